From an optimization exercise on the open Yosys and OpenROAD flow, aimed at small area, a short achievable clock period and few clock cycles; shortcuts taken in it are not production practice. RTL that was checked went through simulation tests only; none was proved equivalent to the original. Runs are listed by start time; runs that overlapped did not see each other's results, and the first one shown may already differ from the original design. Not every run is shown, and edits may drop behaviour that the tests do not exercise. No functional check of the RTL was part of runs 2 to 5, 12, 14, 15, 18 and 19. Power and IR drop assume default switching activity.

===== flow/run.sh =====
#!/bin/bash
# synth_recipe.tcl (not shown) runs the flow's synth.tcl, then flattens the netlist and writes it again
# the make line also repeats each setting of config.mk as NAME=value (left out here)
make -C /OpenROAD-flow-scripts/flow DESIGN_CONFIG=/design/flow/config.mk WORK_HOME=/design/flow/orfs CLKGATE_MAP_FILE= SYNTH_SCRIPT=/design/flow/synth_recipe.tcl finish

===== flow/config.mk =====
export PLATFORM = sky130hd
export DESIGN_NAME = i2b_lutgen
export DESIGN_NICKNAME = i2b_lutgen
export VERILOG_FILES = /design/flow/design.v
export SDC_FILE = /design/flow/constraint.sdc
export NUM_CORES = 4
export LEC_CHECK = 0
export CAP_MARGIN = 20
export CORE_MARGIN = 2
export CORE_UTILIZATION = 40
export PLACE_DENSITY = 0.6
export SLEW_MARGIN = 20

===== flow/constraint.sdc =====
create_clock -name core_clock -period 10.0 [get_ports {clk}]
set_input_delay 2.0000 -clock core_clock [delete_from_list [all_inputs] [get_ports {clk}]]
set_output_delay 2.0000 -clock core_clock [all_outputs]
set_load 0.01 [all_outputs]

===== flow/design.v =====
module i2b_lutgen (
    input  wire        clk,
    input  wire        rst,         
    input  wire        start,       
    input  wire [15:0] amount,      
    output wire        busy,
    output reg         out_valid,
    output reg  [7:0]  out_idx,
    output reg  [7:0]  out_val
);
    localparam [1:0] S_IDLE = 2'd0, S_SETUP = 2'd1, S_DIV = 2'd2, S_FIN = 2'd3;
    reg  [1:0]  state;
    reg  [7:0]  c;             
    reg         is259;         
    reg  signed [26:0] kmul;   
    reg  signed [26:0] dn;     
    reg  [30:0] dvd;           
    reg  [24:0] rem;           
    reg  [23:0] dvs;           
    reg         neg;           
    reg  [4:0]  cnt;
    assign busy = (state != S_IDLE) || out_valid;
    wire signed [17:0] a_ext  = {{2{amount[15]}}, amount};
    wire signed [26:0] k_next = 27'sd259 * (a_ext + 18'sd255);
    wire signed [26:0] d_next = 27'sd255 * (18'sd259 - a_ext);
    wire signed [8:0]  cm = $signed({1'b0, c}) - 9'sd128;
    wire signed [35:0] nm = kmul * cm;
    wire        [35:0] nm_abs = nm[35] ? -nm : nm;
    wire        [26:0] dn_abs = dn[26] ? -dn : dn;
    wire [25:0] trial = {rem, dvd[30]} - {2'b00, dvs};
    wire        fits  = ~trial[25];
    wire [30:0] q     = dvd;
    wire        exact = (rem == 25'd0);
    wire signed [33:0] qs = neg ? -$signed({3'b000, q}) - (exact ? 34'sd0 : 34'sd1)
                                : $signed({3'b000, q});
    wire signed [33:0] v  = qs + 34'sd128;
    wire [7:0] v_clamp = (v < 0) ? 8'd0 : (v > 255) ? 8'd255 : v[7:0];
    wire [7:0] v_259   = (c < 8'd128) ? 8'd0 : (c == 8'd128) ? 8'd128 : 8'd255;
    always @(posedge clk) begin
        if (rst) begin
            state     <= S_IDLE;
            out_valid <= 1'b0;
            c         <= 8'd0;
        end else begin
            out_valid <= 1'b0;
            case (state)
                S_IDLE: if (start && !out_valid) begin
                    is259 <= (amount == 16'd259);
                    kmul  <= k_next;
                    dn    <= d_next;
                    c     <= 8'd0;
                    state <= S_SETUP;
                end
                S_SETUP: begin
                    dvd   <= nm_abs[30:0];
                    dvs   <= dn_abs[23:0];
                    rem   <= 25'd0;
                    neg   <= (nm != 0) && (nm[35] != dn[26]);
                    cnt   <= 5'd0;
                    state <= is259 ? S_FIN : S_DIV;
                end
                S_DIV: begin
                    rem   <= fits ? trial[24:0] : {rem[23:0], dvd[30]};
                    dvd   <= {dvd[29:0], fits};
                    cnt   <= cnt + 5'd1;
                    if (cnt == 5'd30) state <= S_FIN;
                end
                S_FIN: begin
                    out_valid <= 1'b1;
                    out_idx   <= c;
                    out_val   <= is259 ? v_259 : v_clamp;
                    c         <= c + 8'd1;
                    state     <= (c == 8'd255) ? S_IDLE : S_SETUP;
                end
            endcase
        end
    end
endmodule

==> metrics.md, run 1 <==
| Metric | Value |
|---|---|
| Router iterations before antenna repair | `6` |
| Detail Route Antenna Nets | `0` |
| Die Height | `257 um` |
| Hold Crit Class | `reg2reg` |
| Number of antenna violations at the first check in global routing | `0` |
| Share of layout cells above drive strength 1 | `0.0376` |
| Post-synthesis cell area | `25500 um2` |
| Post-synthesis async set-or-reset flop share | `0` |
| Critical path class | `in2reg` |
| Initial Util | `0.404` |
| Fmax achieved | `116 MHz` |
| Top-count cell post-synth | `inv_1` |
| Post-synth top flop | `edfxtp_1` |
| Row Count | `92` |
| Top cells by area, synth | `fa_1 (23%), edfxtp_1 (18%), ha_1 (13%)` |
| Top cells by count, synth | `inv_1 (495), fa_1 (290), ha_1 (257), nand2_1 (222), edfxtp_1 (154)` |
| Worst EP arrival | `8890 ps` |
| Slew Limit Fails | `0` |
| Die Width | `257 um` |
| Die ar. | `65800 um2` |
| Crit-path most repeated cell | `inv_1` |
| Flops & latches, synth | `165` |
| Setup_tns | `0 ps` |
| DRC | `0` |
| Sequential share of the synthesized area | `0.190` |
| Dpl hpwl | `46600 um` |
| H-tree Lvls | `4` |
| Clk buf depth | `2` |
| Final Hold Viols | `0` |
| CTS tree | `built` |
| Worst r2r src | `kmul[0]$_DFFE_PP_` |
| CTS sink cnt | `165` |
| Status | `complete, no violations` |
| Max-cap violations | `0` |
| Post-synth top area share | `0.228` |
| Cells after synthesis | `2789` |
| Post-DP Area | `26800 um2` |
| Layout area overhead | `7.10%` |
| Final WL | `57300 um` |
| CP max stage cell | `clkdlybuf4s50_1` |
| Startpoint Class | `input pin` |
| Via count | `19000` |
| Hold path start | `c[7]$_SDFFE_PP0P_` |
| Num CTS Buffers | `17` |
| Synth cell types | `92` |
| Largest net degree at the start of global routing | `69` |
| Avg Cell Area, Syn | `9.15 um2` |
| Fin crit period | `8650 ps` |
| Post-synth top area cell | `fa_1` |
| First-pass GRT wire length | `96200 um` |
| Number of global-route vias before repair | `19500` |
| Max_slew headroom | `0.410` |
| # hold bufs at CTS | `0` |
| CP peak stage delay | `710 ps` |
| RSZ-0062 raised after global routing | `no` |
| I/O pin count | `37` |
| Gr usage total | `0.178` |
| Antenna diodes | `0` |
| Final WS setup | `1350 ps` |
| CP Capture Type | `flop` |
| Postcts setup bufs | `0` |
| Clk_skew | `13.1 ps` |
| Grt total ovfl | `0` |
| Initial DRC Count | `1073` |
| Worst-path fanout max | `8` |
| Drt wl/cell | `15.7 um` |
| Data required time of the critical path | `10230 ps` |
| Critical Path Source | `amount[2]` |
| Routability Congestion | `0.856` |
| # port buffers | `36` |
| Worst slack at placement | `830 ps` |
| Skew-Pair Late Insertion Delay | `490 ps` |
| Clk root buf | `clkbuf_16` |
| Syn Nets | `3355` |
| Vias per std cell | `5.23` |
| Core area | `63100 um2` |
| # nets final | `3348` |
| Yosys warnings | `1` |
| Final Setup Violations | `0` |
| Post-synth EDFFs | `154` |
| Post-CTS sizing | `0` |
| Worst-Margin Slew | `885 ps` |
| Clk slew on worst S/H paths | `70 ps` |
| Final Instance Area | `27300 um2` |
| Final core utilization | `0.433` |
| Tcrit/Tclk final | `0.865` |
| Layout fillers | `6159` |
worst paths after layout:
check                      endpoint  slack, ps  cells after the start
setup / recovery   dn[23]$_DFFE_PP_       1350                     27
hold / removal    c[7]$_SDFFE_PP0P_        540                      2
setup reg to reg  dvd[26]$_DFFE_PP_       2200                     24
hold reg to reg   c[7]$_SDFFE_PP0P_        540                      2
per-layer routing:
layer | track usage | part of all wire | up-vias
li1 | - | - | 9235
met1 | 0.230 | 0.45 | 9434
met2 | 0.314 | 0.50 | 304
met3 | 0.0208 | 0.030 | 60
met4 | 0.0465 | 0.015 | 0
met5 | 0 | 0 | -
cell usage in the layout, fill, tap and decap left out, drive strengths merged, types with 5 or more instances in the layout:
cell             n
o31ai           25
nand4           15
nand4b           5
nand3           55
o211a            6
nor2           146
mux2i           55
ha             257
edfxtp         154
a21oi          101
fa             290
nand2b          32
a21boi          12
a31o             5
xnor2          139
or2             24
o21bai           7
clkbuf          19
nor3            58
o21a            23
buf             15
or3             17
xor2            57
and3            16
a31oi           29
a2111oi          8
o21ai           92
clkdlybuf4s50   36
nor4            19
a211oi          14
nor2b           55
o31a             8
inv            501
a21o            39
o41ai           12
nor3b           12
and2           112
dfxtp           11
or4             15
nand2          222
final cells by class:
cell class	count	area, um2	share of cell area
repair buffers	51	480	0.0176
clock inverters	13	98.8	0.00362
multi-input cells	2051	18500	0.679
well taps	846	1060	0.0387
flip-flops and latches	165	4850	0.177
clock buffers	19	433	0.0158
inverters	496	1860	0.0682
critical path, delay by kind of cell:
| kind | cells | cell delay [ps] |
|---|---|---|
| compound gates | 11 | 2430 |
| fa+ha+maj | 6 | 2420 |
| buf+inv | 6 | 1180 |
| xor+xnor | 2 | 520 |
| simple gates | 2 | 320 |
kinds of logic (layout without fill, tap and decap cells):
family / Yosys count / count (layout) / synth area share
DFF: 165 / 165 / 0.190
xor gates and xnor gates: 196 / 196 / 0.0676
muxes: 57 / 57 / 0.0225
buffers and inverters: 573 / 579 / 0.0847
adders and majority gates: 547 / 547 / 0.354
AOI/OAI and AO/OA: 435 / 435 / 0.118
and+or+nand+nor: 816 / 816 / 0.164
stage by stage:
step | cells | hold WS [ps]
final | 3641 | 542
after global routing | 3641 | 587
after CTS | 3640 | 555
after detailed placement | 3608 | 539
after global placement | 3608 | 527
after floorplan | 2789 | 442
sequential cells by signal, indices dropped and copies added (netlist names):
signal     cells
is259          1
cnt            5
dvd           31
state          2
out_valid      1
out_val        8
kmul          27
rem           25
c              8
out_idx        8
neg            1
dvs           24
dn            24
Testbench counts, summed over its fixed seeds: cycles 811,200.
Power of run 1 is not shown: the default activity estimate is doubtful for this run.
==> run 2, diff against run 1 <==
==> flow/design.v (replaced) <==
module i2b_lutgen (
    input  wire        clk,
    input  wire        rst,         
    input  wire        start,       
    input  wire [15:0] amount,      
    output reg         busy,
    output reg         out_valid,
    output reg  [7:0]  out_idx,
    output reg  [7:0]  out_val
);
    localparam [1:0] S_IDLE = 2'd0, S_SETUP = 2'd1, S_DIV = 2'd2, S_WALK = 2'd3;
    reg  [1:0]  state;
    reg  [2:0]  cnt;
    reg  [23:0] R;       
    reg  [6:0]  F;       
    reg  [23:0] D;       
    reg  [23:0] rk;      
    reg  [6:0]  qk;      
    reg         sat;     
    reg         big;     
    reg         neg;     
    wire signed [15:0] a    = R[15:0];
    wire        negu = (a < -16'sd255);
    wire        negw = (a >  16'sd259);
    wire signed [17:0] u    = a + 18'sd255;
    wire signed [17:0] w    = 18'sd259 - a;
    wire [16:0] absu = negu ? -u[16:0] : u[16:0];
    wire [16:0] absw = negw ? -w[16:0] : w[16:0];
    wire [23:0] kp   = absu * 24'd259;
    wire [23:0] dp   = absw * 24'd255;
    wire        big_n = (a >= 16'sd255) && (a <= 16'sd263);
    wire        div     = (state == S_DIV);
    wire        restart = (state == S_WALK) && (out_idx == 8'd254);
    wire [24:0] X  = div ? {R, F[6]} : (restart ? 25'd0 : {1'b0, R});
    wire [24:0] s  = X + {1'b0, rk};
    wire [25:0] t  = {1'b0, s} - {2'b00, D};
    wire        cy = ~t[25];
    wire [23:0] Rn = cy ? t[23:0] : s[23:0];
    wire [6:0]  Fx = div ? {F[5:0], 1'b0} : (restart ? 7'd0 : F);
    wire [7:0]  Fs = {1'b0, Fx} + {1'b0, qk} + {7'd0, cy};
    wire [6:0]  Fn7 = Fs[6:0];
    wire        satn = (restart ? 1'b0 : sat) | Fs[7];
    wire [7:0]  idx_n = out_idx[7] ? ((out_idx == 8'd255) ? 8'd127 : out_idx + 8'd1)
                                   : out_idx - 8'd1;
    wire        pos   = idx_n[7] ^ neg;
    wire        S     = sat | big;
    wire        nz    = |R;
    wire [7:0]  vneg  = {1'b0, ~F} + {7'd0, ~nz};
    wire [7:0]  val   = pos ? (S ? 8'd255 : {1'b1, F}) : (S ? 8'd0 : vneg);
    wire        last  = (out_idx == 8'd1);
    always @(posedge clk) begin
        if (rst) begin
            state     <= S_IDLE;
            busy      <= 1'b0;
            out_valid <= 1'b0;
        end else begin
            out_valid <= 1'b0;
            case (state)
                S_IDLE: begin
                    R <= {8'd0, amount};
                    if (start && !busy) begin
                        state     <= S_SETUP;
                        busy      <= 1'b1;
                        out_valid <= 1'b1;
                        out_idx   <= 8'd128;
                        out_val   <= 8'd128;
                    end else begin
                        busy      <= 1'b0;
                    end
                end
                S_SETUP: begin
                    R     <= {7'd0, kp[23:7]};
                    F     <= kp[6:0];
                    D     <= dp;
                    rk    <= 24'd0;
                    qk    <= 7'd0;
                    neg   <= negu | negw;
                    big   <= big_n;
                    cnt   <= 3'd0;
                    state <= S_DIV;
                end
                S_DIV: begin
                    R   <= Rn;
                    F   <= Fn7;
                    sat <= 1'b0;
                    cnt <= cnt + 3'd1;
                    if (cnt == 3'd6) begin
                        rk    <= Rn;
                        qk    <= Fn7;
                        state <= S_WALK;
                    end
                end
                S_WALK: begin
                    R         <= Rn;
                    F         <= Fn7;
                    sat       <= satn;
                    out_valid <= 1'b1;
                    out_idx   <= idx_n;
                    out_val   <= val;
                    if (last) state <= S_IDLE;
                end
            endcase
        end
    end
endmodule
==> run 2 against run 1 <==
First-iteration DRC count fell by 20%. Worst hold slack worse by 31 ps. Global-route usage rose by 2.1 points. Sequential share of layout area increased by 3.9 points. Critical endpoint is now F[6]$_DFFE_PP_. Largest cell class unchanged.
==> metrics.md, run 2 <==
| Metric | Value |
|---|---|
| Status | `complete, no violations` |
| CTS tree | `built` |
| Worst-Margin Slew | `1060 ps (+172 ps)` |
| Worst EP arrival | `8170 ps (-720 ps)` |
| Commonest non-fill, non-tap cell in the layout | `inv_1` |
| Initial Util | `0.409 (+0.00463)` |
| Detail Route Antenna Nets | `0 (unchanged)` |
| Post-CTS sizing | `0 (unchanged)` |
| # nets final | `1868 (-44%)` |
| Fmax achieved | `124 MHz (+7.4%)` |
| Worst r2r src | `out_idx[2]$_SDFFCE_PN0P_` |
| Tcrit/Tclk final | `0.805 (-0.0598)` |
| Top Registers | `D: 24 flops, R: 24 flops, rk: 24 flops` |
| Cells on worst reg2reg path | `32 (+33%)` |
| Hold path start | `busy$_SDFFE_PP0P_` |
| Final Hold Viols | `0 (unchanged)` |
| I/O pin count | `37 (unchanged)` |
| Worst-path fanout max | `13 (+5)` |
| Post-synth top area share | `0.228 (+0.000823)` |
| Synth cell types | `79 (-14%)` |
| Core area | `34700 um2 (-45%)` |
| Clk_skew | `16.4 ps (+3.29 ps)` |
| CP max stage cell | `a31oi_2` |
| Hold Crit Class | `reg2reg` |
| Sequential share of the synthesized area | `0.234 (+0.0441)` |
| Final Setup Violations | `0 (unchanged)` |
| Final WS setup | `1950 ps (+598 ps)` |
| Commonest cells after routing, fill and taps aside | `inv_1 (210), ha_1 (179), nor2_1 (116)` |
| Fin crit period | `8050 ps (-598 ps)` |
| Flops & latches, synth | `112 (-32%)` |
| Cells after synthesis | `1570 (-44%)` |
| Layout fillers | `3407 (-45%)` |
| Worst Hold Depth | `2 (unchanged)` |
| Die ar. | `37000 um2 (-44%)` |
| Clk root buf | `clkbuf_16` |
| Number of antenna violations at the first check in global routing | `0 (unchanged)` |
| Postcts setup bufs | `0 (unchanged)` |
| Post-synth EDFFs | `108 (-30%)` |
| Die Width | `192 um (-25%)` |
| Die Height | `192 um (-25%)` |
| Data required time of the critical path | `10120 ps (-110 ps)` |
| First-pass GRT wire length | `57700 um (-40%)` |
| R2r setup slk | `1950 ps (-250 ps)` |
| Crit path buffers/inverters | `2 (-4)` |
| Via count | `11100 (-41%)` |
| Grt total ovfl | `0 (unchanged)` |
| Largest net degree at the start of global routing | `42 (-39%)` |
| Dpl hpwl | `28500 um (-39%)` |
| Post-synth top area cell | `edfxtp_1` |
| Register Area | `3320 um2 (-31%)` |
| Syn Nets | `1860 (-45%)` |
| Number of global-route vias before repair | `10900 (-44%)` |
| Largest delay share family, worst path | `compound AO/OA/AOI/OAI gates` |
| Gr usage total | `0.199 (+0.0209)` |
| Yosys warnings | `1 (unchanged)` |
| H-tree Lvls | `3 (-1)` |
| Top cells by count, synth | `inv_1 (210), ha_1 (180), nor2_1 (116), edfxtp_1 (108), nand2_1 (103)` |
| CP peak stage delay | `700 ps (about the same)` |
| DRC | `0 (unchanged)` |
| Startpoint Class | `flop` |
| Layout area overhead | `8.03%` |
| Critical path class | `reg2reg` |
| Crit-path most repeated cell | `a21oi_1` |
| Router iterations before antenna repair | `7 (+1)` |
| CTS sink cnt | `112 (-32%)` |
| Multi-input logic area | `9900 um2 (-47%)` |
| Row Count | `68 (-26%)` |
| Worst reg2reg endpoint | `F[6]$_DFFE_PP_` |
| Skew-Pair Late Insertion Delay | `370 ps (-120 ps)` |
| Top-count cell post-synth | `inv_1` |
| Post-synthesis cell area | `14200 um2 (-44%)` |
| Drt wl/cell | `17.5 um (+11%)` |
| Top cells by area, synth | `edfxtp_1 (23%), ha_1 (16%), fa_1 (13%)` |
| Routability Congestion | `0.917 (+7.2%)` |
| Avg Cell Area, Syn | `9.04 um2 (-1.1%)` |
| Num CTS Buffers | `9 (-8)` |
| Clk buf depth | `2 (unchanged)` |
| Setup_tns | `0 ps (unchanged)` |
| Max-cap violations | `0 (unchanged)` |
| # hold bufs at CTS | `0 (unchanged)` |
| Final WL | `35600 um (-38%)` |
| # port buffers | `36 (unchanged)` |
| Endpoint, Worst Hold | `busy$_SDFFE_PP0P_` |
| RSZ-0062 raised after global routing | `no` |
| Share of layout cells above drive strength 1 | `0.0379 (+0.000336)` |
| Clk slew on worst S/H paths | `90 ps (+20 ps)` |
| Final core utilization | `0.442 (+0.00877)` |
| Post-synthesis async set-or-reset flop share | `0 (unchanged)` |
| Max_slew headroom | `0.295 (-0.115)` |
| Initial DRC Count | `859 (-20%)` |
| CP Capture Type | `flop` |
| Slew Limit Fails | `0 (unchanged)` |
| Antenna diodes | `0 (unchanged)` |
| Post-synth top flop | `edfxtp_1` |
| Worst slack at placement | `2020 ps (+1190 ps)` |
| Vias per std cell | `5.47 (+4.6%)` |
## run 2: worst max path at each step
stage | startpoint | cells past startpoint | to | slack, ps
2_1_floorplan | out_idx[2]$_SDFFCE_PN0P_ | 33 | qk[6]$_SDFFCE_PN0P_ | 2720
3_3_place_gp | out_idx[2]$_SDFFCE_PN0P_ | 32 | F[6]$_DFFE_PP_ | 2110
3_5_place_dp | out_idx[2]$_SDFFCE_PN0P_ | 31 | F[6]$_DFFE_PP_ | 2020
4_1_cts | out_idx[2]$_SDFFCE_PN0P_ | 31 | F[6]$_DFFE_PP_ | 1970
5_1_grt | out_idx[2]$_SDFFCE_PN0P_ | 31 | F[6]$_DFFE_PP_ | 1310
6_report | out_idx[2]$_SDFFCE_PN0P_ | 32 | F[6]$_DFFE_PP_ | 1950
## run 2: through the flow
| stage | instances | cell area (um2) | hold WS (ps) |
|---|---|---|---|
| finish | 2038 | 15300 | 512 |
| global route | 2038 | 15300 | 559 |
| CTS | 2038 | 15300 | 519 |
| detailed placement | 2022 | 15000 | 504 |
| global placement | 2022 | 15000 | 493 |
| floorplan | 1570 | 14200 | 510 |
## run 2: cells by family (layout without fill, tap and decap cells)
family / Yosys count / after routing / share of synthesized area
AOI/OAI and AO/OA: 364 / 364 / 0.170
buffers and inverters: 261 / 274 / 0.0705
adders and majority gates: 271 / 271 / 0.287
DFF: 112 / 112 / 0.234
xor gates and xnor gates: 134 / 134 / 0.0832
muxes: 13 / 13 / 0.00987
and+or+nand+nor: 415 / 415 / 0.145
## run 2: cell type report
class / instances / share of cell area
clock inverter: 7 / 0.00563
tap: 455 / 0.0371
inverter: 211 / 0.0516
clock buffer: 9 / 0.0147
sequential: 112 / 0.217
timing repair buffer: 47 / 0.0289
multi-input combinational: 1197 / 0.645
## run 2: layer usage
metal / GRT usage / vias to the layer above / part of all wire
met5: 0 / - / 0
met4: 0.0399 / 0 / 0.016
met3: 0.0260 / 29 / 0.055
met2: 0.318 / 309 / 0.44
met1: 0.286 / 5349 / 0.49
li1: - / 5456 / -
## run 2: tightest hold or removal path, cell delays in order (launching register included)
cell,delay [ps]
dfxtp_1,340
nand2b_1,70
a21oi_1,60
Power of run 2 is left out: the tool's default activity adds up to more than one toggle a clock period on the data nets, which glitch-free logic cannot reach.
==> run 3, diff against run 2 <==
==> flow/design.v (replaced) <==
module i2b_lutgen (
    input  wire        clk,
    input  wire        rst,         
    input  wire        start,       
    input  wire [15:0] amount,      
    output reg         busy,
    output reg         out_valid,
    output reg  [7:0]  out_idx,
    output reg  [7:0]  out_val
);
    reg         setup, div, fix, walk;
    reg         restart;   
    reg         last;      
    reg         div_end;   
    reg  [23:0] R;         
    reg  [7:0]  F;         
    reg  [23:0] Z;         
    reg  [23:0] Y;         
    reg  [7:0]  qk;        
    reg         sat;       
    reg         big;       
    reg         dsg;       
    wire        idle = ~(setup | div | fix | walk);
    wire        go   = idle & start & ~busy;
    wire signed [15:0] a = R[15:0];
    wire        dsg_n = (a > 16'sd259);
    wire        big_n = (a >= 16'sd255) && (a <= 16'sd263);
    wire [16:0] jj    = {a[15], a} + 17'd33022;           
    wire [24:0] b     = {{9{a[15]}}, a} ^ {25{dsg_n}};
    wire [24:0] negd  = {b[16:0], 8'd0} + ~b + (dsg_n ? 25'd66301 : -25'd66044);
    wire [24:0] X  = div ? {R, F[6]} : (restart ? 25'd0 : {1'b0, R});
    wire [25:0] t  = {1'b0, X} + {2'b11, Z};
    wire [24:0] s  = X + {1'b0, Y};
    wire        cy = ~t[25];
    wire [23:0] Rn = cy ? t[23:0] : s[23:0];
    wire [7:0]  Fx = div ? {1'b0, F[5:0], 1'b0} : (restart ? 8'd0 : F);
    wire [7:0]  Q  = qk | (fix ? {{7{~dsg}}, 1'b1} : 8'd0);
    wire [8:0]  Fs = {Fx[7], Fx} + {Q[7], Q} + {8'd0, cy};
    wire        ovf  = ~Fs[8] & Fs[7];
    wire [7:0]  idx_n = out_idx[7] ? ((out_idx == 8'd255) ? 8'd127 : out_idx + 8'd1)
                                   : out_idx - 8'd1;
    wire        pos   = idx_n[7] ^ dsg;
    wire        S     = sat | big;
    wire        nz    = |R;
    wire [7:0]  vpos  = {~F[7], F[6:0]};
    wire [7:0]  vneg  = (~F + {7'd0, ~nz}) ^ 8'h80;
    wire [7:0]  val   = pos ? (S ? 8'd255 : vpos) : (S ? 8'd0 : vneg);
    wire        walk_n = (walk & ~last) | fix;
    wire        div_n  = setup | (div & ~div_end);
    always @(posedge clk) begin
        if (rst) begin
            setup <= 1'b0; div <= 1'b0; fix <= 1'b0; walk <= 1'b0;
            busy <= 1'b0; out_valid <= 1'b0;
        end else begin
            setup     <= go;
            div       <= div_n;
            fix       <= div & div_end;
            walk      <= walk_n;
            busy      <= go | setup | div | fix | walk;
            out_valid <= go | walk;
        end
    end
    always @(posedge clk) begin
        out_idx <= (setup | div | walk) ? idx_n : 8'd128;
        out_val <= walk ? val : 8'd128;
        restart <= walk_n & walk & (idx_n == 8'd254);
        last    <= walk_n & walk & (idx_n == 8'd1);
        div_end <= div_n & (idx_n == 8'd135);
        R       <= idle ? {8'd0, amount} : setup ? {12'd0, jj[16:5]} : Rn;
        F       <= setup ? {1'b0, jj[4:0], 2'b10} : Fs[7:0];
        sat     <= walk & ~restart & (sat | ovf) | walk & restart & ovf;
        if (setup) begin
            Z   <= negd[23:0];
            Y   <= 24'd0;
            qk  <= 8'd0;
            dsg <= dsg_n;
            big <= big_n;
        end
        if (fix) begin
            Y   <= R;
            Z   <= t[23:0];
            qk  <= Fs[7:0];
        end
    end
endmodule
==> run 3 against run 2 <==
Still clean on timing, DRC and antenna. Area after synthesis fell by 32%. Fmax rose by 52%. Global-route usage rose by 1.8 points. Non-clock buffer count fell by 1. Largest cell class unchanged. Highest routed layer unchanged.
==> metrics.md, run 3 <==
| Metric | Value |
|---|---|
| Clk slew on worst S/H paths | `70 ps (-20 ps)` |
| CP Capture Type | `flop` |
| Sequential share of the synthesized area | `0.300 (+0.0664)` |
| Top cells by count, synth | `nand2_1 (95), nor2_1 (90), ha_1 (89), a21oi_1 (87), o21ai_0 (70)` |
| RSZ-0062 raised after global routing | `no` |
| Data required time of the critical path | `10180 ps (+60 ps)` |
| Max_slew headroom | `0.427 (+0.132)` |
| Post-DP Area | `10300 um2 (-32%)` |
| Commonest non-fill, non-tap cell in the layout | `nand2_1` |
| Fmax achieved | `189 MHz (+52%)` |
| DRC | `0 (unchanged)` |
| Hold Crit Class | `reg2reg` |
| Initial Util | `0.409 (about the same)` |
| I/O pin count | `37 (unchanged)` |
| Die Height | `159 um (-17%)` |
| H-tree Lvls | `4 (+1)` |
| Vias per std cell | `5.78 (+5.8%)` |
| Comb pwr share | `0.607` |
| Clk root buf | `clkbuf_16` |
| CP peak stage delay | `680 ps (-20 ps)` |
| Die ar. | `25400 um2 (-31%)` |
| Routability Congestion | `0.909 (-0.86%)` |
| Number of antenna violations at the first check in global routing | `0 (unchanged)` |
| Worst reg2reg endpoint | `qk[6]$_SDFFCE_PN0P_` |
| Synth cell types | `87 (+10%)` |
| Worst EP arrival | `5470 ps (-2700 ps)` |
| Worst-Margin Slew | `856 ps (-201 ps)` |
| # port buffers | `36 (unchanged)` |
| Top-count cell post-synth | `nand2_1` |
| Avg Cell Area, Syn | `8.60 um2 (-4.9%)` |
| Num CTS Buffers | `17 (+8)` |
| P_int | `1.88 mW` |
| Share of layout cells above drive strength 1 | `0.0799 (+0.0420)` |
| Startpoint Class | `flop` |
| PwrDens | `324 nW/um2` |
| Post-synthesis async set-or-reset flop share | `0 (unchanged)` |
| Flops & latches, synth | `116 (+3.6%)` |
| Via count | `8500 (-24%)` |
| CTS tree | `built` |
| Core area | `23600 um2 (-32%)` |
| Endpoint, Worst Hold | `fix$_SDFF_PP0_` |
| Slew Limit Fails | `0 (unchanged)` |
| Drt wl/cell | `18.7 um (+7.2%)` |
| Status | `complete, no violations` |
| Post-synthesis cell area | `9660 um2 (-32%)` |
| Grt total ovfl | `0 (unchanged)` |
| Post-synth EDFFs | `58 (-46%)` |
| Top cells by area, synth | `edfxtp_1 (18%), dfxtp_1 (12%), ha_1 (12%)` |
| Cells on worst reg2reg path | `19 (-41%)` |
| Number of global-route vias before repair | `8182 (-25%)` |
| Reg power frac | `0.219` |
| Largest net degree at the start of global routing | `52 (+24%)` |
| Worst VDD drop | `0.261 mV` |
| Final Instance Area | `10900 um2 (-29%)` |
| First-pass GRT wire length | `43900 um (-24%)` |
| Cells after synthesis | `1123 (-28%)` |
| Initial DRC Count | `571 (-34%)` |
| Syn Nets | `1235 (-34%)` |
| Layout fillers | `2356 (-31%)` |
| Worst Hold Depth | `2 (unchanged)` |
| Final WL | `27500 um (-23%)` |
| Antenna diodes | `0 (unchanged)` |
| Placed Instances | `1438 (-29%)` |
| Hold path start | `div_end$_DFF_P_` |
| Detail Route Antenna Nets | `0 (unchanged)` |
| Skew-Pair Late Insertion Delay | `430 ps (+60 ps)` |
| Switching fraction of total power | `0.465` |
| Router iterations before antenna repair | `5 (-2)` |
| Dpl hpwl | `20400 um (-28%)` |
| Critical path class | `reg2reg` |
| CP Cell Sequence | `inv_1 > o31ai_1 > ha_1 > a211oi_1 > o21ai_2 > o21ai_2 > a21oi_2 > a21oi_2 > a21oi_4 > inv_4 > fa_1 > inv_1 > fa_1 > a21o_1 > a21oi_1 > o21ai_0 > a21oi_1 > xnor2_1 > and2_1` |
| Fin cells | `1470 (-28%)` |
| P_sw | `1.64 mW` |
| Final Setup Violations | `0 (unchanged)` |
| Post-synth top flop | `edfxtp_1` |
| Clock Power Share | `0.173` |
| Max-cap violations | `0 (unchanged)` |
| Gr usage total | `0.216 (+0.0179)` |
| # hold bufs at CTS | `0 (unchanged)` |
| Clk_skew | `16.8 ps (+0.383 ps)` |
| Worst r2r src | `R[1]$_DFF_P_` |
| Final Hold Viols | `0 (unchanged)` |
| Leakage | `4.52 nW` |
| CTS sink cnt | `116 (+3.6%)` |
| Worst-path fanout max | `19 (+6)` |
| Yosys warnings | `1 (unchanged)` |
| Clk buf depth | `2 (unchanged)` |
| Commonest cells after routing, fill and taps aside | `nand2_1 (95), nor2_1 (90), ha_1 (89)` |
| Min Hold Slack | `432 ps (-79.3 ps)` |
| Layout area overhead | `12.5%` |
| Tcrit/Tclk final | `0.529 (-0.276)` |
| Postcts setup bufs | `0 (unchanged)` |
| R2r setup slk | `4710 ps (+2760 ps)` |
| Row Count | `56 (-18%)` |
| Fin crit period | `5290 ps (-2760 ps)` |
| Setup_tns | `0 ps (unchanged)` |
| CP max stage cell | `o31ai_1` |
| Post-synth top area cell | `edfxtp_1` |
| Die Width | `159 um (-17%)` |
| Post-synth top area share | `0.180 (-0.0481)` |
| Post-CTS sizing | `0 (unchanged)` |
| # nets final | `1250 (-33%)` |
| Top Registers | `R: 24 flops, Y: 24 flops, Z: 24 flops` |
## run 3: cell types whose count changed in the layout (fill, tap and decap cells not counted), moves of 10 or more
| cell | before | now |
|---|---|---|
| o21a_1 | 21 | 11 |
| ha_1 | 179 | 89 |
| xnor2_1 | 86 | 44 |
| edfxtp_1 | 108 | 58 |
| nor2_1 | 116 | 90 |
| and2_1 | 26 | 37 |
| o21ai_0 | 85 | 70 |
| fa_1 | 91 | 4 |
| nand2b_1 | 19 | 30 |
| inv_1 | 210 | 33 |
| dfxtp_1 | 4 | 57 |
| mux2i_1 | 11 | 22 |
## run 3: worst max-delay path, delay by kind of cell (launching register included)
kind	cells	cell delay [ps]
AND/OR/NAND/NOR	1	160
XOR/XNOR	1	110
adder cells (fa/ha/maj)	3	1030
flip-flops	1	570
AO/OA/AOI/OAI	11	2600
buffers and inverters	3	540
## run 3: logic make-up (layout without fill, tap and decap cells)
logic type,count (synthesis),count (layout),share of synthesized area
AOI/OAI and AO/OA,327,327,0.226
xor gates and xnor gates,86,86,0.0809
DFF,116,116,0.300
and+or+nand+nor,386,386,0.201
buffers and inverters,85,113,0.0352
adders and majority gates,93,93,0.124
muxes,30,30,0.0321
## run 3: worst max-delay path by stage
stage	start	endpoint	slack, ps	cells past startpoint
2_1_floorplan	div$_SDFF_PP0_	qk[6]$_SDFFCE_PN0P_	5330	23
3_3_place_gp	R[1]$_DFF_P_	qk[6]$_SDFFCE_PN0P_	4840	19
3_5_place_dp	R[1]$_DFF_P_	qk[6]$_SDFFCE_PN0P_	4770	19
4_1_cts	R[1]$_DFF_P_	qk[6]$_SDFFCE_PN0P_	4720	19
5_1_grt	R[1]$_DFF_P_	sat$_DFF_P_	4240	21
6_report	R[1]$_DFF_P_	qk[6]$_SDFFCE_PN0P_	4710	19
## run 3: metrics by stage
| stage | power, mW | util | setup slack [ps] |
|---|---|---|---|
| finish | 3.52 | 0.460 | 4710 |
| global route | 3.79 | 0.460 | 4240 |
| CTS | 3.50 | 0.460 | 4720 |
| detailed placement | 2.88 | 0.436 | 4770 |
| global placement | 2.87 | 0.436 | 4840 |
| floorplan | 2.36 | - | 5330 |
## run 3: per-layer routing
layer / wire length, um / share of wire / vias to the layer above / global-route usage
met3: 1570 / 0.057 / 46 / 0.0365
met4: 616 / 0.022 / 0 / 0.0682
li1: - / - / 4160 / -
met5: 0 / 0 / - / 0
met1: 12800 / 0.47 / 4024 / 0.293
met2: 12500 / 0.46 / 270 / 0.353
## run 3: area by class of cell
type	count	area, um2	share of cell area
Sequential cell	116	2900	0.267
Multi-Input combinational cell	922	6420	0.590
Timing Repair Buffer	46	435	0.0401
Clock buffer	18	439	0.0404
Tap cell	319	399	0.0367
Clock inverter	14	141	0.0130
Inverter	35	134	0.0123
## run 3: power by group through the flow
stage	combinational, mW	clock [mW]	sequential, mW
detailed placement	2.10	0	0.780
global route	2.37	0.637	0.786
finish	2.14	0.611	0.772
global placement	2.09	0	0.780
CTS	2.12	0.615	0.771
floorplan	1.66	0	0.700
==> run 4, diff against run 3 <==
--- a/flow/config.mk
+++ b/flow/config.mk
@@ -5,8 +5,10 @@
 export SDC_FILE = /design/flow/constraint.sdc
 export NUM_CORES = 4
 export LEC_CHECK = 0
+export ABC_CLOCK_PERIOD_IN_PS = 3000
 export CAP_MARGIN = 20
 export CORE_MARGIN = 2
 export CORE_UTILIZATION = 40
 export PLACE_DENSITY = 0.6
+export SETUP_SLACK_MARGIN = 5
 export SLEW_MARGIN = 20
==> run 4 against run 3 <==
Still clean. Critical endpoint unchanged. Sequential power is 0.5% higher. Fmax is 12% higher. Largest cell class unchanged. Clock skew barely moved.
==> metrics.md, run 4 <==
| Metric | Value |
|---|---|
| Cells after synthesis | `1123 (unchanged)` |
| # nets final | `1251 (+0.080%)` |
| Final WL | `27600 um (+0.42%)` |
| Post-synth top flop | `edfxtp_1` |
| Max-cap violations | `0 (unchanged)` |
| Num CTS Buffers | `17 (unchanged)` |
| Clk root buf | `clkbuf_16` |
| Final WS setup | `5290 ps (+582 ps)` |
| Tcrit/Tclk final | `0.471 (-0.0582)` |
| # hold bufs at CTS | `0 (unchanged)` |
| Data required time of the critical path | `10180 ps (about the same)` |
| Clock Power Share | `0.172 (about the same)` |
| Post-synth EDFFs | `58 (unchanged)` |
| Share of layout cells above drive strength 1 | `0.0929 (+0.0130)` |
| Dpl hpwl | `20400 um (unchanged)` |
| Router iterations before antenna repair | `5 (unchanged)` |
| Post-synthesis async set-or-reset flop share | `0 (unchanged)` |
| Fin crit period | `4710 ps (-582 ps)` |
| Drt wl/cell | `18.8 um (+0.35%)` |
| Syn Nets | `1235 (unchanged)` |
| Hold Crit Class | `reg2reg` |
| Largest net degree at the start of global routing | `52 (unchanged)` |
| Commonest non-fill, non-tap cell in the layout | `nand2_1` |
| Grt total ovfl | `0 (unchanged)` |
| CP peak stage delay | `470 ps (-210 ps)` |
| Worst-Margin Slew | `878 ps (+21.7 ps)` |
| Clk buf depth | `2 (unchanged)` |
| Post-synthesis cell area | `9660 um2 (unchanged)` |
| Startpoint Class | `flop` |
| Sequential share of the synthesized area | `0.300 (unchanged)` |
| Crit path buffers/inverters | `3 (unchanged)` |
| Initial Util | `0.409 (unchanged)` |
| CP Capture Type | `flop` |
| Row Count | `56 (unchanged)` |
| PwrDens | `323 nW/um2 (-0.20%)` |
| CP max stage cell | `o31ai_1` |
| CTS sink cnt | `116 (unchanged)` |
| Top cells by count, synth | `nand2_1 (95), nor2_1 (90), ha_1 (89), a21oi_1 (87), o21ai_0 (70)` |
| Post-synth top area cell | `edfxtp_1` |
| Top cells by area, synth | `edfxtp_1 (18%), dfxtp_1 (12%), ha_1 (12%)` |
| Skew-Pair Late Insertion Delay | `430 ps (about the same)` |
| Die ar. | `25400 um2 (unchanged)` |
| Comb pwr share | `0.609 (+0.002)` |
| Flops & latches, synth | `116 (unchanged)` |
| Final Hold Viols | `0 (unchanged)` |
| Max_slew headroom | `0.413 (-0.0145)` |
| Top Registers | `R: 24 flops, Y: 24 flops, Z: 24 flops` |
| Critical path class | `reg2reg` |
| Post-synth top area share | `0.180 (unchanged)` |
| DRC | `0 (unchanged)` |
| Number of global-route vias before repair | `8204 (+0.27%)` |
| Routability Congestion | `0.909 (unchanged)` |
| Worst EP arrival | `4890 ps (-580 ps)` |
| Clk_skew | `17.1 ps (+0.323 ps)` |
| Status | `complete, no violations` |
| First-pass GRT wire length | `44100 um (+0.31%)` |
| CP Cell Sequence | `inv_1 > o31ai_1 > ha_1 > o211ai_1 > o21ai_2 > o21ai_2 > a21oi_2 > a21oi_2 > a21oi_4 > inv_6 > fa_1 > inv_1 > fa_1 > a21o_1 > a21oi_1 > o21ai_0 > a21oi_1 > xnor2_1 > and2_1` |
| Slew Limit Fails | `0 (unchanged)` |
| CTS tree | `built` |
| Number of antenna violations at the first check in global routing | `0 (unchanged)` |
| Worst-path fanout max | `19 (unchanged)` |
| RSZ-0062 raised after global routing | `yes` |
| Via count | `8562 (+0.73%)` |
| Yosys warnings | `1 (unchanged)` |
| P_int | `1.90 mW (+0.58%)` |
| Layout fillers | `2347 (-0.38%)` |
| Die Width | `159 um (unchanged)` |
| Avg Cell Area, Syn | `8.60 um2 (unchanged)` |
| Synth cell types | `87 (unchanged)` |
| Antenna diodes | `0 (unchanged)` |
| Final Setup Violations | `0 (unchanged)` |
| # port buffers | `36 (unchanged)` |
| Vias per std cell | `5.82 (+0.66%)` |
| Initial DRC Count | `560 (-1.9%)` |
| Clk slew on worst S/H paths | `60 ps (about the same)` |
| Detail Route Antenna Nets | `0 (unchanged)` |
| Worst VDD drop | `0.261 mV (+0.27%)` |
| Top-count cell post-synth | `nand2_1` |
| Die Height | `159 um (unchanged)` |
| P_sw | `1.65 mW (+0.58%)` |
| Core area | `23600 um2 (unchanged)` |
| Leakage | `4.53 nW (+0.33%)` |
| I/O pin count | `37 (unchanged)` |
| Layout area overhead | `13.4%` |
| Setup_tns | `0 ps (unchanged)` |
| Reg power frac | `0.219 (about the same)` |
| Switching fraction of total power | `0.465 (about the same)` |
| H-tree Lvls | `4 (unchanged)` |
| Commonest cells after routing, fill and taps aside | `nand2_1 (95), nor2_1 (89), ha_1 (89)` |
| Fmax achieved | `212 MHz (+12%)` |
| Gr usage total | `0.217 (+0.000776)` |
| Worst slack at placement | `4770 ps (unchanged)` |
| Largest delay share family, worst path | `compound AO/OA/AOI/OAI gates` |
==> run 4: cell counts after synthesis <==
Identical to the previous run, type by type.
==> run 4: cell families after synthesis <==
kind of cell             synth area share
AO/OA/AOI/OAI                       0.226
buffers and inverters              0.0352
XOR/XNOR                           0.0809
flip-flops                          0.300
adder cells (fa/ha/maj)             0.124
multiplexers                       0.0321
AND/OR/NAND/NOR                     0.201
==> run 4: repair_timing <==
action	4_1_cts	5_1_grt
setup buffers	1	0
setup endpoints to repair	5	15
pin swaps	1	1
gates resized for setup	5	18
==> run 4: layout make-up <==
type | instances | area [um2] | share of cell area
Multi-Input combinational cell | 922 | 6480 | 0.591
Sequential cell | 116 | 2910 | 0.266
Timing Repair Buffer | 47 | 450 | 0.0411
Clock buffer | 18 | 439 | 0.0401
Tap cell | 319 | 399 | 0.0364
Clock inverter | 14 | 141 | 0.0129
Inverter | 35 | 136 | 0.0124
==> run 4: per-stage QoR <==
stage / hold WS [ps] / power, mW / std cells / util / area [um2]
final: 433 / 3.54 / 1471 / 0.464 / 11000
after global routing: 460 / 3.82 / 1471 / 0.464 / 11000
after CTS: 435 / 3.51 / 1471 / 0.462 / 10900
after detailed placement: 421 / 2.88 / 1438 / 0.436 / 10300
after global placement: 434 / 2.87 / 1438 / 0.436 / 10300
after floorplan: 419 / 2.36 / 1123 / - / 9660
==> run 4: power by group through the flow <==
stage	Sequential (mW)	Combinational, mW	Clock, mW
6_report	0.776	2.16	0.609
5_1_grt	0.790	2.39	0.637
4_1_cts	0.771	2.12	0.615
3_5_place_dp	0.780	2.10	0
3_3_place_gp	0.780	2.09	0
2_1_floorplan	0.700	1.66	0
==> run 4: final timing paths <==
path              startpoint  cells after the start                  end  slack (ps)
max reg2reg     R[2]$_DFF_P_                     19  qk[6]$_SDFFCE_PN0P_        5290
max             R[2]$_DFF_P_                     19  qk[6]$_SDFFCE_PN0P_        5290
min reg2reg  div_end$_DFF_P_                      2       fix$_SDFF_PP0_         430
min          div_end$_DFF_P_                      2       fix$_SDFF_PP0_         430
==> run 4: layer usage <==
metal	global-route usage	vias to the layer above	part of all wire
met5	0	-	0
met4	0.0678	0	0.023
met3	0.0367	44	0.057
met2	0.356	253	0.46
met1	0.293	4102	0.46
li1	-	4163	-
==> run 4: worst register-to-register path: stages (launching register included) <==
cell	delay [ps]
dfxtp_2	460
inv_1	140
o31ai_1	470
ha_1	380
o211ai_1	220
o21ai_2	110
o21ai_2	250
a21oi_2	160
a21oi_2	200
a21oi_4	110
inv_6	230
fa_1	260
inv_1	60
fa_1	390
a21o_1	190
a21oi_1	210
o21ai_0	120
a21oi_1	230
xnor2_1	110
and2_1	160
==> run 5, diff against run 4 <==
==> flow/design.v (replaced) <==
module i2b_lutgen (
    input  wire        clk,
    input  wire        rst,         
    input  wire        start,       
    input  wire [15:0] amount,      
    output reg         busy,
    output reg         out_valid,
    output reg  [7:0]  out_idx,
    output reg  [7:0]  out_val
);
    reg         s1, s2, div, fix, walk;
    reg         restart;   
    reg         last;      
    reg         div_end;   
    reg  [23:0] R;         
    reg  [7:0]  F;         
    reg  [23:0] Z;         
    reg  [23:0] Y;         
    reg  [7:0]  qk;        
    reg         sat;       
    reg         big;       
    reg         dsg;       
    wire        idle = ~(s1 | s2 | div | fix | walk);
    wire        go   = idle & start & ~busy;
    wire [24:0] X  = div ? {R, F[6]} : (restart ? 25'd0 : {1'b0, R});
    wire [25:0] t  = {1'b0, X} + {2'b11, Z} + {25'd0, s1 & ~dsg};
    wire [24:0] s  = X + {1'b0, Y};
    wire        cy = ~t[25];
    wire [23:0] Rn = cy ? t[23:0] : s[23:0];
    wire [7:0]  Fx = div ? {1'b0, F[5:0], 1'b0} : (restart ? 8'd0 : F);
    wire [7:0]  Q  = qk | (fix ? {{7{~dsg}}, 1'b1} : 8'd0);
    wire [8:0]  Fs = {Fx[7], Fx} + {Q[7], Q} + {8'd0, cy};
    wire        ovf  = ~Fs[8] & Fs[7];
    wire signed [15:0] a = R[15:0];
    wire        big_n = (a >= 16'sd255) && (a <= 16'sd263);
    wire [16:0] g     = t[16:0] ^ {17{dsg}};            
    wire [7:0]  idx_n = out_idx[7] ? ((out_idx == 8'd255) ? 8'd127 : out_idx + 8'd1)
                                   : out_idx - 8'd1;
    wire        pos   = idx_n[7] ^ dsg;
    wire        S     = sat | big;
    wire        nz    = |R;
    wire [7:0]  vpos  = {~F[7], F[6:0]};
    wire [7:0]  vneg  = (~F + {7'd0, ~nz}) ^ 8'h80;
    wire [7:0]  val   = pos ? (S ? 8'd255 : vpos) : (S ? 8'd0 : vneg);
    wire        walk_n = (walk & ~last) | fix;
    wire        div_n  = s2 | (div & ~div_end);
    always @(posedge clk) begin
        if (rst) begin
            s1 <= 1'b0; s2 <= 1'b0; div <= 1'b0; fix <= 1'b0; walk <= 1'b0;
            busy <= 1'b0; out_valid <= 1'b0;
        end else begin
            s1        <= go;
            s2        <= s1;
            div       <= div_n;
            fix       <= div & div_end;
            walk      <= walk_n;
            busy      <= go | s1 | s2 | div | fix | walk;
            out_valid <= go | walk;
        end
    end
    always @(posedge clk) begin
        out_idx <= (s1 | s2 | div | walk) ? idx_n : 8'd128;
        out_val <= walk ? val : 8'd128;
        restart <= walk_n & walk & (idx_n == 8'd254);
        last    <= walk_n & walk & (idx_n == 8'd1);
        div_end <= div_n & (idx_n == 8'd136);
        sat     <= walk & ((sat & ~restart) | ovf);
        R       <= idle ? {{8{amount[15]}}, amount}
                 : s1   ? {g[15:0], 8'h01}
                 : s2   ? {12'd0, Y[16:5]}
                 : Rn;
        F       <= s2 ? {1'b0, Y[4:0], 2'b10} : Fs[7:0];
        if (idle) begin
            Z  <= 24'hFFFEFC;             
            Y  <= 24'd33022;
            qk <= 8'd0;
            dsg <= ($signed(amount) > 16'sd259);
        end
        if (s1) begin
            Z   <= {{7{~g[16]}}, ~g};
            Y   <= s[23:0];
            big <= big_n;
        end
        if (s2) begin
            Z <= t[23:0];                 
            Y <= 24'd0;
        end
        if (fix) begin
            Y  <= R;
            Z  <= t[23:0];
            qk <= Fs[7:0];
        end
    end
endmodule
--- a/flow/config.mk
+++ b/flow/config.mk
@@ -5,7 +5,6 @@
 export SDC_FILE = /design/flow/constraint.sdc
 export NUM_CORES = 4
 export LEC_CHECK = 0
-export ABC_CLOCK_PERIOD_IN_PS = 3000
 export CAP_MARGIN = 20
 export CORE_MARGIN = 2
 export CORE_UTILIZATION = 40
==> run 5 against run 4 <==
Sequential share of layout area is 2.7 points higher. Wire length down 5.2%. Critical path depth rose by 5. Die area shrank 9.5%. Clock skew is 9.3 ps lower. Synthesized cell count down 14%. Cell count down 13%. Register-to-register slack lost 130 ps. Flip-flop and latch count rose by 1. Still clean. Core utilization down 0.10 points. Global-route usage increased by 1.5 points. Via count is 12% lower.
==> metrics.md, run 5 <==
| Metric | Value |
|---|---|
| Final Setup Violations | `0 (unchanged)` |
| Max_slew headroom | `0.370 (-0.0432)` |
| Worst-Margin Slew | `940 ps (+62.3 ps)` |
| Fin crit period | `4840 ps (+126 ps)` |
| Skew-Pair Late Insertion Delay | `430 ps (about the same)` |
| Worst-path fanout max | `26 (+7)` |
| Status | `complete, no violations` |
| Clk_skew | `7.79 ps (-9.30 ps)` |
| Post-synth EDFFs | `58 (unchanged)` |
| Clk root buf | `clkbuf_16` |
| Flops & latches, synth | `117 (+0.86%)` |
| Cells after synthesis | `966 (-14%)` |
| Max-cap violations | `0 (unchanged)` |
| Setup_tns | `0 ps (unchanged)` |
| Post-synthesis async set-or-reset flop share | `0 (unchanged)` |
| Num CTS Buffers | `17 (unchanged)` |
| Drt wl/cell | `20.5 um (+8.9%)` |
| Layout area overhead | `14.8%` |
| Startpoint Class | `flop` |
| Final Hold Viols | `0 (unchanged)` |
| Via count | `7561 (-12%)` |
| Worst EP arrival | `5140 ps (+250 ps)` |
| Multi-input logic area | `5510 um2 (-15%)` |
| DRC | `0 (unchanged)` |
| Post-synthesis cell area | `8720 um2 (-9.7%)` |
| Slew Limit Fails | `0 (unchanged)` |
| Top cells by area, synth | `edfxtp_1 (20%), dfxtp_1 (14%), ha_1 (8.2%)` |
| Avg Cell Area, Syn | `9.03 um2 (+4.9%)` |
| Routability Congestion | `0.946 (+4.0%)` |
| Dpl hpwl | `18600 um (-9.1%)` |
| Syn Nets | `1047 (-15%)` |
| Initial DRC Count | `739 (+32%)` |
| CTS tree | `built` |
| CP Capture Type | `flop` |
| Top cells by count, synth | `nor2_1 (92), a21oi_1 (72), nand2_1 (72), dfxtp_1 (59), edfxtp_1 (58)` |
| Number of global-route vias before repair | `7201 (-12%)` |
| Die Width | `152 um (-4.9%)` |
| Largest net degree at the start of global routing | `60 (+15%)` |
| H-tree Lvls | `4 (unchanged)` |
| Row Count | `54 (-3.6%)` |
| Register Area | `2930 um2 (+0.56%)` |
| # hold bufs at CTS | `0 (unchanged)` |
| # port buffers | `36 (unchanged)` |
| Antenna diodes | `0 (unchanged)` |
| Post-synth top area share | `0.200 (+0.0195)` |
| CTS sink cnt | `117 (+0.86%)` |
| Die Height | `152 um (-4.9%)` |
| Vias per std cell | `5.90 (+1.4%)` |
| Die ar. | `23000 um2 (-9.5%)` |
| Top-count cell post-synth | `nor2_1` |
| Detail Route Antenna Nets | `0 (unchanged)` |
| Critical path class | `reg2reg` |
| # nets final | `1069 (-15%)` |
| Synth cell types | `78 (-10%)` |
| Top Registers | `R: 24 flops, Y: 24 flops, Z: 24 flops` |
| Number of antenna violations at the first check in global routing | `0 (unchanged)` |
| Layout fillers | `2120 (-9.7%)` |
| Gr usage total | `0.232 (+0.0150)` |
| RSZ-0062 raised after global routing | `no` |
| Tcrit/Tclk final | `0.484 (+0.0126)` |
| Core area | `21600 um2 (-8.4%)` |
| Commonest cells after routing, fill and taps aside | `nor2_1 (90), nand2_1 (72), a21oi_1 (70)` |
| I/O pin count | `37 (unchanged)` |
| Data required time of the critical path | `10310 ps (+130 ps)` |
| Grt total ovfl | `0 (unchanged)` |
| Min Hold Slack | `499 ps (+66.1 ps)` |
| Commonest non-fill, non-tap cell in the layout | `nor2_1` |
| First-pass GRT wire length | `40500 um (-8.1%)` |
| Share of layout cells above drive strength 1 | `0.109 (+0.0160)` |
| Post-synth top area cell | `edfxtp_1` |
| Hold Crit Class | `reg2reg` |
| Post-synth top flop | `dfxtp_1` |
| Fmax achieved | `207 MHz (-2.6%)` |
| Initial Util | `0.403 (-0.00583)` |
| Final WL | `26200 um (-5.2%)` |
| Clk buf depth | `2 (unchanged)` |
| Yosys warnings | `1 (unchanged)` |
| Router iterations before antenna repair | `5 (unchanged)` |
| Sequential share of the synthesized area | `0.335 (+0.0347)` |
| Clk slew on worst S/H paths | `60 ps (about the same)` |
-- run 5: cells by family (layout without fill, tap and decap cells) --
family	after synthesis	in the layout	share of synthesized area
AOI/OAI and AO/OA	323	323	0.265
xor gates and xnor gates	71	71	0.0739
adders and majority gates	62	62	0.0933
buffers and inverters	74	109	0.0347
DFF	117	117	0.335
muxes	34	34	0.0420
and+or+nand+nor	285	285	0.156
-- run 5: final timing paths --
kind	from	to	cells after the start	slack (ps)
worst max-delay path	div$_SDFF_PP0_	sat$_DFF_P_	24	5160
worst min-delay path	div_end$_DFF_P_	fix$_SDFF_PP0_	1	500
worst max register to register	div$_SDFF_PP0_	sat$_DFF_P_	24	5160
worst min register to register	div_end$_DFF_P_	fix$_SDFF_PP0_	1	500
-- run 5: critical path: stages, from the launching register on --
cell      delay, ps
dfxtp_4         390
buf_12          170
nor2_4           50
buf_12          150
a22o_1          210
ha_1            350
a21o_1          190
nand2b_1        180
o21a_4          240
a211oi_4        360
o21a_4          200
a21oi_4          50
buf_6           210
inv_6           120
fa_1            160
inv_1            60
fa_1            390
a21o_1          200
a21oi_2         170
o21bai_1        100
a21oi_2         190
nor3b_1          70
mux2_2          260
a32oi_1         130
a21boi_0         90
-- run 5: repair_timing --
item,in CTS,in global routing
pin swaps,1,2
setup buffers,0,1
gates resized for setup,6,8
cloned,0,2
endpoints found under the setup margin,4,3
-- run 5: through the flow --
stage               std cells  utilization  setup slack [ps]  cell area, um2
floorplan                 966            -              5270            8720
global placement         1246        0.431              4800            9320
detailed placement       1246        0.431              4730            9320
CTS                      1278        0.459              5010            9920
global route             1281        0.463              5000           10000
finish                   1281        0.463              5160           10000
-- run 5: area by class of cell --
cell class	count	share of cell area
Multi-Input combinational cell	775	0.551
Sequential cell	117	0.293
Timing Repair Buffer	51	0.0536
Clock buffer	21	0.0491
Tap cell	280	0.0350
Inverter	26	0.0102
Clock inverter	11	0.00875
-- run 5: layer usage --
metal,part of all wire,global-route usage,up-vias,routed length (um)
li1,-,-,3646,-
met1,0.47,0.334,3625,12400
met2,0.44,0.349,250,11500
met3,0.064,0.0440,40,1670
met4,0.025,0.0787,0,657
met5,0,0,-,0
Power of run 5 is not shown: the default activity estimate is doubtful for this run.
==> run 6, diff against run 5 <==
--- a/flow/design.v
+++ b/flow/design.v
@@ -29,7 +29,9 @@
     wire [23:0] Rn = cy ? t[23:0] : s[23:0];
     wire [7:0]  Fx = div ? {1'b0, F[5:0], 1'b0} : (restart ? 8'd0 : F);
     wire [7:0]  Q  = qk | (fix ? {{7{~dsg}}, 1'b1} : 8'd0);
-    wire [8:0]  Fs = {Fx[7], Fx} + {Q[7], Q} + {8'd0, cy};
+    wire [8:0]  Fa = {Fx[7], Fx} + {Q[7], Q};
+    wire [8:0]  Fb = {Fx[7], Fx} + {Q[7], Q} + 9'd1;
+    wire [8:0]  Fs = cy ? Fb : Fa;                    
     wire        ovf  = ~Fs[8] & Fs[7];
     wire signed [15:0] a = R[15:0];
     wire        big_n = (a >= 16'sd255) && (a <= 16'sd263);
==> run 6 against run 5 <==
Wire length rose by 5.3%. Flip-flop and latch count unchanged. Die area is 1.9% higher. Worst hold slack worse by 11 ps. First-iteration DRC count grew 0.81%. Core utilization shrank 0.074 points. Final area increased by 0.78%. Via count up 5.8%. Sequential share of layout area is 0.27 points lower. Non-clock buffer count is 5 lower. Critical endpoint is now R[10]$_DFF_P_.
==> metrics.md, run 6 <==
| Metric | Value |
|---|---|
| Fin crit period | `4470 ps (-369 ps)` |
| Worst-path fanout max | `27 (+3.8%)` |
| # nets final | `1105 (+3.4%)` |
| Post-synthesis async set-or-reset flop share | `0 (unchanged)` |
| RSZ-0062 raised after global routing | `no` |
| Cells after synthesis | `1001 (+3.6%)` |
| Worst r2r src | `s1$_SDFF_PP0_` |
| Post-synth top flop | `dfxtp_1` |
| Post-synthesis adder-cell area fraction | `0.0920 (-0.00125)` |
| Max_slew headroom | `0.204 (-0.166)` |
| CP Capture Type | `flop` |
| Number of antenna violations at the first check in global routing | `0 (unchanged)` |
| Critical path class | `reg2reg` |
| Tcrit/Tclk final | `0.447 (-0.0369)` |
| Compound-Gate Fraction of Synth Area | `0.265 (-0.000365)` |
| Core area | `21800 um2 (+0.94%)` |
| Post-synthesis mux area share | `0.0402 (-0.00180)` |
| Max-cap violations | `0 (unchanged)` |
| Detail Route Antenna Nets | `0 (unchanged)` |
| Worst-Margin Slew | `1190 ps (+250 ps)` |
| Initial DRC Count | `745 (+0.81%)` |
| Post-CTS sizing | `0 (-6)` |
| Worst Hold Depth | `1 (unchanged)` |
| Final Hold Viols | `0 (unchanged)` |
| Main combinational cell family by area after synthesis | `compound AO/OA/AOI/OAI gates` |
| Xor and xnor fraction of the mapped netlist area | `0.0713 (-0.00256)` |
| Initial Util | `0.407 (+0.00417)` |
| Dpl hpwl | `20200 um (+8.6%)` |
| Drt wl/cell | `21.0 um (+2.5%)` |
| Final Setup Violations | `0 (unchanged)` |
| Num CTS Buffers | `17 (unchanged)` |
| Grt total ovfl | `0 (unchanged)` |
| Post-synth top area share | `0.196 (-0.00388)` |
| Clk root buf | `clkbuf_16` |
| Worst EP arrival | `4820 ps (-320 ps)` |
| Fmax achieved | `224 MHz (+8.3%)` |
| Routability Congestion | `0.949 (+0.31%)` |
| Via count | `8000 (+5.8%)` |
| Post-synthesis cell area | `8890 um2 (+2.0%)` |
| Row Count | `54 (unchanged)` |
| # port buffers | `36 (unchanged)` |
| Data required time of the critical path | `10350 ps (+40 ps)` |
| Die Width | `153 um (+0.96%)` |
| CTS tree | `built` |
| Crit path to | `R[10]$_DFF_P_` |
| Die ar. | `23400 um2 (+1.9%)` |
| Top cells by count, synth | `nand2_1 (83), nor2_1 (82), a21oi_1 (71), o21ai_0 (69)` |
| Top cells by area, synth | `edfxtp_1 (20%), dfxtp_1 (13%), ha_1 (8.3%)` |
| Commonest cells after routing, fill and taps aside | `nand2_1 (83), nor2_1 (81), a21oi_1 (71)` |
| Post-synth EDFFs | `58 (unchanged)` |
| Setup_tns | `0 ps (unchanged)` |
| Status | `complete, no violations` |
| Cells on worst reg2reg path | `10 (-58%)` |
| Layout area overhead | `13.4%` |
| Syn Nets | `1083 (+3.4%)` |
| R2r setup slk | `5530 ps (+370 ps)` |
| Share of layout cells above drive strength 1 | `0.0840 (-0.0249)` |
| Number of global-route vias before repair | `7402 (+2.8%)` |
| Flops & latches, synth | `117 (unchanged)` |
| Worst reg2reg endpoint | `R[10]$_DFF_P_` |
| Antenna diodes | `0 (unchanged)` |
| I/O pin count | `37 (unchanged)` |
| Yosys warnings | `1 (unchanged)` |
| Sequential share of the synthesized area | `0.329 (-0.00651)` |
| Startpoint Class | `flop` |
| Simple-Gate Fraction of Synth Area | `0.168 (+0.0123)` |
| Top-count cell post-synth | `nand2_1` |
| Postcts setup bufs | `0 (unchanged)` |
| Final WL | `27600 um (+5.3%)` |
| DRC | `0 (unchanged)` |
| Avg Cell Area, Syn | `8.88 um2 (-1.6%)` |
| Vias per std cell | `6.08 (+3.0%)` |
| Skew-Pair Late Insertion Delay | `440 ps (about the same)` |
| # hold bufs at CTS | `0 (unchanged)` |
| Router iterations before antenna repair | `5 (unchanged)` |
| Clk_skew | `8.24 ps (+0.451 ps)` |
| H-tree Lvls | `4 (unchanged)` |
| Slew Limit Fails | `0 (unchanged)` |
| Hold Crit Class | `reg2reg` |
| Die Height | `153 um (+0.96%)` |
| Critical Path Source | `s1$_SDFF_PP0_` |
| Synth cell types | `85 (+9.0%)` |
| Clk slew on worst S/H paths | `60 ps (about the same)` |
| CTS sink cnt | `117 (unchanged)` |
| Clk buf depth | `2 (unchanged)` |
| First-pass GRT wire length | `42400 um (+4.8%)` |
| Post-synth top area cell | `edfxtp_1` |
| Top Registers | `R: 24 flops, Y: 24 flops, Z: 24 flops` |
| Commonest non-fill, non-tap cell in the layout | `nand2_1` |
| Largest net degree at the start of global routing | `44 (-27%)` |
| Gr usage total | `0.232 (about the same)` |
-- run 6: cell types whose count changed in the layout (fill, tap and decap cells not counted), sizes merged, moves of 8 or more --
cell	delta
o21ai	+24
xor2	-18
xnor2	+16
a21o	-15
nand2	+11
o22a	+11
mux2	-10
mux2i	+10
nand3	+10
nor2	-10
inv	+9
nand2b	-8
o211ai	-8
-- run 6: area by class of cell --
type,instances,area [um2]
Inverter,35,131
Multi-Input combinational cell,806,5670
Timing Repair Buffer,46,435
Clock buffer,20,468
Sequential cell,117,2920
Clock inverter,12,111
Tap cell,280,350
Fill cell,2135,11700
-- run 6: worst min-delay path by stage --
stage / start / to / slack (ps)
6_report: div_end$_DFF_P_ / fix$_SDFF_PP0_ / 490
5_1_grt: div_end$_DFF_P_ / fix$_SDFF_PP0_ / 510
4_1_cts: div_end$_DFF_P_ / fix$_SDFF_PP0_ / 480
3_5_place_dp: div_end$_DFF_P_ / fix$_SDFF_PP0_ / 480
3_3_place_gp: div_end$_DFF_P_ / fix$_SDFF_PP0_ / 470
2_1_floorplan: s1$_SDFF_PP0_ / big$_DFFE_PP_ / 430
-- run 6: cell families after synthesis --
| logic type | Yosys count |
|---|---|
| AOI/OAI and AO/OA | 335 |
| and+or+nand+nor | 304 |
| DFF | 117 |
| buffers and inverters | 78 |
| xor gates and xnor gates | 70 |
| adders and majority gates | 63 |
| muxes | 34 |
-- run 6: worst max-delay path, cell delays in order, from the launching register on --
cell	delay, ps
dfxtp_1	310
buf_4	330
clkinv_1	150
buf_4	280
nand2_1	230
nor3_2	180
nand2_1	410
clkinv_1	810
nor2_1	1090
o21ai_0	310
o21ai_0	260
-- run 6: metal layers --
| metal | up-vias | global-route usage | wire length (um) |
|---|---|---|---|
| li1 | 3796 | - | - |
| met1 | 3852 | 0.329 | 12700 |
| met2 | 316 | 0.363 | 12500 |
| met3 | 36 | 0.0397 | 1930 |
| met4 | 0 | 0.0710 | 489 |
| met5 | - | 0 | 0 |
-- run 6: per-stage QoR --
step,hold WS (ps),area (um2),worst slack [ps],instances,util
after detailed placement,476,9510,5640,1284,0.436
after global routing,512,10100,5230,1316,0.462
after floorplan,429,8890,6350,1001,-
after global placement,473,9500,5490,1284,0.435
after CTS,482,10100,5600,1316,0.462
final,488,10100,5530,1316,0.462
Testbench counts for the RTL of run 6, summed over its fixed seeds: cycles 25,632.
Power of run 6 is not shown: the default activity estimate is doubtful for this run.
==> run 7, diff against run 6 <==
==> flow/flow/run.sh (new file) <==
#!/bin/bash
set -o pipefail
cp standard.sh flow_standard_copy.sh.txt 2>/dev/null
export SETUP_SLACK_MARGIN=7
bash standard.sh > standard.log 2>&1
==> flow/standard.sh (new file) <==
#!/bin/bash
# synth_recipe.tcl (not shown) runs the flow's synth.tcl, then flattens the netlist and writes it again
# the make line also repeats each setting of config.mk as NAME=value (left out here)
make -C /OpenROAD-flow-scripts/flow DESIGN_CONFIG=/design/flow/config.mk WORK_HOME=/design/flow/orfs CLKGATE_MAP_FILE= SYNTH_SCRIPT=/design/flow/synth_recipe.tcl "${@:-finish}"
--- a/flow/config.mk
+++ b/flow/config.mk
@@ -9,5 +9,4 @@
 export CORE_MARGIN = 2
 export CORE_UTILIZATION = 40
 export PLACE_DENSITY = 0.6
-export SETUP_SLACK_MARGIN = 5
 export SLEW_MARGIN = 20
removed: flow/run.sh
==> run 7 against run 6 <==
Fmax up 28%. Final area is 30% higher. Flip-flop and latch count unchanged. Global-route usage up 3.6 points. Via count grew 11%. Wire length increased by 19%. Clock-buffer cell count down 2. Still clean. Critical path depth increased by 5. Clock skew down 1.5 ps. Synthesized cell count did not move. Worst hold slack gained 36 ps. Non-clock buffer count up 130.
==> metrics.md, run 7 <==
| Metric | Value |
|---|---|
| Number of antenna violations at the first check in global routing | `0 (unchanged)` |
| Antenna diodes | `0 (unchanged)` |
| # nets final | `1239 (+12%)` |
| Post-synth top area cell | `edfxtp_1` |
| Yosys warnings | `1 (unchanged)` |
| First-pass GRT wire length | `49000 um (+15%)` |
| Worst-path fanout max | `4 (-85%)` |
| Synth cell types | `85 (unchanged)` |
| Core area | `21800 um2 (unchanged)` |
| Simple-Gate Fraction of Synth Area | `0.168 (unchanged)` |
| Critical path class | `reg2reg` |
| Top cells by area, synth | `edfxtp_1 (20%), dfxtp_1 (13%), ha_1 (8.3%)` |
| CP max stage cell | `or4_4` |
| Grt total ovfl | `0 (unchanged)` |
| Drt wl/cell | `22.5 um (+7.6%)` |
| Row Count | `54 (unchanged)` |
| Tcrit/Tclk final | `0.348 (-0.0983)` |
| Compound-Gate Fraction of Synth Area | `0.265 (unchanged)` |
| Status | `complete, no violations` |
| Main combinational cell family by area after synthesis | `compound AO/OA/AOI/OAI gates` |
| Worst-Margin Slew | `1200 ps (+12.3 ps)` |
| CP Capture Type | `flop` |
| Share of layout cells above drive strength 1 | `0.374 (+0.290)` |
| CP Cell Sequence | `buf_12 > a22o_4 > fa_2 > inv_2 > fa_2 > and2b_2 > o2111ai_2 > and3_4 > nor4_4 > buf_4 > o211ai_4 > a21boi_2 > or4_4 > nand3_1 > nand2_1` |
| Post-synthesis adder-cell area fraction | `0.0920 (unchanged)` |
| Post-DP Area | `9580 um2 (+0.76%)` |
| Initial Util | `0.407 (unchanged)` |
| Clk slew on worst S/H paths | `60 ps (about the same)` |
| Sequential share of the synthesized area | `0.329 (unchanged)` |
| # port buffers | `36 (unchanged)` |
| Layout area overhead | `47.7%` |
| Post-synthesis cell area | `8890 um2 (unchanged)` |
| Layout fillers | `1717 (-20%)` |
| RSZ-0062 raised after global routing | `yes` |
| Die Height | `153 um (unchanged)` |
| Max_slew headroom | `0.195 (-0.00820)` |
| Die Width | `153 um (unchanged)` |
| Cells after synthesis | `1001 (unchanged)` |
| Top-count cell post-synth | `nand2_1` |
| Avg Cell Area, Syn | `8.88 um2 (unchanged)` |
| Num CTS Buffers | `17 (unchanged)` |
| Fmax achieved | `287 MHz (+28%)` |
| Register Area | `2960 um2 (+1.4%)` |
| Multi-input logic area | `7390 um2 (+30%)` |
| Syn Nets | `1083 (unchanged)` |
| CP peak stage delay | `430 ps (-660 ps)` |
| Max-cap violations | `0 (unchanged)` |
| Clk buf depth | `2 (unchanged)` |
| Initial DRC Count | `795 (+6.7%)` |
| I/O pin count | `37 (unchanged)` |
| Detail Route Antenna Nets | `0 (unchanged)` |
| Commonest non-fill, non-tap cell in the layout | `buf_4` |
| Via count | `8913 (+11%)` |
| Hold Crit Class | `reg2reg` |
| CTS tree | `built` |
| Startpoint Class | `flop` |
| Number of global-route vias before repair | `8594 (+16%)` |
| Largest net degree at the start of global routing | `49 (+11%)` |
| Commonest cells after routing, fill and taps aside | `buf_4 (92), nand2_1 (75), nor2_1 (69)` |
| Final Hold Viols | `0 (unchanged)` |
| Xor and xnor fraction of the mapped netlist area | `0.0713 (unchanged)` |
| Slew Limit Fails | `0 (unchanged)` |
| Top cells by count, synth | `nand2_1 (83), nor2_1 (82), a21oi_1 (71), o21ai_0 (69)` |
| Fin crit period | `3480 ps (-983 ps)` |
| DRC | `0 (unchanged)` |
| Router iterations before antenna repair | `5 (unchanged)` |
| CTS sink cnt | `117 (unchanged)` |
| Post-synthesis mux area share | `0.0402 (unchanged)` |
| Die ar. | `23400 um2 (unchanged)` |
| H-tree Lvls | `4 (unchanged)` |
| Final WL | `32700 um (+19%)` |
| Crit-path most repeated cell | `fa_2` |
| Dpl hpwl | `19700 um (-2.1%)` |
| Post-synth top flop | `dfxtp_1` |
| Vias per std cell | `6.15 (+1.1%)` |
| Post-synthesis async set-or-reset flop share | `0 (unchanged)` |
| Clk_skew | `6.69 ps (-1.55 ps)` |
| Clk root buf | `clkbuf_16` |
| Gr usage total | `0.269 (+0.0363)` |
| Worst EP arrival | `3660 ps (-1160 ps)` |
| Routability Congestion | `0.902 (-4.9%)` |
| Post-synth top area share | `0.196 (unchanged)` |
| Setup_tns | `0 ps (unchanged)` |
| Post-synth EDFFs | `58 (unchanged)` |
| Data required time of the critical path | `10170 ps (-180 ps)` |
| Skew-Pair Late Insertion Delay | `430 ps (about the same)` |
| Final Setup Violations | `0 (unchanged)` |
| Final Instance Area | `13100 um2 (+30%)` |
| Flops & latches, synth | `117 (unchanged)` |
| Top Registers | `R: 24 flops, Y: 24 flops, Z: 24 flops` |
run 7: timing repair:
item / CTS / global route
cloned: 6 / 0
hold buffers: 0 / 0
gates resized for setup: 337 / 102
setup endpoints to repair: 152 / 87
setup buffers: 96 / 33
pin swaps: 103 / 103
run 7: final cells by class:
cell class	instances	share of cell area
clock buffers	18	0.0343
clock inverters	14	0.00857
inverters	35	0.0131
repair inverters	1	0.00124
multi-input cells	809	0.563
flip-flops and latches	117	0.226
well taps	280	0.0267
repair buffers	176	0.128
run 7: cell families after synthesis:
| logic type | after synthesis |
|---|---|
| xor+xnor | 70 |
| mux | 34 |
| flops | 117 |
| compound gates | 335 |
| fa+ha+maj | 63 |
| simple gates | 304 |
| buf+inv | 78 |
run 7: worst paths after layout:
path	start	endpoint	slack, ps	cells past startpoint
setup / recovery	div$_SDFF_PP0_	Z[22]$_DFFE_PP_	6520	15
hold / removal	last$_DFF_P_	walk$_SDFF_PP0_	520	3
setup reg to reg	div$_SDFF_PP0_	Z[22]$_DFFE_PP_	6520	15
hold reg to reg	last$_DFF_P_	walk$_SDFF_PP0_	520	3
run 7: stage by stage:
step | hold WS [ps] | utilization | instances | worst slack (ps)
global placement | 480 | 0.439 | 1283 | 5780
detailed placement | 496 | 0.439 | 1283 | 5810
global route | 526 | 0.602 | 1450 | 6470
floorplan | 435 | - | 1001 | 6820
CTS | 516 | 0.571 | 1417 | 6560
finish | 524 | 0.602 | 1450 | 6520
run 7: per-layer routing:
layer / GRT usage / vias to the layer above / wire [um]
li1: - / 4081 / -
met1: 0.349 / 4335 / 13500
met2: 0.436 / 402 / 15500
met3: 0.0556 / 95 / 2440
met4: 0.113 / 0 / 1270
met5: 0 / - / 0
run 7: critical path, delay by kind of cell (launching register included):
family	cells	cell delay (ps)
AOI/OAI and AO/OA	4	760
adders and majority gates	2	560
buffers and inverters	3	380
DFF	1	380
and+or+nand+nor	6	1140
Power of run 7 is not shown: the default activity estimate is doubtful for this run.
==> run 8, diff against run 7 <==
==> flow/design.v (replaced) <==
module i2b_lutgen (
    input  wire        clk,
    input  wire        rst,         
    input  wire        start,       
    input  wire [15:0] amount,      
    output reg         busy,
    output reg         out_valid,
    output reg  [7:0]  out_idx,
    output reg  [7:0]  out_val
);
    reg         s1, s2, s3, div, fix, wa, wb;
    reg  [2:0]  cnt;       
    reg  [23:0] R;         
    reg  [7:0]  F;         
    reg  [23:0] Z;         
    reg  [23:0] Y;         
    reg  [7:0]  qk;        
    reg         nzr;       
    reg         sat;       
    reg         big;       
    reg         dsg;       
    wire        idle = ~(s1 | s2 | s3 | div | fix | wa | wb);
    wire        go   = idle & start & ~busy;
    wire        opy = s1 | wa;
    wire [24:0] X   = div ? {R, F[6]} : {1'b0, R};
    wire [25:0] sum = {1'b0, X} + (opy ? {2'b00, Y} : {2'b11, Z}) + {25'd0, s2 & ~dsg};
    wire        cy  = ~sum[25];
    wire        take = wa | ((div | wb) & cy);
    wire [7:0]  Fx  = div ? {1'b0, F[5:0], 1'b0} : F;
    wire [7:0]  Q   = fix ? {{7{~dsg}}, 1'b1} : wb ? qk : 8'd0;
    wire [8:0]  Fa  = {Fx[7], Fx} + {Q[7], Q};
    wire [8:0]  Fb  = {Fx[7], Fx} + {Q[7], Q} + 9'd1;
    wire [8:0]  Fs  = cy ? Fb : Fa;                   
    wire        ovf = ~Fs[8] & Fs[7];
    wire signed [15:0] a = R[15:0];
    wire        big_n = (a >= 16'sd255) && (a <= 16'sd263);
    wire [16:0] g     = sum[16:0] ^ {17{dsg}};
    wire [7:0]  idx_n = ~out_idx + {7'd0, wb};
    wire        pos   = wb ^ dsg;
    wire        S     = sat | big;
    wire        nz    = wa ? |R : nzr;
    wire [7:0]  vpos  = {~F[7], F[6:0]};
    wire [7:0]  vneg  = (~F + {7'd0, ~nz}) ^ 8'h80;
    wire [7:0]  val   = pos ? (S ? 8'd255 : vpos) : (S ? 8'd0 : vneg);
    wire        last  = wa & (out_idx == 8'd255);      
    always @(posedge clk) begin
        if (rst) begin
            s1 <= 1'b0; s2 <= 1'b0; s3 <= 1'b0; div <= 1'b0; fix <= 1'b0;
            wa <= 1'b0; wb <= 1'b0;
            busy <= 1'b0; out_valid <= 1'b0;
        end else begin
            s1        <= go;
            s2        <= s1;
            s3        <= s2;
            div       <= s3 | (div & (cnt != 3'd6));
            fix       <= div & (cnt == 3'd6);
            wa        <= fix | wb;
            wb        <= wa & ~last;
            busy      <= go | s1 | s2 | s3 | div | fix | wa | wb;
            out_valid <= go | wa | wb;
        end
    end
    always @(posedge clk) begin
        cnt     <= div ? cnt + 3'd1 : 3'd0;
        out_idx <= (wa | wb) ? idx_n : 8'd128;
        out_val <= (wa | wb) ? val : 8'd128;
        nzr     <= |R;
        R       <= idle ? {{8{amount[15]}}, amount}
                 : s2   ? {g[15:0], 8'h01}
                 : s3   ? {12'd0, Y[16:5]}
                 : take ? sum[23:0] : X[23:0];
        if (~wa) F <= s3 ? {1'b0, Y[4:0], 2'b10} : Fs[7:0];
        if (fix) sat <= 1'b0;
        else if (wb) sat <= sat | ovf;
        if (idle) begin
            Z   <= 24'hFFFEFC;            
            Y   <= 24'd33022;
            dsg <= ($signed(amount) > 16'sd259);
        end
        if (s1) begin
            Y   <= sum[23:0];             
            big <= big_n;
        end
        if (s2) Z <= {{7{~g[16]}}, ~g};
        if (s3) Z <= sum[23:0];           
        if (fix) begin
            Y  <= R;
            qk <= Fs[7:0];
        end
    end
endmodule
==> flow/run.sh (new file) <==
#!/bin/bash
# synth_recipe.tcl (not shown) runs the flow's synth.tcl, then flattens the netlist and writes it again
# the make line also repeats each setting of config.mk as NAME=value (left out here)
make -C /OpenROAD-flow-scripts/flow DESIGN_CONFIG=/design/flow/config.mk WORK_HOME=/design/flow/orfs CLKGATE_MAP_FILE= SYNTH_SCRIPT=/design/flow/synth_recipe.tcl finish
--- a/flow/config.mk
+++ b/flow/config.mk
@@ -9,4 +9,5 @@
 export CORE_MARGIN = 2
 export CORE_UTILIZATION = 40
 export PLACE_DENSITY = 0.6
+export SETUP_SLACK_MARGIN = 5
 export SLEW_MARGIN = 20
removed: flow/flow/run.sh
removed: flow/standard.sh
==> run 8 against run 7 <==
Area after synthesis fell by 7.6%. Still clean. Die area fell by 7.4%. Core utilization is 13 points lower. Critical endpoint is now R[15]$_DFF_P_. Global-route usage fell by 4.7 points. Final area fell by 28%. Highest routed layer unchanged. Clock-buffer cell count rose by 6.
==> metrics.md, run 8 <==
| Metric | Value |
|---|---|
| Antenna diodes | `0 (unchanged)` |
| Status | `complete, no violations` |
| Sequential share of the synthesized area | `0.373 (+0.0439)` |
| Max-cap violations | `0 (unchanged)` |
| Vias per std cell | `5.84 (-4.9%)` |
| DRC | `0 (unchanged)` |
| Commonest cells after routing, fill and taps aside | `edfxtp_1 (66), nor2_1 (63), nand2_1 (59)` |
| Cells after synthesis | `860 (-14%)` |
| PwrDens | `242 nW/um2` |
| Register Area | `3060 um2 (+3.4%)` |
| Initial DRC Count | `454 (-43%)` |
| Startpoint Class | `flop` |
| Die Width | `147 um (-3.8%)` |
| H-tree Lvls | `4 (unchanged)` |
| Post-synthesis cell area | `8220 um2 (-7.6%)` |
| R2r setup slk | `5200 ps (-1320 ps)` |
| Worst Hold Depth | `1 (-2)` |
| Dpl hpwl | `16100 um (-18%)` |
| # port buffers | `36 (unchanged)` |
| Layout fillers | `1957 (+14%)` |
| Worst EP arrival | `5050 ps (+1390 ps)` |
| Syn Nets | `921 (-15%)` |
| Number of antenna violations at the first check in global routing | `0 (unchanged)` |
| Core area | `20200 um2 (-7.6%)` |
| Post-synth top area share | `0.241 (+0.0452)` |
| Top cells by area, synth | `edfxtp_1 (24%), dfxtp_1 (13%), mux2_2 (7.7%)` |
| Hold Crit Class | `reg2reg` |
| Die Height | `147 um (-3.8%)` |
| Clk root buf | `clkbuf_16` |
| Fin cells | `1162 (-20%)` |
| Largest net degree at the start of global routing | `44 (-10%)` |
| Routability Congestion | `0.863 (-4.3%)` |
| Tcrit/Tclk final | `0.480 (+0.132)` |
| Fin crit period | `4800 ps (+1320 ps)` |
| Critical Path Source | `div$_SDFF_PP0_` |
| Max_slew headroom | `0.258 (+0.0626)` |
| Fmax achieved | `208 MHz (-27%)` |
| Grt total ovfl | `0 (unchanged)` |
| Post-synthesis mux area share | `0.113 (+0.0730)` |
| CTS sink cnt | `120 (+2.6%)` |
| RSZ-0062 raised after global routing | `no` |
| Worst VDD drop | `0.162 mV` |
| Number of global-route vias before repair | `6560 (-24%)` |
| Drt wl/cell | `20.4 um (-9.6%)` |
| Hold path start | `cnt[0]$_SDFF_PN0_` |
| Via count | `6791 (-24%)` |
| # hold bufs at CTS | `0 (unchanged)` |
| Setup_tns | `0 ps (unchanged)` |
| Multi-input logic area | `4840 um2 (-34%)` |
| Post-synth top flop | `edfxtp_1` |
| Commonest non-fill, non-tap cell in the layout | `edfxtp_1` |
| Flops & latches, synth | `120 (+2.6%)` |
| Die ar. | `21700 um2 (-7.4%)` |
| Router iterations before antenna repair | `5 (unchanged)` |
| Detail Route Antenna Nets | `0 (unchanged)` |
| Post-synthesis adder-cell area fraction | `0.0667 (-0.0254)` |
| Avg Cell Area, Syn | `9.56 um2 (+7.6%)` |
| Share of layout cells above drive strength 1 | `0.136 (-0.239)` |
| Layout area overhead | `14.7%` |
| CTS tree | `built` |
| Slew Limit Fails | `0 (unchanged)` |
| Postcts setup bufs | `0 (-100%)` |
| # nets final | `940 (-24%)` |
| Clk slew on worst S/H paths | `60 ps (about the same)` |
| Data required time of the critical path | `10250 ps (+80 ps)` |
| I/O pin count | `37 (unchanged)` |
| Post-synthesis async set-or-reset flop share | `0 (unchanged)` |
| Skew-Pair Late Insertion Delay | `430 ps (about the same)` |
| Cells on worst reg2reg path | `11 (-4)` |
| Worst-Margin Slew | `1100 ps (-107 ps)` |
| Clk buf depth | `2 (unchanged)` |
| Gr usage total | `0.221 (-0.0473)` |
| Row Count | `52 (-3.7%)` |
| Yosys warnings | `1 (unchanged)` |
| Num CTS Buffers | `17 (unchanged)` |
| Worst-path fanout max | `43 (+39)` |
| Worst r2r src | `div$_SDFF_PP0_` |
| Final WL | `23700 um (-28%)` |
| Worst reg2reg endpoint | `R[15]$_DFF_P_` |
| Top cells by count, synth | `edfxtp_1 (66), nor2_1 (64), nand2_1 (59), a21oi_1 (56), mux2_2 (56)` |
| Final Setup Violations | `0 (unchanged)` |
| Placed Instances | `1129 (-12%)` |
| Post-synth top area cell | `edfxtp_1` |
| Xor and xnor fraction of the mapped netlist area | `0.0650 (-0.00635)` |
| Clk_skew | `11.3 ps (+4.59 ps)` |
| Endpoint, Worst Hold | `cnt[0]$_SDFF_PN0_` |
| CP Capture Type | `flop` |
| Initial Util | `0.408 (about the same)` |
| First-pass GRT wire length | `36800 um (-25%)` |
| Leakage | `3.51 nW` |
| Post-synth EDFFs | `66 (+14%)` |
| Final Hold Viols | `0 (unchanged)` |
| Simple-Gate Fraction of Synth Area | `0.147 (-0.0214)` |
| Synth cell types | `75 (-12%)` |
| Critical path class | `reg2reg` |
| Compound-Gate Fraction of Synth Area | `0.195 (-0.0700)` |
| Top Registers | `R: 24 flops, Y: 24 flops, Z: 24 flops` |
| Main combinational cell family by area after synthesis | `compound AO/OA/AOI/OAI gates` |
| Top-count cell post-synth | `edfxtp_1` |
## run 8: kinds of logic (layout without fill, tap and decap cells)
group,count (synthesis),in the layout
adders and majority gates,42,42
AOI/OAI and AO/OA,235,235
DFF,120,120
xor gates and xnor gates,54,54
buffers and inverters,78,109
muxes,86,86
and+or+nand+nor,245,246
## run 8: timing repair
item	in CTS	in global routing
endpoints found under the setup margin	0	15
gates resized for setup	0	1
endpoints found under the hold margin	0	0
## run 8: power by group
| part | internal, mW | total (mW) | switching (mW) |
|---|---|---|---|
| clock | 0.402 | 0.651 | 0.249 |
| sequential | 0.610 | 0.676 | 0.0660 |
| combinational | 0.385 | 0.957 | 0.572 |
## run 8: worst max-delay path by stage
stage	to	slack, ps	depth (start not counted)
after floorplan	Y[22]$_DFFE_PP_	5990	15
after global placement	R[1]$_DFF_P_	5330	12
after detailed placement	R[1]$_DFF_P_	5210	12
after CTS	R[15]$_DFF_P_	5120	12
after global routing	R[15]$_DFF_P_	5010	11
final	R[15]$_DFF_P_	5200	11
## run 8: final cells by class
type | count | share of cell area
flip-flops and latches | 120 | 0.325
well taps | 270 | 0.0358
multi-input cells | 663 | 0.513
clock buffers | 24 | 0.0602
repair buffers | 46 | 0.0462
clock inverters | 8 | 0.00703
inverters | 31 | 0.0123
## run 8: worst max-delay path: stages, from the launching register on
cell and delay [ps]:
dfxtp_2 1040, mux2_2 450, ha_1 420, a21oi_2 250
o21ai_2 130, or3_1 350, a211oi_1 240, nor2_1 130
o211ai_1 670, buf_4 480, mux2i_1 280, o221ai_1 160
## run 8: through the flow
step	power, mW	worst slack (ps)	hold slack [ps]	util	instance area [um2]
after global routing	2.41	5010	494	0.468	9430
after global placement	1.62	5330	441	0.436	8780
final	2.28	5200	449	0.468	9430
after detailed placement	1.62	5210	446	0.436	8780
after CTS	2.28	5120	459	0.467	9420
after floorplan	1.38	5990	420	-	8220
## run 8: per-layer routing
metal  wire, um  track usage  part of all wire
met5          0            0                 0
met4        564       0.0779             0.024
met3       1260       0.0342             0.053
met2      11100        0.364              0.47
met1      10800        0.297              0.45
Testbench counts for the RTL of run 8, summed over its fixed seeds: cycles 25,728.
==> run 9, diff against run 8 <==
--- a/flow/config.mk
+++ b/flow/config.mk
@@ -7,7 +7,7 @@
 export LEC_CHECK = 0
 export CAP_MARGIN = 20
 export CORE_MARGIN = 2
-export CORE_UTILIZATION = 40
-export PLACE_DENSITY = 0.6
+export CORE_UTILIZATION = 65
+export PLACE_DENSITY = 0.8
 export SETUP_SLACK_MARGIN = 5
 export SLEW_MARGIN = 20
==> run 9 against run 8 <==
Area after synthesis is the same. Global-route usage up 12 points. Combinational power grew 0.7%. Final area decreased by 1.9%. Fmax up 3.5%. Largest power group unchanged.
==> metrics.md, run 9 <==
| Metric | Value |
|---|---|
| Status | `complete, no violations` |
| PwrDens | `244 nW/um2 (+0.55%)` |
| Antenna diodes | `0 (unchanged)` |
| Cells after synthesis | `860 (unchanged)` |
| Final WL | `22300 um (-5.8%)` |
| Skew-Pair Late Insertion Delay | `430 ps (about the same)` |
| Top-count cell post-synth | `edfxtp_1` |
| Postcts setup bufs | `0 (unchanged)` |
| CP max stage cell | `o211ai_1` |
| Fin crit period | `4640 ps (-164 ps)` |
| Fin cells | `1063 (-8.5%)` |
| Max_slew headroom | `0.246 (-0.0123)` |
| Met1 Use GR | `0.415 (+0.118)` |
| Post-DP Area | `8660 um2 (-1.4%)` |
| Commonest non-fill, non-tap cell in the layout | `edfxtp_1` |
| RSZ-0062 raised after global routing | `no` |
| Clock Power Share | `0.274 (-0.011)` |
| Clk slew on worst S/H paths | `70 ps (about the same)` |
| Total power | `2.25 mW (-1.4%)` |
| Worst-Margin Slew | `1130 ps (+30.6 ps)` |
| First-pass GRT wire length | `35200 um (-4.4%)` |
| Router iterations before antenna repair | `5 (unchanged)` |
| Worst VDD drop | `0.129 mV (-20%)` |
| Post-synthesis cell area | `8220 um2 (unchanged)` |
| Die ar. | `13600 um2 (-38%)` |
| Commonest cells after routing, fill and taps aside | `edfxtp_1 (66), nor2_1 (63), nand2_1 (59)` |
| Startpoint Class | `flop` |
| CTS sink cnt | `120 (unchanged)` |
| CP Cell Sequence | `nor2_2 > buf_4 > mux2_2 > ha_1 > a21oi_2 > o21ai_2 > or3_1 > a211oi_1 > nor2_1 > o211ai_1 > buf_4 > mux2_2 > o21ai_1` |
| Post-synthesis async set-or-reset flop share | `0 (unchanged)` |
| Die Width | `116 um (-21%)` |
| Post-CTS sizing | `0 (unchanged)` |
| Post-synth top flop | `edfxtp_1` |
| I/O pin count | `37 (unchanged)` |
| Critical path class | `reg2reg` |
| Met3 Usage GRT | `0.0607 (+0.0266)` |
| Tcrit/Tclk final | `0.464 (-0.0164)` |
| Placed Instances | `1031 (-8.7%)` |
| Largest net degree at the start of global routing | `44 (unchanged)` |
| Max-cap violations | `0 (unchanged)` |
| Post-synth top area share | `0.241 (unchanged)` |
| Initial DRC Count | `688 (+52%)` |
| Drt wl/cell | `21.0 um (+3.0%)` |
| Avg Cell Area, Syn | `9.56 um2 (unchanged)` |
| Num CTS Buffers | `17 (unchanged)` |
| Layout area overhead | `12.5%` |
| Setup_tns | `0 ps (unchanged)` |
| Die Height | `116 um (-21%)` |
| Syn Nets | `921 (unchanged)` |
| Yosys warnings | `1 (unchanged)` |
| CTS tree | `built` |
| # nets final | `939 (-0.11%)` |
| Top cells by area, synth | `edfxtp_1 (24%), dfxtp_1 (13%), mux2_2 (7.7%)` |
| Fmax achieved | `215 MHz (+3.5%)` |
| Sequential share of the synthesized area | `0.373 (unchanged)` |
| Final Instance Area | `9250 um2 (-1.9%)` |
| Worst EP arrival | `5000 ps (-50 ps)` |
| Switching fraction of total power | `0.404 (+0.0152)` |
| Data required time of the critical path | `10360 ps (+110 ps)` |
| Synth cell types | `75 (unchanged)` |
| Top Registers | `R: 24 flops, Y: 24 flops, Z: 24 flops` |
| Gr busiest metal | `met2` |
| Detail Route Antenna Nets | `0 (unchanged)` |
| Core area | `12500 um2 (-38%)` |
| Worst-path fanout max | `29 (-33%)` |
| Crit path buffers/inverters | `2 (+1)` |
| Number of global-route vias before repair | `6913 (+5.4%)` |
| Final Hold Viols | `0 (unchanged)` |
| Via count | `7076 (+4.2%)` |
| Clk_skew | `8.25 ps (-3.02 ps)` |
| Hold Crit Class | `reg2reg` |
| Clk buf depth | `2 (unchanged)` |
| Min Hold Slack | `462 ps (+13.4 ps)` |
| Row Count | `41 (-21%)` |
| Gr usage total | `0.341 (+0.119)` |
| Vias per std cell | `6.66 (+14%)` |
| Final Setup Violations | `0 (unchanged)` |
| DRC | `0 (unchanged)` |
| Grt total ovfl | `0 (unchanged)` |
| Share of layout cells above drive strength 1 | `0.137 (+0.00127)` |
| Leakage | `3.48 nW (-0.67%)` |
| P_sw | `909 uW (+2.5%)` |
| # port buffers | `36 (unchanged)` |
| Comb pwr share | `0.428 (+0.009)` |
| Dpl hpwl | `15200 um (-5.9%)` |
| Met2 usage | `0.570 (+0.207)` |
| Initial Util | `0.659 (+0.252)` |
| CP peak stage delay | `760 ps (-280 ps)` |
| # hold bufs at CTS | `0 (unchanged)` |
| Top cells by count, synth | `edfxtp_1 (66), nor2_1 (64), nand2_1 (59), a21oi_1 (56), mux2_2 (56)` |
| Post-synth top area cell | `edfxtp_1` |
| H-tree Lvls | `4 (unchanged)` |
| Clk root buf | `clkbuf_16` |
| Slew Limit Fails | `0 (unchanged)` |
| Largest delay share family, worst path | `compound AO/OA/AOI/OAI gates` |
| CP Capture Type | `flop` |
| Post-synth EDFFs | `66 (unchanged)` |
| P_int | `1.34 mW (-3.9%)` |
| Reg power frac | `0.298 (+0.002)` |
| Number of antenna violations at the first check in global routing | `0 (unchanged)` |
| Routability Congestion | `1.02 (+18%)` |
| Flops & latches, synth | `120 (unchanged)` |
-- run 9: cell counts after synthesis --
Identical to the previous run, type by type.
-- run 9: path summary, 6_finish.rpt --
check             slack (ps)                end  cells past startpoint               from
hold reg to reg          460  cnt[0]$_SDFF_PN0_                      1  cnt[0]$_SDFF_PN0_
setup reg to reg        5360       R[1]$_DFF_P_                     13      s1$_SDFF_PP0_
setup / recovery        5360       R[1]$_DFF_P_                     13      s1$_SDFF_PP0_
hold / removal           460  cnt[0]$_SDFF_PN0_                      1  cnt[0]$_SDFF_PN0_
-- run 9: area by class of cell --
cell class,count,area [um2]
multi-input combinational,662,4830
fill,888,3220
sequential,120,3060
timing repair buffer,46,435
clock buffer,18,450
tap,172,215
clock inverter,14,138
inverter,31,116
-- run 9: power by group through the flow --
stage               logic [mW]  clock network [mW]  registers [mW]
floorplan                0.728                   0           0.654
global placement         0.896                   0           0.677
detailed placement       0.925                   0           0.679
CTS                      0.941               0.616           0.669
global route              1.04               0.637           0.678
finish                   0.964               0.617           0.672
-- run 9: per-stage QoR --
stage | util | worst slack (ps)
final | 0.742 | 5360
after global routing | 0.742 | 5120
after global placement | 0.695 | 5650
after CTS | 0.742 | 5450
after floorplan | - | 5990
after detailed placement | 0.695 | 5500
-- run 9: logic make-up after synthesis --
group	count (synthesis)	synth area share
flops	120	0.373
buf+inv	78	0.0411
fa+ha+maj	42	0.0667
compound gates	235	0.195
mux	86	0.113
simple gates	245	0.147
xor+xnor	54	0.0650
-- run 9: routing by layer --
layer	vias up	wire, um
li1	3235	-
met1	3346	8630
met2	400	10800
met3	95	1840
met4	0	1070
met5	-	0
==> run 10, diff against run 9 <==
==> flow/flow/run.sh (new file) <==
#!/bin/bash
set -o pipefail
export SETUP_SLACK_MARGIN=7
bash standard.sh > standard.log 2>&1
==> flow/standard.sh (new file) <==
#!/bin/bash
# synth_recipe.tcl (not shown) runs the flow's synth.tcl, then flattens the netlist and writes it again
# the make line also repeats each setting of config.mk as NAME=value (left out here)
make -C /OpenROAD-flow-scripts/flow DESIGN_CONFIG=/design/flow/config.mk WORK_HOME=/design/flow/orfs CLKGATE_MAP_FILE= SYNTH_SCRIPT=/design/flow/synth_recipe.tcl "${@:-finish}"
--- a/flow/config.mk
+++ b/flow/config.mk
@@ -9,5 +9,4 @@
 export CORE_MARGIN = 2
 export CORE_UTILIZATION = 65
 export PLACE_DENSITY = 0.8
-export SETUP_SLACK_MARGIN = 5
 export SLEW_MARGIN = 20
removed: flow/run.sh
==> run 10 against run 9 <==
The flow now stops in 5_1_grt. Area after synthesis did not move. Synthesized cell count did not move.
==> metrics.md, run 10 <==
| Metric | Value |
|---|---|
| Top-count cell post-synth | `edfxtp_1` |
| Synth cell types | `75 (unchanged)` |
| Dpl hpwl | `16500 um (+8.7%)` |
| Post-synth top flop | `edfxtp_1` |
| Syn Nets | `921 (unchanged)` |
| Sequential share of the synthesized area | `0.373 (unchanged)` |
| Top cells by area, synth | `edfxtp_1 (24%), dfxtp_1 (13%), mux2_2 (7.7%)` |
| Post-GRT worst EP | `Y[22]$_DFFE_PP_/D` |
| Clk buf depth | `2 (unchanged)` |
| Row Count | `41 (unchanged)` |
| Die Width | `116 um (unchanged)` |
| Die Height | `116 um (unchanged)` |
| Post-synth EDFFs | `66 (unchanged)` |
| Post-synthesis cell area | `8220 um2 (unchanged)` |
| Initial Util | `0.659 (unchanged)` |
| # port buffers | `36 (unchanged)` |
| Status | `did not finish` |
| Num CTS Buffers | `17 (unchanged)` |
| Post-synth top area cell | `edfxtp_1` |
| Post-synthesis async set-or-reset flop share | `0 (unchanged)` |
| I/O pin count | `37 (unchanged)` |
| CTS sink cnt | `120 (unchanged)` |
| Err | `[ERROR DPL-0038] Utilization greater than 100%, impossible to legalize` |
| Largest net degree at the start of global routing | `38` |
| Top cells by count, synth | `edfxtp_1 (66), nor2_1 (64), nand2_1 (59), a21oi_1 (56), mux2_2 (56)` |
| Avg Cell Area, Syn | `9.56 um2 (unchanged)` |
| Flops & latches, synth | `120 (unchanged)` |
| Yosys warnings | `1 (unchanged)` |
| Routability Congestion | `0.971 (-4.5%)` |
| Stage reached | `5_1_grt` |
| Cells after synthesis | `860 (unchanged)` |
| Post-synth top area share | `0.241 (unchanged)` |
| Clk root buf | `clkbuf_16` |
| Worst-path end type | `sequential cell input` |
| # hold bufs at CTS | `0 (unchanged)` |
| H-tree Lvls | `4 (unchanged)` |
[run 10: logic make-up after synthesis]
group / count (synthesis) / share of synthesized area
mux: 86 / 0.113
fa+ha+maj: 42 / 0.0667
xor+xnor: 54 / 0.0650
simple gates: 245 / 0.147
flops: 120 / 0.373
compound gates: 235 / 0.195
buf+inv: 78 / 0.0411
[run 10: what timing repair did]
action / 4_1_cts
pin swaps: 75
cloned: 6
gates resized for setup: 232
setup endpoints to repair: 128
endpoints found under the hold margin: 0
setup buffers: 122
[run 10: stage by stage]
step                      cells  hold WS [ps]   util  worst slack (ps)  cell area, um2
after global placement     1031           432  0.717              5720            8940
after CTS                  1191           459  0.923              6490           11500
after floorplan             860           420      -              6420            8590
after detailed placement   1031           439  0.717              5530            8940
[run 10: how the worst max path moves through the flow]
stage,startpoint,to,slack [ps],cells after the start
2_1_floorplan,s1$_SDFF_PP0_,Y[22]$_DFFE_PP_,6420,15
3_3_place_gp,s1$_SDFF_PP0_,qk[3]$_DFFE_PP_,5720,11
3_5_place_dp,wa$_SDFF_PP0_,sat$_SDFFE_PP0P_,5530,11
4_1_cts,wa$_SDFF_PP0_,Z[19]$_DFFE_PP_,6490,15
==> run 11, diff against run 10 <==
==> flow/flow/run.sh (replaced) <==
#!/bin/bash
set -o pipefail
export SETUP_SLACK_MARGIN=6.5
bash standard.sh > standard.log 2>&1
--- a/flow/config.mk
+++ b/flow/config.mk
@@ -7,6 +7,6 @@
 export LEC_CHECK = 0
 export CAP_MARGIN = 20
 export CORE_MARGIN = 2
-export CORE_UTILIZATION = 65
-export PLACE_DENSITY = 0.8
+export CORE_UTILIZATION = 55
+export PLACE_DENSITY = 0.75
 export SLEW_MARGIN = 20
==> run 11 against run 10 <==
The run now finishes clean. Synthesized cell count unchanged. Area after synthesis unchanged.
==> metrics.md, run 11 <==
| Metric | Value |
|---|---|
| Status | `complete, no violations` |
| Clk root buf | `clkbuf_16` |
| Worst VDD drop | `0.142 mV` |
| RSZ-0062 raised after global routing | `yes` |
| Router iterations before antenna repair | `6` |
| Fin cells | `1192` |
| Layout area overhead | `40.5%` |
| Top Registers | `R: 24 flops, Y: 24 flops, Z: 24 flops` |
| Die Width | `126 um (+8.4%)` |
| Via count | `8407` |
| Skew-Pair Late Insertion Delay | `440 ps` |
| Post-synthesis cell area | `8220 um2 (unchanged)` |
| Die Height | `126 um (+8.4%)` |
| Final WS setup | `6220 ps` |
| Max_slew headroom | `0.0402` |
| Post-DP Area | `8740 um2 (-2.2%)` |
| Largest delay share family, worst path | `compound AO/OA/AOI/OAI gates` |
| Commonest cells after routing, fill and taps aside | `buf_4 (86), edfxtp_1 (66), nor2_1 (59)` |
| Leakage | `4.45 nW` |
| Crit path buffers/inverters | `5` |
| Post-synthesis async set-or-reset flop share | `0 (unchanged)` |
| Antenna diodes | `0` |
| Post-synth EDFFs | `66 (unchanged)` |
| Worst slack at placement | `5540 ps (+8.18 ps)` |
| Final Setup Violations | `0` |
| Final core utilization | `0.792` |
| Multi-input logic area | `5860 um2` |
| CTS sink cnt | `120 (unchanged)` |
| Final Hold Viols | `0` |
| Gr usage total | `0.344` |
| Post-synth top flop | `edfxtp_1` |
| Initial Util | `0.563 (-0.0960)` |
| Top cells by area, synth | `edfxtp_1 (24%), dfxtp_1 (13%), mux2_2 (7.7%)` |
| Synth cell types | `75 (unchanged)` |
| Clk buf depth | `2 (unchanged)` |
| Max-cap violations | `0` |
| # nets final | `1056` |
| Die ar. | `15900 um2` |
| CP peak stage delay | `380 ps` |
| Worst-path fanout max | `4` |
| Layout fillers | `800` |
| Share of layout cells above drive strength 1 | `0.349` |
| CP Cell Sequence | `nor2_4 > buf_12 > buf_12 > mux2_4 > fa_2 > inv_2 > fa_2 > nor2b_2 > o31a_1 > o31ai_4 > buf_4 > nand2_4 > a21oi_4 > xnor2_4 > buf_4 > xnor2_2 > o221ai_2` |
| Post-synth top area share | `0.241 (unchanged)` |
| Final WL | `32500 um` |
| Setup_tns | `0 ps` |
| Top cells by count, synth | `edfxtp_1 (66), nor2_1 (64), nand2_1 (59), a21oi_1 (56), mux2_2 (56)` |
| Cells after synthesis | `860 (unchanged)` |
| First-pass GRT wire length | `42300 um` |
| Commonest non-fill, non-tap cell in the layout | `buf_4` |
| Sequential share of the synthesized area | `0.373 (unchanged)` |
| Post-synth top area cell | `edfxtp_1` |
| Tcrit/Tclk final | `0.378` |
| Critical Path Source | `wa$_SDFF_PP0_` |
| Syn Nets | `921 (unchanged)` |
| Vias per std cell | `7.05` |
| Min Hold Slack | `459 ps` |
| Largest net degree at the start of global routing | `39` |
| Critical path class | `reg2reg` |
| Grt total ovfl | `0` |
| Total power | `2.90 mW` |
| Row Count | `44 (+7.3%)` |
| Data required time of the critical path | `10300 ps` |
| Fmax achieved | `264 MHz` |
| PwrDens | `251 nW/um2` |
| Initial DRC Count | `1143` |
| Hold path start | `cnt[0]$_SDFF_PN0_` |
| Clk_skew | `12.2 ps` |
| Register Area | `3080 um2` |
| DRC | `0` |
| Routability Congestion | `0.947 (-2.5%)` |
| Number of antenna violations at the first check in global routing | `0` |
| Detail Route Antenna Nets | `0` |
| Num CTS Buffers | `17 (unchanged)` |
| CP max stage cell | `fa_2` |
| Worst r2r src | `wa$_SDFF_PP0_` |
| # hold bufs at CTS | `0 (unchanged)` |
| Drt wl/cell | `27.2 um` |
| Worst EP arrival | `4080 ps` |
| CP Capture Type | `flop` |
| Number of global-route vias before repair | `7693` |
| # port buffers | `36 (unchanged)` |
| Dpl hpwl | `15700 um (-4.9%)` |
| Flops & latches, synth | `120 (unchanged)` |
| Fin crit period | `3780 ps` |
| Placed Instances | `1043 (+1.2%)` |
| Hold Crit Class | `reg2reg` |
| Worst-Margin Slew | `1420 ps` |
| Startpoint Class | `flop` |
| Core area | `14600 um2` |
| Yosys warnings | `1 (unchanged)` |
| Top-count cell post-synth | `edfxtp_1` |
| Avg Cell Area, Syn | `9.56 um2 (unchanged)` |
| I/O pin count | `37 (unchanged)` |
| Clk slew on worst S/H paths | `60 ps` |
| H-tree Lvls | `4 (unchanged)` |
| Final Instance Area | `11500 um2` |
| Slew Limit Fails | `0` |
| CTS tree | `built` |
[run 11: report_power, final]
part           switching [mW]  internal [mW]  leakage (nW)
Clock                   0.255          0.391         0.281
Combinational           0.851          0.720          3.08
Sequential             0.0705          0.610          1.08
[run 11: area by class of cell]
type,instances,share of cell area
clock inverter,15,0.0153
timing repair buffer,159,0.142
sequential,120,0.267
multi-input combinational,665,0.508
tap,184,0.0199
timing repair inverter,1,0.000433
clock buffer,17,0.0368
inverter,31,0.0107
[run 11: timing repair]
action                     CTS  global route
setup buffers               46            62
cloned                       7             2
setup endpoints to repair   79            84
gates resized for setup     72           138
pin swaps                   21            38
[run 11: metal layers]
metal / wire, um / share of wire / track usage
met1: 11000 / 0.34 / 0.421
met2: 14600 / 0.45 / 0.562
met3: 3770 / 0.12 / 0.0794
met4: 3020 / 0.093 / 0.191
met5: 0 / 0 / 0
[run 11: worst register-to-register path, delay by kind of cell (launching register included)]
| kind | cells | cell delay, ps |
|---|---|---|
| AND/OR/NAND/NOR | 3 | 280 |
| XOR/XNOR | 2 | 400 |
| buffers and inverters | 5 | 710 |
| multiplexers | 1 | 310 |
| AO/OA/AOI/OAI | 4 | 990 |
| adder cells (fa/ha/maj) | 2 | 590 |
| flip-flops | 1 | 360 |
[run 11: kinds of logic (layout without fill, tap and decap cells)]
family / after synthesis / count (layout) / share of synthesized area
AND/OR/NAND/NOR: 245 / 247 / 0.147
AO/OA/AOI/OAI: 235 / 235 / 0.195
flip-flops: 120 / 120 / 0.373
multiplexers: 86 / 86 / 0.113
buffers and inverters: 78 / 223 / 0.0411
XOR/XNOR: 54 / 55 / 0.0650
adder cells (fa/ha/maj): 42 / 42 / 0.0667
[run 11: worst paths after layout]
check	end	slack [ps]	cells after the start
worst max-delay path	R[18]$_DFF_P_	6220	17
worst min-delay path	cnt[0]$_SDFF_PN0_	460	1
worst max register to register	R[18]$_DFF_P_	6220	17
worst min register to register	cnt[0]$_SDFF_PN0_	460	1
==> run 12, diff against run 11 <==
==> flow/design.v (replaced) <==
module i2b_lutgen (
    input  wire        clk,
    input  wire        rst,         
    input  wire        start,       
    input  wire [15:0] amount,      
    output reg         busy,
    output reg         out_valid,
    output reg  [7:0]  out_idx,
    output reg  [7:0]  out_val
);
    reg         idle, s1, s2, s3, div, fix, wa, wb;
    reg         dl;        
    reg  [2:0]  cnt;       
    reg  [23:0] R;         
    reg  [7:0]  F;         
    reg  [24:0] P1;        
    reg  [24:0] P2;        
    reg  [7:0]  qk;        
    reg         nzr;       
    reg         sat;       
    reg         big;       
    reg         dsg;       
    wire        go = idle & start & ~busy;
    wire [25:0] sum = {2'b00, R} + {P1[24], P1} + {25'd0, s2 & ~dsg};
    wire        cy  = ~sum[25];
    wire        take = wa | ((div | wb) & cy);
    wire [7:0]  Fx  = div ? {1'b0, F[5:0], 1'b0} : F;
    wire [7:0]  Q   = fix ? {{7{~dsg}}, 1'b1} : wb ? qk : 8'd0;
    wire [8:0]  Fa  = {Fx[7], Fx} + {Q[7], Q};
    wire [8:0]  Fb  = {Fx[7], Fx} + {Q[7], Q} + 9'd1;
    wire [8:0]  Fs  = cy ? Fb : Fa;                   
    wire        ovf = ~Fs[8] & Fs[7];
    wire signed [15:0] a = R[15:0];
    wire        big_n = (a >= 16'sd255) && (a <= 16'sd263);
    wire [16:0] g     = sum[16:0] ^ {17{dsg}};
    wire [7:0]  idx_n = ~out_idx + {7'd0, wb};
    wire        pos   = wb ^ dsg;
    wire        S     = sat | big;
    wire        nz    = wa ? |R : nzr;
    wire [7:0]  vpos  = {~F[7], F[6:0]};
    wire [7:0]  vneg  = (~F + {7'd0, ~nz}) ^ 8'h80;
    wire [7:0]  val   = pos ? (S ? 8'd255 : vpos) : (S ? 8'd0 : vneg);
    wire        last  = wa & (out_idx == 8'd255);      
    always @(posedge clk) begin
        if (rst) begin
            idle <= 1'b1;
            s1 <= 1'b0; s2 <= 1'b0; s3 <= 1'b0; div <= 1'b0; fix <= 1'b0;
            wa <= 1'b0; wb <= 1'b0;
            busy <= 1'b0; out_valid <= 1'b0;
        end else begin
            idle      <= (idle & ~go) | last;
            s1        <= go;
            s2        <= s1;
            s3        <= s2;
            div       <= s3 | (div & ~dl);
            fix       <= dl;
            wa        <= fix | wb;
            wb        <= wa & ~last;
            busy      <= go | ~idle & ~last | last;
            out_valid <= go | wa | wb;
        end
    end
    always @(posedge clk) begin
        cnt     <= div ? cnt + 3'd1 : 3'd0;
        dl      <= div & (cnt == 3'd5);
        out_idx <= (wa | wb) ? idx_n : 8'd128;
        out_val <= (wa | wb) ? val : 8'd128;
        nzr     <= |R;
        R       <= idle ? {{8{amount[15]}}, amount}
                 : s2   ? {g[15:0], 8'h01}
                 : s3   ? {11'd0, P2[16:4]}                        
                 : (div & ~dl) ? {(take ? sum[22:0] : R[22:0]), F[6]}
                 : take ? sum[23:0] : R;
        if (~wa) F <= s3 ? {1'b0, P2[3:0], 3'b100} : Fs[7:0];   
        if (fix) sat <= 1'b0;
        else if (wb) sat <= sat | ovf;
        if (idle) begin
            P1  <= 25'd33022;
            dsg <= ($signed(amount) > 16'sd259);
        end
        if (s1) begin
            P1  <= -25'd260;              
            P2  <= sum[24:0];             
            big <= big_n;
        end
        if (s2) P1 <= {{8{~g[16]}}, ~g};
        if (s3) P1 <= {1'b1, sum[23:0]};  
        if (fix) begin
            P1 <= {1'b0, R};
            P2 <= P1;
            qk <= Fs[7:0];
        end
        if (wa | wb) begin
            P1 <= P2;
            P2 <= P1;
        end
    end
endmodule
==> flow/flow/run.sh (replaced) <==
#!/bin/bash
set -o pipefail
export SETUP_SLACK_MARGIN=6
bash standard.sh > standard.log 2>&1
--- a/flow/config.mk
+++ b/flow/config.mk
@@ -7,6 +7,6 @@
 export LEC_CHECK = 0
 export CAP_MARGIN = 20
 export CORE_MARGIN = 2
-export CORE_UTILIZATION = 55
-export PLACE_DENSITY = 0.75
+export CORE_UTILIZATION = 65
+export PLACE_DENSITY = 0.8
 export SLEW_MARGIN = 20
==> run 12 against run 11 <==
Still clean on timing, DRC and antenna. Clock skew down 1.2 ps. Power down 9.9%. Clock-buffer cell count up 3. Cell count down 1.7%. Via count down 3.4%. Critical path depth down 5. Clock power down 8.8%. Critical path type unchanged. Critical endpoint is now P1[8]$_DFFE_PP_. Largest cell class unchanged. Highest routed layer unchanged.
==> metrics.md, run 12 <==
| Metric | Value |
|---|---|
| Endpoint, Worst Hold | `cnt[0]$_SDFF_PN0_` |
| Post-synth top flop | `edfxtp_1` |
| Yosys warnings | `1 (unchanged)` |
| # nets final | `1043 (-1.2%)` |
| Fin crit period | `3920 ps (+134 ps)` |
| Top cells by area, synth | `edfxtp_1 (31%), dfxtp_1 (7.3%), nand2_1 (5.5%)` |
| Skew-Pair Late Insertion Delay | `430 ps (about the same)` |
| Total power | `2.61 mW (-9.9%)` |
| Clk buf depth | `2 (unchanged)` |
| Core area | `13200 um2 (-9.6%)` |
| Worst EP arrival | `4080 ps (about the same)` |
| Syn Nets | `1026 (+11%)` |
| Worst slack at placement | `5780 ps (+245 ps)` |
| Status | `complete, no violations` |
| Max-cap violations | `0 (unchanged)` |
| Final Setup Violations | `0 (unchanged)` |
| CTS tree | `built` |
| Worst reg2reg endpoint | `P1[8]$_DFFE_PP_` |
| Gr usage total | `0.384 (+0.0403)` |
| Initial Util | `0.666 (+0.102)` |
| Post-synthesis cell area | `8780 um2 (+6.8%)` |
| CP max stage cell | `fa_1` |
| Die ar. | `14500 um2 (-9.3%)` |
| Hold Crit Class | `reg2reg` |
| Data required time of the critical path | `10160 ps (-140 ps)` |
| Final core utilization | `0.748 (-0.0440)` |
| Setup_tns | `0 ps (unchanged)` |
| Hold path start | `cnt[0]$_SDFF_PN0_` |
| Routability Congestion | `1.02 (+7.9%)` |
| Tcrit/Tclk final | `0.392 (+0.0134)` |
| CTS sink cnt | `124 (+3.3%)` |
| DRC | `0 (unchanged)` |
| Detail Route Antenna Nets | `0 (unchanged)` |
| CP Capture Type | `flop` |
| # port buffers | `36 (unchanged)` |
| Drt wl/cell | `23.1 um (-15%)` |
| Row Count | `42 (-4.5%)` |
| Final WL | `27000 um (-17%)` |
| Die Width | `120 um (-4.8%)` |
| Crit path buffers/inverters | `1 (-4)` |
| Number of global-route vias before repair | `7829 (+1.8%)` |
| Clk slew on worst S/H paths | `60 ps (about the same)` |
| Crit-path most repeated cell | `fa_1` |
| RSZ-0062 raised after global routing | `yes` |
| Largest net degree at the start of global routing | `41 (+5.1%)` |
| Commonest non-fill, non-tap cell in the layout | `nand2_1` |
| Final Hold Viols | `0 (unchanged)` |
| Num CTS Buffers | `17 (unchanged)` |
| Via count | `8121 (-3.4%)` |
| Post-synth top area cell | `edfxtp_1` |
| Max_slew headroom | `0.443 (+0.402)` |
| Flops & latches, synth | `124 (+3.3%)` |
| Worst-path fanout max | `34 (+30)` |
| Cells on worst reg2reg path | `12 (-5)` |
| Initial DRC Count | `997 (-13%)` |
| Share of layout cells above drive strength 1 | `0.0954 (-0.254)` |
| Worst Hold Depth | `1 (unchanged)` |
| H-tree Lvls | `4 (unchanged)` |
| I/O pin count | `37 (unchanged)` |
| R2r setup slk | `6080 ps (-130 ps)` |
| CP peak stage delay | `440 ps (+60 ps)` |
| Clk_skew | `11.1 ps (-1.16 ps)` |
| Sequential share of the synthesized area | `0.388 (+0.0151)` |
| Layout area overhead | `12.3%` |
| Router iterations before antenna repair | `8 (+2)` |
| Commonest cells after routing, fill and taps aside | `nand2_1 (128), edfxtp_1 (92), o21ai_0 (69)` |
| Avg Cell Area, Syn | `9.09 um2 (-4.9%)` |
| Worst r2r src | `dsg$_DFFE_PP_` |
| Slew Limit Fails | `0 (unchanged)` |
| Clk root buf | `clkbuf_16` |
| Top cells by count, synth | `nand2_1 (128), edfxtp_1 (92), nor2_1 (70), o21ai_0 (69), a21oi_1 (55)` |
| Antenna diodes | `0 (unchanged)` |
| Final WS setup | `6080 ps (-134 ps)` |
| Leakage | `3.83 nW (-14%)` |
| Post-synthesis async set-or-reset flop share | `0 (unchanged)` |
| Layout fillers | `993 (+24%)` |
| Critical path class | `reg2reg` |
| Cells after synthesis | `966 (+12%)` |
| Die Height | `120 um (-4.8%)` |
| Post-synth EDFFs | `92 (+39%)` |
| Top Registers | `P1: 25 flops, P2: 25 flops, R: 24 flops` |
| Startpoint Class | `flop` |
| PwrDens | `265 nW/um2 (+5.5%)` |
| Worst-Margin Slew | `836 ps (-589 ps)` |
| Largest delay share family, worst path | `adder cells` |
| CP Cell Sequence | `buf_6 > nand2b_1 > fa_1 > fa_1 > nor2b_1 > o2111ai_1 > a21oi_1 > nor2_1 > xnor2_2 > mux2_2 > a221oi_1 > o21ai_0` |
| Post-synth top area share | `0.315 (+0.0736)` |
| Vias per std cell | `6.93 (-1.8%)` |
| Fmax achieved | `255 MHz (-3.4%)` |
| Worst VDD drop | `0.145 mV (+1.6%)` |
| Top-count cell post-synth | `nand2_1` |
| Dpl hpwl | `18900 um (+21%)` |
| # hold bufs at CTS | `0 (unchanged)` |
| Number of antenna violations at the first check in global routing | `0 (unchanged)` |
| Grt total ovfl | `0 (unchanged)` |
| First-pass GRT wire length | `42200 um (-0.13%)` |
| Synth cell types | `84 (+12%)` |
[run 12: cell types whose count changed in the layout (fill, tap and decap cells not counted), sizes merged, moves of 22 or more]
cell,before,now
o21ai,50,75
edfxtp,66,92
mux2,56,20
nand2,59,128
dfxtp,54,32
buf,118,12
[run 12: stage by stage]
step | cell area, um2 | instances | hold slack, ps
2_1_floorplan | 8780 | 966 | 426
6_report | 9860 | 1172 | 473
3_5_place_dp | 9230 | 1139 | 470
3_3_place_gp | 9230 | 1139 | 436
4_1_cts | 9800 | 1171 | 475
5_1_grt | 9860 | 1172 | 497
[run 12: where the power goes]
group / switching, mW / internal, mW
Clock: 0.244 / 0.346
Combinational: 0.751 / 0.469
Sequential: 0.0979 / 0.704
[run 12: per-layer routing]
layer  up-vias  routed length, um  global-route usage
met5         -                  0                   0
met1      3811              10100               0.478
met4         0               1440               0.211
met3       128               2940              0.0948
li1       3620                  -                   -
met2       562              12500               0.617
[run 12: timing repair]
action                     CTS  global route
pin swaps                    0             1
setup endpoints to repair   15            27
setup buffers                0             1
gates cloned                 0             0
hold endpoints to repair     0             0
gates resized for setup      2            11
[run 12: final cells by class]
| cell class | instances | area, um2 | area share |
|---|---|---|---|
| Sequential cell | 124 | 3400 | 0.345 |
| Multi-Input combinational cell | 760 | 5100 | 0.518 |
| Timing Repair Buffer | 48 | 454 | 0.0461 |
| Inverter | 32 | 120 | 0.0122 |
| Clock buffer | 20 | 478 | 0.0485 |
| Tap cell | 176 | 220 | 0.0223 |
| Clock inverter | 12 | 80.1 | 0.00812 |
[run 12: worst max path at each step]
stage / from / to / slack, ps / cells past startpoint
finish: dsg$_DFFE_PP_ / P1[8]$_DFFE_PP_ / 6080 / 12
global route: dsg$_DFFE_PP_ / P1[8]$_DFFE_PP_ / 5840 / 12
CTS: dsg$_DFFE_PP_ / P1[19]$_DFFE_PP_ / 6010 / 12
detailed placement: s2$_SDFF_PP0_ / P1[19]$_DFFE_PP_ / 5780 / 11
global placement: dsg$_DFFE_PP_ / P1[18]$_DFFE_PP_ / 6040 / 12
floorplan: dsg$_DFFE_PP_ / F[7]$_SDFFCE_PP0N_ / 6080 / 14
[run 12: cell families after synthesis]
kind of cell / count (synthesis) / synth area share
compound gates: 267 / 0.208
mux: 44 / 0.0530
buf+inv: 82 / 0.0382
xor+xnor: 61 / 0.0624
fa+ha+maj: 41 / 0.0610
simple gates: 347 / 0.189
flops: 124 / 0.388
==> run 13, diff against run 12 <==
==> flow/design.v: back to that of run 8 <==
==> run 13 against run 12 <==
Sequential power is 16% lower. Die area is 6.1% lower. Fmax is 1.3% lower. Highest routed layer unchanged. Largest power group unchanged.
==> metrics.md, run 13 <==
| Metric | Value |
|---|---|
| Antenna diodes | `0 (unchanged)` |
| Core area | `12500 um2 (-5.5%)` |
| Data required time of the critical path | `10170 ps (about the same)` |
| Final WL | `25000 um (-7.4%)` |
| Worst r2r src | `wb$_SDFF_PP0_` |
| Die Height | `116 um (-3.1%)` |
| # hold bufs at CTS | `0 (unchanged)` |
| Layout fillers | `833 (-16%)` |
| Vias per std cell | `6.78 (-2.1%)` |
| Worst EP arrival | `4140 ps (+60 ps)` |
| Router iterations before antenna repair | `7 (-1)` |
| Worst Hold Depth | `1 (unchanged)` |
| Num CTS Buffers | `17 (unchanged)` |
| Final Setup Violations | `0 (unchanged)` |
| Clk slew on worst S/H paths | `60 ps (about the same)` |
| Top-count cell post-synth | `edfxtp_1` |
| Top cells by area, synth | `edfxtp_1 (24%), dfxtp_1 (13%), mux2_2 (7.7%)` |
| Switching fraction of total power | `0.408 (-0.0107)` |
| Fmax achieved | `252 MHz (-1.3%)` |
| Gr usage total | `0.366 (-0.0180)` |
| Startpoint Class | `flop` |
| R2r setup slk | `6030 ps (-50 ps)` |
| First-pass GRT wire length | `37200 um (-12%)` |
| Critical path class | `reg2reg` |
| Fin crit period | `3970 ps (+52.1 ps)` |
| CTS sink cnt | `120 (-3.2%)` |
| Drt wl/cell | `23.0 um (-0.29%)` |
| Worst-path fanout max | `9 (-74%)` |
| Fin cells | `1088 (-7.2%)` |
| Slew Limit Fails | `0 (unchanged)` |
| Reg power frac | `0.290 (-0.017)` |
| Metal3 WL | `2390 um (-19%)` |
| Clk_skew | `9.60 ps (-1.47 ps)` |
| Die ar. | `13600 um2 (-6.1%)` |
| Clk buf depth | `2 (unchanged)` |
| # port buffers | `36 (unchanged)` |
| Number of global-route vias before repair | `6982 (-11%)` |
| Syn Nets | `921 (-10%)` |
| Hold path start | `cnt[0]$_SDFF_PN0_` |
| Max-cap violations | `0 (unchanged)` |
| Detail Route Antenna Nets | `0 (unchanged)` |
| Skew-Pair Late Insertion Delay | `430 ps (about the same)` |
| Post-synthesis async set-or-reset flop share | `0 (unchanged)` |
| Post-synth top area share | `0.241 (-0.0736)` |
| Final Instance Area | `9700 um2 (-1.6%)` |
| Final WS setup | `6030 ps (-52.1 ps)` |
| Setup_tns | `0 ps (unchanged)` |
| Die Width | `116 um (-3.1%)` |
| Worst reg2reg endpoint | `F[6]$_DFFE_PN_` |
| Yosys warnings | `1 (unchanged)` |
| Max_slew headroom | `0.218 (-0.224)` |
| Final core utilization | `0.778 (+0.0308)` |
| Sequential share of the synthesized area | `0.373 (-0.0151)` |
| Tcrit/Tclk final | `0.397 (+0.00521)` |
| Share of layout cells above drive strength 1 | `0.195 (+0.100)` |
| Post-synth top area cell | `edfxtp_1` |
| I/O pin count | `37 (unchanged)` |
| Clock Power Share | `0.252 (+0.026)` |
| Clk root buf | `clkbuf_16` |
| Max Used Layer | `met4` |
| Post-synth EDFFs | `66 (-28%)` |
| Total power | `2.33 mW (-11%)` |
| Top Registers | `R: 24 flops, Y: 24 flops, Z: 24 flops` |
| DRC | `0 (unchanged)` |
| Top cells by count, synth | `edfxtp_1 (66), nor2_1 (64), nand2_1 (59), a21oi_1 (56), mux2_2 (56)` |
| # nets final | `964 (-7.6%)` |
| PwrDens | `240 nW/um2 (-9.5%)` |
| Worst-Margin Slew | `1170 ps (+331 ps)` |
| Commonest cells after routing, fill and taps aside | `edfxtp_1 (66), nor2_1 (62), nand2_1 (58)` |
| Layout area overhead | `18.1%` |
| Flops & latches, synth | `120 (-3.2%)` |
| H-tree Lvls | `4 (unchanged)` |
| P_int | `1.38 mW (-9.3%)` |
| Initial Util | `0.659 (-0.00609)` |
| Status | `complete, no violations` |
| P_sw | `948 uW (-13%)` |
| Initial DRC Count | `907 (-9.0%)` |
| Final Hold Viols | `0 (unchanged)` |
| Placed Instances | `1030 (-9.6%)` |
| Avg Cell Area, Syn | `9.56 um2 (+5.2%)` |
| Post-synthesis cell area | `8220 um2 (-6.4%)` |
| Worst VDD drop | `0.159 mV (+10%)` |
| Cells after synthesis | `860 (-11%)` |
| Worst slack at placement | `5290 ps (-495 ps)` |
| RSZ-0062 raised after global routing | `yes` |
| Routability Congestion | `1.00 (-2.1%)` |
| CP Capture Type | `flop` |
| M1 WL | `9460 um (-6.6%)` |
| Row Count | `41 (-2.4%)` |
| Commonest non-fill, non-tap cell in the layout | `edfxtp_1` |
| Endpoint, Worst Hold | `cnt[0]$_SDFF_PN0_` |
| Min Hold Slack | `461 ps (-11.9 ps)` |
| Hold Crit Class | `reg2reg` |
| Comb pwr share | `0.457 (-0.010)` |
| Grt total ovfl | `0 (unchanged)` |
| Largest net degree at the start of global routing | `42 (+2.4%)` |
| Dpl hpwl | `15700 um (-17%)` |
| CTS tree | `built` |
| Post-synth top flop | `edfxtp_1` |
| Post-DP Area | `8650 um2 (-6.3%)` |
| Leakage | `3.66 nW (-4.2%)` |
| Cells on worst reg2reg path | `12 (unchanged)` |
| Synth cell types | `75 (-11%)` |
| Routed wl met2 | `11900 um (-4.8%)` |
| Number of antenna violations at the first check in global routing | `0 (unchanged)` |
| Via count | `7377 (-9.2%)` |
==> run 13: changes by cell type in the layout (fill, tap and decap cells not counted), sizes merged, moves of 20 or more <==
cell	previous run	this run
edfxtp	92	66
dfxtp	32	54
buf	12	32
mux2	20	56
o21ai	75	50
nand2	128	59
==> run 13: power groups by stage <==
stage                     logic, mW  registers (mW)  clock network, mW
after detailed placement      0.930           0.683                  0
final                          1.06           0.675              0.586
after global routing           1.14           0.681              0.602
after CTS                     0.974           0.672              0.585
after global placement        0.903           0.681                  0
after floorplan               0.728           0.654                  0
==> run 13: cell families after synthesis <==
family	synth area share
adders and majority gates	0.0667
DFF	0.373
muxes	0.113
and+or+nand+nor	0.147
xor gates and xnor gates	0.0650
AOI/OAI and AO/OA	0.195
buffers and inverters	0.0411
==> run 13: what timing repair did <==
item | in CTS | in global routing
resized for setup | 18 | 38
endpoints found under the setup margin | 59 | 44
gates cloned | 2 | 2
setup buffers | 4 | 18
pin swaps | 2 | 10
==> run 13: worst max path at each step <==
stage / start / endpoint / slack, ps
after detailed placement: div$_SDFF_PP0_ / R[18]$_DFF_P_ / 5290
after global routing: wb$_SDFF_PP0_ / F[6]$_DFFE_PN_ / 5910
final: wb$_SDFF_PP0_ / F[6]$_DFFE_PN_ / 6030
after global placement: div$_SDFF_PP0_ / Z[22]$_DFFE_PP_ / 5400
after CTS: s1$_SDFF_PP0_ / R[18]$_DFF_P_ / 5990
after floorplan: s1$_SDFF_PP0_ / Y[22]$_DFFE_PP_ / 6130
==> run 13: area by class of cell <==
| class | instances | area [um2] | area share |
|---|---|---|---|
| timing repair inverter | 1 | 5.00 | 0.000516 |
| clock inverter | 14 | 109 | 0.0112 |
| timing repair buffer | 70 | 714 | 0.0736 |
| sequential | 120 | 3070 | 0.317 |
| tap | 172 | 215 | 0.0222 |
| inverter | 31 | 120 | 0.0124 |
| clock buffer | 18 | 450 | 0.0464 |
| multi-input combinational | 662 | 5020 | 0.517 |
==> run 13: worst max-delay path, cell delays in order, from the launching register on <==
cell and delay, ps:
dfxtp_1 630, nor2b_4 330, a21o_1 170, inv_1 60, fa_1 530, inv_1 110, ha_1 230, nand2_1 100
or3_1 460, or4_1 460, mux2i_1 200, xnor2_1 140, mux2_2 300
==> run 13: per-layer routing <==
metal  vias up  GRT usage
li1       3289          -
met1      3530      0.459
met2       453      0.605
met3       105     0.0654
met4         0      0.195
met5         -          0
Testbench counts for the RTL of run 13, summed over its fixed seeds: cycles 25,728.
==> run 14, diff against run 13 <==
==> flow/design.v (replaced) <==
module i2b_lutgen (
    input  wire        clk,
    input  wire        rst,         
    input  wire        start,       
    input  wire [15:0] amount,      
    output reg         busy,
    output reg         out_valid,
    output reg  [7:0]  out_idx,
    output reg  [7:0]  out_val
);
    reg         idle, s1, s2, s3, div, fix, fix2, k0, wa, wb;
    reg         dl;        
    reg         stp;       
    reg         dvs;       
    reg         dvf;       
    reg         s23;       
    reg  [2:0]  cnt;       
    reg  [24:0] R;         
    reg  [7:0]  F;         
    reg  [23:0] Z;         
    reg  [23:0] Y;         
    reg  [7:0]  qk;        
    reg         sat;       
    reg         big;       
    reg         dsg;       
    wire        go   = idle & start & ~busy;
    wire        neg  = R[24];
    wire        step = stp;
    wire        sy   = s1 | (stp & neg);
    wire        sz   = s23 | fix2 | (dvs & ~neg);
    wire        snz  = dvf & neg;                          
    wire [24:0] X    = div ? {R[23:0], F[6]} : R;
    wire [25:0] OP   = ({26{sy}}  & {2'b00, Y})
                     | ({26{sz}}  & {2'b11, Z})
                     | ({26{snz}} & {2'b00, ~Z});
    wire [25:0] sum  = {X[24], X} + OP + {25'd0, snz | (s2 & ~dsg)};
    wire [7:0]  Q    = fix ? {{7{~dsg}}, 1'b1} : qk;
    wire [8:0]  Fs   = {F[7], F} + {Q[7], Q} + {8'd0, step & ~neg};
    wire        ovf  = ~Fs[8] & Fs[7];
    wire signed [15:0] a = R[15:0];
    wire        big_n = (a >= 16'sd255) && (a <= 16'sd263);
    wire [16:0] g     = sum[16:0] ^ {17{dsg}};
    wire [7:0]  idx_n = ~out_idx + {7'd0, wb};
    wire        pos   = wb ^ dsg;
    wire        S     = sat | big;
    wire        nz    = (R != {1'b1, Z});
    wire [7:0]  vpos  = {~F[7], F[6:0]};
    wire [7:0]  vneg  = (~F + {7'd0, ~nz}) ^ 8'h80;
    wire [7:0]  val   = pos ? (S ? 8'd255 : vpos) : (S ? 8'd0 : vneg);
    wire        last  = wa & (out_idx == 8'd255);      
    always @(posedge clk) begin
        if (rst) begin
            idle <= 1'b1;
            s1 <= 1'b0; s2 <= 1'b0; s3 <= 1'b0; div <= 1'b0; fix <= 1'b0;
            k0 <= 1'b0; wa <= 1'b0; wb <= 1'b0;
            busy <= 1'b0; out_valid <= 1'b0;
        end else begin
            idle      <= (idle & ~go) | last;
            s1        <= go;
            s2        <= s1;
            s3        <= s2;
            div       <= s3 | (div & ~dl);
            fix       <= dl;
            fix2      <= fix;
            k0        <= fix2;
            wa        <= k0 | wb;
            wb        <= wa & ~last;
            busy      <= go | (~idle & ~last) | last;
            out_valid <= k0 | wa | wb;
        end
        stp <= ~rst & (fix2 | (wa & ~last));
        dvs <= ~rst & (s3 | (div & ~dl) | fix2 | (wa & ~last));
        dvf <= ~rst & (s3 | div);
        s23 <= ~rst & (s1 | s2);
    end
    always @(posedge clk) begin
        cnt     <= div ? cnt + 3'd1 : 3'd0;
        dl      <= div & (cnt == 3'd5);
        out_idx <= (wa | wb) ? idx_n : 8'd128;
        out_val <= (wa | wb) ? val : 8'd128;
        R       <= idle ? {{9{amount[15]}}, amount}
                 : s2   ? {g, 8'h01}
                 : s3   ? {13'd0, Y[16:5]}                   
                 : sum[24:0];
        if (s3)        F <= {1'b0, Y[4:0], 2'b10};          
        else if (div)  F <= {1'b0, F[5:0], ~sum[24]};
        else if (fix2) F <= 8'd0;
        else if (step) F <= Fs[7:0];
        if (fix2)      sat <= 1'b0;
        else if (step) sat <= sat | ovf;
        if (fix)       qk  <= Fs[7:0];
        if (idle) begin
            Y   <= 24'd33022;
            Z   <= 24'hff7dfe;            
            dsg <= ($signed(amount) > 16'sd259);
        end
        if (s1) begin
            Y   <= sum[23:0];             
            big <= big_n;
        end
        if (s2) Z <= {{7{~g[16]}}, ~g};
        if (s3) Z <= sum[23:0];           
        if (fix2) begin
            Y <= R[23:0];                 
            Z <= sum[23:0];               
        end
    end
endmodule
==> run 14 against run 13 <==
Cell count shrank 3.5%. Critical path depth is 2 higher. Global-route usage rose by 1.2 points. Synthesized cell count down 2.1%. Worst hold slack got worse by 10 ps. Core utilization shrank 0.69 points. Critical path type unchanged. Largest power group unchanged.
==> metrics.md, run 14 <==
| Metric | Value |
|---|---|
| Post-synth top area share | `0.239 (-0.00255)` |
| Top cells by area, synth | `edfxtp_1 (24%), dfxtp_1 (16%), ha_1 (5.6%)` |
| DRC | `0 (unchanged)` |
| Worst VDD drop | `0.208 mV (+30%)` |
| Worst reg2reg endpoint | `Z[15]$_DFFE_PP_` |
| Syn Nets | `901 (-2.2%)` |
| Largest net degree at the start of global routing | `39 (-7.1%)` |
| Hold Crit Class | `reg2reg` |
| Commonest cells after routing, fill and taps aside | `o21ai_0 (72), dfxtp_1 (64), edfxtp_1 (64)` |
| Synth cell types | `73 (-2.7%)` |
| Critical path class | `reg2reg` |
| Vias per std cell | `6.94 (+2.3%)` |
| Max-cap violations | `0 (unchanged)` |
| Grt total ovfl | `0 (unchanged)` |
| Core area | `12100 um2 (-3.2%)` |
| Largest register FFs | `25` |
| Cells on worst reg2reg path | `14 (+2)` |
| Top Registers | `R: 25 flops, Y: 24 flops, Z: 24 flops` |
| # nets final | `928 (-3.7%)` |
| Share of layout cells above drive strength 1 | `0.137 (-0.0582)` |
| P_sw | `1.20 mW (+27%)` |
| Max_slew headroom | `0.374 (+0.156)` |
| Num CTS Buffers | `17 (unchanged)` |
| Gr busiest metal | `met2` |
| H-tree Lvls | `4 (unchanged)` |
| RSZ-0062 raised after global routing | `yes` |
| CTS sink cnt | `128 (+6.7%)` |
| Die Height | `115 um (-0.97%)` |
| Sequential share of the synthesized area | `0.398 (+0.0250)` |
| Status | `complete, no violations` |
| Worst EP arrival | `4070 ps (-70 ps)` |
| Clk_skew | `10.8 ps (+1.20 ps)` |
| Endpoint, Worst Hold | `cnt[0]$_SDFF_PN0_` |
| # port buffers | `36 (unchanged)` |
| Met2 usage | `0.627 (+0.0215)` |
| Hold path start | `cnt[0]$_SDFF_PN0_` |
| Detail Route Antenna Nets | `0 (unchanged)` |
| Number of global-route vias before repair | `6874 (-1.5%)` |
| Avg Cell Area, Syn | `9.57 um2 (+0.10%)` |
| Top-count cell post-synth | `o21ai_0` |
| CP Capture Type | `flop` |
| Worst Hold Depth | `1 (unchanged)` |
| Met1 Use GR | `0.478 (+0.0189)` |
| Routability Congestion | `1.01 (+0.72%)` |
| Top cells by count, synth | `o21ai_0 (73), dfxtp_1 (64), edfxtp_1 (64), nor2_1 (62), nand2_1 (57)` |
| Post-synthesis cell area | `8060 um2 (-2.0%)` |
| Clk root buf | `clkbuf_16` |
| Post-synthesis async set-or-reset flop share | `0 (unchanged)` |
| First-pass GRT wire length | `37800 um (+1.4%)` |
| Clk buf depth | `2 (unchanged)` |
| Clk slew on worst S/H paths | `60 ps (about the same)` |
| Commonest non-fill, non-tap cell in the layout | `o21ai_0` |
| Min Hold Slack | `451 ps (-10.1 ps)` |
| Final WL | `24600 um (-1.6%)` |
| Critical Path Source | `fix2$_DFFE_PN_` |
| Yosys warnings | `1 (unchanged)` |
| Post-synth top area cell | `edfxtp_1` |
| Via count | `7282 (-1.3%)` |
| Fmax achieved | `257 MHz (+1.8%)` |
| Worst r2r src | `fix2$_DFFE_PN_` |
| Post-synth EDFFs | `64 (-3.0%)` |
| I/O pin count | `37 (unchanged)` |
| Post-synth top flop | `edfxtp_1` |
| Clock Power Share | `0.220 (-0.032)` |
| # hold bufs at CTS | `0 (unchanged)` |
| Switching fraction of total power | `0.417 (+0.00892)` |
| Reg power frac | `0.281 (-0.009)` |
| Worst-Margin Slew | `935 ps (-232 ps)` |
| Flops & latches, synth | `128 (+6.7%)` |
| Met3 Usage GRT | `0.0822 (+0.0168)` |
| Die Width | `115 um (-0.97%)` |
| Die ar. | `13300 um2 (-1.9%)` |
| Initial DRC Count | `935 (+3.1%)` |
| Final Hold Viols | `0 (unchanged)` |
| R2r setup slk | `6100 ps (+70 ps)` |
| Router iterations before antenna repair | `6 (-1)` |
| Slew Limit Fails | `0 (unchanged)` |
| Comb pwr share | `0.499 (+0.042)` |
| Tcrit/Tclk final | `0.390 (-0.00692)` |
| Skew-Pair Late Insertion Delay | `430 ps (about the same)` |
| Cells after synthesis | `842 (-2.1%)` |
| P_int | `1.68 mW (+22%)` |
| Data required time of the critical path | `10180 ps (about the same)` |
| Final Setup Violations | `0 (unchanged)` |
| PwrDens | `310 nW/um2 (+29%)` |
| Dpl hpwl | `16700 um (+5.9%)` |
| Fin crit period | `3900 ps (-69.2 ps)` |
| Leakage | `3.58 nW (-2.3%)` |
| Worst-path fanout max | `26 (+17)` |
| Gr usage total | `0.379 (+0.0125)` |
| Number of antenna violations at the first check in global routing | `0 (unchanged)` |
| Initial Util | `0.668 (+0.00851)` |
| Layout area overhead | `15.5%` |
| Setup_tns | `0 ps (unchanged)` |
| Antenna diodes | `0 (unchanged)` |
| CTS tree | `built` |
| Row Count | `40 (-2.4%)` |
| Drt wl/cell | `23.5 um (+2.0%)` |
| Biggest register | `R` |
| Startpoint Class | `flop` |
run 14: cell types whose count changed after synthesis, sizes merged, moves of 8 or more:
cell and change:
nor3 -8, a221oi +11, dfxtp +10, a21oi -8
o21ai +25, a22oi +23, mux2 -17, mux2i -25
xor2 +20
run 14: cell type report:
class	instances	area [um2]
clock buffers	25	539
clock inverters	7	67.6
fillers	834	2760
inverters	34	128
multi-input cells	637	4680
flip-flops and latches	128	3200
well taps	168	210
repair buffers	51	480
run 14: worst max-delay path by stage:
stage / endpoint / slack (ps)
after global placement: Z[23]$_DFFE_PP_ / 5790
after detailed placement: Z[23]$_DFFE_PP_ / 5610
after floorplan: Z[9]$_DFFE_PP_ / 6440
after CTS: Z[8]$_DFFE_PP_ / 5990
final: Z[15]$_DFFE_PP_ / 6100
after global routing: Z[15]$_DFFE_PP_ / 5990
run 14: routing by layer:
metal	part of all wire	vias to the layer above
met4	0.043	0
met2	0.48	507
met5	0	-
li1	-	3197
met3	0.099	97
met1	0.38	3481
run 14: cells by family after synthesis:
logic type / after synthesis / synth area share
compound gates: 276 / 0.236
simple gates: 202 / 0.120
flops: 128 / 0.398
buf+inv: 77 / 0.0374
xor+xnor: 75 / 0.0825
mux: 44 / 0.0612
fa+ha+maj: 40 / 0.0658
run 14: power groups by stage:
stage	combinational [mW]	sequential, mW	clock, mW
final	1.44	0.811	0.633
after global routing	1.52	0.824	0.654
after CTS	1.33	0.806	0.631
after detailed placement	1.31	0.815	0
after global placement	1.28	0.811	0
after floorplan	1.01	0.775	0
run 14: critical path, cell delays in order (launching register included):
cell and delay (ps):
edfxtp_1 380, buf_6 210, nor2_2 150, o21ai_2 70, buf_6 200, a22oi_1 170
o21ai_0 210, ha_1 340, nor2b_1 160, o31a_1 270, o21ai_1 280, nand3b_1 200
xor2_1 430, mux2_2 400, a22o_1 180
run 14: stage by stage:
| stage | area, um2 | instances | util | total power, mW | setup WS [ps] |
|---|---|---|---|---|---|
| global route | 9310 | 1050 | 0.772 | 3.00 | 5990 |
| CTS | 9190 | 1047 | 0.762 | 2.77 | 5990 |
| finish | 9310 | 1050 | 0.772 | 2.88 | 6100 |
| floorplan | 8060 | 842 | - | 1.78 | 6440 |
| detailed placement | 8550 | 1015 | 0.709 | 2.12 | 5610 |
| global placement | 8550 | 1015 | 0.709 | 2.09 | 5790 |
run 14: what timing repair did:
item / 4_1_cts / 5_1_grt
pin swaps: 0 / 6
setup buffers: 0 / 3
hold endpoints to repair: 0 / 0
endpoints found under the setup margin: 32 / 42
resized for setup: 9 / 16
==> run 15, diff against run 14 <==
==> flow/flow/run.sh (replaced) <==
#!/bin/bash
set -o pipefail
export SETUP_SLACK_MARGIN=7
bash standard.sh > standard.log 2>&1
--- a/flow/config.mk
+++ b/flow/config.mk
@@ -7,6 +7,6 @@
 export LEC_CHECK = 0
 export CAP_MARGIN = 20
 export CORE_MARGIN = 2
-export CORE_UTILIZATION = 65
-export PLACE_DENSITY = 0.8
+export CORE_UTILIZATION = 55
+export PLACE_DENSITY = 0.75
 export SLEW_MARGIN = 20
==> run 15 against run 14 <==
Critical path depth grew 2. Die area grew 18%. Area after synthesis is the same. Critical path type unchanged. Highest routed layer unchanged.
==> metrics.md, run 15 <==
| Metric | Value |
|---|---|
| Final Setup Violations | `0 (unchanged)` |
| Vias per std cell | `7.20 (+3.8%)` |
| Hold Crit Class | `reg2reg` |
| Hold path start | `cnt[0]$_SDFF_PN0_` |
| Syn Nets | `901 (unchanged)` |
| Initial DRC Count | `1432 (+53%)` |
| Post-synth top area cell | `edfxtp_1` |
| Worst Hold Depth | `1 (unchanged)` |
| Metal3 WL | `3930 um (+62%)` |
| Max-cap violations | `0 (unchanged)` |
| First-pass GRT wire length | `43200 um (+14%)` |
| Commonest non-fill, non-tap cell in the layout | `edfxtp_1` |
| Critical path class | `reg2reg` |
| Slew Limit Fails | `0 (unchanged)` |
| PwrDens | `352 nW/um2 (+14%)` |
| DRC | `0 (unchanged)` |
| Share of layout cells above drive strength 1 | `0.352 (+0.215)` |
| Router iterations before antenna repair | `8 (+2)` |
| CTS sink cnt | `128 (unchanged)` |
| Flops & latches, synth | `128 (unchanged)` |
| # nets final | `1008 (+8.6%)` |
| Detail Route Antenna Nets | `0 (unchanged)` |
| Largest register FFs | `25 (unchanged)` |
| Clk root buf | `clkbuf_16` |
| Biggest register | `R` |
| Number of global-route vias before repair | `7870 (+14%)` |
| Worst VDD drop | `0.247 mV (+19%)` |
| Initial Util | `0.559 (-0.109)` |
| Synth cell types | `73 (unchanged)` |
| RSZ-0062 raised after global routing | `yes` |
| Final WS setup | `6160 ps (+53.6 ps)` |
| Routability Congestion | `0.930 (-7.8%)` |
| Die Height | `125 um (+8.4%)` |
| Post-synthesis cell area | `8060 um2 (unchanged)` |
| Cells on worst reg2reg path | `16 (+2)` |
| Worst-path fanout max | `6 (-77%)` |
| Top Registers | `R: 25 flops, Y: 24 flops, Z: 24 flops` |
| Max_slew headroom | `0.276 (-0.0987)` |
| Post-synth top flop | `edfxtp_1` |
| Avg Cell Area, Syn | `9.57 um2 (unchanged)` |
| Post-synth top area share | `0.239 (unchanged)` |
| Worst EP arrival | `4010 ps (-60 ps)` |
| Final WL | `31300 um (+27%)` |
| Fin crit period | `3840 ps (-53.6 ps)` |
| Num CTS Buffers | `17 (unchanged)` |
| Clk buf depth | `2 (unchanged)` |
| # port buffers | `36 (unchanged)` |
| Data required time of the critical path | `10160 ps (-20 ps)` |
| Via count | `8260 (+13%)` |
| Clk_skew | `15.2 ps (+4.37 ps)` |
| Startpoint Class | `flop` |
| Worst slack at placement | `5860 ps (+251 ps)` |
| Worst-Margin Slew | `1080 ps (+147 ps)` |
| Routed wl met2 | `14000 um (+17%)` |
| Skew-Pair Late Insertion Delay | `440 ps (about the same)` |
| M1 WL | `10900 um (+18%)` |
| Grt total ovfl | `0 (unchanged)` |
| Yosys warnings | `1 (unchanged)` |
| H-tree Lvls | `4 (unchanged)` |
| Top-count cell post-synth | `o21ai_0` |
| Die ar. | `15600 um2 (+18%)` |
| CTS tree | `built` |
| Post-synthesis async set-or-reset flop share | `0 (unchanged)` |
| Setup_tns | `0 ps (unchanged)` |
| Layout area overhead | `36.0%` |
| Critical Path Source | `fix2$_DFFE_PN_` |
| Layout fillers | `845 (+1.3%)` |
| Worst reg2reg endpoint | `Z[22]$_DFFE_PP_` |
| Drt wl/cell | `27.3 um (+16%)` |
| Dpl hpwl | `16700 um (about the same)` |
| Fmax achieved | `260 MHz (+1.4%)` |
| Final core utilization | `0.759 (-0.0121)` |
| Total power | `3.86 mW (+34%)` |
| Post-synth EDFFs | `64 (unchanged)` |
| Commonest cells after routing, fill and taps aside | `edfxtp_1 (64), buf_4 (59), nor2_1 (57)` |
| Gr usage total | `0.353 (-0.0256)` |
| Largest net degree at the start of global routing | `38 (-2.6%)` |
| Worst r2r src | `fix2$_DFFE_PN_` |
| Endpoint, Worst Hold | `cnt[0]$_SDFF_PN0_` |
| Status | `complete, no violations` |
| Top cells by count, synth | `o21ai_0 (73), dfxtp_1 (64), edfxtp_1 (64), nor2_1 (62), nand2_1 (57)` |
| I/O pin count | `37 (unchanged)` |
| Clk slew on worst S/H paths | `60 ps (about the same)` |
| Tcrit/Tclk final | `0.384 (-0.00536)` |
| Number of antenna violations at the first check in global routing | `1 (+1)` |
| R2r setup slk | `6160 ps (+50 ps)` |
| Cells after synthesis | `842 (unchanged)` |
| Max Used Layer | `met4` |
| Top cells by area, synth | `edfxtp_1 (24%), dfxtp_1 (16%), ha_1 (5.6%)` |
| Die Width | `125 um (+8.4%)` |
| Leakage | `4.25 nW (+19%)` |
| Row Count | `44 (+10%)` |
| CP Capture Type | `flop` |
| Final Hold Viols | `0 (unchanged)` |
| Core area | `14400 um2 (+20%)` |
| Sequential share of the synthesized area | `0.398 (unchanged)` |
-- run 15: worst max-delay path by stage --
stage | end | slack, ps
after floorplan | Z[9]$_DFFE_PP_ | 6810
after detailed placement | Z[23]$_DFFE_PP_ | 5860
after global routing | Z[22]$_DFFE_PP_ | 6100
after global placement | Z[23]$_DFFE_PP_ | 5970
after CTS | Z[23]$_DFFE_PP_ | 6490
final | Z[22]$_DFFE_PP_ | 6160
-- run 15: metal layers --
metal / vias up / global-route usage
li1: 3360 / -
met1: 3838 / 0.424
met2: 790 / 0.559
met3: 272 / 0.0933
met4: 0 / 0.234
met5: - / 0
-- run 15: final cells by class --
cell class,instances,area (um2),share of cell area
well taps,184,230,0.0210
diodes,1,2.50,0.000228
repair buffers,128,1210,0.111
multi-input cells,640,5580,0.509
inverters,34,128,0.0117
clock inverters,15,144,0.0131
clock buffers,17,425,0.0388
flip-flops and latches,128,3230,0.295
-- run 15: worst max-delay path: stages (launching register included) --
cell	delay, ps
edfxtp_1	430
buf_12	160
nor2_4	190
o21ai_4	200
a221oi_4	370
fa_2	300
inv_2	40
fa_2	360
a211oi_2	310
o21ai_2	140
nand3_2	140
a21boi_1	80
nand3b_4	220
xor2_2	200
and3_4	250
buf_12	130
a21oi_1	50
-- run 15: repair_timing --
item,in CTS,in global routing
hold buffers,0,0
setup buffers,60,19
pin swaps,61,38
setup endpoints to repair,100,80
cloned,4,1
resized for setup,193,90
-- run 15: cells by family after synthesis --
logic type                 after synthesis  share of synthesized area
DFF                                    128                      0.398
buffers and inverters                   77                     0.0374
muxes                                   44                     0.0612
AOI/OAI and AO/OA                      276                      0.236
and+or+nand+nor                        202                      0.120
xor gates and xnor gates                75                     0.0825
adders and majority gates               40                     0.0658
-- run 15: where the power goes --
group	switching [mW]	internal (mW)	leakage [nW]
Clock	0.251	0.364	0.270
Sequential	0.149	0.691	1.16
Combinational	1.28	1.12	2.82
-- run 15: per-stage QoR --
step,hold slack [ps],instance area (um2),std cells
global placement,419,8700,1030
finish,448,11000,1147
global route,486,11000,1146
floorplan,406,8260,842
detailed placement,436,8700,1030
CTS,445,10400,1126
==> run 16, diff against run 15 <==
--- a/flow/design.v
+++ b/flow/design.v
@@ -13,7 +13,7 @@
     reg         stp;       
     reg         dvs;       
     reg         dvf;       
-    reg         s23;       
+    reg         szc;       
     reg  [2:0]  cnt;       
     reg  [24:0] R;         
     reg  [7:0]  F;         
@@ -27,13 +27,13 @@
     wire        neg  = R[24];
     wire        step = stp;
     wire        sy   = s1 | (stp & neg);
-    wire        sz   = s23 | fix2 | (dvs & ~neg);
-    wire        snz  = dvf & neg;                          
+    wire        sz   = szc | (s3 & dsg) | (dvs & ~neg);
+    wire        snz  = (s3 & ~dsg) | (dvf & neg);          
     wire [24:0] X    = div ? {R[23:0], F[6]} : R;
     wire [25:0] OP   = ({26{sy}}  & {2'b00, Y})
                      | ({26{sz}}  & {2'b11, Z})
                      | ({26{snz}} & {2'b00, ~Z});
-    wire [25:0] sum  = {X[24], X} + OP + {25'd0, snz | (s2 & ~dsg)};
+    wire [25:0] sum  = {X[24], X} + OP + {25'd0, s3 | (dvf & neg) | (s2 & ~dsg)};
     wire [7:0]  Q    = fix ? {{7{~dsg}}, 1'b1} : qk;
     wire [8:0]  Fs   = {F[7], F} + {Q[7], Q} + {8'd0, step & ~neg};
     wire        ovf  = ~Fs[8] & Fs[7];
@@ -52,7 +52,7 @@
         if (rst) begin
             idle <= 1'b1;
             s1 <= 1'b0; s2 <= 1'b0; s3 <= 1'b0; div <= 1'b0; fix <= 1'b0;
-            k0 <= 1'b0; wa <= 1'b0; wb <= 1'b0;
+            fix2 <= 1'b0; k0 <= 1'b0; wa <= 1'b0; wb <= 1'b0;
             busy <= 1'b0; out_valid <= 1'b0;
         end else begin
             idle      <= (idle & ~go) | last;
@@ -71,7 +71,7 @@
         stp <= ~rst & (fix2 | (wa & ~last));
         dvs <= ~rst & (s3 | (div & ~dl) | fix2 | (wa & ~last));
         dvf <= ~rst & (s3 | div);
-        s23 <= ~rst & (s1 | s2);
+        szc <= ~rst & (s1 | fix);
     end
     always @(posedge clk) begin
         cnt     <= div ? cnt + 3'd1 : 3'd0;
@@ -79,7 +79,7 @@
         out_idx <= (wa | wb) ? idx_n : 8'd128;
         out_val <= (wa | wb) ? val : 8'd128;
         R       <= idle ? {{9{amount[15]}}, amount}
-                 : s2   ? {g, 8'h01}
+                 : s2   ? {g, 8'h00}
                  : s3   ? {13'd0, Y[16:5]}                   
                  : sum[24:0];
         if (s3)        F <= {1'b0, Y[4:0], 2'b10};          
@@ -95,10 +95,10 @@
             dsg <= ($signed(amount) > 16'sd259);
         end
         if (s1) begin
-            Y   <= sum[23:0];             
+            Y   <= {7'd0, sum[16:0]};     
             big <= big_n;
         end
-        if (s2) Z <= {{7{~g[16]}}, ~g};
+        if (s2) Z <= sum[23:0];           
         if (s3) Z <= sum[23:0];           
         if (fix2) begin
             Y <= R[23:0];                 
==> flow/flow/run.sh (replaced) <==
#!/bin/bash
set -o pipefail
export SETUP_SLACK_MARGIN=6
bash standard.sh > standard.log 2>&1
--- a/flow/config.mk
+++ b/flow/config.mk
@@ -7,6 +7,6 @@
 export LEC_CHECK = 0
 export CAP_MARGIN = 20
 export CORE_MARGIN = 2
-export CORE_UTILIZATION = 55
-export PLACE_DENSITY = 0.75
+export CORE_UTILIZATION = 65
+export PLACE_DENSITY = 0.8
 export SLEW_MARGIN = 20
==> run 16 against run 15 <==
Critical path type unchanged. Critical path depth did not move. Non-clock buffer count down 79. Area after synthesis down 3.9%. Largest power group is now registers. First-iteration DRC count decreased by 38%. Flip-flop and latch count did not move. Sequential power down 22%. Final area fell by 19%. Clock power rose by 2%. Power shrank 54%. Critical endpoint is now F[0]$_SDFFE_PP0P_.
==> metrics.md, run 16 <==
| Metric | Value |
|---|---|
| Status | `complete, no violations` |
| Largest net degree at the start of global routing | `41 (+7.9%)` |
| CP Cell Sequence | `buf_8 > a22oi_2 > buf_8 > nor2_1 > a221oi_4 > fa_2 > inv_1 > fa_2 > a211oi_2 > o21ai_2 > a21oi_4 > o21ai_2 > a21o_1 > a221oi_4 > nor4bb_1 > a221o_1` |
| Top Registers | `R: 25 flops, Y: 24 flops, Z: 24 flops` |
| Gr usage total | `0.354 (+0.00114)` |
| Top cells by area, synth | `edfxtp_1 (24%), dfxtp_1 (17%), ha_1 (5.8%)` |
| Final Setup Violations | `0 (unchanged)` |
| Worst Hold Depth | `2 (+1)` |
| CP peak stage delay | `400 ps (-30 ps)` |
| Layout fillers | `801 (-5.2%)` |
| Commonest non-fill, non-tap cell in the layout | `nor2_1` |
| Cells after synthesis | `806 (-4.3%)` |
| Router iterations before antenna repair | `16 (+8)` |
| Total power | `1.79 mW (-54%)` |
| Setup_tns | `0 ps (unchanged)` |
| # port buffers | `36 (unchanged)` |
| Leakage | `3.40 nW (-20%)` |
| Row Count | `39 (-11%)` |
| Fmax achieved | `262 MHz (+0.60%)` |
| Post-synthesis mux area share | `0.0402 (-0.0210)` |
| Hold Crit Class | `reg2reg` |
| Detail Route Antenna Nets | `0 (unchanged)` |
| Startpoint Class | `flop` |
| Worst VDD drop | `0.162 mV (-35%)` |
| Worst-Margin Slew | `1070 ps (-11.5 ps)` |
| Tcrit/Tclk final | `0.382 (-0.00228)` |
| Simple-Gate Fraction of Synth Area | `0.146 (+0.0267)` |
| Post-synthesis async set-or-reset flop share | `0 (unchanged)` |
| Largest register FFs | `25 (unchanged)` |
| Skew-Pair Late Insertion Delay | `430 ps (about the same)` |
| Layout area overhead | `14.7%` |
| Post-synth top area cell | `edfxtp_1` |
| Compound-Gate Fraction of Synth Area | `0.203 (-0.0328)` |
| # nets final | `889 (-12%)` |
| Clk_skew | `8.63 ps (-6.53 ps)` |
| Cells on worst reg2reg path | `16 (unchanged)` |
| Slew Limit Fails | `0 (unchanged)` |
| Critical path class | `reg2reg` |
| Grt total ovfl | `0 (unchanged)` |
| Data required time of the critical path | `10310 ps (+150 ps)` |
| Post-synthesis adder-cell area fraction | `0.0685 (+0.00267)` |
| Xor and xnor fraction of the mapped netlist area | `0.0932 (+0.0108)` |
| Clk slew on worst S/H paths | `60 ps (about the same)` |
| DRC | `0 (unchanged)` |
| Endpoint, Worst Hold | `wa$_SDFF_PP0_` |
| Max_slew headroom | `0.285 (+0.00936)` |
| Routability Congestion | `0.988 (+6.2%)` |
| Die Width | `113 um (-9.5%)` |
| Die Height | `113 um (-9.5%)` |
| CP Capture Type | `flop` |
| Vias per std cell | `6.81 (-5.5%)` |
| Dpl hpwl | `15200 um (-8.7%)` |
| Fin crit period | `3820 ps (-22.8 ps)` |
| Worst EP arrival | `4130 ps (+120 ps)` |
| H-tree Lvls | `4 (unchanged)` |
| Worst-path fanout max | `29 (+23)` |
| Share of layout cells above drive strength 1 | `0.107 (-0.246)` |
| Final WL | `22300 um (-29%)` |
| Final Hold Viols | `0 (unchanged)` |
| Yosys warnings | `1 (unchanged)` |
| Worst reg2reg endpoint | `F[0]$_SDFFE_PP0P_` |
| Largest delay share family, worst path | `compound AO/OA/AOI/OAI gates` |
| Avg Cell Area, Syn | `9.61 um2 (+0.39%)` |
| Flops & latches, synth | `128 (unchanged)` |
| Hold path start | `k0$_SDFF_PP0_` |
| Post-synth top flop | `dfxtp_1` |
| Antenna diodes | `0 (-1)` |
| CTS tree | `built` |
| Number of antenna violations at the first check in global routing | `0 (-1)` |
| Syn Nets | `865 (-4.0%)` |
| Crit path buffers/inverters | `3 (unchanged)` |
| # hold bufs at CTS | `0 (unchanged)` |
| Initial Util | `0.672 (+0.114)` |
| CTS sink cnt | `128 (unchanged)` |
| Post-synth EDFFs | `63 (-1.6%)` |
| Die ar. | `12800 um2 (-18%)` |
| RSZ-0062 raised after global routing | `no` |
| R2r setup slk | `6180 ps (+20 ps)` |
| Number of global-route vias before repair | `6480 (-18%)` |
| Commonest cells after routing, fill and taps aside | `nor2_1 (74), nand2_1 (73), dfxtp_1 (64)` |
| Initial DRC Count | `881 (-38%)` |
| Drt wl/cell | `22.6 um (-17%)` |
| Core area | `11500 um2 (-20%)` |
| Top cells by count, synth | `nor2_1 (74), nand2_1 (73), dfxtp_1 (65), edfxtp_1 (63), o21ai_0 (44)` |
| CP max stage cell | `dfxtp_4` |
| I/O pin count | `37 (unchanged)` |
| First-pass GRT wire length | `34900 um (-19%)` |
| Main combinational cell family by area after synthesis | `compound AO/OA/AOI/OAI gates` |
| Clk root buf | `clkbuf_16` |
| PwrDens | `202 nW/um2 (-43%)` |
| Biggest register | `R` |
| Top-count cell post-synth | `nor2_1` |
| Worst r2r src | `s3$_SDFF_PP0_` |
| Post-synthesis cell area | `7740 um2 (-3.9%)` |
| Sequential share of the synthesized area | `0.412 (+0.0148)` |
| Synth cell types | `64 (-12%)` |
| Clk buf depth | `2 (unchanged)` |
| Post-synth top area share | `0.244 (+0.00580)` |
| Num CTS Buffers | `17 (unchanged)` |
| Via count | `6712 (-19%)` |
| Max-cap violations | `0 (unchanged)` |
-- run 16: worst max-delay path by stage --
| stage | start | end | slack, ps | cells past startpoint |
|---|---|---|---|---|
| after floorplan | dsg$_DFFE_PP_ | Z[22]$_DFFE_PP_ | 6100 | 17 |
| after global placement | dsg$_DFFE_PP_ | Z[22]$_DFFE_PP_ | 5540 | 16 |
| after detailed placement | dsg$_DFFE_PP_ | Z[22]$_DFFE_PP_ | 5330 | 16 |
| after CTS | dsg$_DFFE_PP_ | F[0]$_SDFFE_PP0P_ | 5960 | 16 |
| after global routing | s3$_SDFF_PP0_ | F[0]$_SDFFE_PP0P_ | 6020 | 16 |
| final | s3$_SDFF_PP0_ | F[0]$_SDFFE_PP0P_ | 6180 | 16 |
-- run 16: kinds of logic after synthesis --
group | count (synthesis)
AOI/OAI and AO/OA | 219
buffers and inverters | 73
xor gates and xnor gates | 80
DFF | 128
and+or+nand+nor | 238
muxes | 28
adders and majority gates | 40
-- run 16: metal layers --
layer / share of wire / global-route usage
met5: 0 / 0
met2: 0.47 / 0.578
met1: 0.38 / 0.440
met3: 0.10 / 0.0937
met4: 0.044 / 0.167
-- run 16: worst reg2reg max path: cells and delay by family, from the launching register on --
family | cells | cell delay [ps]
AO/OA/AOI/OAI | 9 | 2050
adder cells (fa/ha/maj) | 2 | 620
AND/OR/NAND/NOR | 2 | 210
flip-flops | 1 | 400
buffers and inverters | 3 | 430
-- run 16: metrics by stage --
step | util | std cells | area, um2 | setup WS, ps | hold WS (ps)
final | 0.771 | 986 | 8880 | 6180 | 461
after global routing | 0.771 | 986 | 8880 | 6020 | 490
after CTS | 0.763 | 981 | 8790 | 5960 | 465
after detailed placement | 0.709 | 948 | 8170 | 5330 | 450
after floorplan | - | 806 | 7740 | 6100 | 419
after global placement | 0.709 | 948 | 8170 | 5540 | 425
-- run 16: layout make-up --
type	instances	area, um2	share of cell area
Tap cell	143	179	0.0201
Multi-Input combinational cell	605	4320	0.486
Inverter	29	109	0.0123
Clock inverter	8	100	0.0113
Clock buffer	24	493	0.0555
Timing Repair Buffer	49	484	0.0545
Sequential cell	128	3200	0.360
-- run 16: timing repair --
item | CTS | global route
pin swaps | 0 | 5
cloned | 0 | 1
gates resized for setup | 6 | 13
setup buffers | 1 | 4
setup endpoints to repair | 52 | 11
-- run 16: power by group --
part | internal, mW | switching (mW)
clock | 0.395 | 0.232
sequential | 0.602 | 0.0577
combinational | 0.206 | 0.300
total | 1.20 | 0.589
Testbench counts for the RTL of run 16, summed over its fixed seeds: cycles 25,920.
==> run 17, diff against run 16 <==
--- a/flow/design.v
+++ b/flow/design.v
@@ -13,7 +13,7 @@
     reg         stp;       
     reg         dvs;       
     reg         dvf;       
-    reg         szc;       
+    reg         s23;       
     reg  [2:0]  cnt;       
     reg  [24:0] R;         
     reg  [7:0]  F;         
@@ -27,13 +27,13 @@
     wire        neg  = R[24];
     wire        step = stp;
     wire        sy   = s1 | (stp & neg);
-    wire        sz   = szc | (s3 & dsg) | (dvs & ~neg);
-    wire        snz  = (s3 & ~dsg) | (dvf & neg);          
+    wire        sz   = s23 | fix2 | (dvs & ~neg);
+    wire        snz  = dvf & neg;                          
     wire [24:0] X    = div ? {R[23:0], F[6]} : R;
     wire [25:0] OP   = ({26{sy}}  & {2'b00, Y})
                      | ({26{sz}}  & {2'b11, Z})
                      | ({26{snz}} & {2'b00, ~Z});
-    wire [25:0] sum  = {X[24], X} + OP + {25'd0, s3 | (dvf & neg) | (s2 & ~dsg)};
+    wire [25:0] sum  = {X[24], X} + OP + {25'd0, snz | (s2 & ~dsg)};
     wire [7:0]  Q    = fix ? {{7{~dsg}}, 1'b1} : qk;
     wire [8:0]  Fs   = {F[7], F} + {Q[7], Q} + {8'd0, step & ~neg};
     wire        ovf  = ~Fs[8] & Fs[7];
@@ -71,7 +71,7 @@
         stp <= ~rst & (fix2 | (wa & ~last));
         dvs <= ~rst & (s3 | (div & ~dl) | fix2 | (wa & ~last));
         dvf <= ~rst & (s3 | div);
-        szc <= ~rst & (s1 | fix);
+        s23 <= ~rst & (s1 | s2);
     end
     always @(posedge clk) begin
         cnt     <= div ? cnt + 3'd1 : 3'd0;
@@ -79,7 +79,7 @@
         out_idx <= (wa | wb) ? idx_n : 8'd128;
         out_val <= (wa | wb) ? val : 8'd128;
         R       <= idle ? {{9{amount[15]}}, amount}
-                 : s2   ? {g, 8'h00}
+                 : s2   ? {g, 8'h01}
                  : s3   ? {13'd0, Y[16:5]}                   
                  : sum[24:0];
         if (s3)        F <= {1'b0, Y[4:0], 2'b10};          
@@ -95,10 +95,10 @@
             dsg <= ($signed(amount) > 16'sd259);
         end
         if (s1) begin
-            Y   <= {7'd0, sum[16:0]};     
+            Y   <= sum[23:0];             
             big <= big_n;
         end
-        if (s2) Z <= sum[23:0];           
+        if (s2) Z <= {{7{~g[16]}}, ~g};
         if (s3) Z <= sum[23:0];           
         if (fix2) begin
             Y <= R[23:0];                 
==> run 17 against run 16 <==
Highest routed layer unchanged. Final area is 3.1% higher. Critical path depth is 1 lower. Worst hold slack worse by 3.1 ps. Setup slack worse by 32 ps. Combinational power is 17% higher. Critical path type unchanged. Clock power is 8.5% lower. Die area is 3.9% higher. Synthesized cell count is 4.6% higher.
==> metrics.md, run 17 <==
| Metric | Value |
|---|---|
| Top-count cell post-synth | `o21ai_0` |
| I/O pin count | `37 (unchanged)` |
| P_int | `1.17 mW (-2.7%)` |
| Commonest non-fill, non-tap cell in the layout | `o21ai_0` |
| # nets final | `924 (+3.9%)` |
| Sequential share of the synthesized area | `0.396 (-0.0160)` |
| Largest register FFs | `25 (unchanged)` |
| Row Count | `40 (+2.6%)` |
| Die Width | `115 um (+1.9%)` |
| Tcrit/Tclk final | `0.385 (+0.00321)` |
| CP Capture Type | `flop` |
| DRC | `0 (unchanged)` |
| Clk slew on worst S/H paths | `60 ps (about the same)` |
| Die Height | `115 um (+1.9%)` |
| CP max stage cell | `xor2_1` |
| Comb pwr share | `0.324 (+0.042)` |
| Avg Cell Area, Syn | `9.56 um2 (-0.53%)` |
| Critical path class | `reg2reg` |
| Post-synth top area share | `0.235 (-0.00949)` |
| Top Registers | `R: 25 flops, Y: 24 flops, Z: 24 flops` |
| Startpoint Class | `flop` |
| Detail Route Antenna Nets | `0 (unchanged)` |
| CTS tree | `built` |
| Max-cap violations | `0 (unchanged)` |
| Slew Limit Fails | `0 (unchanged)` |
| Final Hold Viols | `0 (unchanged)` |
| Reg power frac | `0.361 (-0.007)` |
| Post-synthesis async set-or-reset flop share | `0 (unchanged)` |
| Drt wl/cell | `22.5 um (-0.49%)` |
| Router iterations before antenna repair | `6 (-10)` |
| First-pass GRT wire length | `36500 um (+4.8%)` |
| Clk_skew | `13.0 ps (+4.34 ps)` |
| Clk root buf | `clkbuf_16` |
| # port buffers | `36 (unchanged)` |
| Dpl hpwl | `16700 um (+10%)` |
| H-tree Lvls | `4 (unchanged)` |
| Post-synthesis cell area | `8060 um2 (+4.0%)` |
| Flops & latches, synth | `128 (unchanged)` |
| Fin crit period | `3850 ps (+32.1 ps)` |
| Die ar. | `13300 um2 (+3.9%)` |
| Worst-Margin Slew | `929 ps (-142 ps)` |
| Fmax achieved | `259 MHz (-0.83%)` |
| Switching fraction of total power | `0.358 (+0.0289)` |
| Layout fillers | `868 (+8.4%)` |
| Initial DRC Count | `877 (-0.45%)` |
| Gr usage total | `0.365 (+0.0107)` |
| Clk buf depth | `2 (unchanged)` |
| Yosys warnings | `1 (unchanged)` |
| Critical Path Source | `fix2$_SDFF_PP0_` |
| Top cells by count, synth | `o21ai_0 (73), dfxtp_1 (65), edfxtp_1 (63), nor2_1 (62), nand2_1 (56)` |
| Worst-path fanout max | `26 (-10%)` |
| R2r setup slk | `6150 ps (-30 ps)` |
| Post-synth EDFFs | `63 (unchanged)` |
| Core area | `12100 um2 (+4.7%)` |
| CP peak stage delay | `470 ps (+70 ps)` |
| Status | `complete, no violations` |
| Num CTS Buffers | `17 (unchanged)` |
| Worst r2r src | `fix2$_SDFF_PP0_` |
| CTS sink cnt | `128 (unchanged)` |
| Number of antenna violations at the first check in global routing | `0 (unchanged)` |
| Synth cell types | `73 (+14%)` |
| Largest net degree at the start of global routing | `39 (-4.9%)` |
| Layout area overhead | `13.7%` |
| Final Setup Violations | `0 (unchanged)` |
| Clock Power Share | `0.315 (-0.035)` |
| Setup_tns | `0 ps (unchanged)` |
| PwrDens | `199 nW/um2 (-1.4%)` |
| Antenna diodes | `0 (unchanged)` |
| Post-synth top flop | `dfxtp_1` |
| Cells after synthesis | `843 (+4.6%)` |
| Worst VDD drop | `0.130 mV (-20%)` |
| Initial Util | `0.668 (-0.00447)` |
| RSZ-0062 raised after global routing | `no` |
| CP Cell Sequence | `buf_6 > nor2_1 > o21ai_2 > buf_6 > a221oi_2 > fa_1 > inv_1 > fa_1 > a211oi_2 > o21bai_1 > a21oi_1 > xor2_1 > xnor2_1 > a221oi_1 > a21oi_1` |
| Hold Crit Class | `reg2reg` |
| Top cells by area, synth | `edfxtp_1 (23%), dfxtp_1 (16%), ha_1 (5.6%)` |
| Leakage | `3.46 nW (+1.9%)` |
| Number of global-route vias before repair | `6639 (+2.5%)` |
| Biggest register | `R` |
| Post-synth top area cell | `edfxtp_1` |
| Final WS setup | `6150 ps (-32.1 ps)` |
| Worst EP arrival | `4140 ps (about the same)` |
| Grt total ovfl | `0 (unchanged)` |
| Routability Congestion | `0.988 (about the same)` |
| Via count | `7002 (+4.3%)` |
| P_sw | `652 uW (+11%)` |
| Skew-Pair Late Insertion Delay | `430 ps (about the same)` |
| Share of layout cells above drive strength 1 | `0.131 (+0.0242)` |
| Vias per std cell | `6.69 (-1.7%)` |
| # hold bufs at CTS | `0 (unchanged)` |
| Final WL | `23500 um (+5.6%)` |
| Worst slack at placement | `5670 ps (+340 ps)` |
| Hold path start | `k0$_SDFF_PP0_` |
| Commonest cells after routing, fill and taps aside | `o21ai_0 (72), dfxtp_1 (65), edfxtp_1 (63)` |
| Data required time of the critical path | `10290 ps (-20 ps)` |
| Syn Nets | `902 (+4.3%)` |
| Max_slew headroom | `0.378 (+0.0935)` |
run 17: area by class of cell:
cell class	count	area, um2	share of cell area
flip-flops and latches	128	3190	0.349
well taps	168	210	0.0230
clock inverters	13	101	0.0111
inverters	33	124	0.0135
multi-input cells	638	4630	0.506
clock buffers	19	447	0.0488
repair buffers	47	450	0.0492
run 17: metal layers:
layer  vias to the layer above  global-route usage  part of all wire
met4                         0               0.157             0.038
li1                       3189                   -                 -
met2                       420               0.594              0.48
met5                         -                   0                 0
met1                      3324               0.469              0.39
met3                        69              0.0817             0.091
run 17: path summary, 6_finish.rpt:
| kind | cells past startpoint | to |
|---|---|---|
| setup / recovery | 15 | R[14]$_DFF_P_ |
| hold / removal | 2 | wa$_SDFF_PP0_ |
| setup reg to reg | 15 | R[14]$_DFF_P_ |
| hold reg to reg | 2 | wa$_SDFF_PP0_ |
run 17: cell families (layout without fill, tap and decap cells):
family                   Yosys count  count (layout)  synth area share
multiplexers                      44              44            0.0612
XOR/XNOR                          75              75            0.0825
AND/OR/NAND/NOR                  203             203             0.121
flip-flops                       128             128             0.396
adder cells (fa/ha/maj)           40              40            0.0659
AO/OA/AOI/OAI                    276             276             0.236
buffers and inverters             77             112            0.0374
run 17: what timing repair did:
item,CTS,global route
gates resized for setup,6,10
endpoints found under the setup margin,22,21
pin swaps,0,1
setup buffers,0,1
run 17: power groups by stage:
| stage | clock (mW) | sequential, mW | combinational, mW |
|---|---|---|---|
| global placement | 0 | 0.665 | 0.540 |
| CTS | 0.573 | 0.656 | 0.561 |
| global route | 0.598 | 0.663 | 0.628 |
| detailed placement | 0 | 0.666 | 0.556 |
| finish | 0.574 | 0.658 | 0.590 |
| floorplan | 0 | 0.646 | 0.422 |
run 17: metrics by stage:
step / instances / hold slack (ps) / instance area (um2) / utilization / power, mW
floorplan: 843 / 406 / 8060 / - / 1.07
detailed placement: 1013 / 440 / 8530 / 0.707 / 1.22
CTS: 1045 / 454 / 9090 / 0.754 / 1.79
finish: 1046 / 458 / 9160 / 0.759 / 1.82
global route: 1046 / 476 / 9160 / 0.759 / 1.89
global placement: 1013 / 416 / 8530 / 0.707 / 1.20
run 17: critical path, delay by kind of cell (launching register included):
family / cells / cell delay, ps
compound gates: 7 / 1430
xor+xnor: 2 / 700
fa+ha+maj: 2 / 670
buf+inv: 3 / 440
flops: 1 / 310
simple gates: 1 / 150
Testbench counts for the RTL of run 17, summed over its fixed seeds: cycles 25,920.
==> run 18, diff against run 17 <==
--- a/flow/design.v
+++ b/flow/design.v
@@ -13,9 +13,10 @@
     reg         stp;       
     reg         dvs;       
     reg         dvf;       
-    reg         s23;       
+    reg         szc;       
     reg  [2:0]  cnt;       
     reg  [24:0] R;         
+    reg         nsg;       
     reg  [7:0]  F;         
     reg  [23:0] Z;         
     reg  [23:0] Y;         
@@ -24,16 +25,15 @@
     reg         big;       
     reg         dsg;       
     wire        go   = idle & start & ~busy;
-    wire        neg  = R[24];
+    wire        neg  = nsg;
     wire        step = stp;
     wire        sy   = s1 | (stp & neg);
-    wire        sz   = s23 | fix2 | (dvs & ~neg);
-    wire        snz  = dvf & neg;                          
-    wire [24:0] X    = div ? {R[23:0], F[6]} : R;
+    wire        sz   = szc | (s3 & dsg) | (dvs & ~neg);
+    wire        snz  = (s3 & ~dsg) | (dvf & neg);          
     wire [25:0] OP   = ({26{sy}}  & {2'b00, Y})
                      | ({26{sz}}  & {2'b11, Z})
                      | ({26{snz}} & {2'b00, ~Z});
-    wire [25:0] sum  = {X[24], X} + OP + {25'd0, snz | (s2 & ~dsg)};
+    wire [25:0] sum  = {R[24], R} + OP + {25'd0, s3 | (dvf & neg) | (s2 & ~dsg)};
     wire [7:0]  Q    = fix ? {{7{~dsg}}, 1'b1} : qk;
     wire [8:0]  Fs   = {F[7], F} + {Q[7], Q} + {8'd0, step & ~neg};
     wire        ovf  = ~Fs[8] & Fs[7];
@@ -71,7 +71,7 @@
         stp <= ~rst & (fix2 | (wa & ~last));
         dvs <= ~rst & (s3 | (div & ~dl) | fix2 | (wa & ~last));
         dvf <= ~rst & (s3 | div);
-        s23 <= ~rst & (s1 | s2);
+        szc <= ~rst & (s1 | fix);
     end
     always @(posedge clk) begin
         cnt     <= div ? cnt + 3'd1 : 3'd0;
@@ -79,10 +79,12 @@
         out_idx <= (wa | wb) ? idx_n : 8'd128;
         out_val <= (wa | wb) ? val : 8'd128;
         R       <= idle ? {{9{amount[15]}}, amount}
-                 : s2   ? {g, 8'h01}
-                 : s3   ? {13'd0, Y[16:5]}                   
+                 : s2   ? {g, 8'h00}
+                 : s3   ? {12'd0, Y[16:4]}                   
+                 : (div & ~dl) ? {sum[23:0], F[6]}
                  : sum[24:0];
-        if (s3)        F <= {1'b0, Y[4:0], 2'b10};          
+        nsg     <= ~s3 & sum[24];
+        if (s3)        F <= {1'b0, Y[3:0], 3'b100};         
         else if (div)  F <= {1'b0, F[5:0], ~sum[24]};
         else if (fix2) F <= 8'd0;
         else if (step) F <= Fs[7:0];
@@ -95,14 +97,12 @@
             dsg <= ($signed(amount) > 16'sd259);
         end
         if (s1) begin
-            Y   <= sum[23:0];             
+            Y   <= {7'd0, sum[16:0]};     
             big <= big_n;
         end
-        if (s2) Z <= {{7{~g[16]}}, ~g};
+        if (s2) Z <= sum[23:0];           
         if (s3) Z <= sum[23:0];           
-        if (fix2) begin
-            Y <= R[23:0];                 
-            Z <= sum[23:0];               
-        end
+        if (fix)  Y <= sum[23:0];         
+        if (fix2) Z <= sum[23:0];         
     end
 endmodule
==> run 18 against run 17 <==
Worst hold slack better by 14 ps. Die area down 1.5%. Critical path depth up 2. Core utilization up 3.2 points. Via count up 4.2%. Largest power group is now the clock network. Setup slack worse by 140 ps. Final area up 3.3%. Clock power up 16%. Register-to-register slack worse by 140 ps. Sequential power about the same.
==> metrics.md, run 18 <==
| Metric | Value |
|---|---|
| Via count | `7293 (+4.2%)` |
| Crit-path most repeated cell | `buf_4` |
| I/O pin count | `37 (unchanged)` |
| Commonest non-fill, non-tap cell in the layout | `nor2_1` |
| Top Registers | `R: 25 flops, Y: 24 flops, Z: 24 flops` |
| Largest register FFs | `25 (unchanged)` |
| # nets final | `974 (+5.4%)` |
| Layout fillers | `796 (-8.3%)` |
| Fmax achieved | `250 MHz (-3.5%)` |
| H-tree Lvls | `4 (unchanged)` |
| Router iterations before antenna repair | `6 (unchanged)` |
| Post-synthesis async set-or-reset flop share | `0 (unchanged)` |
| First-pass GRT wire length | `37000 um (+1.2%)` |
| Gr usage total | `0.370 (+0.00481)` |
| Die ar. | `13100 um2 (-1.5%)` |
| Max_slew headroom | `0.314 (-0.0646)` |
| Die Width | `114 um (-0.73%)` |
| Largest delay share family, worst path | `compound AO/OA/AOI/OAI gates` |
| Synth cell types | `73 (unchanged)` |
| Top cells by count, synth | `nor2_1 (96), nand2_1 (82), dfxtp_1 (67), a21oi_1 (64), edfxtp_1 (62)` |
| Worst slack at placement | `4300 ps (-1370 ps)` |
| Skew-Pair Late Insertion Delay | `430 ps (about the same)` |
| Post-synth EDFFs | `62 (-1.6%)` |
| Met3 Usage GRT | `0.0810 (-0.000713)` |
| Clk slew on worst S/H paths | `60 ps (about the same)` |
| Top-count cell post-synth | `nor2_1` |
| Cells after synthesis | `870 (+3.2%)` |
| CP Capture Type | `flop` |
| Gr busiest metal | `met2` |
| Initial DRC Count | `973 (+11%)` |
| Die Height | `114 um (-0.73%)` |
| Post-synth top flop | `dfxtp_1` |
| CP max stage cell | `or4_1` |
| Final Setup Violations | `0 (unchanged)` |
| Top cells by area, synth | `edfxtp_1 (23%), dfxtp_1 (17%), ha_1 (5.7%)` |
| DRC | `0 (unchanged)` |
| Commonest cells after routing, fill and taps aside | `nor2_1 (93), nand2_1 (80), dfxtp_1 (67)` |
| Placed Instances | `1021 (+0.79%)` |
| Number of global-route vias before repair | `6899 (+3.9%)` |
| PwrDens | `206 nW/um2 (+3.6%)` |
| Final Hold Viols | `0 (unchanged)` |
| Vias per std cell | `6.78 (+1.3%)` |
| Avg Cell Area, Syn | `9.12 um2 (-4.6%)` |
| Syn Nets | `929 (+3.0%)` |
| Flops & latches, synth | `129 (+0.78%)` |
| CP peak stage delay | `540 ps (+70 ps)` |
| Dpl hpwl | `16600 um (-0.81%)` |
| Drt wl/cell | `22.5 um (-0.15%)` |
| # hold bufs at CTS | `0 (unchanged)` |
| Post-DP Area | `8380 um2 (-1.7%)` |
| RSZ-0062 raised after global routing | `yes` |
| # port buffers | `36 (unchanged)` |
| Min Hold Slack | `471 ps (+13.7 ps)` |
| Largest net degree at the start of global routing | `43 (+10%)` |
| Clk root buf | `clkbuf_16` |
| CTS tree | `built` |
| Leakage | `3.66 nW (+5.5%)` |
| Biggest register | `R` |
| Final WL | `24200 um (+2.6%)` |
| Row Count | `40 (unchanged)` |
| Sequential share of the synthesized area | `0.404 (+0.00733)` |
| Hold Crit Class | `reg2reg` |
| Crit path buffers/inverters | `5 (+2)` |
| Startpoint Class | `flop` |
| Num CTS Buffers | `17 (unchanged)` |
| Grt total ovfl | `0 (unchanged)` |
| Final core utilization | `0.791 (+0.0317)` |
| Post-synth top area share | `0.235 (about the same)` |
| Critical path class | `reg2reg` |
| Worst VDD drop | `0.113 mV (-13%)` |
| Yosys warnings | `1 (unchanged)` |
| Worst EP arrival | `4280 ps (+140 ps)` |
| Initial Util | `0.663 (-0.00456)` |
| Setup_tns | `0 ps (unchanged)` |
| Layout area overhead | `19.3%` |
| Met1 Use GR | `0.484 (+0.0147)` |
| Max-cap violations | `0 (unchanged)` |
| CP Cell Sequence | `buf_6 > clkinvlp_4 > a22oi_2 > buf_4 > buf_4 > buf_4 > nor2_1 > a221o_1 > ha_2 > nand2_2 > nor2_1 > or4_1 > o21ai_1 > xor2_2 > xnor2_1 > a21oi_2 > o311ai_1` |
| Share of layout cells above drive strength 1 | `0.136 (+0.00480)` |
| Worst-path fanout max | `6 (-77%)` |
| Clk_skew | `11.6 ps (-1.35 ps)` |
| Tcrit/Tclk final | `0.399 (+0.0140)` |
| Fin crit period | `3990 ps (+140 ps)` |
| Clk buf depth | `2 (unchanged)` |
| Worst-Margin Slew | `1030 ps (+100 ps)` |
| Total power | `1.95 mW (+7.0%)` |
| Post-synthesis cell area | `7930 um2 (-1.5%)` |
| Status | `complete, no violations` |
| Number of antenna violations at the first check in global routing | `0 (unchanged)` |
| CTS sink cnt | `129 (+0.78%)` |
| Antenna diodes | `0 (unchanged)` |
| Met2 usage | `0.583 (-0.0115)` |
| Final Instance Area | `9460 um2 (+3.3%)` |
| Data required time of the critical path | `10290 ps (about the same)` |
| Fin cells | `1075 (+2.8%)` |
| Final WS setup | `6010 ps (-140 ps)` |
| Post-synth top area cell | `edfxtp_1` |
| Slew Limit Fails | `0 (unchanged)` |
| Routability Congestion | `0.992 (+0.39%)` |
| Core area | `12000 um2 (-0.83%)` |
| Detail Route Antenna Nets | `0 (unchanged)` |
run 18: cell count changes after synthesis, sizes merged, moves of 7 or more:
cell	change
mux2	-38
mux2i	+8
a221o	+26
a22oi	-25
o21ai	-24
nor2	+34
or2	+11
and2	+7
nand2	+26
nor3	+7
a21oi	+14
a221oi	-14
a22o	-19
run 18: logic make-up after synthesis:
kind of cell    share of synthesized area
flops                               0.404
fa+ha+maj                          0.0669
compound gates                      0.210
xor+xnor                           0.0863
mux                                0.0178
simple gates                        0.182
buf+inv                            0.0330
run 18: cell type report:
type	count	area, um2	share of cell area
well taps	147	184	0.0194
inverters	27	105	0.0111
clock inverters	8	85.1	0.00899
flip-flops and latches	129	3200	0.339
repair buffers	66	633	0.0669
multi-input cells	674	4690	0.496
clock buffers	24	557	0.0588
run 18: what timing repair did:
| action | in CTS | in global routing |
|---|---|---|
| gates resized for setup | 14 | 46 |
| cloned | 0 | 1 |
| setup buffers | 8 | 13 |
| setup endpoints to repair | 73 | 39 |
| pin swaps | 3 | 26 |
run 18: final timing paths:
kind / slack (ps) / depth (start not counted) / start / end
max: 6010 / 17 / dsg$_DFFE_PP_ / R[21]$_DFF_P_
min: 470 / 1 / cnt[0]$_SDFF_PN0_ / cnt[0]$_SDFF_PN0_
min reg2reg: 470 / 1 / cnt[0]$_SDFF_PN0_ / cnt[0]$_SDFF_PN0_
max reg2reg: 6010 / 17 / dsg$_DFFE_PP_ / R[21]$_DFF_P_
run 18: per-layer routing:
layer | share of wire | vias up
met4 | 0.045 | 0
li1 | - | 3273
met1 | 0.39 | 3425
met2 | 0.46 | 501
met5 | 0 | -
met3 | 0.10 | 94
run 18: power by group:
group          leakage (nW)  internal (mW)  switching (mW)
combinational          2.22          0.248           0.375
clock                 0.318          0.417           0.248
sequential             1.12          0.608          0.0532
total                  3.66           1.27           0.676
==> run 19, diff against run 18 <==
--- a/flow/design.v
+++ b/flow/design.v
@@ -34,7 +34,7 @@
                      | ({26{sz}}  & {2'b11, Z})
                      | ({26{snz}} & {2'b00, ~Z});
     wire [25:0] sum  = {R[24], R} + OP + {25'd0, s3 | (dvf & neg) | (s2 & ~dsg)};
-    wire [7:0]  Q    = fix ? {{7{~dsg}}, 1'b1} : qk;
+    wire [7:0]  Q    = fix2 ? {{7{~dsg}}, 1'b1} : qk;
     wire [8:0]  Fs   = {F[7], F} + {Q[7], Q} + {8'd0, step & ~neg};
     wire        ovf  = ~Fs[8] & Fs[7];
     wire signed [15:0] a = R[15:0];
@@ -85,12 +85,12 @@
                  : sum[24:0];
         nsg     <= ~s3 & sum[24];
         if (s3)        F <= {1'b0, Y[3:0], 3'b100};         
-        else if (div)  F <= {1'b0, F[5:0], ~sum[24]};
+        else if (div | fix) F <= {1'b0, F[5:0], ~nsg};   
         else if (fix2) F <= 8'd0;
         else if (step) F <= Fs[7:0];
         if (fix2)      sat <= 1'b0;
         else if (step) sat <= sat | ovf;
-        if (fix)       qk  <= Fs[7:0];
+        if (fix2)      qk  <= Fs[7:0];
         if (idle) begin
             Y   <= 24'd33022;
             Z   <= 24'hff7dfe;            
==> run 19 against run 18 <==
Non-clock buffer count decreased by 1. Power decreased by 5.0%. Worst hold slack got worse by 15 ps. First-iteration DRC count decreased by 11%. Global-route usage decreased by 2.0 points. Cell count decreased by 4.9%. Final area decreased by 5.5%. Sequential power increased by 1%. Largest cell class unchanged.
==> metrics.md, run 19 <==
| Metric | Value |
|---|---|
| Status | `complete, no violations` |
| Clk slew on worst S/H paths | `60 ps (about the same)` |
| Reg power frac | `0.362 (+0.023)` |
| Row Count | `39 (-2.5%)` |
| I/O pin count | `37 (unchanged)` |
| P_int | `1.20 mW (-5.4%)` |
| Comb pwr share | `0.309 (-0.011)` |
| Via count | `6603 (-9.5%)` |
| Skew-Pair Late Insertion Delay | `430 ps (about the same)` |
| Worst VDD drop | `0.144 mV (+28%)` |
| Post-synth EDFFs | `62 (unchanged)` |
| Hold path start | `k0$_SDFF_PP0_` |
| Die ar. | `12500 um2 (-4.5%)` |
| # nets final | `925 (-5.0%)` |
| Worst EP arrival | `4050 ps (-230 ps)` |
| H-tree Lvls | `4 (unchanged)` |
| Fin crit period | `3910 ps (-83.0 ps)` |
| Post-synth top area cell | `edfxtp_1` |
| # hold bufs at CTS | `0 (unchanged)` |
| Met3 Usage GRT | `0.0817 (+0.000660)` |
| Startpoint Class | `flop` |
| Num CTS Buffers | `17 (unchanged)` |
| Worst r2r src | `dsg$_DFFE_PP_` |
| Die Height | `112 um (-2.3%)` |
| Detail Route Antenna Nets | `0 (unchanged)` |
| Number of global-route vias before repair | `6358 (-7.8%)` |
| CP max stage cell | `xor2_1` |
| Min Hold Slack | `456 ps (-15.5 ps)` |
| Worst-path fanout max | `6 (unchanged)` |
| DRC | `0 (unchanged)` |
| Final WL | `22000 um (-9.0%)` |
| RSZ-0062 raised after global routing | `no` |
| Sequential share of the synthesized area | `0.423 (+0.0197)` |
| Syn Nets | `875 (-5.8%)` |
| Final Hold Viols | `0 (unchanged)` |
| Initial Util | `0.665 (+0.00206)` |
| PwrDens | `207 nW/um2 (+0.48%)` |
| Max-cap violations | `0 (unchanged)` |
| Top cells by count, synth | `nor2_1 (107), nand2_1 (87), dfxtp_1 (67), edfxtp_1 (62), a21oi_1 (53)` |
| Worst-Margin Slew | `1050 ps (+21.6 ps)` |
| Antenna diodes | `0 (unchanged)` |
| # port buffers | `36 (unchanged)` |
| Worst reg2reg endpoint | `Z[20]$_DFFE_PP_` |
| Vias per std cell | `6.46 (-4.8%)` |
| Clk_skew | `7.05 ps (-4.58 ps)` |
| Largest register FFs | `25 (unchanged)` |
| First-pass GRT wire length | `33600 um (-9.1%)` |
| Avg Cell Area, Syn | `9.27 um2 (+1.7%)` |
| Top-count cell post-synth | `nor2_1` |
| Met2 usage | `0.548 (-0.0344)` |
| Clock Power Share | `0.329 (-0.012)` |
| Final core utilization | `0.787 (-0.00428)` |
| Gr usage total | `0.350 (-0.0196)` |
| P_sw | `647 uW (-4.3%)` |
| Synth cell types | `61 (-16%)` |
| Final WS setup | `6090 ps (+83.0 ps)` |
| Fin cells | `1022 (-4.9%)` |
| Router iterations before antenna repair | `6 (unchanged)` |
| Dpl hpwl | `15300 um (-8.1%)` |
| Largest delay share family, worst path | `compound AO/OA/AOI/OAI gates` |
| CTS sink cnt | `129 (unchanged)` |
| Fmax achieved | `256 MHz (+2.1%)` |
| Tcrit/Tclk final | `0.391 (-0.00830)` |
| Placed Instances | `970 (-5.0%)` |
| Number of antenna violations at the first check in global routing | `0 (unchanged)` |
| Largest net degree at the start of global routing | `33 (-23%)` |
| CP Capture Type | `flop` |
| Worst slack at placement | `5360 ps (+1060 ps)` |
| CP Cell Sequence | `buf_12 > a21oi_4 > o21ai_4 > buf_12 > a221o_1 > fa_2 > fa_2 > a21o_1 > a221o_1 > nand3_2 > a31oi_1 > a21oi_1 > xor2_1 > nand2_1` |
| R2r setup slk | `6090 ps (+80 ps)` |
| Grt total ovfl | `0 (unchanged)` |
| Top Registers | `R: 25 flops, Y: 24 flops, Z: 24 flops` |
| Clk buf depth | `2 (unchanged)` |
| Endpoint, Worst Hold | `wa$_SDFF_PP0_` |
| Cells after synthesis | `816 (-6.2%)` |
| Register Area | `3210 um2 (about the same)` |
| Cells on worst reg2reg path | `14 (-3)` |
| Worst Hold Depth | `2 (+1)` |
| Gr busiest metal | `met2` |
| Yosys warnings | `1 (unchanged)` |
| Hold Crit Class | `reg2reg` |
| Biggest register | `R` |
| Crit path buffers/inverters | `2 (-3)` |
| Slew Limit Fails | `0 (unchanged)` |
| Post-synthesis async set-or-reset flop share | `0 (unchanged)` |
| Post-synth top flop | `dfxtp_1` |
| CTS tree | `built` |
| Drt wl/cell | `21.5 um (-4.2%)` |
| Clk root buf | `clkbuf_16` |
| Commonest non-fill, non-tap cell in the layout | `nor2_1` |
| Worst path depth | `14 (-3)` |
| Switching fraction of total power | `0.349 (+0.00273)` |
| Layout fillers | `777 (-2.4%)` |
| Layout area overhead | `18.2%` |
| Routability Congestion | `1.03 (+4.4%)` |
| Flops & latches, synth | `129 (unchanged)` |
| Max_slew headroom | `0.297 (-0.0170)` |
| Die Width | `112 um (-2.3%)` |
| Initial DRC Count | `868 (-11%)` |
| Setup_tns | `0 ps (unchanged)` |
| Share of layout cells above drive strength 1 | `0.132 (-0.00381)` |
| Post-synthesis cell area | `7560 um2 (-4.7%)` |
| Leakage | `3.46 nW (-5.4%)` |
| Multi-input logic area | `4270 um2 (-9.1%)` |
| Critical path class | `reg2reg` |
| Top cells by area, synth | `edfxtp_1 (25%), dfxtp_1 (18%), ha_1 (6.0%)` |
| Final Setup Violations | `0 (unchanged)` |
| Core area | `11400 um2 (-4.9%)` |
| CP peak stage delay | `430 ps (-110 ps)` |
| Commonest cells after routing, fill and taps aside | `nor2_1 (107), nand2_1 (85), dfxtp_1 (65)` |
| Data required time of the critical path | `10140 ps (-150 ps)` |
| Post-synth top area share | `0.246 (+0.0114)` |
| Met1 Use GR | `0.458 (-0.0256)` |
[run 19: changes by cell type after synthesis, sizes merged, moves of 5 or more]
cell,before,now
a221oi,0,5
a21oi,65,55
o211ai,9,3
buf,9,3
mux2i,13,8
a31oi,11,5
nand2,82,87
nor2,96,109
a211oi,11,4
nor3,19,10
or3,8,2
[run 19: through the flow]
step | total power, mW | area [um2]
6_report | 1.85 | 8940
5_1_grt | 1.92 | 8940
4_1_cts | 1.80 | 8700
3_5_place_dp | 1.19 | 8050
3_3_place_gp | 1.17 | 8050
2_1_floorplan | 1.04 | 7570
[run 19: area by class of cell]
cell class / instances / area share
repair buffers: 65 / 0.0691
clock inverters: 13 / 0.0138
well taps: 143 / 0.0200
flip-flops and latches: 129 / 0.358
inverters: 25 / 0.0109
clock buffers: 19 / 0.0508
multi-input cells: 628 / 0.477
[run 19: cells by family (layout without fill, tap and decap cells)]
| group | after synthesis | count (layout) | synth area share |
|---|---|---|---|
| compound gates | 205 | 205 | 0.191 |
| xor+xnor | 75 | 75 | 0.0918 |
| fa+ha+maj | 40 | 40 | 0.0701 |
| buf+inv | 59 | 122 | 0.0293 |
| flops | 129 | 129 | 0.423 |
| mux | 11 | 11 | 0.0151 |
| simple gates | 297 | 297 | 0.180 |
[run 19: how the worst max path moves through the flow]
stage                              from               to
after floorplan           dsg$_DFFE_PP_    R[19]$_DFF_P_
after global placement    dsg$_DFFE_PP_    R[22]$_DFF_P_
after CTS                 dsg$_DFFE_PP_    R[16]$_DFF_P_
final                     dsg$_DFFE_PP_  Z[20]$_DFFE_PP_
after detailed placement  dsg$_DFFE_PP_    R[19]$_DFF_P_
after global routing      dsg$_DFFE_PP_  Z[21]$_DFFE_PP_
[run 19: repair_timing]
action                                  CTS  global route
endpoints found under the setup margin   59            27
gates resized for setup                   9            26
setup buffers                             4            15
cloned                                    0             1
pin swaps                                 2            10
[run 19: metal layers]
metal | up-vias | part of all wire
met4 | 0 | 0.040
li1 | 3039 | -
met5 | - | 0
met3 | 67 | 0.094
met1 | 3138 | 0.40
met2 | 359 | 0.46
[run 19: worst min-delay path, stage by stage, from the launching register on]
cell	delay, ps
dfxtp_1	310
nor2_1	40
nor2_1	70
[run 19: power groups by stage]
stage | Combinational (mW) | Clock [mW] | Sequential, mW
CTS | 0.526 | 0.608 | 0.667
floorplan | 0.386 | 0 | 0.655
finish | 0.572 | 0.610 | 0.670
global placement | 0.500 | 0 | 0.675
detailed placement | 0.511 | 0 | 0.677
global route | 0.609 | 0.635 | 0.675
==> run 20, diff against run 19 <==
==> flow/design.v: back to that of run 16 <==
--- a/flow/config.mk
+++ b/flow/config.mk
@@ -7,6 +7,6 @@
 export LEC_CHECK = 0
 export CAP_MARGIN = 20
 export CORE_MARGIN = 2
-export CORE_UTILIZATION = 65
-export PLACE_DENSITY = 0.8
+export CORE_UTILIZATION = 75
+export PLACE_DENSITY = 0.85
 export SLEW_MARGIN = 20
==> run 20 against run 19 <==
Power fell by 1.1%. Die area fell by 11%. Largest cell class unchanged. Still clean. Combinational power fell by 4.5%. Area after synthesis rose by 2.3%. Clock power rose by 2%. Non-clock buffer count fell by 15. Core utilization rose by 8.6 points. Fmax fell by 3.2%.
==> metrics.md, run 20 <==
| Metric | Value |
|---|---|
| Status | `complete, no violations` |
| Multi-input logic area | `4340 um2 (+1.7%)` |
| Post-synth EDFFs | `63 (+1.6%)` |
| PwrDens | `206 nW/um2 (-0.56%)` |
| Initial DRC Count | `1287 (+48%)` |
| Critical path class | `reg2reg` |
| Synth cell types | `64 (+4.9%)` |
| Drt wl/cell | `25.8 um (+20%)` |
| Yosys warnings | `1 (unchanged)` |
| Fin crit period | `4040 ps (+128 ps)` |
| CP max stage cell | `nor3b_1` |
| Data required time of the critical path | `10400 ps (+260 ps)` |
| # port buffers | `36 (unchanged)` |
| Leakage | `3.41 nW (-1.2%)` |
| Number of antenna violations at the first check in global routing | `0 (unchanged)` |
| I/O pin count | `37 (unchanged)` |
| Commonest cells after routing, fill and taps aside | `nor2_1 (74), nand2_1 (73), dfxtp_1 (64)` |
| Antenna diodes | `0 (unchanged)` |
| Fin cells | `980 (-4.1%)` |
| Setup_tns | `0 ps (unchanged)` |
| Flops & latches, synth | `128 (-0.78%)` |
| Top-count cell post-synth | `nor2_1` |
| Skew-Pair Late Insertion Delay | `540 ps (+110 ps)` |
| Max_slew headroom | `0.328 (+0.0309)` |
| Die Height | `106 um (-5.6%)` |
| Register Area | `3190 um2 (-0.35%)` |
| CP Cell Sequence | `buf_8 > a22oi_2 > clkbuf_4 > nor2_1 > a221o_1 > ha_1 > nand2_1 > nor3b_1 > nand2_1 > nand2_1 > xor2_1 > xnor2_1 > o221ai_1` |
| Largest net degree at the start of global routing | `41 (+24%)` |
| Top Registers | `R: 25 flops, Y: 24 flops, Z: 24 flops` |
| Die Width | `106 um (-5.6%)` |
| Final WS setup | `5960 ps (-128 ps)` |
| Row Count | `37 (-5.1%)` |
| Worst EP arrival | `4440 ps (+390 ps)` |
| Placed Instances | `942 (-2.9%)` |
| Clk slew on worst S/H paths | `60 ps (about the same)` |
| Slew Limit Fails | `0 (unchanged)` |
| CP Capture Type | `flop` |
| Tcrit/Tclk final | `0.404 (+0.0128)` |
| Fmax achieved | `248 MHz (-3.2%)` |
| RSZ-0062 raised after global routing | `no` |
| CP peak stage delay | `520 ps (+90 ps)` |
| Cells after synthesis | `806 (-1.2%)` |
| Worst slack at placement | `5430 ps (+67.6 ps)` |
| Final WL | `25300 um (+15%)` |
| Clk buf depth | `2 (unchanged)` |
| First-pass GRT wire length | `38200 um (+14%)` |
| Clk root buf | `clkbuf_8` |
| Die ar. | `11200 um2 (-11%)` |
| Final Instance Area | `8890 um2 (-0.57%)` |
| Top cells by area, synth | `edfxtp_1 (24%), dfxtp_1 (17%), ha_1 (5.8%)` |
| Hold path start | `cnt[0]$_SDFF_PN0_` |
| Detail Route Antenna Nets | `0 (unchanged)` |
| Via count | `7288 (+10%)` |
| # nets final | `890 (-3.8%)` |
| Post-synth top flop | `dfxtp_1` |
| Top cells by count, synth | `nor2_1 (74), nand2_1 (73), dfxtp_1 (65), edfxtp_1 (63), o21ai_0 (44)` |
| Crit-path most repeated cell | `nand2_1` |
| Layout fillers | `504 (-35%)` |
| Number of global-route vias before repair | `7060 (+11%)` |
| # hold bufs at CTS | `0 (unchanged)` |
| H-tree Lvls | `4 (unchanged)` |
| Biggest register | `R` |
| Post-synth top area cell | `edfxtp_1` |
| Worst r2r src | `s3$_SDFF_PP0_` |
| Final Hold Viols | `0 (unchanged)` |
| Layout area overhead | `14.9%` |
| Max-cap violations | `0 (unchanged)` |
| Total power | `1.83 mW (-1.1%)` |
| Num CTS Buffers | `17 (unchanged)` |
| Startpoint Class | `flop` |
| Share of layout cells above drive strength 1 | `0.113 (-0.0194)` |
| Hold Crit Class | `reg2reg` |
| Worst-path fanout max | `30 (+24)` |
| Routability Congestion | `1.03 (-0.50%)` |
| Worst VDD drop | `0.129 mV (-10%)` |
| Critical Path Source | `s3$_SDFF_PP0_` |
| Grt total ovfl | `0 (unchanged)` |
| Largest register FFs | `25 (unchanged)` |
| CTS tree | `built` |
| Initial Util | `0.760 (+0.0949)` |
| Post-synthesis async set-or-reset flop share | `0 (unchanged)` |
| CTS sink cnt | `128 (-0.78%)` |
| Syn Nets | `865 (-1.1%)` |
| Post-DP Area | `8170 um2 (+1.4%)` |
| Commonest non-fill, non-tap cell in the layout | `nor2_1` |
| Sequential share of the synthesized area | `0.412 (-0.0110)` |
| Post-synth top area share | `0.244 (-0.00177)` |
| Core area | `10200 um2 (-10%)` |
| Router iterations before antenna repair | `11 (+5)` |
| Avg Cell Area, Syn | `9.61 um2 (+3.6%)` |
| Post-synthesis cell area | `7740 um2 (+2.3%)` |
| Dpl hpwl | `15400 um (+0.57%)` |
| Clk_skew | `10.9 ps (+3.81 ps)` |
| Gr usage total | `0.453 (+0.102)` |
| Worst-Margin Slew | `1000 ps (-46.2 ps)` |
| DRC | `0 (unchanged)` |
| Vias per std cell | `7.44 (+15%)` |
| Final Setup Violations | `0 (unchanged)` |
[run 20: worst paths after layout]
kind / cells past startpoint / slack, ps / to
max: 13 / 5960 / R[21]$_DFF_P_
min: 1 / 460 / cnt[0]$_SDFF_PN0_
max reg2reg: 13 / 5960 / R[21]$_DFF_P_
min reg2reg: 1 / 460 / cnt[0]$_SDFF_PN0_
[run 20: logic make-up (layout without fill, tap and decap cells)]
| kind of cell | after synthesis | after routing | share of synthesized area |
|---|---|---|---|
| and+or+nand+nor | 238 | 238 | 0.146 |
| AOI/OAI and AO/OA | 219 | 219 | 0.203 |
| DFF | 128 | 128 | 0.412 |
| xor gates and xnor gates | 80 | 80 | 0.0932 |
| buffers and inverters | 73 | 111 | 0.0362 |
| adders and majority gates | 40 | 40 | 0.0685 |
| muxes | 28 | 28 | 0.0402 |
[run 20: worst max-delay path: cells and delay by family, from the launching register on]
| kind | cells | cell delay [ps] |
|---|---|---|
| AO/OA/AOI/OAI | 3 | 720 |
| XOR/XNOR | 2 | 630 |
| adder cells (fa/ha/maj) | 1 | 440 |
| buffers and inverters | 2 | 560 |
| flip-flops | 1 | 400 |
| AND/OR/NAND/NOR | 5 | 1120 |
[run 20: final cells by class]
cell class,instances,share of cell area
multi-input combinational,605,0.488
sequential,128,0.359
clock buffer,24,0.0602
timing repair buffer,50,0.0549
tap,136,0.0191
inverter,29,0.0122
clock inverter,8,0.00661
[run 20: power by group]
part	switching (mW)	leakage, nW	internal (mW)	total [mW]
Combinational	0.335	2.01	0.210	0.546
Sequential	0.0609	1.11	0.602	0.663
Clock	0.249	0.297	0.373	0.622
Total	0.645	3.41	1.19	1.83
[run 20: routing by layer]
layer,up-vias,wire [um],GRT usage
met5,-,0,0
li1,3022,-,-
met1,3328,8530,0.527
met3,233,3390,0.137
met2,705,11100,0.720
met4,0,2240,0.305
[run 20: metrics by stage]
step | util | hold WS [ps]
floorplan | - | 419
global placement | 0.802 | 423
detailed placement | 0.802 | 449
CTS | 0.865 | 463
global route | 0.873 | 485
finish | 0.873 | 462
[run 20: what timing repair did]
action / 4_1_cts / 5_1_grt
setup buffers: 1 / 4
gates cloned: 1 / 0
resized for setup: 8 / 11
pin swaps: 0 / 4
setup endpoints to repair: 52 / 13
Testbench counts for the RTL of run 20, summed over its fixed seeds: cycles 25,920.
==> run 21, diff against run 20 <==
==> flow/flow/run.sh (replaced) <==
#!/bin/bash
set -o pipefail
export SETUP_SLACK_MARGIN=6.25
bash standard.sh > standard.log 2>&1
--- a/flow/config.mk
+++ b/flow/config.mk
@@ -7,6 +7,6 @@
 export LEC_CHECK = 0
 export CAP_MARGIN = 20
 export CORE_MARGIN = 2
-export CORE_UTILIZATION = 75
-export PLACE_DENSITY = 0.85
+export CORE_UTILIZATION = 65
+export PLACE_DENSITY = 0.8
 export SLEW_MARGIN = 20
==> run 21 against run 20 <==
Worst hold slack better by 3.7 ps. Critical endpoint is now Z[22]$_DFFE_PP_. Area after synthesis stayed put. Clock power is 8.5% lower. Still clean on timing, DRC and antenna. Synthesized cell count stayed put. Die area is 15% higher. Wire length is 9.8% lower. Sequential power is 0.6% lower. Clock skew is 3.9 ps lower. Clock-buffer cell count is 3 higher. Cell count is 2.6% higher. Non-clock buffer count is 18 higher. Power is 3.9% lower. Highest routed layer unchanged.
==> metrics.md, run 21 <==
| Metric | Value |
|---|---|
| First-pass GRT wire length | `34700 um (-9.1%)` |
| Worst slack at placement | `5270 ps (-154 ps)` |
| Skew-Pair Late Insertion Delay | `420 ps (-120 ps)` |
| Tcrit/Tclk final | `0.374 (-0.0298)` |
| Fin crit period | `3740 ps (-298 ps)` |
| Startpoint Class | `flop` |
| Final WS setup | `6260 ps (+298 ps)` |
| Number of global-route vias before repair | `6404 (-9.3%)` |
| Initial Util | `0.672 (-0.0879)` |
| Data required time of the critical path | `10160 ps (-240 ps)` |
| Yosys warnings | `1 (unchanged)` |
| Post-DP Area | `8180 um2 (+0.17%)` |
| Die Width | `113 um (+7.1%)` |
| Vias per std cell | `6.87 (-7.6%)` |
| Final Setup Violations | `0 (unchanged)` |
| Leakage | `3.51 nW (+2.7%)` |
| Clk root buf | `clkbuf_16` |
| Layout fillers | `744 (+48%)` |
| Clk_skew | `7.00 ps (-3.85 ps)` |
| Metal3 WL | `2430 um (-28%)` |
| Post-synth top area cell | `edfxtp_1` |
| Die ar. | `12800 um2 (+15%)` |
| # nets final | `908 (+2.0%)` |
| Final Hold Viols | `0 (unchanged)` |
| CP peak stage delay | `440 ps (-80 ps)` |
| Final WL | `22800 um (-9.8%)` |
| Clk buf depth | `2 (unchanged)` |
| Post-synthesis cell area | `7740 um2 (unchanged)` |
| CP Capture Type | `flop` |
| Num CTS Buffers | `17 (unchanged)` |
| Grt total ovfl | `0 (unchanged)` |
| Worst VDD drop | `0.102 mV (-21%)` |
| Die Height | `113 um (+7.1%)` |
| Number of antenna violations at the first check in global routing | `0 (unchanged)` |
| Status | `complete, no violations` |
| CTS sink cnt | `128 (unchanged)` |
| Share of layout cells above drive strength 1 | `0.137 (+0.0243)` |
| Top Registers | `R: 25 flops, Y: 24 flops, Z: 24 flops` |
| Flops & latches, synth | `128 (unchanged)` |
| Antenna diodes | `0 (unchanged)` |
| Top-count cell post-synth | `nor2_1` |
| Placed Instances | `949 (+0.74%)` |
| Syn Nets | `865 (unchanged)` |
| Top cells by area, synth | `edfxtp_1 (24%), dfxtp_1 (17%), ha_1 (5.8%)` |
| Largest net degree at the start of global routing | `41 (unchanged)` |
| Sequential share of the synthesized area | `0.412 (unchanged)` |
| Max Used Layer | `met4` |
| M1 WL | `8660 um (+1.5%)` |
| Initial DRC Count | `1048 (-19%)` |
| Fin cells | `1005 (+2.6%)` |
| Top cells by count, synth | `nor2_1 (74), nand2_1 (73), dfxtp_1 (65), edfxtp_1 (63), o21ai_0 (44)` |
| Post-synthesis async set-or-reset flop share | `0 (unchanged)` |
| Max_slew headroom | `0.358 (+0.0302)` |
| Layout area overhead | `17.8%` |
| Biggest register | `R` |
| H-tree Lvls | `4 (unchanged)` |
| Commonest cells after routing, fill and taps aside | `nor2_1 (73), nand2_1 (73), dfxtp_1 (64)` |
| I/O pin count | `37 (unchanged)` |
| Slew Limit Fails | `0 (unchanged)` |
| DRC | `0 (unchanged)` |
| Post-synth top flop | `dfxtp_1` |
| Post-synth EDFFs | `63 (unchanged)` |
| CTS tree | `built` |
| Dpl hpwl | `15000 um (-2.5%)` |
| Detail Route Antenna Nets | `0 (unchanged)` |
| PwrDens | `193 nW/um2 (-6.2%)` |
| # port buffers | `36 (unchanged)` |
| CP Cell Sequence | `buf_12 > a21oi_4 > o21ai_4 > buf_12 > a221oi_4 > fa_2 > inv_2 > fa_2 > a211oi_2 > o21ai_2 > a31oi_1 > o21a_1 > nor3_4 > a211oi_2 > xor2_1 > nand2_1` |
| Setup_tns | `0 ps (unchanged)` |
| Worst-path fanout max | `6 (-80%)` |
| Final Instance Area | `9120 um2 (+2.5%)` |
| Hold Crit Class | `reg2reg` |
| Largest register FFs | `25 (unchanged)` |
| Drt wl/cell | `22.7 um (-12%)` |
| Gr usage total | `0.355 (-0.0975)` |
| Core area | `11500 um2 (+13%)` |
| Via count | `6906 (-5.2%)` |
| Avg Cell Area, Syn | `9.61 um2 (unchanged)` |
| Post-synth top area share | `0.244 (unchanged)` |
| Worst EP arrival | `3900 ps (-540 ps)` |
| Routed wl met2 | `10600 um (-4.9%)` |
| Max-cap violations | `0 (unchanged)` |
| Clk slew on worst S/H paths | `60 ps (about the same)` |
| Router iterations before antenna repair | `19 (+8)` |
| Row Count | `39 (+5.4%)` |
| Final core utilization | `0.792 (-0.0815)` |
| Synth cell types | `64 (unchanged)` |
| Cells after synthesis | `806 (unchanged)` |
| Worst-Margin Slew | `960 ps (-45.2 ps)` |
| Total power | `1.76 mW (-3.9%)` |
| RSZ-0062 raised after global routing | `yes` |
| Critical path class | `reg2reg` |
| Fmax achieved | `267 MHz (+8.0%)` |
| # hold bufs at CTS | `0 (unchanged)` |
| Routability Congestion | `1.01 (-2.2%)` |
| Min Hold Slack | `466 ps (+3.70 ps)` |
| CP max stage cell | `edfxtp_1` |
## run 21: cell counts after synthesis
Identical to the previous run, type by type.
## run 21: final timing paths
kind                           from                end  slack, ps  depth (start not counted)
setup reg to reg      dsg$_DFFE_PP_    Z[22]$_DFFE_PP_       6260                         16
setup / recovery      dsg$_DFFE_PP_    Z[22]$_DFFE_PP_       6260                         16
hold / removal    cnt[0]$_SDFF_PN0_  cnt[0]$_SDFF_PN0_        470                          1
hold reg to reg   cnt[0]$_SDFF_PN0_  cnt[0]$_SDFF_PN0_        470                          1
## run 21: cell type report
type                       instances  area (um2)  share of cell area
clock buffer                      27         515              0.0565
tap                              143         179              0.0196
clock inverter                     5        26.3             0.00288
sequential                       128        3190               0.350
inverter                          29         116              0.0128
timing repair buffer              68         684              0.0751
multi-input combinational        605        4400               0.483
## run 21: per-layer routing
layer / track usage / vias up
met5: 0 / -
met4: 0.191 / 0
met3: 0.0803 / 99
met2: 0.560 / 513
met1: 0.457 / 3236
li1: - / 3058
## run 21: power breakdown
group,internal (mW),leakage (nW),switching [mW]
sequential,0.602,1.11,0.0571
clock,0.351,0.270,0.218
combinational,0.219,2.13,0.312
## run 21: what timing repair did
action,4_1_cts,5_1_grt
cloned,1,1
gates resized for setup,15,22
pin swaps,4,12
setup endpoints to repair,58,21
setup buffers,4,18
## run 21: worst max-delay path, delay by kind of cell (launching register included)
kind / cells / cell delay, ps
AOI/OAI and AO/OA: 8 / 1680
xor gates and xnor gates: 1 / 170
adders and majority gates: 2 / 650
buffers and inverters: 3 / 370
DFF: 1 / 440
and+or+nand+nor: 2 / 160
## run 21: cell families after synthesis
| group | Yosys count | share of synthesized area |
|---|---|---|
| XOR/XNOR | 80 | 0.0932 |
| buffers and inverters | 73 | 0.0362 |
| multiplexers | 28 | 0.0402 |
| AO/OA/AOI/OAI | 219 | 0.203 |
| flip-flops | 128 | 0.412 |
| adder cells (fa/ha/maj) | 40 | 0.0685 |
| AND/OR/NAND/NOR | 238 | 0.146 |
==> run 22, diff against run 21 <==
--- a/flow/design.v
+++ b/flow/design.v
@@ -21,6 +21,7 @@
     reg  [23:0] Y;         
     reg  [7:0]  qk;        
     reg         sat;       
+    reg         zr;        
     reg         big;       
     reg         dsg;       
     wire        go   = idle & start & ~busy;
@@ -43,7 +44,7 @@
     wire [7:0]  idx_n = ~out_idx + {7'd0, wb};
     wire        pos   = wb ^ dsg;
     wire        S     = sat | big;
-    wire        nz    = (R != {1'b1, Z});
+    wire        nz    = ~zr;
     wire [7:0]  vpos  = {~F[7], F[6:0]};
     wire [7:0]  vneg  = (~F + {7'd0, ~nz}) ^ 8'h80;
     wire [7:0]  val   = pos ? (S ? 8'd255 : vpos) : (S ? 8'd0 : vneg);
@@ -86,6 +87,8 @@
         else if (div)  F <= {1'b0, F[5:0], ~sum[24]};
         else if (fix2) F <= 8'd0;
         else if (step) F <= Fs[7:0];
+        if (fix2)      zr  <= 1'b1;                         
+        else if (step) zr  <= neg ? (zr & ~|Y) : ~|R;
         if (fix2)      sat <= 1'b0;
         else if (step) sat <= sat | ovf;
         if (fix)       qk  <= Fs[7:0];
==> flow/flow/run.sh (replaced) <==
#!/bin/bash
set -o pipefail
export SETUP_SLACK_MARGIN=6
bash standard.sh > standard.log 2>&1
==> run 22 against run 21 <==
Still clean on timing, DRC and antenna. Synthesized cell count grew 0.12%. First-iteration DRC count shrank 15%. Power shrank 3.4%. Die area shrank 2.1%. Critical path depth is the same. Worst hold slack lost 17 ps. Sequential power shrank 1%. Global-route usage shrank 0.87 points. Sequential share of layout area grew 1.2 points. Critical endpoint is now R[20]$_DFF_P_. Largest cell class unchanged. Highest routed layer unchanged.
==> metrics.md, run 22 <==
| Metric | Value |
|---|---|
| Via count | `6696 (-3.0%)` |
| Max-cap violations | `0 (unchanged)` |
| RSZ-0062 raised after global routing | `yes` |
| Leakage | `3.37 nW (-3.8%)` |
| Yosys warnings | `1 (unchanged)` |
| Hold Crit Class | `reg2reg` |
| Post-synthesis cell area | `7580 um2 (-2.1%)` |
| Fmax achieved | `253 MHz (-5.5%)` |
| Avg Cell Area, Syn | `9.39 um2 (-2.3%)` |
| CTS tree | `built` |
| Vias per std cell | `6.64 (-3.3%)` |
| Worst VDD drop | `0.239 mV (+130%)` |
| Share of layout cells above drive strength 1 | `0.131 (-0.00626)` |
| Gr usage total | `0.346 (-0.00873)` |
| Slew Limit Fails | `0 (unchanged)` |
| First-pass GRT wire length | `33900 um (-2.3%)` |
| Drt wl/cell | `21.4 um (-5.8%)` |
| Startpoint Class | `flop` |
| PwrDens | `192 nW/um2 (-0.70%)` |
| Setup_tns | `0 ps (unchanged)` |
| Die Width | `112 um (-1.0%)` |
| # nets final | `911 (+0.33%)` |
| I/O pin count | `37 (unchanged)` |
| DRC | `0 (unchanged)` |
| Antenna diodes | `0 (unchanged)` |
| # port buffers | `36 (unchanged)` |
| Fin crit period | `3960 ps (+217 ps)` |
| Top Registers | `R: 25 flops, Y: 24 flops, Z: 24 flops` |
| Synth cell types | `62 (-3.1%)` |
| Clk_skew | `8.30 ps (+1.30 ps)` |
| Dpl hpwl | `14700 um (-2.1%)` |
| CTS sink cnt | `129 (+0.78%)` |
| Post-synth top area share | `0.250 (+0.00537)` |
| Die Height | `112 um (-1.0%)` |
| Layout area overhead | `17.1%` |
| Tcrit/Tclk final | `0.396 (+0.0217)` |
| Router iterations before antenna repair | `6 (-13)` |
| Largest delay share family, worst path | `compound AO/OA/AOI/OAI gates` |
| CP Cell Sequence | `buf_12 > a21oi_4 > o21ai_4 > buf_12 > a221oi_4 > fa_2 > inv_1 > fa_2 > a211oi_2 > o211ai_2 > a211oi_2 > nor4_2 > or3_1 > xnor2_2 > o31a_1 > nor2_1` |
| Cells after synthesis | `807 (+0.12%)` |
| Initial DRC Count | `892 (-15%)` |
| Routability Congestion | `0.979 (-2.7%)` |
| Data required time of the critical path | `10360 ps (+200 ps)` |
| Top cells by area, synth | `edfxtp_1 (25%), dfxtp_1 (17%), ha_1 (5.9%)` |
| CP Capture Type | `flop` |
| Initial Util | `0.663 (-0.00883)` |
| Flops & latches, synth | `129 (+0.78%)` |
| Max_slew headroom | `0.168 (-0.190)` |
| Top cells by count, synth | `nor2_1 (79), nand2_1 (73), dfxtp_1 (66), edfxtp_1 (63), o21ai_0 (58)` |
| Worst-path fanout max | `4 (-2)` |
| Post-DP Area | `8070 um2 (-1.3%)` |
| # hold bufs at CTS | `0 (unchanged)` |
| CP max stage cell | `edfxtp_1` |
| Crit path buffers/inverters | `3 (unchanged)` |
| Post-synthesis async set-or-reset flop share | `0 (unchanged)` |
| Worst EP arrival | `4310 ps (+410 ps)` |
| Detail Route Antenna Nets | `0 (unchanged)` |
| Skew-Pair Late Insertion Delay | `430 ps (about the same)` |
| Sequential share of the synthesized area | `0.424 (+0.0117)` |
| CP peak stage delay | `490 ps (+50 ps)` |
| Final WL | `21500 um (-5.6%)` |
| Largest net degree at the start of global routing | `48 (+17%)` |
| Top-count cell post-synth | `nor2_1` |
| Critical path class | `reg2reg` |
| Clk slew on worst S/H paths | `60 ps (about the same)` |
| Post-synth top flop | `dfxtp_1` |
| Biggest register | `R` |
| Final Setup Violations | `0 (unchanged)` |
| Status | `complete, no violations` |
| Largest register FFs | `25 (unchanged)` |
| Row Count | `39 (unchanged)` |
| Num CTS Buffers | `17 (unchanged)` |
| Final Hold Viols | `0 (unchanged)` |
| Final Instance Area | `8870 um2 (-2.7%)` |
| Core area | `11400 um2 (-0.85%)` |
| Worst-Margin Slew | `1250 ps (+286 ps)` |
| Syn Nets | `866 (+0.12%)` |
| Commonest non-fill, non-tap cell in the layout | `nor2_1` |
| Die ar. | `12500 um2 (-2.1%)` |
| Clk buf depth | `2 (unchanged)` |
| Commonest cells after routing, fill and taps aside | `nor2_1 (78), nand2_1 (73), dfxtp_1 (66)` |
| Number of global-route vias before repair | `6517 (+1.8%)` |
| Grt total ovfl | `0 (unchanged)` |
| Clk root buf | `clkbuf_16` |
| H-tree Lvls | `4 (unchanged)` |
| Post-synth top area cell | `edfxtp_1` |
| Post-synth EDFFs | `63 (unchanged)` |
| Number of antenna violations at the first check in global routing | `0 (unchanged)` |
run 22: cell count changes after synthesis, moves of 5 or more:
cell,change
xor2_1,-21
a2bb2oi_1,-8
a21oi_1,+15
nor2b_1,+11
nor3_1,+8
nand2b_1,+5
or3_1,+6
o21ai_0,+14
or2_2,+5
nand3_1,-5
a21o_1,-10
nor2_1,+5
run 22: logic make-up (layout without fill, tap and decap cells):
kind of cell	after synthesis	count (layout)	synth area share
multiplexers	27	27	0.0396
flip-flops	129	129	0.424
AO/OA/AOI/OAI	220	220	0.200
buffers and inverters	68	126	0.0339
XOR/XNOR	53	53	0.0613
adder cells (fa/ha/maj)	40	40	0.0700
AND/OR/NAND/NOR	270	270	0.172
run 22: worst paths after layout:
check | start | endpoint | slack (ps) | depth (start not counted)
min | k0$_SDFF_PP0_ | wa$_SDFF_PP0_ | 450 | 2
max | dsg$_DFFE_PP_ | R[20]$_DFF_P_ | 6040 | 16
max reg2reg | dsg$_DFFE_PP_ | R[20]$_DFF_P_ | 6040 | 16
min reg2reg | k0$_SDFF_PP0_ | wa$_SDFF_PP0_ | 450 | 2
run 22: worst register-to-register path, stage by stage, from the launching register on:
cell	delay (ps)
edfxtp_1	490
buf_12	180
a21oi_4	130
o21ai_4	90
buf_12	150
a221oi_4	290
fa_2	250
inv_1	60
fa_2	420
a211oi_2	290
o211ai_2	180
a211oi_2	310
nor4_2	110
or3_1	400
xnor2_2	160
o31a_1	270
nor2_1	110
run 22: cell type report:
type / count / area, um2
inverters: 32 / 125
multi-input cells: 610 / 4190
flip-flops and latches: 129 / 3210
repair buffers: 62 / 602
clock buffers: 22 / 495
clock inverters: 10 / 70.1
well taps: 143 / 179
fillers: 754 / 2550
run 22: timing repair:
action | 4_1_cts | 5_1_grt
pin swaps | 1 | 13
gates cloned | 0 | 1
setup buffers | 0 | 13
resized for setup | 3 | 21
setup endpoints to repair | 9 | 24
run 22: power breakdown:
group / switching (mW) / total, mW / internal, mW
logic: 0.267 / 0.455 / 0.188
registers: 0.0491 / 0.652 / 0.603
clock network: 0.240 / 0.593 / 0.353
run 22: through the flow:
stage           util  worst slack, ps  std cells  hold WS, ps  power [mW]
3_3_place_gp   0.707             6100        962          429        1.07
2_1_floorplan      -             6040        807          419       0.956
5_1_grt        0.777             5900       1008          480        1.76
6_report       0.777             6040       1008          448        1.70
3_5_place_dp   0.707             5890        962          441        1.08
4_1_cts        0.758             6020        994          454        1.67
run 22: metal layers:
metal | global-route usage | share of wire | wire (um) | vias up
met5 | 0 | 0 | 0 | -
met3 | 0.0713 | 0.090 | 1930 | 83
met1 | 0.430 | 0.38 | 8110 | 3129
met4 | 0.172 | 0.041 | 882 | 0
li1 | - | - | - | 3054
met2 | 0.578 | 0.49 | 10600 | 430
Testbench counts for the RTL of run 22, summed over its fixed seeds: cycles 25,920.
==> run 23, diff against run 22 <==
==> flow/flow/run.sh (replaced) <==
#!/bin/bash
set -o pipefail
export SETUP_SLACK_MARGIN=6.25
bash standard.sh > standard.log 2>&1
==> run 23 against run 22 <==
Still clean on timing, DRC and antenna. Combinational power up 18%. Area after synthesis unchanged. Power up 5.8%. Synthesized cell count unchanged. Flip-flop and latch count unchanged. Largest cell class unchanged. Highest routed layer unchanged.
==> metrics.md, run 23 <==
| Metric | Value |
|---|---|
| Leakage | `3.48 nW (+3.2%)` |
| Initial Util | `0.663 (unchanged)` |
| Initial DRC Count | `1026 (+15%)` |
| Final Setup Violations | `0 (unchanged)` |
| R2r setup slk | `6060 ps (+20 ps)` |
| Total power | `1.80 mW (+5.8%)` |
| Fmax achieved | `254 MHz (+0.53%)` |
| Max-cap violations | `0 (unchanged)` |
| Comb pwr share | `0.298 (+0.030)` |
| Yosys warnings | `1 (unchanged)` |
| Hold path start | `cnt[0]$_SDFF_PN0_` |
| Routability Congestion | `0.982 (+0.23%)` |
| Sequential share of the synthesized area | `0.424 (unchanged)` |
| Die Width | `112 um (unchanged)` |
| Post-synthesis cell area | `7580 um2 (unchanged)` |
| Biggest register | `R` |
| Clock Power Share | `0.338 (-0.011)` |
| Antenna diodes | `0 (unchanged)` |
| Clk slew on worst S/H paths | `60 ps (about the same)` |
| # port buffers | `36 (unchanged)` |
| H-tree Lvls | `4 (unchanged)` |
| Max_slew headroom | `0.362 (+0.194)` |
| Num CTS Buffers | `17 (unchanged)` |
| P_int | `1.19 mW (+3.8%)` |
| Share of layout cells above drive strength 1 | `0.174 (+0.0438)` |
| Via count | `6975 (+4.2%)` |
| Commonest cells after routing, fill and taps aside | `nor2_1 (78), nand2_1 (73), dfxtp_1 (66)` |
| Dpl hpwl | `14700 um (+0.21%)` |
| Flops & latches, synth | `129 (unchanged)` |
| Final Hold Viols | `0 (unchanged)` |
| Startpoint Class | `flop` |
| Min Hold Slack | `472 ps (+23.4 ps)` |
| Cells on worst reg2reg path | `15 (-1)` |
| Worst EP arrival | `4120 ps (-190 ps)` |
| Post-synth EDFFs | `63 (unchanged)` |
| Skew-Pair Late Insertion Delay | `440 ps (about the same)` |
| Top-count cell post-synth | `nor2_1` |
| Commonest non-fill, non-tap cell in the layout | `nor2_1` |
| Gr usage total | `0.349 (+0.00271)` |
| Grt total ovfl | `0 (unchanged)` |
| Worst-Margin Slew | `953 ps (-293 ps)` |
| Clk buf depth | `2 (unchanged)` |
| Clk root buf | `clkbuf_16` |
| Hold Crit Class | `reg2reg` |
| Endpoint, Worst Hold | `cnt[0]$_SDFF_PN0_` |
| # hold bufs at CTS | `0 (unchanged)` |
| Worst reg2reg endpoint | `Z[21]$_DFFE_PP_` |
| Layout area overhead | `21.8%` |
| Top Registers | `R: 25 flops, Y: 24 flops, Z: 24 flops` |
| P_sw | `611 uW (+9.8%)` |
| I/O pin count | `37 (unchanged)` |
| Worst slack at placement | `5080 ps (-811 ps)` |
| Tcrit/Tclk final | `0.394 (-0.00210)` |
| Largest net degree at the start of global routing | `48 (unchanged)` |
| Vias per std cell | `6.84 (+2.9%)` |
| Largest register FFs | `25 (unchanged)` |
| Drt wl/cell | `23.0 um (+7.4%)` |
| Final WL | `23400 um (+8.7%)` |
| Post-synth top flop | `dfxtp_1` |
| Syn Nets | `866 (unchanged)` |
| Top cells by count, synth | `nor2_1 (79), nand2_1 (73), dfxtp_1 (66), edfxtp_1 (63), o21ai_0 (58)` |
| RSZ-0062 raised after global routing | `yes` |
| Die Height | `112 um (unchanged)` |
| Setup_tns | `0 ps (unchanged)` |
| Status | `complete, no violations` |
| Cells after synthesis | `807 (unchanged)` |
| Avg Cell Area, Syn | `9.39 um2 (unchanged)` |
| Clk_skew | `8.56 ps (+0.261 ps)` |
| Final Instance Area | `9230 um2 (+4.0%)` |
| Post-synthesis async set-or-reset flop share | `0 (unchanged)` |
| PwrDens | `195 nW/um2 (+1.7%)` |
| Worst Hold Depth | `1 (-1)` |
| Post-synth top area share | `0.250 (unchanged)` |
| # nets final | `923 (+1.3%)` |
| Switching fraction of total power | `0.339 (+0.0125)` |
| Number of antenna violations at the first check in global routing | `0 (unchanged)` |
| Post-synth top area cell | `edfxtp_1` |
| First-pass GRT wire length | `34200 um (+0.73%)` |
| Slew Limit Fails | `0 (unchanged)` |
| Router iterations before antenna repair | `8 (+2)` |
| Data required time of the critical path | `10190 ps (-170 ps)` |
| Worst r2r src | `dsg$_DFFE_PP_` |
| Die ar. | `12500 um2 (unchanged)` |
| Synth cell types | `62 (unchanged)` |
| Worst VDD drop | `0.137 mV (-43%)` |
| Critical path class | `reg2reg` |
| Reg power frac | `0.364 (-0.020)` |
| Post-DP Area | `8060 um2 (-0.12%)` |
| Fin crit period | `3940 ps (-21.0 ps)` |
| CP Capture Type | `flop` |
| Detail Route Antenna Nets | `0 (unchanged)` |
| DRC | `0 (unchanged)` |
| CTS sink cnt | `129 (unchanged)` |
| Worst-path fanout max | `11 (+7)` |
| CTS tree | `built` |
| Number of global-route vias before repair | `6559 (+0.64%)` |
| Core area | `11400 um2 (unchanged)` |
| Top cells by area, synth | `edfxtp_1 (25%), dfxtp_1 (17%), ha_1 (5.9%)` |
| Row Count | `39 (unchanged)` |
| Final WS setup | `6060 ps (+21.0 ps)` |
run 23: cell counts after synthesis:
No cell type changed its count.
run 23: through the flow:
stage / utilization / std cells
3_3_place_gp: 0.706 / 960
4_1_cts: 0.767 / 998
5_1_grt: 0.808 / 1020
2_1_floorplan: - / 807
6_report: 0.808 / 1020
3_5_place_dp: 0.706 / 960
run 23: layout make-up:
cell class,count,area [um2]
clock buffers,23,510
clock inverters,9,66.3
fillers,686,2190
inverters,32,123
multi-input cells,610,4420
flip-flops and latches,129,3210
well taps,143,179
repair buffers,74,718
run 23: routing by layer:
| layer | track usage | wire length [um] |
|---|---|---|
| met4 | 0.182 | 1490 |
| met1 | 0.431 | 8540 |
| met3 | 0.0599 | 2340 |
| met5 | 0 | 0 |
| met2 | 0.589 | 11000 |
run 23: worst max-delay path by stage:
stage / from / endpoint / slack, ps / depth (start not counted)
final: dsg$_DFFE_PP_ / Z[21]$_DFFE_PP_ / 6060 / 15
after global routing: dsg$_DFFE_PP_ / R[20]$_DFF_P_ / 5970 / 16
after CTS: dsg$_DFFE_PP_ / R[21]$_DFF_P_ / 6260 / 15
after detailed placement: dsg$_DFFE_PP_ / R[22]$_DFF_P_ / 5080 / 14
after global placement: dsg$_DFFE_PP_ / Z[20]$_DFFE_PP_ / 5280 / 14
after floorplan: dsg$_DFFE_PP_ / Z[20]$_DFFE_PP_ / 6300 / 16
run 23: cells by family after synthesis:
| family | after synthesis | synth area share |
|---|---|---|
| simple gates | 270 | 0.172 |
| compound gates | 220 | 0.200 |
| flops | 129 | 0.424 |
| buf+inv | 68 | 0.0339 |
| xor+xnor | 53 | 0.0613 |
| fa+ha+maj | 40 | 0.0700 |
| mux | 27 | 0.0396 |
run 23: power groups by stage:
| stage | clock, mW | combinational [mW] | sequential, mW |
|---|---|---|---|
| 2_1_floorplan | 0 | 0.317 | 0.639 |
| 3_3_place_gp | 0 | 0.408 | 0.662 |
| 3_5_place_dp | 0 | 0.418 | 0.664 |
| 4_1_cts | 0.600 | 0.434 | 0.651 |
| 5_1_grt | 0.627 | 0.565 | 0.659 |
| 6_report | 0.608 | 0.535 | 0.655 |
run 23: timing repair:
item	CTS	global route
resized for setup	16	53
cloned	0	3
setup buffers	6	19
pin swaps	7	26
setup endpoints to repair	63	33
run 23: worst max-delay path, cell delays in order, from the launching register on:
cell and delay [ps]:
edfxtp_1 450, buf_12 180, a21oi_4 150, o21ai_4 90, buf_12 140, buf_4 180, a221o_1 330, ha_1 480
a21oi_1 130, o21ai_1 330, a22oi_2 130, and2_4 200, o221ai_1 240, a21oi_1 140, xnor2_1 180, or2_2 300
==> run 24, diff against run 23 <==
==> flow/design.v (replaced) <==
module i2b_lutgen (
    input  wire        clk,
    input  wire        rst,         
    input  wire        start,       
    input  wire [15:0] amount,      
    output reg         busy,
    output reg         out_valid,
    output reg  [7:0]  out_idx,
    output reg  [7:0]  out_val
);
    reg         idle, s1, s2, s3, div, fix, fix2, k0, wk;
    reg         ph;        
    reg  [2:0]  cnt;       
    reg  [24:0] R;         
    reg         nsg;       
    reg         cc;        
    reg         t12;       
    reg  [7:0]  F;         
    reg  [23:0] Z;         
    reg  [23:0] Y;         
    reg  [7:0]  qk;        
    reg         sat;       
    reg         zr;        
    reg         z0;        
    reg         big;       
    reg         dsg;       
    wire        go   = idle & start & ~busy;
    wire        neg  = nsg;
    wire        step = k0 | wk;
    wire        dl   = div & (cnt == 3'd6);                
    wire        sy   = s1 | (step & neg);
    wire        sz   = s2 | fix2 | (s3 & dsg) | ((div | step) & ~neg);
    wire        snz  = (s3 & ~dsg) | ((div | fix) & neg);  
    wire [25:0] OP   = ({26{sy}}  & {2'b00, Y})
                     | ({26{sz}}  & {2'b11, Z})
                     | ({26{snz}} & {2'b00, ~Z});
    wire        cin  = s3 | ((div | fix) & neg) | (s2 & ~dsg);
    wire [13:0] sL   = {1'b0, R[12:0]} + {1'b0, OP[12:0]} + {13'd0, cin};
    wire [12:0] sH   = {R[24], R[24:13]} + OP[25:13] + {12'd0, cc};
    wire [7:0]  Q    = fix ? {{7{~dsg}}, 1'b1} : qk;
    wire [8:0]  Fs   = {F[7], F} + {Q[7], Q} + {8'd0, step & ~neg};
    wire        ovf  = ~Fs[8] & Fs[7];
    wire signed [15:0] a = R[15:0];
    wire        big_n = (a >= 16'sd255) && (a <= 16'sd263);
    wire [7:0]  idx_n = ~out_idx + {7'd0, ph};
    wire        pos   = ph ^ dsg;
    wire        S     = sat | big;
    wire        nz    = ~zr;
    wire [7:0]  vpos  = {~F[7], F[6:0]};
    wire [7:0]  vneg  = (~F + {7'd0, ~nz}) ^ 8'h80;
    wire [7:0]  val   = pos ? (S ? 8'd255 : vpos) : (S ? 8'd0 : vneg);
    wire        last  = wk & ~ph & (out_idx == 8'd255);   
    always @(posedge clk) begin
        if (rst) begin
            idle <= 1'b1;
            s1 <= 1'b0; s2 <= 1'b0; s3 <= 1'b0; div <= 1'b0; fix <= 1'b0;
            fix2 <= 1'b0; k0 <= 1'b0; wk <= 1'b0; ph <= 1'b0;
            busy <= 1'b0; out_valid <= 1'b0;
        end else begin
            idle      <= (idle & ~go) | last;
            s1        <= go | (s1 & ~ph);
            s2        <= (s1 & ph) | (s2 & ~ph);
            s3        <= (s2 & ph) | (s3 & ~ph);
            div       <= (s3 & ph) | (div & ~(ph & dl));
            fix       <= (div & ph & dl) | (fix & ~ph);
            fix2      <= (fix & ph) | (fix2 & ~ph);
            k0        <= (fix2 & ph) | (k0 & ~ph);
            wk        <= (k0 & ph) | (wk & ~last);
            ph        <= ~idle & ~ph;
            busy      <= go | (~idle & ~last) | last;
            out_valid <= (k0 & ~ph) | wk;
        end
    end
    always @(posedge clk) begin
        out_idx <= wk ? idx_n : 8'd128;
        out_val <= wk ? val : 8'd128;
        if (idle) begin
            R   <= {{9{amount[15]}}, amount};
            Y   <= 24'd33022;
            Z   <= 24'hff7dfe;            
            dsg <= ($signed(amount) > 16'sd259);
            cnt <= 3'd0;
        end else if (~ph) begin
            cc  <= sL[13];
            t12 <= sL[12];
            if (s1) begin
                R[12:0] <= sL[12:0];
                Y[12:0] <= sL[12:0];      
                big     <= big_n;
            end
            if (s2) begin
                R[12:0] <= {sL[4:0] ^ {5{dsg}}, 8'd0};   
                Z[12:0] <= sL[12:0];                     
            end
            if (s3) begin
                R[12:0] <= Y[16:4];                      
                Z[12:0] <= sL[12:0];                     
                F       <= {1'b0, Y[3:0], 3'b100};       
            end
            if (div)  R[12:0] <= dl ? sL[12:0] : {sL[11:0], F[6]};
            if (fix)  begin R[12:0] <= sL[12:0]; Y[12:0] <= sL[12:0]; end   
            if (fix2) begin R[12:0] <= sL[12:0]; Z[12:0] <= sL[12:0]; end   
            if (step) begin
                R[12:0] <= sL[12:0];
                z0      <= (R == 25'd0);
            end
        end else begin
            nsg <= ~s3 & sH[11];
            if (s1) begin
                R[24:13] <= sH[11:0];
                Y[23:13] <= sH[10:0];
            end
            if (s2) begin
                R[24:13] <= {sH[3:0], Z[12:5]} ^ {12{dsg}};   
                Z[23:13] <= sH[10:0];
            end
            if (s3) begin
                R[24:13] <= 12'd0;
                Z[23:13] <= sH[10:0];
            end
            if (div) begin
                R[24:13] <= dl ? sH[11:0] : {sH[10:0], t12};
                F        <= {1'b0, F[5:0], ~sH[11]};
                cnt      <= cnt + 3'd1;
            end
            if (fix)  begin R[24:13] <= sH[11:0]; Y[23:13] <= sH[10:0]; qk <= Fs[7:0]; end
            if (fix2) begin R[24:13] <= sH[11:0]; Z[23:13] <= sH[10:0]; F <= 8'd0; sat <= 1'b0; zr <= 1'b1; end
            if (step) begin
                R[24:13] <= sH[11:0];
                F        <= Fs[7:0];
                sat      <= sat | ovf;
                zr       <= neg ? (zr & ~|Y) : z0;
            end
        end
    end
endmodule
==> flow/flow/run.sh (replaced) <==
#!/bin/bash
set -o pipefail
export SETUP_SLACK_MARGIN=7
bash standard.sh > standard.log 2>&1
--- a/flow/config.mk
+++ b/flow/config.mk
@@ -7,6 +7,6 @@
 export LEC_CHECK = 0
 export CAP_MARGIN = 20
 export CORE_MARGIN = 2
-export CORE_UTILIZATION = 65
-export PLACE_DENSITY = 0.8
+export CORE_UTILIZATION = 60
+export PLACE_DENSITY = 0.75
 export SLEW_MARGIN = 20
==> run 24 against run 23 <==
Register-to-register slack better by 150 ps. Clock-buffer cell count down 2. Final area up 15%. Cell count up 17%. Via count up 19%. Largest power group is now the clock network. Power up 2.5%. Clock power up 8.4%. Core utilization up 2.6 points. Clock skew up 1.6 ps. Critical endpoint is now R[23]$_DFFE_PP_.
==> metrics.md, run 24 <==
| Metric | Value |
|---|---|
| Sequential share of the synthesized area | `0.388 (-0.0363)` |
| Post-DP Area | `8400 um2 (+4.3%)` |
| Final core utilization | `0.834 (+0.0261)` |
| Max_slew headroom | `0.240 (-0.122)` |
| Top-count cell post-synth | `nand2_1` |
| Final Hold Viols | `0 (unchanged)` |
| Min Hold Slack | `483 ps (+11.2 ps)` |
| Simple-Gate Fraction of Synth Area | `0.174 (+0.00231)` |
| DRC | `0 (unchanged)` |
| Endpoint, Worst Hold | `Z[0]$_SDFFE_PP0P_` |
| # nets final | `1069 (+16%)` |
| Skew-Pair Late Insertion Delay | `440 ps (about the same)` |
| RSZ-0062 raised after global routing | `yes` |
| I/O pin count | `37 (unchanged)` |
| Startpoint Class | `flop` |
| Final WS setup | `6220 ps (+153 ps)` |
| P_int | `1.25 mW (+5.3%)` |
| Worst slack at placement | `5350 ps (+275 ps)` |
| Top cells by area, synth | `dfxtp_1 (20%), edfxtp_1 (19%), ha_1 (5.6%)` |
| Clk buf depth | `2 (unchanged)` |
| Hold Crit Class | `reg2reg` |
| # port buffers | `36 (unchanged)` |
| Top cells by count, synth | `nand2_1 (107), nor2_1 (101), dfxtp_1 (79), a21oi_1 (67), edfxtp_1 (49)` |
| Flops & latches, synth | `128 (-0.78%)` |
| Worst-Margin Slew | `1140 ps (+187 ps)` |
| Slew Limit Fails | `0 (unchanged)` |
| Clock Power Share | `0.358 (+0.020)` |
| Initial Util | `0.619 (-0.0448)` |
| Gr usage total | `0.387 (+0.0377)` |
| Core area | `12700 um2 (+11%)` |
| Worst-path fanout max | `10 (-1)` |
| Synth cell types | `75 (+21%)` |
| Status | `complete, no violations` |
| Syn Nets | `957 (+11%)` |
| Hold path start | `Z[0]$_SDFFE_PP0P_` |
| Biggest register | `R` |
| Worst r2r src | `dsg$_DFFE_PP_` |
| Detail Route Antenna Nets | `0 (unchanged)` |
| CP Capture Type | `flop` |
| Yosys warnings | `1 (unchanged)` |
| Largest register FFs | `25 (unchanged)` |
| Post-synthesis adder-cell area fraction | `0.0709 (+0.000870)` |
| Worst reg2reg endpoint | `R[23]$_DFFE_PP_` |
| Dpl hpwl | `17000 um (+16%)` |
| Clk slew on worst S/H paths | `60 ps (about the same)` |
| Post-synth top area share | `0.201 (-0.0488)` |
| Post-synth EDFFs | `49 (-22%)` |
| Post-synthesis async set-or-reset flop share | `0 (unchanged)` |
| Vias per std cell | `6.95 (+1.6%)` |
| Final Instance Area | `10600 um2 (+15%)` |
| Post-synthesis mux area share | `0.0141 (-0.0255)` |
| Worst Hold Depth | `2 (+1)` |
| Die Width | `119 um (+5.9%)` |
| Cells on worst reg2reg path | `14 (-1)` |
| Setup_tns | `0 ps (unchanged)` |
| Top Registers | `R: 25 flops, Y: 24 flops, Z: 24 flops` |
| Fmax achieved | `264 MHz (+4.0%)` |
| Data required time of the critical path | `10250 ps (+60 ps)` |
| CTS tree | `built` |
| Number of antenna violations at the first check in global routing | `0 (unchanged)` |
| Main combinational cell family by area after synthesis | `compound AO/OA/AOI/OAI gates` |
| Max-cap violations | `0 (unchanged)` |
| Critical path class | `reg2reg` |
| Post-synthesis cell area | `7870 um2 (+3.9%)` |
| Antenna diodes | `0 (unchanged)` |
| Share of layout cells above drive strength 1 | `0.289 (+0.114)` |
| Avg Cell Area, Syn | `8.78 um2 (-6.5%)` |
| Layout area overhead | `34.8%` |
| Commonest cells after routing, fill and taps aside | `nand2_1 (100), nor2_1 (91), buf_4 (82)` |
| Comb pwr share | `0.314 (+0.016)` |
| Number of global-route vias before repair | `7733 (+18%)` |
| Grt total ovfl | `0 (unchanged)` |
| Worst VDD drop | `0.167 mV (+22%)` |
| Commonest non-fill, non-tap cell in the layout | `nand2_1` |
| Num CTS Buffers | `17 (unchanged)` |
| Post-synth top flop | `dfxtp_1` |
| Cells after synthesis | `897 (+11%)` |
| Die Height | `119 um (+5.9%)` |
| Final WL | `29600 um (+27%)` |
| Post-synth top area cell | `dfxtp_1` |
| H-tree Lvls | `4 (unchanged)` |
| Clk_skew | `10.2 ps (+1.64 ps)` |
| Row Count | `41 (+5.1%)` |
| Reg power frac | `0.328 (-0.036)` |
| Clk root buf | `clkbuf_16` |
| Leakage | `4.23 nW (+21%)` |
| PwrDens | `174 nW/um2 (-11%)` |
| CTS sink cnt | `128 (-0.78%)` |
| Largest net degree at the start of global routing | `67 (+40%)` |
| Final Setup Violations | `0 (unchanged)` |
| Xor and xnor fraction of the mapped netlist area | `0.0620 (+0.000722)` |
| Worst EP arrival | `4030 ps (-90 ps)` |
| Routability Congestion | `1.02 (+3.5%)` |
| Router iterations before antenna repair | `8 (unchanged)` |
| Fin crit period | `3780 ps (-153 ps)` |
| P_sw | `592 uW (-3.0%)` |
| Via count | `8293 (+19%)` |
| First-pass GRT wire length | `41900 um (+23%)` |
| Die ar. | `14100 um2 (+12%)` |
| Drt wl/cell | `24.8 um (+8.1%)` |
| Initial DRC Count | `1326 (+29%)` |
| Compound-Gate Fraction of Synth Area | `0.247 (+0.0472)` |
| R2r setup slk | `6220 ps (+150 ps)` |
| Switching fraction of total power | `0.321 (-0.0181)` |
| Tcrit/Tclk final | `0.378 (-0.0153)` |
[run 24: changes by cell type after synthesis, moves of 10 or more]
| cell | before | now |
|---|---|---|
| nand2_1 | 73 | 107 |
| nor2_1 | 79 | 101 |
| a22oi_1 | 4 | 15 |
| o211ai_1 | 5 | 21 |
| dfxtp_1 | 66 | 79 |
| o21ai_0 | 58 | 44 |
| nor2b_1 | 22 | 7 |
| a22o_1 | 13 | 3 |
| a21oi_1 | 54 | 67 |
| mux2_2 | 24 | 1 |
| edfxtp_1 | 63 | 49 |
[run 24: power groups by stage]
stage	combinational, mW	clock (mW)	sequential, mW
detailed placement	0.327	0	0.612
global route	0.598	0.682	0.606
floorplan	0.250	0	0.598
global placement	0.320	0	0.612
CTS	0.467	0.656	0.600
finish	0.580	0.659	0.604
[run 24: how the worst max path moves through the flow]
| stage | slack [ps] | startpoint | to |
|---|---|---|---|
| CTS | 6420 | dsg$_DFFE_PP_ | R[11]$_DFFE_PP_ |
| floorplan | 6530 | dsg$_DFFE_PP_ | R[11]$_DFFE_PP_ |
| global route | 6090 | dsg$_DFFE_PP_ | R[23]$_DFFE_PP_ |
| detailed placement | 5350 | dsg$_DFFE_PP_ | R[11]$_DFFE_PP_ |
| finish | 6220 | dsg$_DFFE_PP_ | R[23]$_DFFE_PP_ |
| global placement | 5490 | dsg$_DFFE_PP_ | R[11]$_DFFE_PP_ |
[run 24: what timing repair did]
action	CTS	global route
pin swaps	42	52
setup buffers	60	31
hold endpoints to repair	0	0
setup endpoints to repair	106	80
hold buffers	0	0
gates cloned	3	1
gates resized for setup	178	80
[run 24: final cells by class]
cell class / count / area [um2]
Multi-Input combinational cell: 685 / 5320
Clock buffer: 21 / 504
Sequential cell: 128 / 3080
Fill cell: 740 / 2110
Clock inverter: 11 / 123
Inverter: 36 / 143
Tap cell: 172 / 215
Timing Repair Buffer: 141 / 1220
[run 24: cell families after synthesis]
| logic type | after synthesis |
|---|---|
| DFF | 128 |
| muxes | 11 |
| xor gates and xnor gates | 54 |
| AOI/OAI and AO/OA | 273 |
| and+or+nand+nor | 303 |
| buffers and inverters | 87 |
| adders and majority gates | 41 |
[run 24: worst max-delay path, stage by stage, from the launching register on]
cell and delay (ps):
edfxtp_1 440, buf_12 160, a211oi_4 230, o21ai_4 110
buf_8 170, a221oi_4 230, fa_2 250, inv_1 60
fa_2 380, a211oi_2 290, o211ai_1 200, a311oi_1 420
a41o_1 180, nor2_1 90, a2111oi_2 370
[run 24: per-layer routing]
layer,vias up,track usage,share of wire
met5,-,0,0
met4,0,0.263,0.081
met3,210,0.101,0.11
met2,681,0.600,0.45
met1,3872,0.470,0.35
li1,3530,-,-
[run 24: metrics by stage]
stage / instances / power (mW)
after global routing: 1194 / 1.89
final: 1194 / 1.84
after global placement: 1067 / 0.931
after CTS: 1162 / 1.72
after floorplan: 897 / 0.848
after detailed placement: 1067 / 0.940
Testbench counts for the RTL of run 24, summed over its fixed seeds: cycles 27,168.
==> run 25, diff against run 24 <==
==> flow/flow/run.sh (replaced) <==
#!/bin/bash
set -o pipefail
export SETUP_SLACK_MARGIN=6.5
bash standard.sh > standard.log 2>&1
==> run 25 against run 24 <==
Power decreased by 11%. Core utilization fell by 6.9 points. Via count is 8.3% lower. Still clean. Clock skew shrank 3.5 ps.
==> metrics.md, run 25 <==
| Metric | Value |
|---|---|
| Status | `complete, no violations` |
| Top Registers | `R: 25 flops, Y: 24 flops, Z: 24 flops` |
| Post-synthesis mux area share | `0.0141 (unchanged)` |
| Data required time of the critical path | `10180 ps (-70 ps)` |
| Worst reg2reg endpoint | `R[11]$_DFFE_PP_` |
| Top cells by area, synth | `dfxtp_1 (20%), edfxtp_1 (19%), ha_1 (5.6%)` |
| Clk buf depth | `2 (unchanged)` |
| Top-count cell post-synth | `nand2_1` |
| Max_slew headroom | `0.250 (+0.0103)` |
| CP Capture Type | `flop` |
| Xor and xnor fraction of the mapped netlist area | `0.0620 (unchanged)` |
| Fmax achieved | `269 MHz (+1.8%)` |
| Commonest non-fill, non-tap cell in the layout | `nand2_1` |
| Detail Route Antenna Nets | `0 (unchanged)` |
| Die Height | `119 um (unchanged)` |
| Sequential share of the synthesized area | `0.388 (unchanged)` |
| Simple-Gate Fraction of Synth Area | `0.174 (unchanged)` |
| Post-synth top area cell | `dfxtp_1` |
| Startpoint Class | `flop` |
| # port buffers | `36 (unchanged)` |
| CTS sink cnt | `128 (unchanged)` |
| CTS tree | `built` |
| Worst r2r src | `dsg$_DFFE_PP_` |
| Post-synthesis adder-cell area fraction | `0.0709 (unchanged)` |
| Layout fillers | `936 (+26%)` |
| RSZ-0062 raised after global routing | `yes` |
| Commonest cells after routing, fill and taps aside | `nand2_1 (104), nor2_1 (97), dfxtp_1 (73)` |
| Critical Path Source | `dsg$_DFFE_PP_` |
| Gr usage total | `0.367 (-0.0198)` |
| Fin cells | `1141 (-4.4%)` |
| Clk slew on worst S/H paths | `60 ps (about the same)` |
| R2r setup slk | `6280 ps (+70 ps)` |
| Worst EP arrival | `3900 ps (-130 ps)` |
| Critical path class | `reg2reg` |
| Worst-Margin Slew | `1120 ps (-15.4 ps)` |
| Max-cap violations | `0 (unchanged)` |
| Initial DRC Count | `863 (-35%)` |
| Skew-Pair Late Insertion Delay | `430 ps (about the same)` |
| Final Hold Viols | `0 (unchanged)` |
| Clk_skew | `6.67 ps (-3.53 ps)` |
| Synth cell types | `75 (unchanged)` |
| Biggest register | `R` |
| Leakage | `3.80 nW (-10%)` |
| Post-synthesis async set-or-reset flop share | `0 (unchanged)` |
| Cells on worst reg2reg path | `14 (unchanged)` |
| Slew Limit Fails | `0 (unchanged)` |
| CP max stage cell | `edfxtp_1` |
| DRC | `0 (unchanged)` |
| CP peak stage delay | `430 ps (about the same)` |
| Dpl hpwl | `16600 um (-2.4%)` |
| Tcrit/Tclk final | `0.372 (-0.00671)` |
| Number of global-route vias before repair | `7261 (-6.1%)` |
| Row Count | `41 (unchanged)` |
| Cells after synthesis | `897 (unchanged)` |
| Yosys warnings | `1 (unchanged)` |
| Top cells by count, synth | `nand2_1 (107), nor2_1 (101), dfxtp_1 (79), a21oi_1 (67), edfxtp_1 (49)` |
| Largest register FFs | `25 (unchanged)` |
| Grt total ovfl | `0 (unchanged)` |
| Post-synth top area share | `0.201 (unchanged)` |
| Die ar. | `14100 um2 (unchanged)` |
| Share of layout cells above drive strength 1 | `0.180 (-0.109)` |
| Fin crit period | `3720 ps (-67.1 ps)` |
| # nets final | `1016 (-5.0%)` |
| Router iterations before antenna repair | `6 (-2)` |
| Main combinational cell family by area after synthesis | `compound AO/OA/AOI/OAI gates` |
| Hold path start | `Y[20]$_SDFFE_PP0P_` |
| Clk root buf | `clkbuf_16` |
| First-pass GRT wire length | `39900 um (-4.7%)` |
| Endpoint, Worst Hold | `Y[20]$_SDFFE_PP0P_` |
| Routability Congestion | `0.989 (-2.7%)` |
| H-tree Lvls | `4 (unchanged)` |
| Total power | `1.64 mW (-11%)` |
| Hold Crit Class | `reg2reg` |
| Final WL | `26100 um (-12%)` |
| Via count | `7605 (-8.3%)` |
| Final Setup Violations | `0 (unchanged)` |
| Layout area overhead | `23.7%` |
| Worst Hold Depth | `2 (unchanged)` |
| Largest net degree at the start of global routing | `46 (-31%)` |
| Post-synth EDFFs | `49 (unchanged)` |
| Initial Util | `0.619 (unchanged)` |
| Avg Cell Area, Syn | `8.78 um2 (unchanged)` |
| Antenna diodes | `0 (unchanged)` |
| Num CTS Buffers | `17 (unchanged)` |
| Placed Instances | `1063 (-0.37%)` |
| Post-synth top flop | `dfxtp_1` |
| Die Width | `119 um (unchanged)` |
| Worst-path fanout max | `5 (-5)` |
| Worst VDD drop | `0.115 mV (-31%)` |
| Number of antenna violations at the first check in global routing | `0 (unchanged)` |
| I/O pin count | `37 (unchanged)` |
| Syn Nets | `957 (unchanged)` |
| Core area | `12700 um2 (unchanged)` |
| PwrDens | `168 nW/um2 (-3.3%)` |
| Vias per std cell | `6.67 (-4.0%)` |
| CP Cell Sequence | `buf_12 > a211oi_4 > o21ai_4 > buf_8 > a221o_1 > fa_2 > fa_2 > a21o_1 > a31oi_4 > o21bai_4 > a21boi_2 > xnor2_2 > a21o_1 > o32a_1` |
| Final core utilization | `0.765 (-0.0688)` |
| Flops & latches, synth | `128 (unchanged)` |
| Drt wl/cell | `22.8 um (-8.0%)` |
| Compound-Gate Fraction of Synth Area | `0.247 (unchanged)` |
| Setup_tns | `0 ps (unchanged)` |
| Post-synthesis cell area | `7870 um2 (unchanged)` |
| # hold bufs at CTS | `0 (unchanged)` |
-- run 25: cells by family (layout without fill, tap and decap cells) --
group / after synthesis / after routing
simple gates: 303 / 304
buf+inv: 87 / 156
xor+xnor: 54 / 54
flops: 128 / 128
fa+ha+maj: 41 / 41
compound gates: 273 / 275
mux: 11 / 11
-- run 25: timing repair --
action                                  4_1_cts  5_1_grt
resized for setup                            35       55
setup buffers                                29       12
endpoints found under the setup margin       79       36
gates cloned                                  3        0
pin swaps                                    21       24
-- run 25: layout make-up --
cell class                      instances  area [um2]  share of cell area
Multi-Input combinational cell        685        4930               0.507
Timing Repair Buffer                   88         791              0.0812
Inverter                               36         138              0.0141
Sequential cell                       128        3070               0.315
Clock inverter                          9        66.3             0.00681
Tap cell                              172         215              0.0221
Clock buffer                           23         522              0.0536
-- run 25: critical path: cells and delay by family (launching register included) --
kind                       cells  cell delay, ps
xor gates and xnor gates       1             100
buffers and inverters          2             300
AOI/OAI and AO/OA              9            1870
adders and majority gates      2             760
DFF                            1             430
-- run 25: how the worst max path moves through the flow --
| stage | end | slack [ps] |
|---|---|---|
| global route | R[11]$_DFFE_PP_ | 6200 |
| finish | R[11]$_DFFE_PP_ | 6280 |
| detailed placement | R[11]$_DFFE_PP_ | 5270 |
| CTS | R[11]$_DFFE_PP_ | 6360 |
| global placement | R[23]$_DFFE_PP_ | 5400 |
| floorplan | R[11]$_DFFE_PP_ | 6500 |
-- run 25: routing by layer --
layer,vias up,share of wire,global-route usage
li1,3417,-,-
met1,3587,0.38,0.476
met2,481,0.46,0.560
met3,120,0.096,0.0811
met4,0,0.063,0.220
met5,-,0,0
-- run 25: through the flow --
step | hold slack, ps | worst slack, ps | instance area (um2)
detailed placement | 472 | 5270 | 8350
global route | 511 | 6200 | 9730
global placement | 458 | 5400 | 8340
finish | 489 | 6280 | 9730
CTS | 485 | 6360 | 9350
floorplan | 449 | 6500 | 7930
-- run 25: where the power goes --
group	total (mW)	switching (mW)	internal, mW
Clock	0.614	0.244	0.369
Combinational	0.416	0.240	0.177
Sequential	0.605	0.0331	0.572

port drivers added, routing unchanged:
In the flow no input, the clock included, has a driving cell. The finished layouts below were timed again as built, in two steps.
Step 1 (the two cells are an assumption about what drives the block):
set clk [get_ports {clk}]
set_driving_cell -lib_cell sky130_fd_sc_hd__clkbuf_16 $clk
set_driving_cell -lib_cell sky130_fd_sc_hd__buf_2 [delete_from_list [all_inputs] $clk]
Step 2 times the ports against the registers' clock, not the clock port: input delays grow and output delays shrink by t, the midpoint of the rising clock arrivals with the driver on.
Three values: no drivers, after step 1, after step 2; two values: the first two.
| run | t, ns | setup WS [ns] | worst setup path at the end | latest minus earliest clock arrival (ns) |
|---|---|---|---|---|
| run 1 | 0.534 | 1.347 / 1.377 / 0.844 | input to register | 0.013 / 0.013 |
| run 2 | 0.406 | 1.946 / 1.946 / 1.946 | register to register | 0.016 / 0.016 |
| run 3 | 0.466 | 4.709 / 4.709 / 4.709 | register to register | 0.017 / 0.017 |
| run 4 | 0.464 | 5.291 / 5.291 / 5.291 | register to register | 0.017 / 0.017 |
| run 5 | 0.469 | 5.165 / 5.165 / 5.165 | register to register | 0.007 / 0.007 |
| run 6 | 0.475 | 5.534 / 5.534 / 5.534 | register to register | 0.009 / 0.009 |
| run 7 | 0.470 | 6.516 / 6.516 / 6.516 | register to register | 0.006 / 0.006 |
| run 8 | 0.468 | 5.195 / 5.195 / 5.195 | register to register | 0.011 / 0.011 |
| run 9 | 0.466 | 5.360 / 5.360 / 5.360 | register to register | 0.009 / 0.009 |
| run 11 | 0.483 | 6.218 / 6.218 / 5.891 | input to register | 0.012 / 0.012 |
| run 12 | 0.467 | 6.085 / 6.085 / 6.061 | input to register | 0.011 / 0.011 |
| run 13 | 0.465 | 6.033 / 6.033 / 6.033 | register to register | 0.009 / 0.010 |
| run 14 | 0.468 | 6.102 / 6.102 / 5.797 | input to register | 0.011 / 0.011 |
| run 15 | 0.484 | 6.156 / 6.156 / 6.156 | register to register | 0.015 / 0.015 |
| run 16 | 0.463 | 6.178 / 6.178 / 6.178 | register to register | 0.009 / 0.009 |
| run 17 | 0.465 | 6.146 / 6.146 / 6.118 | input to register | 0.013 / 0.014 |
| run 18 | 0.470 | 6.006 / 6.006 / 5.989 | input to register | 0.012 / 0.012 |
| run 19 | 0.470 | 6.089 / 6.089 / 6.089 | register to register | 0.007 / 0.007 |
| run 20 | 0.569 | 5.961 / 5.961 / 5.961 | register to register | 0.011 / 0.011 |
| run 21 | 0.462 | 6.260 / 6.260 / 6.157 | input to register | 0.007 / 0.007 |
| run 22 | 0.465 | 6.043 / 6.043 / 6.043 | register to register | 0.009 / 0.009 |
| run 23 | 0.473 | 6.064 / 6.064 / 5.965 | input to register | 0.009 / 0.009 |
| run 24 | 0.480 | 6.216 / 6.216 / 6.216 | register to register | 0.010 / 0.010 |
| run 25 | 0.473 | 6.283 / 6.283 / 6.283 | register to register | 0.007 / 0.007 |
After both steps every run listed still meets setup and hold. The setup slack of run 1, which loses most, moves by +0.030 ns with the drivers and by -0.503 ns with both steps.
